Background: an optimization exercise with open tools, aiming at small area, a short achievable clock period and few clock cycles. Do not read the settings as production practice. RTL that was checked went through simulation tests only; none was proved equivalent to the original. The runs stand in the order in which they began. Some may have run side by side, so a run need not build on the results above it, and the first need not be the original design. Not every run is shown, and edits may drop behaviour that the tests do not exercise. No functional check of the RTL was part of runs 1 to 6.

$ cat design/flow/config.mk
export PLATFORM = sky130hd
export DESIGN_NAME = nio61_qcf
export DESIGN_NICKNAME = nio61_qcf
export VERILOG_FILES = /design/flow/design.v
export SDC_FILE = /design/flow/constraint.sdc
export NUM_CORES = 4
export LEC_CHECK = 0
export CAP_MARGIN = 20
export CORE_MARGIN = 2
export CORE_UTILIZATION = 40
export PLACE_DENSITY = 0.6
export SLEW_MARGIN = 20
$ cat design/flow/constraint.sdc
create_clock -name core_clock -period 7.0 [get_ports {clk}]
set_input_delay 1.4000 -clock core_clock [delete_from_list [all_inputs] [get_ports {clk}]]
set_output_delay 1.4000 -clock core_clock [all_outputs]
set_load 0.01 [all_outputs]
$ cat design/flow/design.v
module nio61_qcf (
    input  wire        clk,
    input  wire        rst,
    input  wire        host_we,
    input  wire [7:0]  host_addr,
    input  wire [31:0] host_wdata,
    output reg  [31:0] host_rdata,
    output wire        busy,
    output reg         tx_valid,
    output reg         tx_err,
    output reg  [31:0] tx_data
);
    localparam [7:0] A_CMD        = 8'h00, A_STATUS     = 8'h04,
                     A_IN_LEN     = 8'h08, A_IN_W0      = 8'h0C,
                     A_IN_W1      = 8'h10, A_IN_W2      = 8'h14,
                     A_CK_LEN     = 8'h18, A_CK_OUT     = 8'h1C,
                     A_RQ_CLIENT  = 8'h20, A_RQ_ADDR    = 8'h24,
                     A_RQ_VALUE   = 8'h28, A_RQ_VMAX    = 8'h2C,
                     A_RQ_DIGITS  = 8'h30, A_RQ_CKSUM   = 8'h34,
                     A_Q_VALUE    = 8'h38, A_Q_VMAX     = 8'h3C,
                     A_Q_DIGITS   = 8'h40, A_Q_SIGN     = 8'h44,
                     A_Q_PATTERN  = 8'h48, A_Q_DVALUE   = 8'h4C,
                     A_RS_VALID   = 8'h50, A_RS_SIGN    = 8'h54,
                     A_RS_PATTERN = 8'h58, A_RS_DIGITS  = 8'h5C,
                     A_RS_ADDR    = 8'h60, A_OUT_WORD   = 8'h64;
    localparam [3:0] OP_CKSUM = 4'h1, OP_DECREQ = 4'h2, OP_ENCREQ = 4'h3,
                     OP_OCT2ADDR = 4'h4, OP_ENCRESP = 4'h5, OP_DECRESP = 4'h6,
                     OP_QENC = 4'h7, OP_QDEC = 4'h8, OP_PROCESS = 4'h9;
    localparam [3:0] ST_NONE = 4'h0, ST_OK = 4'h1, ST_MALFORMED = 4'h2,
                     ST_CKSUM = 4'h3, ST_INVALID = 4'h4, ST_RANGE = 4'h5,
                     ST_ILLEGAL = 4'h6;
    localparam [2:0] S_IDLE  = 3'd0,   
                     S_START = 3'd1,   
                     S_CRC   = 3'd2,   
                     S_PCHK  = 3'd3,   
                     S_QENC  = 3'd4,   
                     S_QDEC  = 3'd5;   
    reg [3:0]  status;
    reg [7:0]  in_len;
    reg [31:0] in_w0, in_w1, in_w2;
    reg [7:0]  ck_len;
    reg [15:0] ck_out;
    reg [15:0] rq_client;
    reg [23:0] rq_addr;
    reg [15:0] rq_value, rq_vmax;
    reg [7:0]  rq_digits;
    reg [15:0] rq_cksum;
    reg [15:0] q_value, q_vmax;
    reg [7:0]  q_digits;
    reg        q_sign;
    reg [26:0] q_pattern;
    reg [31:0] q_dvalue;
    reg        rs_valid, rs_sign;
    reg [26:0] rs_pattern;
    reg [7:0]  rs_digits;
    reg [15:0] rs_addr;
    reg [31:0] out_word;
    reg [2:0]  state;
    reg [3:0]  op;           
    reg [15:0] crc;          
    reg [3:0]  byte_idx;     
    reg [3:0]  byte_cnt;     
    reg [4:0]  dig_idx;      
    reg [4:0]  dig_cnt;      
    reg [15:0] rem;          
    reg        mag_zero;     
    reg        neg;          
    reg [15:0] weight;       
    reg [26:0] pat;          
    reg [17:0] acc;          
    assign busy = (state != S_IDLE);
    wire [95:0] req = {in_w0, in_w1, in_w2};
    wire [7:0]  b_d0     = in_w0[15:8];
    wire [7:0]  b_d1     = in_w0[7:0];
    wire [7:0]  b_d2     = in_w1[31:24];
    wire [15:0] b_value  = in_w1[23:8];
    wire [15:0] b_vmax   = {in_w1[7:0], in_w2[31:24]};
    wire [7:0]  b_digits = in_w2[23:16];
    wire [15:0] b_cksum  = in_w2[15:0];
    function [15:0] crc_byte(input [15:0] c_in, input [7:0] b);
        integer j;
        reg [15:0] c;
        begin
            c = c_in ^ {b, 8'h00};
            for (j = 0; j < 8; j = j + 1)
                c = c[15] ? ((c << 1) ^ 16'h1021) : (c << 1);
            crc_byte = c;
        end
    endfunction
    function [31:0] pack_resp(input v, input s, input [26:0] p, input [4:0] d,
                              input [15:0] a);
        reg [27:0] field;
        begin
            field = ({1'b0, p} & ((28'd1 << d) - 28'd1)) << (28 - d);
            pack_resp = {v, 2'b00, s, field[27:13], a[12:0]};
        end
    endfunction
    function [15:0] addr13(input [7:0] d0, input [7:0] d1, input [7:0] d2);
        addr13 = {7'd0, d0[2:0], d1[2:0], d2[2:0]};
    endfunction
    always @(*) begin
        case (host_addr)
            A_STATUS:     host_rdata = {28'd0, status};
            A_IN_LEN:     host_rdata = {24'd0, in_len};
            A_IN_W0:      host_rdata = in_w0;
            A_IN_W1:      host_rdata = in_w1;
            A_IN_W2:      host_rdata = in_w2;
            A_CK_LEN:     host_rdata = {24'd0, ck_len};
            A_CK_OUT:     host_rdata = {16'd0, ck_out};
            A_RQ_CLIENT:  host_rdata = {16'd0, rq_client};
            A_RQ_ADDR:    host_rdata = {8'd0, rq_addr};
            A_RQ_VALUE:   host_rdata = {16'd0, rq_value};
            A_RQ_VMAX:    host_rdata = {16'd0, rq_vmax};
            A_RQ_DIGITS:  host_rdata = {24'd0, rq_digits};
            A_RQ_CKSUM:   host_rdata = {16'd0, rq_cksum};
            A_Q_VALUE:    host_rdata = {16'd0, q_value};
            A_Q_VMAX:     host_rdata = {16'd0, q_vmax};
            A_Q_DIGITS:   host_rdata = {24'd0, q_digits};
            A_Q_SIGN:     host_rdata = {31'd0, q_sign};
            A_Q_PATTERN:  host_rdata = {5'd0, q_pattern};
            A_Q_DVALUE:   host_rdata = q_dvalue;
            A_RS_VALID:   host_rdata = {31'd0, rs_valid};
            A_RS_SIGN:    host_rdata = {31'd0, rs_sign};
            A_RS_PATTERN: host_rdata = {5'd0, rs_pattern};
            A_RS_DIGITS:  host_rdata = {24'd0, rs_digits};
            A_RS_ADDR:    host_rdata = {16'd0, rs_addr};
            A_OUT_WORD:   host_rdata = out_word;
            default:      host_rdata = 32'd0;    
        endcase
    end
    wire reg_write = host_we && (state == S_IDLE);
    wire        qe_proc   = (op == OP_PROCESS);
    wire [15:0] enc_value = qe_proc ? b_value : q_value;
    wire [15:0] enc_mag   = enc_value[15] ? (~enc_value + 16'd1) : enc_value;
    always @(posedge clk) begin
        if (rst) begin
            state      <= S_IDLE;
            op         <= 4'd0;
            status     <= ST_NONE;
            tx_valid   <= 1'b0;
            tx_err     <= 1'b0;
            tx_data    <= 32'd0;
            in_len     <= 8'd0;
            in_w0      <= 32'd0;
            in_w1      <= 32'd0;
            in_w2      <= 32'd0;
            ck_len     <= 8'd0;
            ck_out     <= 16'd0;
            rq_client  <= 16'd0;
            rq_addr    <= 24'd0;
            rq_value   <= 16'd0;
            rq_vmax    <= 16'd0;
            rq_digits  <= 8'd0;
            rq_cksum   <= 16'd0;
            q_value    <= 16'd0;
            q_vmax     <= 16'd0;
            q_digits   <= 8'd0;
            q_sign     <= 1'b0;
            q_pattern  <= 27'd0;
            q_dvalue   <= 32'd0;
            rs_valid   <= 1'b0;
            rs_sign    <= 1'b0;
            rs_pattern <= 27'd0;
            rs_digits  <= 8'd0;
            rs_addr    <= 16'd0;
            out_word   <= 32'd0;
            crc        <= 16'd0;
            byte_idx   <= 4'd0;
            byte_cnt   <= 4'd0;
            dig_idx    <= 5'd0;
            dig_cnt    <= 5'd0;
            rem        <= 16'd0;
            mag_zero   <= 1'b0;
            neg        <= 1'b0;
            weight     <= 16'd0;
            pat        <= 27'd0;
            acc        <= 18'd0;
        end else begin
            tx_valid <= 1'b0;
            case (state)
            S_IDLE: begin
                if (reg_write) begin
                    case (host_addr)
                        A_CMD: begin
                            if (host_wdata[31:4] != 28'd0 ||
                                host_wdata[3:0] == 4'h0 || host_wdata[3:0] > OP_PROCESS) begin
                                op    <= 4'h0;
                                state <= S_START;    
                            end else begin
                                op    <= host_wdata[3:0];
                                state <= S_START;
                            end
                        end
                        A_IN_LEN:     in_len     <= host_wdata[7:0];
                        A_IN_W0:      in_w0      <= host_wdata;
                        A_IN_W1:      in_w1      <= host_wdata;
                        A_IN_W2:      in_w2      <= host_wdata;
                        A_CK_LEN:     ck_len     <= host_wdata[7:0];
                        A_CK_OUT:     ck_out     <= host_wdata[15:0];
                        A_RQ_CLIENT:  rq_client  <= host_wdata[15:0];
                        A_RQ_ADDR:    rq_addr    <= host_wdata[23:0];
                        A_RQ_VALUE:   rq_value   <= host_wdata[15:0];
                        A_RQ_VMAX:    rq_vmax    <= host_wdata[15:0];
                        A_RQ_DIGITS:  rq_digits  <= host_wdata[7:0];
                        A_RQ_CKSUM:   rq_cksum   <= host_wdata[15:0];
                        A_Q_VALUE:    q_value    <= host_wdata[15:0];
                        A_Q_VMAX:     q_vmax     <= host_wdata[15:0];
                        A_Q_DIGITS:   q_digits   <= host_wdata[7:0];
                        A_Q_SIGN:     q_sign     <= host_wdata[0];
                        A_Q_PATTERN:  q_pattern  <= host_wdata[26:0];
                        A_Q_DVALUE:   q_dvalue   <= host_wdata;
                        A_RS_VALID:   rs_valid   <= host_wdata[0];
                        A_RS_SIGN:    rs_sign    <= host_wdata[0];
                        A_RS_PATTERN: rs_pattern <= host_wdata[26:0];
                        A_RS_DIGITS:  rs_digits  <= host_wdata[7:0];
                        A_RS_ADDR:    rs_addr    <= host_wdata[15:0];
                        A_OUT_WORD:   out_word   <= host_wdata;
                        default: ;                   
                    endcase
                end
            end
            S_START: begin
                state <= S_IDLE;    
                case (op)
                    OP_CKSUM: begin
                        if (ck_len > 8'd12) begin
                            status <= ST_RANGE;
                        end else begin
                            crc      <= 16'hFFFF;
                            byte_idx <= 4'd0;
                            byte_cnt <= ck_len[3:0];
                            state    <= S_CRC;
                        end
                    end
                    OP_DECREQ: begin
                        if (in_len != 8'd12) begin
                            status <= ST_MALFORMED;
                        end else begin
                            rq_client <= in_w0[31:16];
                            rq_addr   <= {b_d0, b_d1, b_d2};
                            rq_value  <= b_value;
                            rq_vmax   <= b_vmax;
                            rq_digits <= b_digits;
                            rq_cksum  <= b_cksum;
                            status    <= ST_OK;
                        end
                    end
                    OP_ENCREQ: begin
                        in_w0  <= {rq_client, rq_addr[23:8]};
                        in_w1  <= {rq_addr[7:0], rq_value, rq_vmax[15:8]};
                        in_w2  <= {rq_vmax[7:0], rq_digits, rq_cksum};
                        in_len <= 8'd12;
                        status <= ST_OK;
                    end
                    OP_OCT2ADDR: begin
                        if (rq_addr[23:16] > 8'd7 || rq_addr[15:8] > 8'd7 || rq_addr[7:0] > 8'd7) begin
                            status <= ST_RANGE;
                        end else begin
                            rs_addr <= addr13(rq_addr[23:16], rq_addr[15:8], rq_addr[7:0]);
                            status  <= ST_OK;
                        end
                    end
                    OP_ENCRESP: begin
                        if (rs_digits < 8'd1 || rs_digits > 8'd15) begin
                            status <= ST_RANGE;
                        end else begin
                            out_word <= pack_resp(rs_valid, rs_sign, rs_pattern,
                                                  rs_digits[4:0], rs_addr);
                            status   <= ST_OK;
                        end
                    end
                    OP_DECRESP: begin
                        if (rs_digits < 8'd1 || rs_digits > 8'd15) begin
                            status <= ST_RANGE;
                        end else begin
                            rs_valid   <= out_word[31];
                            rs_sign    <= out_word[28];
                            rs_pattern <= {12'd0, out_word[27:13] >> (15 - rs_digits[4:0])};
                            rs_addr    <= {3'd0, out_word[12:0]};
                            status     <= ST_OK;
                        end
                    end
                    OP_QENC: begin
                        if (q_digits < 8'd1 || q_digits > 8'd27 || q_vmax == 16'd0) begin
                            status <= ST_RANGE;
                        end else begin
                            rem      <= enc_mag;
                            mag_zero <= (enc_value == 16'd0);
                            neg      <= enc_value[15];
                            weight   <= q_vmax;
                            pat      <= 27'd0;
                            dig_idx  <= 5'd0;
                            dig_cnt  <= q_digits[4:0];
                            state    <= S_QENC;
                        end
                    end
                    OP_QDEC: begin
                        if (q_digits < 8'd1 || q_digits > 8'd27 || q_vmax == 16'd0) begin
                            status <= ST_RANGE;
                        end else begin
                            neg     <= q_sign;
                            weight  <= q_vmax;
                            pat     <= q_pattern << (5'd27 - q_digits[4:0]);
                            acc     <= 18'd0;
                            dig_idx <= 5'd0;
                            dig_cnt <= q_digits[4:0];
                            state   <= S_QDEC;
                        end
                    end
                    OP_PROCESS: begin
                        if (in_len != 8'd12) begin
                            status   <= ST_MALFORMED;
                            tx_valid <= 1'b1;
                            tx_err   <= 1'b1;
                            tx_data  <= {28'd0, ST_MALFORMED};
                        end else begin
                            crc      <= 16'hFFFF;
                            byte_idx <= 4'd0;
                            byte_cnt <= 4'd10;
                            state    <= S_CRC;
                        end
                    end
                    default: status <= ST_ILLEGAL;
                endcase
            end
            S_CRC: begin
                if (byte_idx == byte_cnt) begin
                    if (op == OP_PROCESS) begin
                        state <= S_PCHK;
                    end else begin
                        ck_out <= crc;
                        status <= ST_OK;
                        state  <= S_IDLE;
                    end
                end else begin
                    crc      <= crc_byte(crc, req[95 - 8*byte_idx -: 8]);
                    byte_idx <= byte_idx + 4'd1;
                end
            end
            S_PCHK: begin
                if (crc != b_cksum) begin
                    status   <= ST_CKSUM;
                    tx_valid <= 1'b1;
                    tx_err   <= 1'b1;
                    tx_data  <= {28'd0, ST_CKSUM};
                    state    <= S_IDLE;
                end else if (b_digits < 8'd1 || b_digits > 8'd15 || b_vmax == 16'd0 ||
                             b_d0 > 8'd7 || b_d1 > 8'd7 || b_d2 > 8'd7) begin
                    status   <= ST_INVALID;
                    tx_valid <= 1'b1;
                    tx_err   <= 1'b1;
                    tx_data  <= {28'd0, ST_INVALID};
                    state    <= S_IDLE;
                end else begin
                    rem      <= enc_mag;
                    mag_zero <= (enc_value == 16'd0);
                    neg      <= enc_value[15];
                    weight   <= b_vmax;
                    pat      <= 27'd0;
                    dig_idx  <= 5'd0;
                    dig_cnt  <= b_digits[4:0];
                    state    <= S_QENC;
                end
            end
            S_QENC: begin
                if (dig_idx == dig_cnt) begin
                    if (op == OP_PROCESS) begin
                        out_word <= pack_resp(1'b1, neg, pat, dig_cnt,
                                              addr13(b_d0, b_d1, b_d2));
                        tx_valid <= 1'b1;
                        tx_err   <= 1'b0;
                        tx_data  <= pack_resp(1'b1, neg, pat, dig_cnt,
                                              addr13(b_d0, b_d1, b_d2));
                    end else begin
                        q_sign    <= neg;
                        q_pattern <= pat;
                    end
                    status <= ST_OK;
                    state  <= S_IDLE;
                end else begin
                    if (!mag_zero && rem >= weight) begin
                        pat <= {pat[25:0], 1'b1};
                        rem <= rem - weight;
                    end else begin
                        pat <= {pat[25:0], 1'b0};
                    end
                    weight  <= weight >> 1;
                    dig_idx <= dig_idx + 5'd1;
                end
            end
            S_QDEC: begin
                if (dig_idx == dig_cnt) begin
                    q_dvalue <= neg ? -{14'd0, acc} : {14'd0, acc};
                    status   <= ST_OK;
                    state    <= S_IDLE;
                end else begin
                    if (pat[26])
                        acc <= acc + {2'd0, weight};
                    pat     <= pat << 1;
                    weight  <= weight >> 1;
                    dig_idx <= dig_idx + 5'd1;
                end
            end
            default: state <= S_IDLE;
            endcase
        end
    end
endmodule
$ cat design/flow/run.sh
#!/bin/bash
# synth_recipe.tcl (not shown) runs the flow's synth.tcl, then flattens the netlist and writes it again
# the make line also repeats each setting of config.mk as NAME=value (left out here)
make -C /OpenROAD-flow-scripts/flow DESIGN_CONFIG=/design/flow/config.mk WORK_HOME=/design/flow/orfs CLKGATE_MAP_FILE= SYNTH_SCRIPT=/design/flow/synth_recipe.tcl finish
==> flow_metrics.tcl, run 1 <==
set metrics [dict create \
    status "timing/DRC/antenna clean" \
    tns_ns 0 \
    startpoint_type "primary input" \
    synth.distinct_cells 103 \
    crit_path_end_kind "primary output" \
    num-nets-final 4832 \
    die_x_um 306 \
    hold_buffers 0 \
    overflow 0 \
    syn_inst 4852 \
    ys_async_sr_fraction_pct 0 \
    skew_ns 0.0339 \
    syn_area_um2 36400 \
    ys_ff_latch 560 \
    crit_fanout 27 \
    cp_slowest_cell "clkdlybuf4s50_1" \
    cts_resized 0 \
    grt_max_degree 169 \
    ant_nets 0 \
    crit_type "primary input to primary output" \
    vias_per_cell 6.86 \
    hp-class "flop to flop" \
    cts_setup_buffers 0 \
    path_cells "clkdlybuf4s50_1, nor2b_1, nand2_1, nor2_2, buf_4, a22oi_1, nand3_1, nor2_1, nand4_1, clkdlybuf4s50_1" \
    drive_above_1_share_pct 8.34 \
    syn_to_final_growth_pct 12.4 \
    wl_per_cell_um 34.2 \
    final_hold_viol_count 0 \
    rsz0062_at_grt "false" \
    hpwl_um 150000 \
    min_period_ns 6.02 \
    antenna_found_initial 16 \
    drt-initial-drc-count 6488 \
    drc_errors 0 \
    grt_first_pass_wirelength_um 283000 \
    ys.flop_type "dfxtp_1" \
    clock-sinks 560 \
    cp_top_family "buffers and inverters" \
    cts_tree "done" \
    yosysSeqAreaShare_pct 30.8 \
    worst_pin_slew_ns 1.24 \
    die_h_um 306 \
    coreArea_um2 90100 \
    cts.htree.levels 3 \
    maxCapViolCount 0 \
    worstPathArrival_ns 4.62 \
    fmax_mhz 166 \
    fin_crit_sh_pct 85.9 \
    cpMostUsedCell "clkdlybuf4s50_1" \
    first_pass_iters 7 \
    ys.warnings.count 1 \
    start_util_pct 40.4 \
    clk_path_buf_depth 3 \
    setup_viol 0 \
    relSlewSlack_pct 17.2 \
    grt.total_usage_pct 42.0 \
    clk_latency_ns 0.66 \
    ios 110 \
    dr_total_vias 41000 \
    synth_edf_count 0 \
    root_buffer "clkbuf_16" \
    numCtsBuffers 68 \
    gp_congestion 1.07 \
    routed_wl_um 204000 \
    rows 110 \
    cp_slowest_stage_delay_ns 0.60 \
    fp.dieArea_um2 93500 \
    drv_slew 0 \
    cts.reportedPaths.clkPinSlew_ns 0.06 \
    path_buf_inv 3 \
    syn_avg_cell_area_um2 7.51 \
    cp_data_required_time_ns 5.60 \
    numPortBuffers 103 \
    grt_pass1_vias 36200 \
]
[tightest hold or removal path, delay by kind of cell (launching register included)]
kind	cells	cell delay (ns)
compound gates	1	0.06
simple gates	1	0.06
flops	1	0.31
[per-layer routing]
metal | vias up | track usage (%) | part of all wire [%]
li1 | 17800 | - | -
met1 | 19800 | 55.5 | 40
met2 | 2782 | 60.2 | 41
met3 | 619 | 12.0 | 12
met4 | 16 | 24.8 | 7.1
met5 | - | 0.517 | 0.065
[path summary, 6_finish.rpt]
check	startpoint	to	slack, ns	depth (start not counted)
worst max-delay path	host_addr[4]	host_rdata[4]	0.98	10
worst min-delay path	tx_data[5]	tx_data[5]	0.48	2
worst max register to register	rs_digits[2]	out_word[16]	1.91	14
worst min register to register	tx_data[5]	tx_data[5]	0.48	2
[logic make-up (layout without fill, tap and decap cells)]
family,count (synthesis),count (layout),synth area share (%)
AO/OA/AOI/OAI,1607,1607,30.1
XOR/XNOR,127,127,3.05
adder cells (fa/ha/maj),60,60,2.10
buffers and inverters,492,418,5.28
flip-flops,560,560,30.8
multiplexers,163,163,5.86
other,1,16,0.0103
AND/OR/NAND/NOR,1842,1842,22.8
[cells in the final DEF, fill, tap and decap left out, types with 19 or more instances in the layout]
cell               n
a211oi_1         311
a21o_1            25
a21oi_1          457
a221oi_1          52
a222oi_1          19
a22o_1            50
a22oi_1          186
a311oi_1          87
a31oi_1           47
and2_1            53
and3_1            27
buf_4            128
clkbuf_16         71
clkdlybuf4s50_1  102
dfxtp_1          559
ha_1              57
inv_1             50
mux2_2            22
mux2i_1          101
mux4_2            38
nand2_1          561
nand2b_1          46
nand3_1          127
nand4_1           71
nor2_1           670
nor2b_1           37
nor3_1            92
nor4_1            44
o211ai_1          39
o21ai_0          132
o22ai_1           23
o31ai_1           23
xnor2_1           61
xor2_1            62
[metrics by stage]
| step | utilization, % | area [µm²] | instances | hold WS (ns) | setup slack (ns) |
|---|---|---|---|---|---|
| 3_5_place_dp | 42.7 | 38500 | 5832 | 0.466 | 1.14 |
| 4_1_cts | 45.3 | 40900 | 5956 | 0.476 | 1.12 |
| 2_1_floorplan | - | 36400 | 4857 | 0.431 | 2.13 |
| 6_report | 45.4 | 40900 | 5969 | 0.480 | 0.984 |
| 3_3_place_gp | 42.7 | 38500 | 5832 | 0.460 | 1.13 |
| 5_1_grt | 45.4 | 40900 | 5959 | 0.497 | 0.934 |
[sequential cells by signal (all words and copies together) (netlist names), 18 cells and up]
signal      cells
pat            27
in_w2          32
q_pattern      27
in_w0          32
q_dvalue       32
rs_pattern     27
tx_data        26
rq_addr        24
acc            18
out_word       32
in_w1          32
[final cells by class]
cell class,instances,area (µm²)
fillers,9022,49200
repair buffers,237,2120
well taps,1176,1470
diodes,10,25.0
flip-flops and latches,560,11200
clock buffers,96,2050
inverters,57,214
clock inverters,28,339
multi-input cells,3805,23500
[Yosys cell counts (all sizes together) (39+ instances only)]
master | count | area [µm²]
a211oi | 312 | 2350
nand3 | 127 | 636
clkbuf | 351 | 1320
nor3 | 98 | 505
ha | 58 | 726
and2 | 60 | 378
dfxtp | 560 | 11200
buf | 84 | 393
xnor2 | 63 | 552
a221oi | 52 | 455
nand2 | 562 | 2110
nand2b | 46 | 288
o211ai | 39 | 293
o21ai | 145 | 729
a31oi | 49 | 328
nor4 | 49 | 352
a311oi | 87 | 762
inv | 53 | 199
a21oi | 457 | 2290
xor2 | 64 | 561
a22o | 50 | 438
nor2 | 684 | 2570
mux2i | 102 | 1020
a22oi | 186 | 1400
nand4 | 71 | 444
Power of run 1 is not shown: the default activity estimate is doubtful for this run.
==> inputs of run 2 (changes only) <==
==> design/flow/design.v (replaced) <==
module nio61_qcf (
    input  wire        clk,
    input  wire        rst,
    input  wire        host_we,
    input  wire [7:0]  host_addr,
    input  wire [31:0] host_wdata,
    output reg  [31:0] host_rdata,
    output wire        busy,
    output reg         tx_valid,
    output wire        tx_err,
    output wire [31:0] tx_data
);
    localparam [4:0] R_CMD = 5'd0,  R_STATUS = 5'd1,  R_IN_LEN = 5'd2,
                     R_IN_W0 = 5'd3, R_IN_W1 = 5'd4,  R_IN_W2 = 5'd5,
                     R_CK_LEN = 5'd6, R_CK_OUT = 5'd7, R_RQ_CLIENT = 5'd8,
                     R_RQ_ADDR = 5'd9, R_RQ_VALUE = 5'd10, R_RQ_VMAX = 5'd11,
                     R_RQ_DIGITS = 5'd12, R_RQ_CKSUM = 5'd13, R_Q_VALUE = 5'd14,
                     R_Q_VMAX = 5'd15, R_Q_DIGITS = 5'd16, R_Q_SIGN = 5'd17,
                     R_Q_PATTERN = 5'd18, R_Q_DVALUE = 5'd19, R_RS_VALID = 5'd20,
                     R_RS_SIGN = 5'd21, R_RS_PATTERN = 5'd22, R_RS_DIGITS = 5'd23,
                     R_RS_ADDR = 5'd24, R_OUT_WORD = 5'd25;
    localparam [3:0] ST_OK = 4'h1, ST_MALFORMED = 4'h2, ST_CKSUM = 4'h3,
                     ST_INVALID = 4'h4, ST_RANGE = 4'h5, ST_ILLEGAL = 4'h6;
    localparam [2:0] S_IDLE = 3'd0, S_PROC = 3'd1, S_QENC = 3'd2,
                     S_QDLD = 3'd3, S_QDEC = 3'd4, S_CKS = 3'd5;
    localparam [1:0] J_NONE = 2'd0, J_PROC = 2'd1, J_QENC = 2'd2, J_QDEC = 2'd3;
    reg [3:0]  status;
    reg [7:0]  in_len;
    reg [31:0] in_w0, in_w1, in_w2;
    reg [7:0]  ck_len;
    reg [15:0] ck_out;
    reg [15:0] rq_client;
    reg [23:0] rq_addr;
    reg [15:0] rq_value, rq_vmax;
    reg [7:0]  rq_digits;
    reg [15:0] rq_cksum;
    reg [15:0] q_value, q_vmax;
    reg [7:0]  q_digits;
    reg        q_sign;
    reg [26:0] q_pattern;
    reg [31:0] q_dvalue;
    reg        rs_valid, rs_sign;
    reg [26:0] rs_pattern;
    reg [7:0]  rs_digits;
    reg [15:0] rs_addr;
    reg [31:0] out_word;
    reg [2:0]  state;
    wire       idle = (state == S_IDLE);
    assign busy = ~idle;
    assign tx_err  = (status != ST_OK);
    assign tx_data = tx_err ? {28'd0, status} : out_word;
    wire [4:0] ha = host_addr[6:2];
    always @(*) begin
        case (ha)
            R_STATUS:     host_rdata = {28'd0, status};
            R_IN_LEN:     host_rdata = {24'd0, in_len};
            R_IN_W0:      host_rdata = in_w0;
            R_IN_W1:      host_rdata = in_w1;
            R_IN_W2:      host_rdata = in_w2;
            R_CK_LEN:     host_rdata = {24'd0, ck_len};
            R_CK_OUT:     host_rdata = {16'd0, ck_out};
            R_RQ_CLIENT:  host_rdata = {16'd0, rq_client};
            R_RQ_ADDR:    host_rdata = {8'd0, rq_addr};
            R_RQ_VALUE:   host_rdata = {16'd0, rq_value};
            R_RQ_VMAX:    host_rdata = {16'd0, rq_vmax};
            R_RQ_DIGITS:  host_rdata = {24'd0, rq_digits};
            R_RQ_CKSUM:   host_rdata = {16'd0, rq_cksum};
            R_Q_VALUE:    host_rdata = {16'd0, q_value};
            R_Q_VMAX:     host_rdata = {16'd0, q_vmax};
            R_Q_DIGITS:   host_rdata = {24'd0, q_digits};
            R_Q_SIGN:     host_rdata = {31'd0, q_sign};
            R_Q_PATTERN:  host_rdata = {5'd0, q_pattern};
            R_Q_DVALUE:   host_rdata = q_dvalue;
            R_RS_VALID:   host_rdata = {31'd0, rs_valid};
            R_RS_SIGN:    host_rdata = {31'd0, rs_sign};
            R_RS_PATTERN: host_rdata = {5'd0, rs_pattern};
            R_RS_DIGITS:  host_rdata = {24'd0, rs_digits};
            R_RS_ADDR:    host_rdata = {16'd0, rs_addr};
            R_OUT_WORD:   host_rdata = out_word;
            default:      host_rdata = 32'd0;
        endcase
    end
    wire hw = host_we & idle;
    wire w_in_len  = hw & (ha == R_IN_LEN);
    wire w_in_w0   = hw & (ha == R_IN_W0);
    wire w_in_w1   = hw & (ha == R_IN_W1);
    wire w_in_w2   = hw & (ha == R_IN_W2);
    wire w_q_value = hw & (ha == R_Q_VALUE);
    wire w_q_vmax  = hw & (ha == R_Q_VMAX);
    wire cmd_wr    = hw & (ha == R_CMD);
    wire [3:0] opw   = host_wdata[3:0];
    wire       op_hi = (host_wdata[31:4] == 28'd0);
    wire c_cksum  = cmd_wr & op_hi & (opw == 4'h1);
    wire c_decreq = cmd_wr & op_hi & (opw == 4'h2);
    wire c_encreq = cmd_wr & op_hi & (opw == 4'h3);
    wire c_oct    = cmd_wr & op_hi & (opw == 4'h4);
    wire c_encrsp = cmd_wr & op_hi & (opw == 4'h5);
    wire c_decrsp = cmd_wr & op_hi & (opw == 4'h6);
    wire c_qenc   = cmd_wr & op_hi & (opw == 4'h7);
    wire c_qdec   = cmd_wr & op_hi & (opw == 4'h8);
    wire c_proc   = cmd_wr & op_hi & (opw == 4'h9);
    wire c_ill    = cmd_wr & ~(op_hi & (opw != 4'h0) & (opw <= 4'h9));
    wire in12    = (in_len == 8'd12);
    wire ck_bad  = (ck_len > 8'd12);
    wire ck_zero = (ck_len == 8'd0);
    wire oct_bad = (rq_addr[23:19] != 0) | (rq_addr[15:11] != 0) | (rq_addr[7:3] != 0);
    wire rsd_bad = (rs_digits == 8'd0) | (rs_digits > 8'd15);
    wire qd_bad  = (q_digits == 8'd0) | (q_digits > 8'd27) | (q_vmax == 16'd0);
    wire [7:0]  b_d0     = in_w0[15:8];
    wire [7:0]  b_d1     = in_w0[7:0];
    wire [7:0]  b_d2     = in_w1[31:24];
    wire [15:0] b_value  = in_w1[23:8];
    wire [15:0] b_vmax   = {in_w1[7:0], in_w2[31:24]};
    wire [7:0]  b_digits = in_w2[23:16];
    wire pd_bad = (b_digits == 8'd0) | (b_digits > 8'd15) | (b_vmax == 16'd0) |
                  (b_d0[7:3] != 0) | (b_d1[7:3] != 0) | (b_d2[7:3] != 0);
    wire [12:0] b_addr13 = {b_d0[2:0], b_d1[2:0], b_d2[2:0]};
    function [15:0] crc_byte(input [15:0] c_in, input [7:0] b);
        integer j;
        reg [15:0] c;
        begin
            c = c_in ^ {b, 8'h00};
            for (j = 0; j < 8; j = j + 1)
                c = c[15] ? ((c << 1) ^ 16'h1021) : (c << 1);
            crc_byte = c;
        end
    endfunction
    reg [15:0] c_st;
    reg [1:0]  c_prog;
    reg [3:0]  c_left;
    wire [15:0] cu_in  = (c_prog == 2'd0) ? 16'hFFFF : c_st;
    wire [31:0] cu_w   = (c_prog == 2'd0) ? in_w0 : (c_prog == 2'd1) ? in_w1 : in_w2;
    wire [15:0] cu_b1  = crc_byte(cu_in, cu_w[31:24]);
    wire [15:0] cu_b2  = crc_byte(cu_b1, cu_w[23:16]);
    wire [15:0] cu_b3  = crc_byte(cu_b2, cu_w[15:8]);
    wire [15:0] cu_b4  = crc_byte(cu_b3, cu_w[7:0]);
    wire        cks_m  = (state == S_CKS);
    wire [15:0] cu_out = (~cks_m | c_left[3:2] != 2'd0) ? cu_b4 :
                         (c_left[1:0] == 2'd1) ? cu_b1 :
                         (c_left[1:0] == 2'd2) ? cu_b2 : cu_b3;
    wire cks_last = (c_left <= 4'd4);
    wire crc_rdy  = (c_prog == 2'd3);
    wire crc_bad  = (c_st != 16'd0);    
    reg  [26:0] ri;
    wire [4:0]  rd = idle ? rs_digits[4:0] : q_digits[4:0];
    wire [30:0] rz;
    genvar gk;
    generate for (gk = 0; gk < 27; gk = gk + 1) begin : g_rev
        assign rz[gk + 4] = ri[26 - gk];
    end endgenerate
    assign rz[3:0] = 4'd0;
    wire [30:0] rsh = rz >> (~rd);
    wire [26:0] ro  = rsh[26:0];
    reg [1:0]  e_job;
    reg        e_run;
    reg [17:0] e_a;       
    reg [15:0] e_w;       
    reg [15:0] e_g;       
    reg [3:0]  e_stp;     
    reg        e_neg, e_mz;
    reg        e_dec, e_sub;  
    wire [17:0] e_x0  = {2'b00, e_w};
    wire [17:0] e_x1  = {3'b000, e_w[15:1]};
    wire [17:0] e_s0  = e_a + (e_x0 ^ {18{e_sub}}) + {17'd0, e_sub};
    wire        e_c0  = e_dec ? e_g[15] : (~e_s0[17] & ~e_mz);
    wire [17:0] e_a1  = e_c0 ? e_s0 : e_a;
    wire [17:0] e_s1  = e_a1 + (e_x1 ^ {18{e_sub}}) + {17'd0, e_sub};
    wire        e_c1  = e_dec ? e_g[14] : (~e_s1[17] & ~e_mz);
    wire [17:0] e_a2  = e_c1 ? e_s1 : e_a1;
    wire [4:0]  e_cnt   = {e_stp, 1'b0};
    wire [4:0]  e_cnt2  = e_cnt + 5'd2;
    wire        e_wz_n  = (e_w[15:2] == 14'd0);
    reg [15:0] e_g_st;
    integer gi;
    always @(*) begin
        e_g_st = e_g;
        if (e_run) begin
            if (e_dec) begin
                e_g_st = {e_g[13:0], 2'b00};
            end else begin
                for (gi = 0; gi < 16; gi = gi + 1)
                    if ((gi / 2) == e_stp)
                        e_g_st[15 - gi] = (gi % 2 == 0) ? e_c0 : e_c1;
            end
        end
    end
    wire [4:0] dp = b_digits[4:0];
    wire p_rdy = (e_job == J_PROC) &
                 (~e_run | e_mz | (e_cnt >= dp) | e_wz_n | (e_cnt2 >= dp));
    wire q_rdy = (e_job == J_QENC) & (~e_run | e_mz | (e_cnt >= q_digits[4:0]));
    wire d_fin = (e_g[13:0] == 14'd0) | e_wz_n | (e_stp == 4'd7);
    wire [14:0] p_mask = ~(15'h7FFF >> dp);
    wire [31:0] p_word = {1'b1, 2'b00, e_neg, e_g_st[15:1] & p_mask, b_addr13};
    wire [31:0] in_w0_d = c_encreq ? {rq_client, rq_addr[23:8]} : host_wdata;
    wire [31:0] in_w1_d = c_encreq ? {rq_addr[7:0], rq_value, rq_vmax[15:8]} : host_wdata;
    wire [31:0] in_w2_d = c_encreq ? {rq_vmax[7:0], rq_digits, rq_cksum} : host_wdata;
    wire [31:0] nv_w1 = (w_in_w1 | c_encreq) ? in_w1_d : in_w1;
    wire [31:0] nv_w2 = (w_in_w2 | c_encreq) ? in_w2_d : in_w2;
    wire ld_p = w_in_w1 | w_in_w2 | c_encreq |
                (c_proc & in12 & (e_job != J_PROC));
    wire ld_q = w_q_value | w_q_vmax | (c_qenc & ~qd_bad & (e_job != J_QENC));
    wire [15:0] ld_val  = ld_p ? nv_w1[23:8] : (w_q_value ? host_wdata[15:0] : q_value);
    wire [15:0] ld_vmax = ld_p ? {nv_w1[7:0], nv_w2[31:24]} :
                          (w_q_vmax ? host_wdata[15:0] : q_vmax);
    wire [15:0] ld_mag  = ld_val[15] ? (~ld_val + 16'd1) : ld_val;
    wire        ld_nz   = (ld_val != 16'd0);
    always @(*) begin
        ri = 27'd0;
        if (idle) begin
            if (host_wdata[0]) ri = rs_pattern;               
            else begin                                        
                for (gi = 0; gi < 15; gi = gi + 1) ri[gi] = out_word[27 - gi];
            end
        end else if (state == S_QENC) begin
            for (gi = 0; gi < 16; gi = gi + 1) ri[gi] = e_g[15 - gi];
            for (gi = 16; gi < 27; gi = gi + 1) ri[gi] = ~e_mz;
        end else begin
            ri = q_pattern;                                   
        end
    end
    always @(posedge clk) begin
        if (rst) begin
            state      <= S_IDLE;
            status     <= 4'd0;
            tx_valid   <= 1'b0;
            in_len     <= 8'd0;
            in_w0      <= 32'd0;
            in_w1      <= 32'd0;
            in_w2      <= 32'd0;
            ck_len     <= 8'd0;
            ck_out     <= 16'd0;
            rq_client  <= 16'd0;
            rq_addr    <= 24'd0;
            rq_value   <= 16'd0;
            rq_vmax    <= 16'd0;
            rq_digits  <= 8'd0;
            rq_cksum   <= 16'd0;
            q_value    <= 16'd0;
            q_vmax     <= 16'd0;
            q_digits   <= 8'd0;
            q_sign     <= 1'b0;
            q_pattern  <= 27'd0;
            q_dvalue   <= 32'd0;
            rs_valid   <= 1'b0;
            rs_sign    <= 1'b0;
            rs_pattern <= 27'd0;
            rs_digits  <= 8'd0;
            rs_addr    <= 16'd0;
            out_word   <= 32'd0;
            c_prog     <= 2'd0;
            e_job      <= J_NONE;
            e_run      <= 1'b0;
        end else begin
            tx_valid <= 1'b0;
            if (hw) begin
                case (ha)
                    R_IN_LEN:     in_len     <= host_wdata[7:0];
                    R_IN_W0:      in_w0      <= host_wdata;
                    R_IN_W1:      in_w1      <= host_wdata;
                    R_IN_W2:      in_w2      <= host_wdata;
                    R_CK_LEN:     ck_len     <= host_wdata[7:0];
                    R_CK_OUT:     ck_out     <= host_wdata[15:0];
                    R_RQ_CLIENT:  rq_client  <= host_wdata[15:0];
                    R_RQ_ADDR:    rq_addr    <= host_wdata[23:0];
                    R_RQ_VALUE:   rq_value   <= host_wdata[15:0];
                    R_RQ_VMAX:    rq_vmax    <= host_wdata[15:0];
                    R_RQ_DIGITS:  rq_digits  <= host_wdata[7:0];
                    R_RQ_CKSUM:   rq_cksum   <= host_wdata[15:0];
                    R_Q_VALUE:    q_value    <= host_wdata[15:0];
                    R_Q_VMAX:     q_vmax     <= host_wdata[15:0];
                    R_Q_DIGITS:   q_digits   <= host_wdata[7:0];
                    R_Q_SIGN:     q_sign     <= host_wdata[0];
                    R_Q_PATTERN:  q_pattern  <= host_wdata[26:0];
                    R_Q_DVALUE:   q_dvalue   <= host_wdata;
                    R_RS_VALID:   rs_valid   <= host_wdata[0];
                    R_RS_SIGN:    rs_sign    <= host_wdata[0];
                    R_RS_PATTERN: rs_pattern <= host_wdata[26:0];
                    R_RS_DIGITS:  rs_digits  <= host_wdata[7:0];
                    R_RS_ADDR:    rs_addr    <= host_wdata[15:0];
                    R_OUT_WORD:   out_word   <= host_wdata;
                    default: ;
                endcase
            end
            if (cks_m) begin
                if (cks_last) begin
                    ck_out <= cu_out;
                    status <= ST_OK;
                    state  <= S_IDLE;
                    c_prog <= 2'd0;
                end else begin
                    c_st   <= cu_out;
                    c_prog <= c_prog + 2'd1;
                    c_left <= c_left - 4'd4;
                end
            end else begin
                if (w_in_w0 | c_encreq)      c_prog <= 2'd0;
                else if (w_in_w1)            c_prog <= (c_prog == 2'd0) ? 2'd1 : 2'd1;
                else if (w_in_w2)            c_prog <= (c_prog == 2'd0) ? 2'd1 : 2'd2;
                else if (c_prog != 2'd3)     c_prog <= c_prog + 2'd1;
                if (c_prog != 2'd3) c_st <= cu_out;
                if (c_cksum & ~ck_bad & ~ck_zero) begin
                    c_prog <= 2'd0;
                    c_left <= ck_len[3:0];
                end
            end
            if (e_run) begin
                e_a   <= e_a2;
                e_w   <= e_w >> 2;
                e_g   <= e_g_st;
                e_stp <= e_stp + 4'd1;
                if (e_wz_n | (e_stp == 4'd7)) e_run <= 1'b0;
            end
            if (ld_p | ld_q) begin
                e_job <= ld_p ? J_PROC : J_QENC;
                e_run <= 1'b1;
                e_a   <= {2'b00, ld_mag};
                e_w   <= ld_vmax;
                e_g   <= {16{ld_nz}};
                e_stp <= 4'd0;
                e_dec <= 1'b0;
                e_sub <= 1'b1;
                e_neg <= ld_val[15];
                e_mz  <= ~ld_nz;
            end
            case (state)
            S_IDLE: begin
                if (c_ill) status <= ST_ILLEGAL;
                if (c_cksum) begin
                    if (ck_bad) status <= ST_RANGE;
                    else if (ck_zero) begin
                        ck_out <= 16'hFFFF;
                        status <= ST_OK;
                    end else state <= S_CKS;
                end
                if (c_decreq) begin
                    if (~in12) status <= ST_MALFORMED;
                    else begin
                        rq_client <= in_w0[31:16];
                        rq_addr   <= {b_d0, b_d1, b_d2};
                        rq_value  <= b_value;
                        rq_vmax   <= b_vmax;
                        rq_digits <= b_digits;
                        rq_cksum  <= in_w2[15:0];
                        status    <= ST_OK;
                    end
                end
                if (c_encreq) begin
                    in_w0  <= in_w0_d;
                    in_w1  <= in_w1_d;
                    in_w2  <= in_w2_d;
                    in_len <= 8'd12;
                    status <= ST_OK;
                end
                if (c_oct) begin
                    if (oct_bad) status <= ST_RANGE;
                    else begin
                        rs_addr <= {7'd0, rq_addr[18:16], rq_addr[10:8], rq_addr[2:0]};
                        status  <= ST_OK;
                    end
                end
                if (c_encrsp) begin
                    if (rsd_bad) status <= ST_RANGE;
                    else begin
                        out_word <= {rs_valid, 2'b00, rs_sign,
                                     ro[0], ro[1], ro[2], ro[3], ro[4], ro[5], ro[6], ro[7],
                                     ro[8], ro[9], ro[10], ro[11], ro[12], ro[13], ro[14],
                                     rs_addr[12:0]};
                        status   <= ST_OK;
                    end
                end
                if (c_decrsp) begin
                    if (rsd_bad) status <= ST_RANGE;
                    else begin
                        rs_valid   <= out_word[31];
                        rs_sign    <= out_word[28];
                        rs_pattern <= ro;
                        rs_addr    <= {3'd0, out_word[12:0]};
                        status     <= ST_OK;
                    end
                end
                if (c_qenc) begin
                    if (qd_bad) status <= ST_RANGE;
                    else state <= S_QENC;
                end
                if (c_qdec) begin
                    if (qd_bad) status <= ST_RANGE;
                    else state <= S_QDLD;
                end
                if (c_proc) begin
                    if (~in12) begin
                        status   <= ST_MALFORMED;
                        tx_valid <= 1'b1;
                    end else if (~crc_rdy) begin
                        state <= S_PROC;
                    end else if (crc_bad) begin
                        status   <= ST_CKSUM;
                        tx_valid <= 1'b1;
                    end else if (pd_bad) begin
                        status   <= ST_INVALID;
                        tx_valid <= 1'b1;
                    end else if (b_value == 16'd0) begin
                        out_word <= {1'b1, 15'd0, 3'd0, b_addr13};
                        status   <= ST_OK;
                        tx_valid <= 1'b1;
                    end else if (p_rdy) begin
                        out_word <= p_word;
                        status   <= ST_OK;
                        tx_valid <= 1'b1;
                    end else begin
                        state <= S_PROC;
                    end
                end
            end
            S_PROC: begin
                if (crc_rdy) begin
                    if (crc_bad) begin
                        status   <= ST_CKSUM;
                        tx_valid <= 1'b1;
                        state    <= S_IDLE;
                    end else if (pd_bad) begin
                        status   <= ST_INVALID;
                        tx_valid <= 1'b1;
                        state    <= S_IDLE;
                    end else if (b_value == 16'd0) begin
                        out_word <= {1'b1, 15'd0, 3'd0, b_addr13};
                        status   <= ST_OK;
                        tx_valid <= 1'b1;
                        state    <= S_IDLE;
                    end else if (p_rdy) begin
                        out_word <= p_word;
                        status   <= ST_OK;
                        tx_valid <= 1'b1;
                        state    <= S_IDLE;
                    end
                end
            end
            S_QENC: begin
                if (q_rdy) begin
                    q_sign    <= e_neg;
                    q_pattern <= ro;
                    status    <= ST_OK;
                    state     <= S_IDLE;
                end
            end
            S_QDLD: begin
                e_job <= J_QDEC;
                e_run <= 1'b1;
                e_a   <= 18'd0;
                e_w   <= q_vmax;
                e_g   <= {ro[0], ro[1], ro[2], ro[3], ro[4], ro[5], ro[6], ro[7],
                          ro[8], ro[9], ro[10], ro[11], ro[12], ro[13], ro[14], ro[15]};
                e_stp <= 4'd0;
                e_dec <= 1'b1;
                e_sub <= q_sign;
                e_neg <= q_sign;
                e_mz  <= 1'b0;
                state <= S_QDEC;
            end
            S_QDEC: begin
                if (d_fin) begin
                    q_dvalue <= {{14{e_a2[17]}}, e_a2};
                    status   <= ST_OK;
                    state    <= S_IDLE;
                end
            end
            default: ;
            endcase
        end
    end
endmodule
==> design/flow/flow/run.sh (new file) <==
#!/bin/bash
set -euo pipefail
export BUFFER_PORTS_ARGS="-buffer_cell sky130_fd_sc_hd__buf_2"
bash standard.sh > standard_flow.log 2>&1
==> design/flow/standard.sh (new file) <==
#!/bin/bash
# synth_recipe.tcl (not shown) runs the flow's synth.tcl, then flattens the netlist and writes it again
# the make line also repeats each setting of config.mk as NAME=value (left out here)
make -C /OpenROAD-flow-scripts/flow DESIGN_CONFIG=/design/flow/config.mk WORK_HOME=/design/flow/orfs CLKGATE_MAP_FILE= SYNTH_SCRIPT=/design/flow/synth_recipe.tcl "${@:-finish}"
removed: design/flow/run.sh
==> run 2 against run 1 <==
Effect of this change: register-to-register slack got worse by 1.5 ns; first-iteration DRC count increased by 5.2%; clock skew increased by 0.035 ns; still clean.
==> flow_metrics.tcl, run 2 <==
set metrics [dict create \
    gp_congestion 1.11 \
    drive_above_1_share_pct 11.1 \
    hpwl_um 134000 \
    rrSetupSlack_ns 0.40 \
    antenna_found_initial 16 \
    startpoint_type "flop" \
    clk_path_buf_depth 3 \
    crit_type "flop to flop" \
    num-nets-final 4447 \
    fmax_mhz 152 \
    rows 107 \
    syn_avg_cell_area_um2 7.84 \
    cts.reportedPaths.clkPinSlew_ns 0.06 \
    synth_top_area_share_pct 24.5 \
    syn_to_final_growth_pct 12.0 \
    vias_per_cell 6.91 \
    wl_per_cell_um 33.5 \
    cp_slowest_stage_delay_ns 0.43 \
    numPortBuffers 106 \
    clk_latency_ns 0.70 \
    ant_nets 0 \
    routed_wl_um 186000 \
    maxCapViolCount 0 \
    dp_slack_ns 0.294 \
    synth.distinct_cells 90 \
    cp_slowest_cell "or3_1" \
    fin_crit_sh_pct 94.3 \
    layout_commonest_cell "nand2_1" \
    worstPathArrival_ns 7.00 \
    grt.total_usage_pct 40.0 \
    first_pass_iters 10 \
    ys_async_sr_fraction_pct 0 \
    hp-class "flop to flop" \
    dpl_cell_area_um2 36500 \
    drv_slew 0 \
    die_x_um 298 \
    layout_common_cells "586 x nand2_1, 493 x nor2_1, 422 x dfxtp_1" \
    ios 110 \
    coreArea_um2 85400 \
    cts.htree.levels 2 \
    status "timing/DRC/antenna clean" \
    dr_total_vias 38400 \
    n_fill_cell 8628 \
    syn_inst 4407 \
    die_h_um 298 \
    synth.most_common_cell "nand2_1" \
    cts_tree "done" \
    crit_fanout 27 \
    grt_max_degree 206 \
    final_hold_viol_count 0 \
    fin_ws_ns 0.402 \
    clock-sinks 500 \
    min_period_ns 6.60 \
    crit_path_end_kind "flop" \
    yosysSeqAreaShare_pct 31.2 \
    numCtsBuffers 60 \
    worst_pin_slew_ns 1.26 \
    ys_ff_latch 500 \
    cp_top_family "compound AO/OA/AOI/OAI gates" \
    skew_ns 0.0693 \
    synthTopCellsByArea "dfxtp_1 24%, mux2i_1 9.4%, edfxtp_1 6.8%, nand2_1 6.4%, nor2_1 5.5%" \
    ys.warnings.count 1 \
    fp.dieArea_um2 88700 \
    ys.flop_type "dfxtp_1" \
    synth_largest_area_cell "dfxtp_1" \
    grt_first_pass_wirelength_um 258000 \
    syn_area_um2 34600 \
    root_buffer "clkbuf_16" \
    drc_errors 0 \
    start_util_pct 40.5 \
    grt_pass1_vias 34200 \
    cpMostUsedCell "a21o_1" \
    setup_viol 0 \
    yosys-top-cells-count "591 x nand2_1, 505 x nor2_1, 422 x dfxtp_1" \
    synth_edf_count 78 \
    overflow 0 \
    drt-initial-drc-count 6824 \
    relSlewSlack_pct 15.7 \
    cp_data_required_time_ns 7.40 \
    fin_area_um2 38700 \
    path_buf_inv 4 \
]
==> run 2: layout make-up <==
class | instances | area [µm²] | share of cell area, %
Antenna cell | 11 | 27.5 | 0.0711
Inverter | 48 | 180 | 0.466
Timing Repair Buffer | 273 | 1930 | 4.98
Clock buffer | 90 | 1760 | 4.54
Multi-Input combinational cell | 3465 | 22300 | 57.5
Tap cell | 1144 | 1430 | 3.70
Clock inverter | 21 | 323 | 0.834
Sequential cell | 500 | 10800 | 27.9
==> run 2: worst paths after layout <==
check	start	end	depth (start not counted)
setup reg to reg	e_sub	e_a[10]	27
hold reg to reg	ck_len[4]	ck_len[4]	2
hold / removal	ck_len[4]	ck_len[4]	2
setup / recovery	e_sub	e_a[10]	27
==> run 2: timing repair <==
action | CTS | global route
hold endpoints to repair | 0 | 0
endpoints found under the setup margin | 0 | 63
setup buffers | 0 | 3
gates resized for setup | 0 | 3
hold buffers | 0 | 0
==> run 2: worst register-to-register path, stage by stage, from the launching register on <==
cell and delay, ns:
edfxtp_1 0.35, buf_4 0.19, xor2_1 0.27, ha_1 0.33
a21o_1 0.20, a21o_1 0.18, a21oi_1 0.33, o21ai_0 0.26
a21oi_2 0.22, nor2_1 0.13, xnor2_1 0.20, o21ai_2 0.20
buf_12 0.20, nor2_1 0.06, a21oi_1 0.20, ha_1 0.32
a21o_1 0.21, a21o_1 0.17, a21oi_1 0.26, nand4_1 0.12
or3_1 0.43, a311oi_1 0.29, buf_4 0.17, xor2_1 0.19
o21a_1 0.18, buf_12 0.18, mux2i_1 0.39, o22ai_1 0.14
==> run 2: kinds of logic after synthesis <==
kind of cell / count (synthesis) / share of synthesized area, %
and+or+nand+nor: 1589 / 20.3
AOI/OAI and AO/OA: 1296 / 25.6
DFF: 500 / 31.2
buffers and inverters: 442 / 4.93
muxes: 350 / 10.4
xor gates and xnor gates: 173 / 5.44
adders and majority gates: 57 / 2.10
==> run 2: layer usage <==
metal | up-vias | part of all wire [%] | track usage (%)
met1 | 18100 | 36 | 50.1
li1 | 16100 | - | -
met5 | - | 0.048 | 0
met3 | 885 | 16 | 16.0
met2 | 3263 | 38 | 54.1
met4 | 14 | 9.9 | 30.9
==> run 2: per-stage QoR <==
step	setup TNS [ns]	hold WS [ns]	utilization [%]	instances
after floorplan	0	0.443	-	4407
after global placement	0	0.463	42.7	5423
after detailed placement	0	0.469	42.7	5424
after CTS	0	0.478	45.1	5535
after global routing	-0.0781	0.495	45.3	5541
final	0	0.476	45.3	5552
Power of run 2 is not shown: the default activity estimate is doubtful for this run.
==> inputs of run 3 (changes only) <==
==> design/flow/design.v (replaced) <==
module nio61_qcf (
    input  wire        clk,
    input  wire        rst,
    input  wire        host_we,
    input  wire [7:0]  host_addr,
    input  wire [31:0] host_wdata,
    output reg  [31:0] host_rdata,
    output wire        busy,
    output reg         tx_valid,
    output wire        tx_err,
    output wire [31:0] tx_data
);
    localparam [4:0] R_CMD = 5'd0,  R_STATUS = 5'd1,  R_IN_LEN = 5'd2,
                     R_IN_W0 = 5'd3, R_IN_W1 = 5'd4,  R_IN_W2 = 5'd5,
                     R_CK_LEN = 5'd6, R_CK_OUT = 5'd7, R_RQ_CLIENT = 5'd8,
                     R_RQ_ADDR = 5'd9, R_RQ_VALUE = 5'd10, R_RQ_VMAX = 5'd11,
                     R_RQ_DIGITS = 5'd12, R_RQ_CKSUM = 5'd13, R_Q_VALUE = 5'd14,
                     R_Q_VMAX = 5'd15, R_Q_DIGITS = 5'd16, R_Q_SIGN = 5'd17,
                     R_Q_PATTERN = 5'd18, R_Q_DVALUE = 5'd19, R_RS_VALID = 5'd20,
                     R_RS_SIGN = 5'd21, R_RS_PATTERN = 5'd22, R_RS_DIGITS = 5'd23,
                     R_RS_ADDR = 5'd24, R_OUT_WORD = 5'd25;
    localparam [3:0] ST_OK = 4'h1, ST_MALFORMED = 4'h2, ST_CKSUM = 4'h3,
                     ST_INVALID = 4'h4, ST_RANGE = 4'h5, ST_ILLEGAL = 4'h6;
    localparam [2:0] S_IDLE = 3'd0, S_PROC = 3'd1, S_QENC = 3'd2,
                     S_QDLD = 3'd3, S_QDEC = 3'd4, S_CKS = 3'd5;
    localparam [1:0] J_NONE = 2'd0, J_PROC = 2'd1, J_QENC = 2'd2, J_QDEC = 2'd3;
    reg [3:0]  status;
    reg [7:0]  in_len;
    reg [31:0] in_w0, in_w1, in_w2;
    reg [7:0]  ck_len;
    reg [15:0] ck_out;
    reg [15:0] rq_client;
    reg [23:0] rq_addr;
    reg [15:0] rq_value, rq_vmax;
    reg [7:0]  rq_digits;
    reg [15:0] rq_cksum;
    reg [15:0] q_value, q_vmax;
    reg [7:0]  q_digits;
    reg        q_sign;
    reg [26:0] q_pattern;
    reg [31:0] q_dvalue;
    reg        rs_valid, rs_sign;
    reg [26:0] rs_pattern;
    reg [7:0]  rs_digits;
    reg [15:0] rs_addr;
    reg [31:0] out_word;
    reg [2:0]  state;
    wire       idle = (state == S_IDLE);
    assign busy = ~idle;
    assign tx_err  = (status != ST_OK);
    assign tx_data = tx_err ? {28'd0, status} : out_word;
    wire [4:0] ha = host_addr[6:2];
    always @(*) begin
        case (ha)
            R_STATUS:     host_rdata = {28'd0, status};
            R_IN_LEN:     host_rdata = {24'd0, in_len};
            R_IN_W0:      host_rdata = in_w0;
            R_IN_W1:      host_rdata = in_w1;
            R_IN_W2:      host_rdata = in_w2;
            R_CK_LEN:     host_rdata = {24'd0, ck_len};
            R_CK_OUT:     host_rdata = {16'd0, ck_out};
            R_RQ_CLIENT:  host_rdata = {16'd0, rq_client};
            R_RQ_ADDR:    host_rdata = {8'd0, rq_addr};
            R_RQ_VALUE:   host_rdata = {16'd0, rq_value};
            R_RQ_VMAX:    host_rdata = {16'd0, rq_vmax};
            R_RQ_DIGITS:  host_rdata = {24'd0, rq_digits};
            R_RQ_CKSUM:   host_rdata = {16'd0, rq_cksum};
            R_Q_VALUE:    host_rdata = {16'd0, q_value};
            R_Q_VMAX:     host_rdata = {16'd0, q_vmax};
            R_Q_DIGITS:   host_rdata = {24'd0, q_digits};
            R_Q_SIGN:     host_rdata = {31'd0, q_sign};
            R_Q_PATTERN:  host_rdata = {5'd0, q_pattern};
            R_Q_DVALUE:   host_rdata = q_dvalue;
            R_RS_VALID:   host_rdata = {31'd0, rs_valid};
            R_RS_SIGN:    host_rdata = {31'd0, rs_sign};
            R_RS_PATTERN: host_rdata = {5'd0, rs_pattern};
            R_RS_DIGITS:  host_rdata = {24'd0, rs_digits};
            R_RS_ADDR:    host_rdata = {16'd0, rs_addr};
            R_OUT_WORD:   host_rdata = out_word;
            default:      host_rdata = 32'd0;
        endcase
    end
    wire [31:0] wd = rst ? 32'd0 : host_wdata;
    wire nr = ~rst;
    wire hw = host_we & idle;
    wire w_in_len  = hw & (ha == R_IN_LEN);
    wire w_in_w0   = hw & (ha == R_IN_W0);
    wire w_in_w1   = hw & (ha == R_IN_W1);
    wire w_in_w2   = hw & (ha == R_IN_W2);
    wire w_q_value = hw & (ha == R_Q_VALUE);
    wire w_q_vmax  = hw & (ha == R_Q_VMAX);
    wire cmd_wr    = hw & (ha == R_CMD);
    wire [3:0] opw   = host_wdata[3:0];
    wire       op_hi = (host_wdata[31:4] == 28'd0);
    wire c_cksum  = cmd_wr & op_hi & (opw == 4'h1);
    wire c_decreq = cmd_wr & op_hi & (opw == 4'h2);
    wire c_encreq = cmd_wr & op_hi & (opw == 4'h3);
    wire c_oct    = cmd_wr & op_hi & (opw == 4'h4);
    wire c_encrsp = cmd_wr & op_hi & (opw == 4'h5);
    wire c_decrsp = cmd_wr & op_hi & (opw == 4'h6);
    wire c_qenc   = cmd_wr & op_hi & (opw == 4'h7);
    wire c_qdec   = cmd_wr & op_hi & (opw == 4'h8);
    wire c_proc   = cmd_wr & op_hi & (opw == 4'h9);
    wire c_ill    = cmd_wr & ~(op_hi & (opw != 4'h0) & (opw <= 4'h9));
    wire in12    = (in_len == 8'd12);
    wire ck_bad  = (ck_len > 8'd12);
    wire ck_zero = (ck_len == 8'd0);
    wire oct_bad = (rq_addr[23:19] != 0) | (rq_addr[15:11] != 0) | (rq_addr[7:3] != 0);
    wire rsd_bad = (rs_digits == 8'd0) | (rs_digits > 8'd15);
    wire qd_bad  = (q_digits == 8'd0) | (q_digits > 8'd27) | (q_vmax == 16'd0);
    wire [7:0]  b_d0     = in_w0[15:8];
    wire [7:0]  b_d1     = in_w0[7:0];
    wire [7:0]  b_d2     = in_w1[31:24];
    wire [15:0] b_value  = in_w1[23:8];
    wire [15:0] b_vmax   = {in_w1[7:0], in_w2[31:24]};
    wire [7:0]  b_digits = in_w2[23:16];
    wire pd_bad = (b_digits == 8'd0) | (b_digits > 8'd15) | (b_vmax == 16'd0) |
                  (b_d0[7:3] != 0) | (b_d1[7:3] != 0) | (b_d2[7:3] != 0);
    wire [12:0] b_addr13 = {b_d0[2:0], b_d1[2:0], b_d2[2:0]};
    function [15:0] crc_byte(input [15:0] c_in, input [7:0] b);
        integer j;
        reg [15:0] c;
        begin
            c = c_in ^ {b, 8'h00};
            for (j = 0; j < 8; j = j + 1)
                c = c[15] ? ((c << 1) ^ 16'h1021) : (c << 1);
            crc_byte = c;
        end
    endfunction
    reg [15:0] c_st;
    reg [1:0]  c_prog;
    reg [3:0]  c_left;
    wire [15:0] cu_in  = (c_prog == 2'd0) ? 16'hFFFF : c_st;
    wire [31:0] cu_w   = (c_prog == 2'd0) ? in_w0 : (c_prog == 2'd1) ? in_w1 : in_w2;
    wire [15:0] cu_b1  = crc_byte(cu_in, cu_w[31:24]);
    wire [15:0] cu_b2  = crc_byte(cu_b1, cu_w[23:16]);
    wire [15:0] cu_b3  = crc_byte(cu_b2, cu_w[15:8]);
    wire [15:0] cu_b4  = crc_byte(cu_b3, cu_w[7:0]);
    wire        cks_m  = (state == S_CKS);
    wire [15:0] cu_out = (~cks_m | c_left[3:2] != 2'd0) ? cu_b4 :
                         (c_left[1:0] == 2'd1) ? cu_b1 :
                         (c_left[1:0] == 2'd2) ? cu_b2 : cu_b3;
    wire cks_last = (c_left <= 4'd4);
    wire crc_rdy  = (c_prog == 2'd3);
    wire crc_bad  = (c_st != 16'd0);    
    reg  [26:0] ri;
    wire [4:0]  rd = idle ? rs_digits[4:0] : q_digits[4:0];
    wire [30:0] rz;
    genvar gk;
    generate for (gk = 0; gk < 27; gk = gk + 1) begin : g_rev
        assign rz[gk + 4] = ri[26 - gk];
    end endgenerate
    assign rz[3:0] = 4'd0;
    wire [30:0] rsh = rz >> (~rd);
    wire [26:0] ro  = rsh[26:0];
    reg [1:0]  e_job;
    reg        e_run;
    reg [17:0] e_a;       
    reg [15:0] e_w;       
    reg [15:0] e_g;       
    reg [3:0]  e_stp;     
    reg        e_neg, e_mz;
    reg        e_dec, e_sub;  
    wire [17:0] e_x0  = {2'b00, e_w};
    wire [17:0] e_x1  = {3'b000, e_w[15:1]};
    wire [17:0] e_s0  = e_a + (e_x0 ^ {18{e_sub}}) + {17'd0, e_sub};
    wire        e_c0  = e_dec ? e_g[15] : (~e_s0[17] & ~e_mz);
    wire [17:0] e_a1  = e_c0 ? e_s0 : e_a;
    wire [17:0] e_s1  = e_a1 + (e_x1 ^ {18{e_sub}}) + {17'd0, e_sub};
    wire        e_c1  = e_dec ? e_g[14] : (~e_s1[17] & ~e_mz);
    wire [17:0] e_a2  = e_c1 ? e_s1 : e_a1;
    wire [4:0]  e_cnt   = {e_stp, 1'b0};
    wire [4:0]  e_cnt2  = e_cnt + 5'd2;
    wire        e_wz_n  = (e_w[15:2] == 14'd0);
    reg [15:0] e_g_st;
    integer gi;
    always @(*) begin
        e_g_st = e_g;
        if (e_run) begin
            if (e_dec) begin
                e_g_st = {e_g[13:0], 2'b00};
            end else begin
                for (gi = 0; gi < 16; gi = gi + 1)
                    if ((gi / 2) == e_stp)
                        e_g_st[15 - gi] = (gi % 2 == 0) ? e_c0 : e_c1;
            end
        end
    end
    wire [4:0] dp = b_digits[4:0];
    wire p_rdy = (e_job == J_PROC) &
                 (~e_run | e_mz | (e_cnt >= dp) | e_wz_n | (e_cnt2 >= dp));
    wire q_rdy = (e_job == J_QENC) & (~e_run | e_mz | (e_cnt >= q_digits[4:0]));
    wire d_fin = (e_g[13:0] == 14'd0) | e_wz_n | (e_stp == 4'd7);
    wire [14:0] p_mask = ~(15'h7FFF >> dp);
    wire [31:0] p_word = {1'b1, 2'b00, e_neg & ~e_mz, e_g_st[15:1] & p_mask, b_addr13};
    wire [31:0] enc_w0 = {rq_client, rq_addr[23:8]};
    wire [31:0] enc_w1 = {rq_addr[7:0], rq_value, rq_vmax[15:8]};
    wire [31:0] enc_w2 = {rq_vmax[7:0], rq_digits, rq_cksum};
    wire [31:0] nv_w1 = c_encreq ? enc_w1 : w_in_w1 ? host_wdata : in_w1;
    wire [31:0] nv_w2 = c_encreq ? enc_w2 : w_in_w2 ? host_wdata : in_w2;
    wire ld_p = w_in_w1 | w_in_w2 | c_encreq |
                (c_proc & in12 & (e_job != J_PROC));
    wire ld_q = w_q_value | w_q_vmax | (c_qenc & ~qd_bad & (e_job != J_QENC));
    wire [15:0] ld_val  = ld_p ? nv_w1[23:8] : (w_q_value ? host_wdata[15:0] : q_value);
    wire [15:0] ld_vmax = ld_p ? {nv_w1[7:0], nv_w2[31:24]} :
                          (w_q_vmax ? host_wdata[15:0] : q_vmax);
    wire [15:0] ld_mag  = ld_val[15] ? (~ld_val + 16'd1) : ld_val;
    wire        ld_nz   = (ld_val != 16'd0);
    always @(*) begin
        ri = 27'd0;
        if (idle) begin
            if (host_wdata[0]) ri = rs_pattern;               
            else begin                                        
                for (gi = 0; gi < 15; gi = gi + 1) ri[gi] = out_word[27 - gi];
            end
        end else if (state == S_QENC) begin
            for (gi = 0; gi < 16; gi = gi + 1) ri[gi] = e_g[15 - gi];
            for (gi = 16; gi < 27; gi = gi + 1) ri[gi] = ~e_mz;
        end else begin
            ri = q_pattern;                                   
        end
    end
    wire s_proc = (state == S_PROC);
    wire s_qenc = (state == S_QENC);
    wire s_qdld = (state == S_QDLD);
    wire s_qdec = (state == S_QDEC);
    wire p_act   = (c_proc & in12) | s_proc;
    wire p_wait  = ~crc_rdy | (~crc_bad & ~pd_bad & (b_value != 16'd0) & ~p_rdy);
    wire p_done  = p_act & ~p_wait;             
    wire p_ok    = p_done & ~crc_bad & ~pd_bad;
    wire p_zero  = (b_value == 16'd0);
    wire p_mal   = c_proc & ~in12;
    wire k_cks   = c_cksum & ~ck_bad & ~ck_zero;    
    wire k_cksok = cks_m & cks_last;                
    wire q_encok = s_qenc & q_rdy;
    wire q_decok = s_qdec & d_fin;
    wire st_we = c_ill | c_cksum | c_decreq | c_encreq | c_oct | c_encrsp | c_decrsp |
                 (c_qenc & qd_bad) | (c_qdec & qd_bad) | p_mal | p_done |
                 k_cksok | q_encok | q_decok;
    reg [3:0] st_code;
    always @(*) begin
        st_code = ST_OK;
        if (c_ill) st_code = ST_ILLEGAL;
        else if (c_cksum & ck_bad) st_code = ST_RANGE;
        else if (c_decreq & ~in12) st_code = ST_MALFORMED;
        else if (c_oct & oct_bad) st_code = ST_RANGE;
        else if ((c_encrsp | c_decrsp) & rsd_bad) st_code = ST_RANGE;
        else if ((c_qenc | c_qdec) & qd_bad) st_code = ST_RANGE;
        else if (p_mal) st_code = ST_MALFORMED;
        else if (p_act & crc_bad) st_code = ST_CKSUM;
        else if (p_act & pd_bad) st_code = ST_INVALID;
    end
    reg [2:0] state_d;
    always @(*) begin
        state_d = state;
        case (state)
            S_IDLE: begin
                if (k_cks) state_d = S_CKS;
                if (c_qenc & ~qd_bad) state_d = S_QENC;
                if (c_qdec & ~qd_bad) state_d = S_QDLD;
                if (c_proc & in12 & p_wait) state_d = S_PROC;
            end
            S_PROC: if (p_done) state_d = S_IDLE;
            S_QENC: if (q_rdy) state_d = S_IDLE;
            S_QDLD: state_d = S_QDEC;
            S_QDEC: if (d_fin) state_d = S_IDLE;
            S_CKS:  if (cks_last) state_d = S_IDLE;
            default: state_d = S_IDLE;
        endcase
    end
    wire dr_in_w  = nr & c_encreq;
    wire dr_rq    = nr & c_decreq & in12;
    wire dr_ckout = nr & (k_cksok | (c_cksum & ck_zero));
    wire dr_oct   = nr & c_oct & ~oct_bad;
    wire dr_ersp  = nr & c_encrsp & ~rsd_bad;
    wire dr_drsp  = nr & c_decrsp & ~rsd_bad;
    wire dr_qenc  = nr & q_encok;
    wire dr_qdec  = nr & q_decok;
    wire dr_proc  = nr & p_ok;
    function hwr(input [4:0] idx);
        hwr = rst | (hw & (ha == idx));
    endfunction
    always @(posedge clk) begin
        state    <= rst ? S_IDLE : state_d;
        tx_valid <= nr & (p_mal | p_done);
        if (rst | st_we) status <= rst ? 4'd0 : st_code;
        if (hwr(R_IN_LEN) | dr_in_w)  in_len <= dr_in_w ? 8'd12 : wd[7:0];
        if (hwr(R_IN_W0) | dr_in_w)   in_w0  <= dr_in_w ? enc_w0 : wd;
        if (hwr(R_IN_W1) | dr_in_w)   in_w1  <= dr_in_w ? enc_w1 : wd;
        if (hwr(R_IN_W2) | dr_in_w)   in_w2  <= dr_in_w ? enc_w2 : wd;
        if (hwr(R_CK_LEN))            ck_len <= wd[7:0];
        if (hwr(R_CK_OUT) | dr_ckout) ck_out <= dr_ckout ? (cks_m ? cu_out : 16'hFFFF) : wd[15:0];
        if (hwr(R_RQ_CLIENT) | dr_rq) rq_client <= dr_rq ? in_w0[31:16] : wd[15:0];
        if (hwr(R_RQ_ADDR) | dr_rq)   rq_addr   <= dr_rq ? {b_d0, b_d1, b_d2} : wd[23:0];
        if (hwr(R_RQ_VALUE) | dr_rq)  rq_value  <= dr_rq ? b_value : wd[15:0];
        if (hwr(R_RQ_VMAX) | dr_rq)   rq_vmax   <= dr_rq ? b_vmax : wd[15:0];
        if (hwr(R_RQ_DIGITS) | dr_rq) rq_digits <= dr_rq ? b_digits : wd[7:0];
        if (hwr(R_RQ_CKSUM) | dr_rq)  rq_cksum  <= dr_rq ? in_w2[15:0] : wd[15:0];
        if (hwr(R_Q_VALUE))           q_value   <= wd[15:0];
        if (hwr(R_Q_VMAX))            q_vmax    <= wd[15:0];
        if (hwr(R_Q_DIGITS))          q_digits  <= wd[7:0];
        if (hwr(R_Q_SIGN) | dr_qenc)  q_sign    <= dr_qenc ? (e_neg & ~e_mz) : wd[0];
        if (hwr(R_Q_PATTERN) | dr_qenc) q_pattern <= dr_qenc ? ro : wd[26:0];
        if (hwr(R_Q_DVALUE) | dr_qdec)  q_dvalue  <= dr_qdec ? {{14{e_a2[17]}}, e_a2} : wd;
        if (hwr(R_RS_VALID) | dr_drsp)  rs_valid  <= dr_drsp ? out_word[31] : wd[0];
        if (hwr(R_RS_SIGN) | dr_drsp)   rs_sign   <= dr_drsp ? out_word[28] : wd[0];
        if (hwr(R_RS_PATTERN) | dr_drsp) rs_pattern <= dr_drsp ? ro : wd[26:0];
        if (hwr(R_RS_DIGITS))           rs_digits <= wd[7:0];
        if (hwr(R_RS_ADDR) | dr_drsp | dr_oct)
            rs_addr <= dr_drsp ? {3'd0, out_word[12:0]} :
                       dr_oct  ? {7'd0, rq_addr[18:16], rq_addr[10:8], rq_addr[2:0]} : wd[15:0];
        if (hwr(R_OUT_WORD) | dr_ersp | dr_proc)
            out_word <= dr_proc ? (p_zero ? {1'b1, 18'd0, b_addr13} : p_word) :
                        dr_ersp ? {rs_valid, 2'b00, rs_sign,
                                   ro[0], ro[1], ro[2], ro[3], ro[4], ro[5], ro[6], ro[7],
                                   ro[8], ro[9], ro[10], ro[11], ro[12], ro[13], ro[14],
                                   rs_addr[12:0]} : wd;
        if (rst) begin
            c_prog <= 2'd0;
        end else if (cks_m) begin
            if (~cks_last) begin
                c_st   <= cu_out;
                c_prog <= c_prog + 2'd1;
                c_left <= c_left - 4'd4;
            end else begin
                c_prog <= 2'd0;
            end
        end else if (k_cks) begin
            c_prog <= 2'd0;
            c_left <= ck_len[3:0];
        end else begin
            if (c_prog != 2'd3) c_st <= cu_out;
            if (w_in_w0 | c_encreq)  c_prog <= 2'd0;
            else if (w_in_w1)        c_prog <= 2'd1;
            else if (w_in_w2)        c_prog <= (c_prog == 2'd0) ? 2'd1 : 2'd2;
            else if (c_prog != 2'd3) c_prog <= c_prog + 2'd1;
        end
        if (e_run) begin
            e_a   <= e_a2;
            e_w   <= e_w >> 2;
            e_g   <= e_g_st;
            e_stp <= e_stp + 4'd1;
        end
        if (rst) begin
            e_job <= J_NONE;
            e_run <= 1'b0;
        end else if (ld_p | ld_q) begin
            e_job <= ld_p ? J_PROC : J_QENC;
            e_run <= 1'b1;
            e_a   <= {2'b00, ld_mag};
            e_w   <= ld_vmax;
            e_g   <= {16{ld_nz}};
            e_stp <= 4'd0;
            e_dec <= 1'b0;
            e_sub <= 1'b1;
            e_neg <= ld_val[15];
            e_mz  <= ~ld_nz;
        end else if (s_qdld) begin
            e_job <= J_QDEC;
            e_run <= 1'b1;
            e_a   <= 18'd0;
            e_w   <= q_vmax;
            e_g   <= {ro[0], ro[1], ro[2], ro[3], ro[4], ro[5], ro[6], ro[7],
                      ro[8], ro[9], ro[10], ro[11], ro[12], ro[13], ro[14], ro[15]};
            e_stp <= 4'd0;
            e_dec <= 1'b1;
            e_sub <= q_sign;
            e_neg <= q_sign;
            e_mz  <= 1'b0;
        end else if (e_run & (e_wz_n | (e_stp == 4'd7))) begin
            e_run <= 1'b0;
        end
    end
endmodule
--- a/design/flow/config.mk
+++ b/design/flow/config.mk
@@ -9,4 +9,5 @@
 export CORE_MARGIN = 2
 export CORE_UTILIZATION = 40
 export PLACE_DENSITY = 0.6
+export SETUP_SLACK_MARGIN = 2.0
 export SLEW_MARGIN = 20
==> run 3 against run 2 <==
Effect of this change: die area fell by 4.1%; cell area up 4.2%; hold slack better by 0.058 ns; non-clock buffer count is 141 higher; critical endpoint is now q_dvalue[16]; first-iteration DRC count down 12%; worst setup slack improved by 0.50 ns; fmax is 8.2% higher; still clean on timing, DRC and antenna; clock skew fell by 0.036 ns; critical path depth increased by 1; sequential share of layout area grew 7.7 points; clock-buffer cell count shrank 24.
==> flow_metrics.tcl, run 3 <==
set metrics [dict create \
    relSlewSlack_pct 14.2 \
    cts.htree.levels 2 \
    grt_pass1_vias 30000 \
    overflow 0 \
    hpwl_um 140000 \
    crit_type "flop to flop" \
    gp_congestion 1.09 \
    start_util_pct 40.4 \
    yosysSeqAreaShare_pct 43.3 \
    crit_path_end_kind "flop" \
    synth.most_common_cell "nand2_1" \
    hold_ws_ns 0.534 \
    hold_buffers 0 \
    rsz0062_at_grt "true" \
    die_x_um 292 \
    grt_max_degree 112 \
    synth_largest_area_cell "edfxtp_1" \
    wl_per_cell_um 38.9 \
    grt_first_pass_wirelength_um 251000 \
    numPortBuffers 106 \
    drive_above_1_share_pct 21.5 \
    numCtsBuffers 59 \
    worstPathArrival_ns 6.47 \
    syn_to_final_growth_pct 21.7 \
    clk_latency_ns 0.67 \
    root_buffer "clkbuf_16" \
    fmax_mhz 164 \
    cpMostUsedCell "a21o_1" \
    final_hold_viol_count 0 \
    syn_area_um2 33100 \
    n_fill_cell 7697 \
    maxCapViolCount 0 \
    ys.flop_type "edfxtp_1" \
    vias_per_cell 6.89 \
    fin_crit_sh_pct 87.1 \
    synthTopCellsByArea "edfxtp_1 40%, nand2_1 5.9%, mux2i_1 5.1%, dfxtp_1 3.8%, o21ai_0 3.4%" \
    crit_fanout 8 \
    coreArea_um2 82100 \
    fin_area_um2 40300 \
    drv_slew 0 \
    yosys-top-cells-count "519 x nand2_1, 436 x edfxtp_1, 252 x nor2_1" \
    syn_inst 3515 \
    setup_viol 0 \
    drc_errors 0 \
    num-nets-final 3827 \
    syn_avg_cell_area_um2 9.43 \
    die_h_um 292 \
    ant_nets 0 \
    cp_slowest_cell "edfxtp_1" \
    dp_slack_ns 0.447 \
    layout_commonest_cell "nand2_1" \
    fin_ws_ns 0.900 \
    layout_common_cells "513 x nand2_1, 436 x edfxtp_1, 256 x buf_4" \
    synth.distinct_cells 95 \
    clock-sinks 499 \
    ios 110 \
    fp.dieArea_um2 85200 \
    skew_ns 0.0334 \
    ys.warnings.count 1 \
    clk_path_buf_depth 3 \
    cts_tree "done" \
    cp_data_required_time_ns 7.37 \
    dr_total_vias 33500 \
    ys_async_sr_fraction_pct 0 \
    drt-initial-drc-count 6036 \
    antenna_found_initial 15 \
    worst_pin_slew_ns 1.29 \
    cp_slowest_stage_delay_ns 0.47 \
    hp-class "flop to flop" \
    min_period_ns 6.10 \
    grt.total_usage_pct 42.6 \
    dpl_cell_area_um2 35600 \
    status "timing/DRC/antenna clean" \
    rows 105 \
    ys_ff_latch 499 \
    first_pass_iters 10 \
    startpoint_type "flop" \
    tns_ns 0 \
    routed_wl_um 189000 \
    synth_top_area_share_pct 39.5 \
    cts.reportedPaths.clkPinSlew_ns 0.07 \
    synth_edf_count 436 \
]
-- run 3: cell count changes in the layout (fill, tap and decap cells not counted), sizes merged, moves of 72 or more --
cell    previous run  this run
a211oi           185        37
a21oi            308       215
mux2i            324       174
nand2            591       519
a311oi            90         2
dfxtp            422        63
nand3            148        56
edfxtp            78       436
nor2             505       252
buf              273       408
-- run 3: repair_timing --
| action | CTS | global route |
|---|---|---|
| setup buffers | 81 | 53 |
| resized for setup | 177 | 138 |
| pin swaps | 50 | 66 |
| cloned | 5 | 3 |
| endpoints found under the setup margin | 123 | 90 |
-- run 3: kinds of logic (layout without fill, tap and decap cells) --
logic type / Yosys count / after routing / synth area share, %
mux: 222 / 222 / 7.49
flops: 499 / 499 / 43.3
fa+ha+maj: 56 / 56 / 2.16
buf+inv: 336 / 598 / 3.92
compound gates: 1063 / 1063 / 21.4
simple gates: 1180 / 1180 / 16.3
xor+xnor: 159 / 159 / 5.46
other cells: 0 / 8 / 0
-- run 3: per-stage QoR --
step	cells	util, %
global placement	4594	43.3
detailed placement	4595	43.3
floorplan	3515	-
CTS	4791	47.7
finish	4855	49.1
global route	4849	49.1
-- run 3: worst paths after layout --
path / cells after the start / slack, ns / startpoint / endpoint
setup / recovery: 28 / 0.90 / e_sub / q_dvalue[16]
hold / removal: 2 / 0.53 / c_prog[1] / c_prog[1]
setup reg to reg: 28 / 0.90 / e_sub / q_dvalue[16]
hold reg to reg: 2 / 0.53 / c_prog[1] / c_prog[1]
-- run 3: cell type report --
type                    count  area, µm²  area share, %
multi-input cells        2680      19100           47.2
flip-flops and latches    499      14400           35.6
repair buffers            414       3340           8.29
clock buffers              66       1500           3.73
well taps                1070       1340           3.32
clock inverters            44        425           1.05
inverters                  74        293          0.726
diodes                      8       20.0         0.0496
-- run 3: routing by layer --
layer  track usage (%)  up-vias  part of all wire (%)
met3              16.3      617                    16
li1                  -    13600                     -
met5              1.53        -                  0.21
met2              59.8     2894                    40
met1              55.9    16300                    37
met4              23.4       10                   7.5
-- run 3: worst max-delay path: cells and delay by family, from the launching register on --
family                     cells  cell delay [ns]
AOI/OAI and AO/OA             11             1.85
and+or+nand+nor                5             1.13
muxes                          3             0.85
buffers and inverters          5             0.74
DFF                            1             0.47
xor gates and xnor gates       2             0.42
adders and majority gates      2             0.35
Power of run 3 is not shown: the default activity estimate is doubtful for this run.
==> inputs of run 4 (changes only) <==
--- a/design/flow/design.v
+++ b/design/flow/design.v
@@ -161,17 +161,36 @@
     reg [3:0]  e_stp;     
     reg        e_neg, e_mz;
     reg        e_dec, e_sub;  
-    wire [17:0] e_x0  = {2'b00, e_w};
-    wire [17:0] e_x1  = {3'b000, e_w[15:1]};
-    wire [17:0] e_s0  = e_a + (e_x0 ^ {18{e_sub}}) + {17'd0, e_sub};
-    wire        e_c0  = e_dec ? e_g[15] : (~e_s0[17] & ~e_mz);
+    function ge16(input [15:0] a, input [15:0] b);
+        reg [15:0] gt, eq;
+        reg [3:0]  g4, e4;
+        integer i, k;
+        begin
+            for (i = 0; i < 16; i = i + 1) begin
+                gt[i] = a[i] & ~b[i];
+                eq[i] = ~(a[i] ^ b[i]);
+            end
+            for (k = 0; k < 4; k = k + 1) begin
+                g4[k] = gt[4*k+3] | (eq[4*k+3] & gt[4*k+2]) |
+                        (eq[4*k+3] & eq[4*k+2] & gt[4*k+1]) |
+                        (eq[4*k+3] & eq[4*k+2] & eq[4*k+1] & gt[4*k]);
+                e4[k] = eq[4*k+3] & eq[4*k+2] & eq[4*k+1] & eq[4*k];
+            end
+            ge16 = g4[3] | (e4[3] & g4[2]) | (e4[3] & e4[2] & g4[1]) |
+                   (e4[3] & e4[2] & e4[1] & (g4[0] | e4[0]));
+        end
+    endfunction
+    wire [17:0] e_x0  = {{2{e_sub}}, e_w};
+    wire [17:0] e_x1  = {{3{e_sub}}, e_w[15:1]};
+    wire [17:0] e_s0  = e_a + e_x0 + {17'd0, e_sub};
+    wire        e_c0  = e_dec ? e_g[15] : (ge16(e_a[15:0], ~e_w) & ~e_mz);
     wire [17:0] e_a1  = e_c0 ? e_s0 : e_a;
-    wire [17:0] e_s1  = e_a1 + (e_x1 ^ {18{e_sub}}) + {17'd0, e_sub};
-    wire        e_c1  = e_dec ? e_g[14] : (~e_s1[17] & ~e_mz);
+    wire [17:0] e_s1  = e_a1 + e_x1 + {17'd0, e_sub};
+    wire        e_c1  = e_dec ? e_g[14] : (ge16(e_a1[15:0], ~{1'b1, e_w[15:1]}) & ~e_mz);
     wire [17:0] e_a2  = e_c1 ? e_s1 : e_a1;
     wire [4:0]  e_cnt   = {e_stp, 1'b0};
     wire [4:0]  e_cnt2  = e_cnt + 5'd2;
-    wire        e_wz_n  = (e_w[15:2] == 14'd0);
+    wire        e_wz_n  = (e_w[15:2] == {14{e_sub}});
     reg [15:0] e_g_st;
     integer gi;
     always @(*) begin
@@ -337,7 +356,7 @@
         end
         if (e_run) begin
             e_a   <= e_a2;
-            e_w   <= e_w >> 2;
+            e_w   <= {{2{e_sub}}, e_w[15:2]};
             e_g   <= e_g_st;
             e_stp <= e_stp + 4'd1;
         end
@@ -348,7 +367,7 @@
             e_job <= ld_p ? J_PROC : J_QENC;
             e_run <= 1'b1;
             e_a   <= {2'b00, ld_mag};
-            e_w   <= ld_vmax;
+            e_w   <= ~ld_vmax;
             e_g   <= {16{ld_nz}};
             e_stp <= 4'd0;
             e_dec <= 1'b0;
@@ -359,7 +378,7 @@
             e_job <= J_QDEC;
             e_run <= 1'b1;
             e_a   <= 18'd0;
-            e_w   <= q_vmax;
+            e_w   <= q_vmax ^ {16{q_sign}};
             e_g   <= {ro[0], ro[1], ro[2], ro[3], ro[4], ro[5], ro[6], ro[7],
                       ro[8], ro[9], ro[10], ro[11], ro[12], ro[13], ro[14], ro[15]};
             e_stp <= 4'd0;
--- a/design/flow/config.mk
+++ b/design/flow/config.mk
@@ -9,5 +9,5 @@
 export CORE_MARGIN = 2
 export CORE_UTILIZATION = 40
 export PLACE_DENSITY = 0.6
-export SETUP_SLACK_MARGIN = 2.0
+export SETUP_SLACK_MARGIN = 1.0
 export SLEW_MARGIN = 20
==> run 4 against run 3 <==
Effect of this change: clock skew increased by 0.0040 ns; critical path depth decreased by 16; sequential share of layout area increased by 3.1 points; still clean; wire length decreased by 5.6%; die area decreased by 1.1%; critical path type is now primary input to flop; synthesized cell count decreased by 2.6%; sequential cell count unchanged.
==> flow_metrics.tcl, run 4 <==
set metrics [dict create \
    fp.dieArea_um2 84200 \
    rows 104 \
    cts_tree "done" \
    synth_top_area_share_pct 40.0 \
    num-nets-final 3595 \
    final_hold_viol_count 0 \
    wl_per_cell_um 38.7 \
    hp-class "flop to flop" \
    die_x_um 290 \
    rsz0062_at_grt "false" \
    rrSetupSlack_ns 1.12 \
    ys.warnings.count 1 \
    yosysSeqAreaShare_pct 43.8 \
    worst_pin_slew_ns 1.37 \
    synthTopCellsByArea "edfxtp_1 40%, nand2_1 5.2%, mux2i_1 4.3%, dfxtp_1 3.8%, nor2_1 3.3%" \
    drc_errors 0 \
    path_buf_inv 3 \
    yosys-top-cells-count "452 x nand2_1, 436 x edfxtp_1, 286 x nor2_1" \
    syn_to_final_growth_pct 13.3 \
    syn_area_um2 32800 \
    synth_edf_count 436 \
    clock-sinks 499 \
    whs_path_depth 2 \
    crit_fanout 26 \
    crit_path_end_kind "flop" \
    syn_inst 3423 \
    hold_buffers 0 \
    crit_type "primary input to flop" \
    root_buffer "clkbuf_16" \
    grt.met1_usage_pct 53.3 \
    grt.total_usage_pct 40.7 \
    clk_latency_ns 0.66 \
    grt_max_degree 113 \
    cp_slowest_stage_delay_ns 1.19 \
    worstPathArrival_ns 6.39 \
    r2r_start "e_w[10]" \
    tns_ns 0 \
    timing.rr.end "q_dvalue[18]" \
    ys.flop_type "edfxtp_1" \
    status "timing/DRC/antenna clean" \
    clk_path_buf_depth 3 \
    cpMostUsedCell "nor2_1" \
    numPortBuffers 106 \
    die_h_um 290 \
    maxCapViolCount 0 \
    setup_viol 0 \
    vias_per_cell 7.05 \
    min_period_ns 6.05 \
    grt_pass1_vias 29000 \
    syn_avg_cell_area_um2 9.57 \
    overflow 0 \
    synth_largest_area_cell "edfxtp_1" \
    fmax_mhz 165 \
    cp_slowest_cell "nor4_1" \
    coreArea_um2 80800 \
    drv_slew 0 \
    crit_cells 12 \
    routed_wl_um 178000 \
    endpoint "out_word[22]" \
    startpoint_type "primary input" \
    gp_congestion 1.10 \
    relSlewSlack_pct 7.61 \
    synth.most_common_cell "nand2_1" \
    cp_top_family "simple AND/OR/NAND/NOR gates" \
    layout_commonest_cell "nand2_1" \
    met2_usage_pct 55.9 \
    cp_data_required_time_ns 7.34 \
    hpwl_um 132000 \
    skew_ns 0.0375 \
    drive_above_1_share_pct 14.8 \
    ios 110 \
    crit_start "host_wdata[26]" \
    grt_first_pass_wirelength_um 240000 \
    drt-initial-drc-count 6551 \
    busiest_layer "met2" \
    cts.htree.levels 2 \
    ant_nets 0 \
    antenna_found_initial 13 \
    synth.distinct_cells 100 \
    met3_usage_pct 16.7 \
    dr_total_vias 32500 \
    fin_crit_sh_pct 86.4 \
    r2r_cells 22 \
    numPlacedInstances 4477 \
    first_pass_iters 8 \
    start_util_pct 40.5 \
    cts.reportedPaths.clkPinSlew_ns 0.06 \
    ys_ff_latch 499 \
    instances_no_fill 4603 \
    layout_common_cells "450 x nand2_1, 436 x edfxtp_1, 276 x nor2_1" \
    ys_async_sr_fraction_pct 0 \
    path_cells "buf_2, nor4_1, nand3_1, nor3_1, and3_1, nor2_1, nor2_1, o211ai_1, buf_4, and2_1, nand3_2, buf_12" \
    numCtsBuffers 57 \
]
-- run 4: layer usage --
metal	up-vias	routed length, µm
li1	13100	-
met5	-	90
met4	14	13600
met1	15700	65700
met2	2969	69800
met3	675	28900
-- run 4: tightest hold or removal path: stages (launching register included) --
cell	delay, ns
dfxtp_1	0.32
nor2_1	0.11
nor3_1	0.05
-- run 4: kinds of logic (layout without fill, tap and decap cells) --
group,after synthesis,after routing,synth area share [%]
adder cells (fa/ha/maj),60,60,2.38
buffers and inverters,326,437,3.85
AO/OA/AOI/OAI,1036,1036,21.6
multiplexers,184,184,6.38
flip-flops,499,499,43.8
AND/OR/NAND/NOR,1144,1146,15.9
XOR/XNOR,174,174,6.04
other,0,7,0
-- run 4: area by class of cell --
class / instances / area, µm²
Antenna cell: 7 / 17.5
Multi-Input combinational cell: 2600 / 17600
Tap cell: 1060 / 1330
Clock inverter: 33 / 284
Inverter: 68 / 255
Timing Repair Buffer: 266 / 1830
Fill cell: 7785 / 43700
Sequential cell: 499 / 14400
Clock buffer: 70 / 1500
-- run 4: how the worst min path moves through the flow --
stage,start,slack (ns),endpoint
2_1_floorplan,e_job[0],0.48,e_job[0]
3_3_place_gp,e_job[0],0.50,e_job[0]
3_5_place_dp,e_job[0],0.50,e_job[0]
4_1_cts,e_job[0],0.51,e_job[0]
5_1_grt,e_a[16],0.56,e_a[16]
6_report,e_job[0],0.52,e_job[0]
-- run 4: timing repair --
action / 4_1_cts / 5_1_grt
setup buffers: 1 / 10
pin swaps: 3 / 12
gates cloned: 1 / 1
gates resized for setup: 12 / 40
endpoints found under the setup margin: 40 / 54
hold endpoints to repair: 0 / 0
-- run 4: per-stage QoR --
stage               area [µm²]  setup slack, ns  hold slack (ns)  util, %
floorplan                32800             1.09            0.476        -
global placement         35000            0.283            0.497     43.3
detailed placement       35000            0.183            0.499     43.3
CTS                      36800             1.01            0.512     45.6
global route             37100            0.968            0.558     45.9
finish                   37100            0.953            0.519     46.0
Power of run 4 is not shown: the default activity estimate is doubtful for this run.
==> inputs of run 5 (changes only) <==
--- a/design/flow/design.v
+++ b/design/flow/design.v
@@ -22,7 +22,7 @@
     localparam [3:0] ST_OK = 4'h1, ST_MALFORMED = 4'h2, ST_CKSUM = 4'h3,
                      ST_INVALID = 4'h4, ST_RANGE = 4'h5, ST_ILLEGAL = 4'h6;
     localparam [2:0] S_IDLE = 3'd0, S_PROC = 3'd1, S_QENC = 3'd2,
-                     S_QDLD = 3'd3, S_QDEC = 3'd4, S_CKS = 3'd5;
+                     S_QDLD = 3'd3, S_QDEC = 3'd4, S_CKS = 3'd5, S_QDFN = 3'd6;
     localparam [1:0] J_NONE = 2'd0, J_PROC = 2'd1, J_QENC = 2'd2, J_QDEC = 2'd3;
     reg [3:0]  status;
     reg [7:0]  in_len;
@@ -129,7 +129,6 @@
     endfunction
     reg [15:0] c_st;
     reg [1:0]  c_prog;
-    reg [3:0]  c_left;
     wire [15:0] cu_in  = (c_prog == 2'd0) ? 16'hFFFF : c_st;
     wire [31:0] cu_w   = (c_prog == 2'd0) ? in_w0 : (c_prog == 2'd1) ? in_w1 : in_w2;
     wire [15:0] cu_b1  = crc_byte(cu_in, cu_w[31:24]);
@@ -137,10 +136,10 @@
     wire [15:0] cu_b3  = crc_byte(cu_b2, cu_w[15:8]);
     wire [15:0] cu_b4  = crc_byte(cu_b3, cu_w[7:0]);
     wire        cks_m  = (state == S_CKS);
-    wire [15:0] cu_out = (~cks_m | c_left[3:2] != 2'd0) ? cu_b4 :
-                         (c_left[1:0] == 2'd1) ? cu_b1 :
-                         (c_left[1:0] == 2'd2) ? cu_b2 : cu_b3;
-    wire cks_last = (c_left <= 4'd4);
+    wire        cks_last = (ck_len[3:2] == c_prog) | (ck_len[3:0] == {c_prog + 2'd1, 2'b00});
+    wire [15:0] cu_out = (~cks_m | ~cks_last | ck_len[1:0] == 2'd0) ? cu_b4 :
+                         (ck_len[1:0] == 2'd1) ? cu_b1 :
+                         (ck_len[1:0] == 2'd2) ? cu_b2 : cu_b3;
     wire crc_rdy  = (c_prog == 2'd3);
     wire crc_bad  = (c_st != 16'd0);    
     reg  [26:0] ri;
@@ -252,7 +251,7 @@
     wire k_cks   = c_cksum & ~ck_bad & ~ck_zero;    
     wire k_cksok = cks_m & cks_last;                
     wire q_encok = s_qenc & q_rdy;
-    wire q_decok = s_qdec & d_fin;
+    wire q_decok = (state == S_QDFN);
     wire st_we = c_ill | c_cksum | c_decreq | c_encreq | c_oct | c_encrsp | c_decrsp |
                  (c_qenc & qd_bad) | (c_qdec & qd_bad) | p_mal | p_done |
                  k_cksok | q_encok | q_decok;
@@ -282,7 +281,8 @@
             S_PROC: if (p_done) state_d = S_IDLE;
             S_QENC: if (q_rdy) state_d = S_IDLE;
             S_QDLD: state_d = S_QDEC;
-            S_QDEC: if (d_fin) state_d = S_IDLE;
+            S_QDEC: if (d_fin) state_d = S_QDFN;
+            S_QDFN: state_d = S_IDLE;
             S_CKS:  if (cks_last) state_d = S_IDLE;
             default: state_d = S_IDLE;
         endcase
@@ -320,7 +320,7 @@
         if (hwr(R_Q_DIGITS))          q_digits  <= wd[7:0];
         if (hwr(R_Q_SIGN) | dr_qenc)  q_sign    <= dr_qenc ? (e_neg & ~e_mz) : wd[0];
         if (hwr(R_Q_PATTERN) | dr_qenc) q_pattern <= dr_qenc ? ro : wd[26:0];
-        if (hwr(R_Q_DVALUE) | dr_qdec)  q_dvalue  <= dr_qdec ? {{14{e_a2[17]}}, e_a2} : wd;
+        if (hwr(R_Q_DVALUE) | dr_qdec)  q_dvalue  <= dr_qdec ? {{14{e_a[17]}}, e_a} : wd;
         if (hwr(R_RS_VALID) | dr_drsp)  rs_valid  <= dr_drsp ? out_word[31] : wd[0];
         if (hwr(R_RS_SIGN) | dr_drsp)   rs_sign   <= dr_drsp ? out_word[28] : wd[0];
         if (hwr(R_RS_PATTERN) | dr_drsp) rs_pattern <= dr_drsp ? ro : wd[26:0];
@@ -340,13 +340,11 @@
             if (~cks_last) begin
                 c_st   <= cu_out;
                 c_prog <= c_prog + 2'd1;
-                c_left <= c_left - 4'd4;
             end else begin
                 c_prog <= 2'd0;
             end
         end else if (k_cks) begin
             c_prog <= 2'd0;
-            c_left <= ck_len[3:0];
         end else begin
             if (c_prog != 2'd3) c_st <= cu_out;
             if (w_in_w0 | c_encreq)  c_prog <= 2'd0;
==> run 5 against run 4 <==
Effect of this change: still clean on timing, DRC and antenna; die area is 1.1% lower; critical path depth stayed put; via count is 0.13% lower; sequential cell count is 4 lower.
==> flow_metrics.tcl, run 5 <==
set metrics [dict create \
    status "timing/DRC/antenna clean" \
    synthTopCellsByArea "edfxtp_1 40%, mux2i_1 5.0%, nand2_1 4.4%, dfxtp_1 3.9%, a21oi_1 3.8%" \
    synth_simple_gate_area_share_pct 15.8 \
    ys.flop_type "edfxtp_1" \
    n_fill_cell 7818 \
    hp-class "flop to flop" \
    wl_per_cell_um 37.8 \
    synth_top_area_share_pct 40.0 \
    gp_congestion 1.16 \
    cts.reportedPaths.clkPinSlew_ns 0.06 \
    fmax_mhz 173 \
    crit_fanout 15 \
    die_h_um 289 \
    synth_fa_ha_area_share_pct 2.33 \
    cts.htree.levels 2 \
    layout_common_cells "432 x edfxtp_1, 380 x nand2_1, 296 x nor2_1" \
    numCtsBuffers 56 \
    ys.warnings.count 1 \
    ys_async_sr_fraction_pct 0 \
    antenna_found_initial 26 \
    syn_to_final_growth_pct 12.9 \
    grt.total_usage_pct 40.0 \
    drc_errors 0 \
    syn_avg_cell_area_um2 9.62 \
    fin_crit_sh_pct 82.6 \
    dp_slack_ns 0.386 \
    fp.dieArea_um2 83300 \
    seqCellArea_um2 14200 \
    root_buffer "clkbuf_16" \
    skew_ns 0.0427 \
    synth.distinct_cells 91 \
    multi_input_area_um2 17200 \
    yosysSeqAreaShare_pct 43.9 \
    startpoint_type "primary input" \
    die_x_um 289 \
    cp_slowest_cell "or4_1" \
    vias_per_cell 7.14 \
    numPlacedInstances 4410 \
    synth-compound-area-share_pct 21.9 \
    drive_above_1_share_pct 13.7 \
    dpl_cell_area_um2 34500 \
    synth_largest_area_cell "edfxtp_1" \
    cp_top_family "simple AND/OR/NAND/NOR gates" \
    num-nets-final 3512 \
    overflow 0 \
    tns_ns 0 \
    rows 104 \
    final_hold_viol_count 0 \
    relSlewSlack_pct 11.2 \
    coreArea_um2 80400 \
    cp_slowest_stage_delay_ns 0.78 \
    setup_viol 0 \
    crit_cells 12 \
    first_pass_iters 10 \
    routed_wl_um 172000 \
    rsz0062_at_grt "true" \
    drt-initial-drc-count 6492 \
    drv_slew 0 \
    maxCapViolCount 0 \
    path_cells "buf_2, nor4_1, nand2_1, or4_4, or4_1, o221ai_1, nand4_2, nor4_4, and3b_2, nor2_1, a21oi_1, o22ai_1" \
    fin_ws_ns 1.22 \
    grt_first_pass_wirelength_um 231000 \
    min_period_ns 5.78 \
    instances_no_fill 4537 \
    worstPathArrival_ns 6.27 \
    muxShareOfSynthArea_pct 6.33 \
    ys_ff_latch 495 \
    ant_nets 0 \
    synth.most_common_cell "edfxtp_1" \
    start_util_pct 40.3 \
    fin_area_um2 36600 \
    worst_pin_slew_ns 1.33 \
    r2r_cells 24 \
    grt_pass1_vias 28700 \
    path_buf_inv 1 \
    yosys-top-cells-count "432 x edfxtp_1, 382 x nand2_1, 301 x nor2_1" \
    crit_type "primary input to flop" \
    syn_inst 3368 \
    clock-sinks 495 \
    hpwl_um 125000 \
    synth_comb_area_leader "compound AO/OA/AOI/OAI gates" \
    clk_latency_ns 0.67 \
    synth_xor_area_share_pct 5.78 \
    whs_path_depth 2 \
    grt_max_degree 95 \
    hold_buffers 0 \
    syn_area_um2 32400 \
    numPortBuffers 106 \
    layout_commonest_cell "edfxtp_1" \
    clk_path_buf_depth 3 \
    cp_data_required_time_ns 7.48 \
    crit_path_end_kind "flop" \
    cts_tree "done" \
    ios 110 \
    dr_total_vias 32400 \
    synth_edf_count 432 \
]
==> run 5: worst min-delay path: stages, from the launching register on <==
cell     delay [ns]
dfxtp_1        0.32
nand2_1        0.06
mux2i_1        0.05
==> run 5: final timing paths <==
kind                                      from  endpoint  slack [ns]
worst max-delay path            host_wdata[13]    e_g[7]        1.22
worst min-delay path                   e_a[17]   e_a[17]        0.48
worst max register to register          e_a[9]   e_a[14]        1.34
worst min register to register         e_a[17]   e_a[17]        0.48
==> run 5: routing by layer <==
| layer | global-route usage [%] | vias up | wire length [µm] |
|---|---|---|---|
| met5 | 2.50 | - | 404 |
| met4 | 24.4 | 20 | 13600 |
| met3 | 18.1 | 712 | 29100 |
| met2 | 54.2 | 3121 | 66300 |
| met1 | 51.3 | 15700 | 62300 |
| li1 | - | 12900 | - |
==> run 5: logic make-up (layout without fill, tap and decap cells) <==
family	after synthesis	count (layout)
and+or+nand+nor	1094	1094
other	0	21
DFF	495	495
AOI/OAI and AO/OA	1022	1022
muxes	196	196
xor gates and xnor gates	175	175
adders and majority gates	58	58
buffers and inverters	328	416
==> run 5: final cells by class <==
type | count | share of cell area [%]
timing repair buffer | 249 | 4.55
multi-input combinational | 2545 | 47.0
tap | 1060 | 3.63
sequential | 495 | 38.9
clock buffer | 74 | 4.27
antenna | 21 | 0.144
inverter | 64 | 0.657
clock inverter | 29 | 0.783
==> run 5: per-stage QoR <==
stage / util (%) / hold slack, ns
floorplan: - / 0.439
global placement: 43.0 / 0.462
detailed placement: 43.0 / 0.477
CTS: 45.3 / 0.485
global route: 45.4 / 0.500
finish: 45.5 / 0.480
==> run 5: repair_timing <==
| item | 4_1_cts | 5_1_grt |
|---|---|---|
| pin swaps | 0 | 7 |
| resized for setup | 5 | 16 |
| setup endpoints to repair | 9 | 36 |
| setup buffers | 0 | 3 |
| hold endpoints to repair | 0 | 0 |
Power of run 5 is not shown: the default activity estimate is doubtful for this run.
==> inputs of run 6 (changes only) <==
--- a/design/flow/design.v
+++ b/design/flow/design.v
@@ -160,33 +160,16 @@
     reg [3:0]  e_stp;     
     reg        e_neg, e_mz;
     reg        e_dec, e_sub;  
-    function ge16(input [15:0] a, input [15:0] b);
-        reg [15:0] gt, eq;
-        reg [3:0]  g4, e4;
-        integer i, k;
-        begin
-            for (i = 0; i < 16; i = i + 1) begin
-                gt[i] = a[i] & ~b[i];
-                eq[i] = ~(a[i] ^ b[i]);
-            end
-            for (k = 0; k < 4; k = k + 1) begin
-                g4[k] = gt[4*k+3] | (eq[4*k+3] & gt[4*k+2]) |
-                        (eq[4*k+3] & eq[4*k+2] & gt[4*k+1]) |
-                        (eq[4*k+3] & eq[4*k+2] & eq[4*k+1] & gt[4*k]);
-                e4[k] = eq[4*k+3] & eq[4*k+2] & eq[4*k+1] & eq[4*k];
-            end
-            ge16 = g4[3] | (e4[3] & g4[2]) | (e4[3] & e4[2] & g4[1]) |
-                   (e4[3] & e4[2] & e4[1] & (g4[0] | e4[0]));
-        end
-    endfunction
     wire [17:0] e_x0  = {{2{e_sub}}, e_w};
     wire [17:0] e_x1  = {{3{e_sub}}, e_w[15:1]};
-    wire [17:0] e_s0  = e_a + e_x0 + {17'd0, e_sub};
-    wire        e_c0  = e_dec ? e_g[15] : (ge16(e_a[15:0], ~e_w) & ~e_mz);
-    wire [17:0] e_a1  = e_c0 ? e_s0 : e_a;
-    wire [17:0] e_s1  = e_a1 + e_x1 + {17'd0, e_sub};
-    wire        e_c1  = e_dec ? e_g[14] : (ge16(e_a1[15:0], ~{1'b1, e_w[15:1]}) & ~e_mz);
-    wire [17:0] e_a2  = e_c1 ? e_s1 : e_a1;
+    wire [17:0] e_sA  = e_a + e_x0 + {17'd0, e_sub};
+    wire [17:0] e_sB  = e_a + e_x1 + {17'd0, e_sub};
+    wire [17:0] e_cs  = e_a ^ e_x0 ^ e_x1;
+    wire [17:0] e_cc  = (e_a & e_x0) | (e_a & e_x1) | (e_x0 & e_x1);
+    wire [17:0] e_sC  = e_cs + {e_cc[16:0], e_sub} + {17'd0, e_sub};
+    wire        e_c0  = e_dec ? e_g[15] : (~e_sA[17] & ~e_mz);
+    wire        e_c1  = e_dec ? e_g[14] : (e_c0 ? ~e_sC[17] : ~e_sB[17]) & ~e_mz;
+    wire [17:0] e_a2  = e_c0 ? (e_c1 ? e_sC : e_sA) : (e_c1 ? e_sB : e_a);
     wire [4:0]  e_cnt   = {e_stp, 1'b0};
     wire [4:0]  e_cnt2  = e_cnt + 5'd2;
     wire        e_wz_n  = (e_w[15:2] == {14{e_sub}});
--- a/design/flow/config.mk
+++ b/design/flow/config.mk
@@ -7,7 +7,7 @@
 export LEC_CHECK = 0
 export CAP_MARGIN = 20
 export CORE_MARGIN = 2
-export CORE_UTILIZATION = 40
-export PLACE_DENSITY = 0.6
-export SETUP_SLACK_MARGIN = 1.0
+export CORE_UTILIZATION = 50
+export PLACE_DENSITY = 0.65
+export SETUP_SLACK_MARGIN = 1.5
 export SLEW_MARGIN = 20
==> run 6 against run 5 <==
Effect of this change: still clean; clock skew shrank 0.0099 ns; wire length up 7.3%; fmax grew 3.0%; first-iteration DRC count rose by 7.7%; critical path depth up 1; hold slack better by 0.069 ns; sequential share of layout area is 0.85 points lower; worst setup slack better by 0.17 ns; clock-buffer cell count shrank 10; largest cell class unchanged.
==> flow_metrics.tcl, run 6 <==
set metrics [dict create \
    yosys-top-cells-count "577 x nand2_1, 432 x edfxtp_1, 275 x nor2_1" \
    numCtsBuffers 55 \
    synth_simple_gate_area_share_pct 16.8 \
    cp_top_family "simple AND/OR/NAND/NOR gates" \
    first_pass_iters 12 \
    ys.warnings.count 1 \
    crit_fanout 28 \
    synth.most_common_cell "nand2_1" \
    vias_per_cell 7.62 \
    dr_total_vias 34500 \
    cts.htree.levels 2 \
    grt.total_usage_pct 52.4 \
    fin_crit_sh_pct 80.2 \
    rsz0062_at_grt "false" \
    final_hold_viol_count 0 \
    syn_to_final_growth_pct 12.2 \
    drc_errors 0 \
    ys.flop_type "edfxtp_1" \
    hpwl_um 136000 \
    path_cells "buf_2, nor4_2, nand4_1, nor4_2, or2_4, o311a_1, nand2_1, or4b_1, nor2_1, a21boi_0, xnor2_1, o32ai_1, a311o_1" \
    layout_commonest_cell "nand2_1" \
    numPortBuffers 106 \
    crit_type "primary input to flop" \
    min_period_ns 5.61 \
    fp.dieArea_um2 68700 \
    ios 110 \
    hp-class "flop to flop" \
    die_h_um 262 \
    gp_congestion 1.12 \
    worstPathArrival_ns 6.14 \
    synth_fa_ha_area_share_pct 3.81 \
    drive_above_1_share_pct 12.2 \
    worst_pin_slew_ns 1.43 \
    tns_ns 0 \
    clock-sinks 495 \
    grt_max_degree 60 \
    fmax_mhz 178 \
    muxShareOfSynthArea_pct 7.33 \
    drv_slew 0 \
    num-nets-final 3739 \
    syn_inst 3547 \
    root_buffer "clkbuf_16" \
    cts.reportedPaths.clkPinSlew_ns 0.07 \
    yosysSeqAreaShare_pct 42.7 \
    startpoint_type "primary input" \
    cp_slowest_cell "nor4_2" \
    routed_wl_um 184000 \
    cp_data_required_time_ns 7.53 \
    synth_xor_area_share_pct 5.43 \
    synth.distinct_cells 89 \
    cp_slowest_stage_delay_ns 0.83 \
    synth-compound-area-share_pct 20.1 \
    status "timing/DRC/antenna clean" \
    coreArea_um2 65900 \
    overflow 0 \
    syn_area_um2 33300 \
    skew_ns 0.0328 \
    ys_async_sr_fraction_pct 0 \
    synth_edf_count 432 \
    synthTopCellsByArea "edfxtp_1 39%, nand2_1 6.5%, mux2i_1 6.5%, dfxtp_1 3.8%, nor2_1 3.1%" \
    synth_comb_area_leader "compound AO/OA/AOI/OAI gates" \
    clk_latency_ns 0.65 \
    synth_largest_area_cell "edfxtp_1" \
    drt-initial-drc-count 6990 \
    rows 94 \
    path_buf_inv 1 \
    start_util_pct 50.6 \
    setup_viol 0 \
    antenna_found_initial 17 \
    cpMostUsedCell "nor4_2" \
    clk_path_buf_depth 3 \
    grt_first_pass_wirelength_um 249000 \
    hold_buffers 0 \
    cts_tree "done" \
    synth_top_area_share_pct 38.9 \
    ys_ff_latch 495 \
    maxCapViolCount 0 \
    syn_avg_cell_area_um2 9.40 \
    crit_path_end_kind "flop" \
    relSlewSlack_pct 4.57 \
    die_x_um 262 \
    grt_pass1_vias 31300 \
    layout_common_cells "575 x nand2_1, 432 x edfxtp_1, 266 x nor2_1" \
    ant_nets 0 \
    wl_per_cell_um 40.6 \
]
## run 6: cell families after synthesis
group,count (synthesis)
AOI/OAI and AO/OA,978
xor gates and xnor gates,165
adders and majority gates,89
buffers and inverters,329
DFF,495
muxes,239
and+or+nand+nor,1252
## run 6: per-stage QoR
stage | instance area [µm²] | worst slack (ns) | hold WS [ns] | cells | utilization [%]
after floorplan | 33300 | 2.17 | 0.513 | 3547 | -
after global placement | 35300 | 0.634 | 0.526 | 4409 | 53.6
after detailed placement | 35300 | 0.966 | 0.540 | 4410 | 53.6
after CTS | 37300 | 1.59 | 0.555 | 4512 | 56.6
after global routing | 37300 | 1.53 | 0.599 | 4517 | 56.7
final | 37400 | 1.39 | 0.548 | 4531 | 56.8
## run 6: what timing repair did
action / 4_1_cts / 5_1_grt
pin swaps: 0 / 1
endpoints found under the setup margin: 6 / 30
resized for setup: 2 / 6
setup buffers: 0 / 4
endpoints found under the hold margin: 0 / 0
## run 6: layout make-up
cell class,instances,area (µm²)
Inverter,83,312
Tap cell,864,1080
Timing Repair Buffer,249,1660
Sequential cell,495,14200
Fill cell,5847,28500
Antenna cell,15,37.5
Multi-Input combinational cell,2723,18100
Clock buffer,64,1410
Clock inverter,38,537
## run 6: final timing paths
path	startpoint	to	cells past startpoint	slack [ns]
setup / recovery	host_wdata[30]	e_a[11]	13	1.39
hold / removal	e_job[1]	e_job[1]	2	0.55
setup reg to reg	c_prog[1]	ck_out[2]	14	1.55
hold reg to reg	e_job[1]	e_job[1]	2	0.55
## run 6: layer usage
metal / track usage [%] / up-vias / share of wire, %
met1: 64.8 / 16500 / 34
met2: 71.8 / 3615 / 38
met5: 2.15 / - / 0.25
met4: 34.5 / 26 / 9.4
met3: 25.8 / 960 / 18
li1: - / 13400 / -
## run 6: worst register-to-register path, delay by kind of cell, from the launching register on
kind / cells / cell delay (ns)
adder cells (fa/ha/maj): 1 / 0.35
AO/OA/AOI/OAI: 3 / 1.73
XOR/XNOR: 6 / 1.76
multiplexers: 1 / 0.27
buffers and inverters: 2 / 0.55
AND/OR/NAND/NOR: 1 / 0.20
flip-flops: 1 / 0.35
Power of run 6 is not shown: the default activity estimate is doubtful for this run.
==> inputs of run 7 (changes only) <==
--- a/design/flow/design.v
+++ b/design/flow/design.v
@@ -143,7 +143,7 @@
     wire crc_rdy  = (c_prog == 2'd3);
     wire crc_bad  = (c_st != 16'd0);    
     reg  [26:0] ri;
-    wire [4:0]  rd = idle ? rs_digits[4:0] : q_digits[4:0];
+    wire [4:0]  rd = (idle & ~host_wdata[3]) ? rs_digits[4:0] : q_digits[4:0];
     wire [30:0] rz;
     genvar gk;
     generate for (gk = 0; gk < 27; gk = gk + 1) begin : g_rev
@@ -197,19 +197,17 @@
     wire [31:0] enc_w0 = {rq_client, rq_addr[23:8]};
     wire [31:0] enc_w1 = {rq_addr[7:0], rq_value, rq_vmax[15:8]};
     wire [31:0] enc_w2 = {rq_vmax[7:0], rq_digits, rq_cksum};
-    wire [31:0] nv_w1 = c_encreq ? enc_w1 : w_in_w1 ? host_wdata : in_w1;
-    wire [31:0] nv_w2 = c_encreq ? enc_w2 : w_in_w2 ? host_wdata : in_w2;
-    wire ld_p = w_in_w1 | w_in_w2 | c_encreq |
-                (c_proc & in12 & (e_job != J_PROC));
-    wire ld_q = w_q_value | w_q_vmax | (c_qenc & ~qd_bad & (e_job != J_QENC));
-    wire [15:0] ld_val  = ld_p ? nv_w1[23:8] : (w_q_value ? host_wdata[15:0] : q_value);
-    wire [15:0] ld_vmax = ld_p ? {nv_w1[7:0], nv_w2[31:24]} :
+    wire ld_p = w_in_w2 | (c_proc & in12 & (e_job != J_PROC));
+    wire ld_q = w_q_vmax | (c_qenc & ~qd_bad & (e_job != J_QENC));
+    wire ld_x = (w_in_w1 & (e_job == J_PROC)) | (w_q_value & (e_job == J_QENC));
+    wire [15:0] ld_val  = ld_p ? in_w1[23:8] : q_value;
+    wire [15:0] ld_vmax = ld_p ? {in_w1[7:0], (w_in_w2 ? host_wdata[31:24] : in_w2[31:24])} :
                           (w_q_vmax ? host_wdata[15:0] : q_vmax);
     wire [15:0] ld_mag  = ld_val[15] ? (~ld_val + 16'd1) : ld_val;
     wire        ld_nz   = (ld_val != 16'd0);
     always @(*) begin
         ri = 27'd0;
-        if (idle) begin
+        if (idle & ~host_wdata[3]) begin
             if (host_wdata[0]) ri = rs_pattern;               
             else begin                                        
                 for (gi = 0; gi < 15; gi = gi + 1) ri[gi] = out_word[27 - gi];
@@ -234,7 +232,7 @@
     wire k_cks   = c_cksum & ~ck_bad & ~ck_zero;    
     wire k_cksok = cks_m & cks_last;                
     wire q_encok = s_qenc & q_rdy;
-    wire q_decok = (state == S_QDFN);
+    wire q_decok = s_qdec & d_fin;
     wire st_we = c_ill | c_cksum | c_decreq | c_encreq | c_oct | c_encrsp | c_decrsp |
                  (c_qenc & qd_bad) | (c_qdec & qd_bad) | p_mal | p_done |
                  k_cksok | q_encok | q_decok;
@@ -258,14 +256,13 @@
             S_IDLE: begin
                 if (k_cks) state_d = S_CKS;
                 if (c_qenc & ~qd_bad) state_d = S_QENC;
-                if (c_qdec & ~qd_bad) state_d = S_QDLD;
+                if (c_qdec & ~qd_bad) state_d = S_QDEC;
                 if (c_proc & in12 & p_wait) state_d = S_PROC;
             end
             S_PROC: if (p_done) state_d = S_IDLE;
             S_QENC: if (q_rdy) state_d = S_IDLE;
             S_QDLD: state_d = S_QDEC;
-            S_QDEC: if (d_fin) state_d = S_QDFN;
-            S_QDFN: state_d = S_IDLE;
+            S_QDEC: if (d_fin) state_d = S_IDLE;
             S_CKS:  if (cks_last) state_d = S_IDLE;
             default: state_d = S_IDLE;
         endcase
@@ -303,7 +300,7 @@
         if (hwr(R_Q_DIGITS))          q_digits  <= wd[7:0];
         if (hwr(R_Q_SIGN) | dr_qenc)  q_sign    <= dr_qenc ? (e_neg & ~e_mz) : wd[0];
         if (hwr(R_Q_PATTERN) | dr_qenc) q_pattern <= dr_qenc ? ro : wd[26:0];
-        if (hwr(R_Q_DVALUE) | dr_qdec)  q_dvalue  <= dr_qdec ? {{14{e_a[17]}}, e_a} : wd;
+        if (hwr(R_Q_DVALUE) | dr_qdec)  q_dvalue  <= dr_qdec ? {{14{e_a2[17]}}, e_a2} : wd;
         if (hwr(R_RS_VALID) | dr_drsp)  rs_valid  <= dr_drsp ? out_word[31] : wd[0];
         if (hwr(R_RS_SIGN) | dr_drsp)   rs_sign   <= dr_drsp ? out_word[28] : wd[0];
         if (hwr(R_RS_PATTERN) | dr_drsp) rs_pattern <= dr_drsp ? ro : wd[26:0];
@@ -341,7 +338,7 @@
             e_g   <= e_g_st;
             e_stp <= e_stp + 4'd1;
         end
-        if (rst) begin
+        if (rst | c_encreq | ld_x) begin
             e_job <= J_NONE;
             e_run <= 1'b0;
         end else if (ld_p | ld_q) begin
@@ -355,7 +352,7 @@
             e_sub <= 1'b1;
             e_neg <= ld_val[15];
             e_mz  <= ~ld_nz;
-        end else if (s_qdld) begin
+        end else if (c_qdec & ~qd_bad) begin
             e_job <= J_QDEC;
             e_run <= 1'b1;
             e_a   <= 18'd0;
--- a/design/flow/config.mk
+++ b/design/flow/config.mk
@@ -5,9 +5,10 @@
 export SDC_FILE = /design/flow/constraint.sdc
 export NUM_CORES = 4
 export LEC_CHECK = 0
-export CAP_MARGIN = 20
+export CAP_MARGIN = 10
 export CORE_MARGIN = 2
 export CORE_UTILIZATION = 50
+export CTS_BUF_LIST = sky130_fd_sc_hd__clkbuf_4 sky130_fd_sc_hd__clkbuf_8
 export PLACE_DENSITY = 0.65
 export SETUP_SLACK_MARGIN = 1.5
-export SLEW_MARGIN = 20
+export SLEW_MARGIN = 10
==> run 7 against run 6 <==
Effect of this change: still clean on timing, DRC and antenna; fmax grew 1.3%; cell area shrank 0.57%; register-to-register slack gained 0.10 ns; worst setup slack gained 0.070 ns; critical path type is now primary input to primary output; largest cell class unchanged.
==> flow_metrics.tcl, run 7 <==
set metrics [dict create \
    die_h_um 261 \
    ys_ff_latch 495 \
    grt.total_usage_pct 50.8 \
    cp_slowest_stage_delay_ns 1.10 \
    setup_viol 0 \
    crit_type "primary input to primary output" \
    clk_latency_ns 0.74 \
    synth_largest_area_cell "edfxtp_1" \
    cp_data_required_time_ns 5.60 \
    cts_tree "done" \
    dpl_cell_area_um2 35100 \
    die_x_um 261 \
    antenna_found_initial 18 \
    seqCellArea_um2 14200 \
    status "timing/DRC/antenna clean" \
    fin_area_um2 37200 \
    synthTopCellsByArea "edfxtp_1 39%, mux2i_1 5.9%, a21o_1 4.4%, dfxtp_1 3.8%, nand2_1 3.6%" \
    final_hold_viol_count 0 \
    syn_inst 3371 \
    clock-sinks 495 \
    grt_max_degree 84 \
    worstPathArrival_ns 4.14 \
    numCtsBuffers 88 \
    syn_area_um2 33100 \
    hp-class "flop to flop" \
    whs_path_depth 2 \
    drive_above_1_share_pct 14.3 \
    layout_commonest_cell "edfxtp_1" \
    numPlacedInstances 4240 \
    overflow 0 \
    fin_ws_ns 1.46 \
    syn_to_final_growth_pct 12.2 \
    cpMostUsedCell "buf_2" \
    grt_pass1_vias 30200 \
    grt_first_pass_wirelength_um 240000 \
    synth_edf_count 432 \
    tns_ns 0 \
    hpwl_um 130000 \
    synth.most_common_cell "edfxtp_1" \
    ys.warnings.count 1 \
    coreArea_um2 65600 \
    num-nets-final 3603 \
    skew_ns 0.0631 \
    ant_nets 0 \
    yosysSeqAreaShare_pct 43.0 \
    synth_top_area_share_pct 39.1 \
    yosys-top-cells-count "432 x edfxtp_1, 314 x nand2_1, 257 x nor2_1" \
    drt-initial-drc-count 7021 \
    start_util_pct 50.5 \
    ys_async_sr_fraction_pct 0 \
    fmax_mhz 180 \
    startpoint_type "primary input" \
    relSlewSlack_pct 9.07 \
    cts.reportedPaths.clkPinSlew_ns 0.07 \
    gp_congestion 1.10 \
    path_cells "buf_2, buf_12, nand2b_4, nor2_2, buf_4, a222oi_1, and4_1, nand3_1, buf_2" \
    cp_slowest_cell "a222oi_1" \
    n_fill_cell 5903 \
    cts.htree.levels 3 \
    dr_total_vias 33100 \
    syn_avg_cell_area_um2 9.83 \
    instances_no_fill 4419 \
    worst_pin_slew_ns 1.36 \
    drv_slew 0 \
    ios 110 \
    hold_buffers 0 \
    first_pass_iters 10 \
    synth.distinct_cells 94 \
    wl_per_cell_um 39.9 \
    ys.flop_type "edfxtp_1" \
    routed_wl_um 176000 \
    dp_slack_ns 1.21 \
    vias_per_cell 7.50 \
    fp.dieArea_um2 68300 \
    numPortBuffers 106 \
    rows 94 \
    root_buffer "clkbuf_8" \
    drc_errors 0 \
    crit_fanout 25 \
    fin_crit_sh_pct 79.2 \
    multi_input_area_um2 18000 \
    layout_common_cells "432 x edfxtp_1, 312 x nand2_1, 251 x nor2_1" \
    r2r_cells 13 \
    clk_path_buf_depth 3 \
    maxCapViolCount 0 \
    rsz0062_at_grt "false" \
    crit_path_end_kind "primary output" \
    min_period_ns 5.54 \
]
## run 7: cells by family (layout without fill, tap and decap cells)
| family | after synthesis | after routing | share of synthesized area (%) |
|---|---|---|---|
| AO/OA/AOI/OAI | 1073 | 1073 | 22.5 |
| AND/OR/NAND/NOR | 1019 | 1019 | 14.7 |
| flip-flops | 495 | 495 | 43.0 |
| buffers and inverters | 307 | 477 | 3.57 |
| multiplexers | 214 | 214 | 6.63 |
| XOR/XNOR | 174 | 174 | 5.89 |
| adder cells (fa/ha/maj) | 89 | 89 | 3.84 |
| other | 0 | 14 | 0 |
## run 7: layout make-up
class                      instances  area share [%]
clock buffer                     129            4.31
multi-input combinational       2569            48.4
antenna                           14          0.0943
sequential                       495            38.3
clock inverter                    31           0.885
tap                              864            2.91
inverter                          76           0.768
timing repair buffer             241            4.34
## run 7: worst max-delay path: cells and delay by family
family	cells	cell delay [ns]
simple gates	4	0.82
buf+inv	4	0.79
compound gates	1	1.10
## run 7: timing repair
action                     4_1_cts  5_1_grt
setup buffers                    0        3
pin swaps                        2        3
setup endpoints to repair        6        4
hold endpoints to repair         0        0
gates resized for setup          5       15
## run 7: metal layers
metal	GRT usage, %	routed length (µm)	part of all wire (%)	vias to the layer above
li1	-	-	-	13100
met3	19.8	28100	16	863
met1	63.0	60300	34	15900
met4	39.9	18200	10	20
met2	70.5	69500	39	3305
met5	0	138	0.078	-
## run 7: path summary, 6_finish.rpt
path,from,to,slack [ns]
min reg2reg,rq_digits[5],in_w2[21],0.53
max,host_addr[2],host_rdata[10],1.46
min,rq_digits[5],in_w2[21],0.53
max reg2reg,c_prog[0],ck_out[9],1.65
## run 7: through the flow
step | hold WS (ns) | util, %
finish | 0.532 | 56.6
floorplan | 0.514 | -
global placement | 0.527 | 53.4
CTS | 0.516 | 56.4
detailed placement | 0.536 | 53.4
global route | 0.567 | 56.6
Testbench counts for the RTL of run 7, summed over its fixed seeds: cycles 69,166.
Power of run 7 is not shown: the default activity estimate is doubtful for this run.
==> inputs of run 8 (changes only) <==
--- a/design/flow/config.mk
+++ b/design/flow/config.mk
@@ -10,5 +10,5 @@
 export CORE_UTILIZATION = 50
 export CTS_BUF_LIST = sky130_fd_sc_hd__clkbuf_4 sky130_fd_sc_hd__clkbuf_8
 export PLACE_DENSITY = 0.65
-export SETUP_SLACK_MARGIN = 1.5
+export SETUP_SLACK_MARGIN = 2.0
 export SLEW_MARGIN = 10
==> run 8 against run 7 <==
Effect of this change: still clean on timing, DRC and antenna; area after synthesis unchanged; synthesized cell count unchanged; clock-buffer cell count decreased by 4; wire length increased by 0.49%; first-iteration DRC count about the same; utilization increased by 0.76 points; fmax increased by 9.3%; die area unchanged; sequential cell count unchanged; cell count increased by 1.1%; hold slack improved by 0.0028 ns; critical path type unchanged; largest cell class unchanged.
==> flow_metrics.tcl, run 8 <==
set metrics [dict create \
    status "timing/DRC/antenna clean" \
    drt-initial-drc-count 7020 \
    layout_commonest_cell "edfxtp_1" \
    cpMostUsedCell "nand3_1" \
    routed_wl_um 177000 \
    skew_ns 0.0723 \
    multi_input_area_um2 18300 \
    die_x_um 261 \
    drc_errors 0 \
    r2r_start "c_prog[1]" \
    root_buffer "clkbuf_8" \
    worstPathArrival_ns 3.67 \
    fp.dieArea_um2 68300 \
    path_cells "buf_4, nand3_1, nor3_4, buf_6, a22o_1, a221oi_2, and3_1, nand3_1, buf_2" \
    setup_viol 0 \
    clk_latency_ns 0.77 \
    wl_per_cell_um 39.6 \
    cp_slowest_stage_delay_ns 0.77 \
    die_h_um 261 \
    syn_inst 3371 \
    first_pass_iters 11 \
    synth.most_common_cell "edfxtp_1" \
    cts_tree "done" \
    grt.total_usage_pct 51.0 \
    overflow 0 \
    startpoint_type "primary input" \
    timing.rr.end "ck_out[8]" \
    seqCellArea_um2 14200 \
    ios 110 \
    hp-class "flop to flop" \
    synthTopCellsByArea "edfxtp_1 39%, mux2i_1 5.9%, a21o_1 4.4%, dfxtp_1 3.8%, nand2_1 3.6%" \
    cp_data_required_time_ns 5.60 \
    min_period_ns 5.07 \
    yosys-top-cells-count "432 x edfxtp_1, 314 x nand2_1, 257 x nor2_1" \
    drv_slew 0 \
    numCtsBuffers 87 \
    relSlewSlack_pct 9.07 \
    synth.distinct_cells 94 \
    fin_util_pct 57.4 \
    ys.warnings.count 1 \
    antenna_found_initial 24 \
    grt_pass1_vias 30800 \
    coreArea_um2 65600 \
    clock-sinks 495 \
    fin_crit_sh_pct 72.4 \
    ys_ff_latch 495 \
    drive_above_1_share_pct 16.2 \
    synth_top_area_share_pct 39.1 \
    hpwl_um 130000 \
    cp_top_family "simple AND/OR/NAND/NOR gates" \
    ant_nets 0 \
    crit_start "host_addr[4]" \
    num-nets-final 3639 \
    rsz0062_at_grt "true" \
    dr_total_vias 33700 \
    synth_edf_count 432 \
    grt_first_pass_wirelength_um 241000 \
    n_fill_cell 5759 \
    path_buf_inv 3 \
    syn_to_final_growth_pct 13.7 \
    worst_pin_slew_ns 1.36 \
    crit_type "primary input to primary output" \
    start_util_pct 50.5 \
    gp_congestion 1.11 \
    tns_ns 0 \
    final_hold_viol_count 0 \
    r2r_cells 14 \
    ys_async_sr_fraction_pct 0 \
    cp_slowest_cell "nor3_4" \
    endpoint "host_rdata[11]" \
    numPortBuffers 106 \
    syn_avg_cell_area_um2 9.83 \
    layout_common_cells "432 x edfxtp_1, 311 x nand2_1, 247 x nor2_1" \
    ys.flop_type "edfxtp_1" \
    grt_max_degree 91 \
    cts.htree.levels 3 \
    rrSetupSlack_ns 2.05 \
    clk_path_buf_depth 3 \
    yosysSeqAreaShare_pct 43.0 \
    crit_path_end_kind "primary output" \
    crit_fanout 15 \
    fmax_mhz 197 \
    synth_largest_area_cell "edfxtp_1" \
    cts.reportedPaths.clkPinSlew_ns 0.07 \
    maxCapViolCount 0 \
    rows 94 \
    syn_area_um2 33100 \
    vias_per_cell 7.55 \
    crit_cells 9 \
]
run 8: per-stage QoR:
stage / hold slack, ns / worst slack, ns / cells / instance area (µm²)
floorplan: 0.514 / 2.01 / 3371 / 33200
global placement: 0.526 / 0.857 / 4248 / 35200
detailed placement: 0.532 / 0.857 / 4249 / 35200
CTS: 0.512 / 1.96 / 4415 / 37200
global route: 0.569 / 1.99 / 4442 / 37600
finish: 0.534 / 1.93 / 4469 / 37700
run 8: how the worst min path moves through the flow:
stage | slack (ns) | cells past startpoint | from | to
6_report | 0.53 | 2 | rq_client[1] | in_w0[17]
5_1_grt | 0.57 | 1 | rq_cksum[9] | in_w2[9]
4_1_cts | 0.51 | 2 | rq_client[1] | in_w0[17]
3_5_place_dp | 0.53 | 2 | rq_digits[5] | in_w2[21]
3_3_place_gp | 0.53 | 2 | rq_digits[5] | in_w2[21]
2_1_floorplan | 0.51 | 2 | c_prog[1] | c_prog[1]
run 8: cell type report:
cell class	instances	share of cell area [%]
Tap cell	864	2.87
Sequential cell	495	37.8
Clock buffer	125	3.97
Inverter	76	0.767
Antenna cell	29	0.193
Multi-Input combinational cell	2569	48.5
Clock inverter	33	0.664
Timing Repair Buffer	278	5.20
run 8: kinds of logic after synthesis:
family,after synthesis,synth area share (%)
xor gates and xnor gates,174,5.89
AOI/OAI and AO/OA,1073,22.5
adders and majority gates,89,3.84
muxes,214,6.63
DFF,495,43.0
buffers and inverters,307,3.57
and+or+nand+nor,1019,14.7
run 8: worst reg2reg max path, stage by stage (launching register included):
cell and delay, ns:
dfxtp_1 0.43, inv_1 0.15, ha_4 0.21, buf_12 0.15, buf_4 0.20, mux2i_1 0.13, o21ai_0 0.92, xnor2_1 0.22
xnor3_2 0.36, xnor2_4 0.27, xnor3_2 0.53, xnor3_2 0.46, xnor2_1 0.22, o21ai_1 0.13, o221a_2 0.34
run 8: routing by layer:
| layer | up-vias | GRT usage, % | wire length, µm |
|---|---|---|---|
| li1 | 13200 | - | - |
| met1 | 16100 | 61.5 | 59900 |
| met2 | 3397 | 70.8 | 70600 |
| met3 | 955 | 22.9 | 29200 |
| met4 | 14 | 38.8 | 17300 |
| met5 | - | 1.04 | 153 |
run 8: timing repair:
action | in CTS | in global routing
resized for setup | 37 | 46
pin swaps | 4 | 21
hold buffers | 0 | 0
endpoints found under the setup margin | 191 | 178
setup buffers | 8 | 23
gates cloned | 0 | 1
Power of run 8 is not shown: the default activity estimate is doubtful for this run.
==> inputs of run 9 (changes only) <==
--- a/design/flow/config.mk
+++ b/design/flow/config.mk
@@ -8,7 +8,9 @@
 export CAP_MARGIN = 10
 export CORE_MARGIN = 2
 export CORE_UTILIZATION = 50
-export CTS_BUF_LIST = sky130_fd_sc_hd__clkbuf_4 sky130_fd_sc_hd__clkbuf_8
+export CTS_BUF_LIST = sky130_fd_sc_hd__clkbuf_8 sky130_fd_sc_hd__clkbuf_16
+export CTS_CLUSTER_DIAMETER = 50
+export CTS_CLUSTER_SIZE = 16
 export PLACE_DENSITY = 0.65
 export SETUP_SLACK_MARGIN = 2.0
 export SLEW_MARGIN = 10
==> run 9 against run 8 <==
Effect of this change: cell count down 0.96%; cell area up 1.5%; still clean on timing, DRC and antenna; clock-buffer cell count down 55; critical path depth up 2; first-iteration DRC count up 0.78%.
==> flow_metrics.tcl, run 9 <==
set metrics [dict create \
    status "timing/DRC/antenna clean" \
    relSlewSlack_pct 5.76 \
    layout_commonest_cell "edfxtp_1" \
    drv_slew 0 \
    grt_max_degree 91 \
    grt_pass1_vias 30400 \
    min_period_ns 5.13 \
    clk_latency_ns 0.65 \
    die_h_um 261 \
    rsz0062_at_grt "true" \
    ys.warnings.count 1 \
    path_cells "buf_4, nor3_1, buf_4, nand2_2, nor2_4, buf_4, a222oi_1, nand3_2, nor2_1, nand3_1, buf_2" \
    cpMostUsedCell "buf_4" \
    clk_path_buf_depth 3 \
    cts_tree "done" \
    cts.reportedPaths.clkPinSlew_ns 0.06 \
    hp-class "flop to flop" \
    ys.flop_type "edfxtp_1" \
    numCtsBuffers 66 \
    grt_first_pass_wirelength_um 241000 \
    vias_per_cell 7.62 \
    cp_top_family "simple AND/OR/NAND/NOR gates" \
    syn_avg_cell_area_um2 9.83 \
    synth.most_common_cell "edfxtp_1" \
    synth.distinct_cells 94 \
    cp_slowest_stage_delay_ns 0.41 \
    synth_largest_area_cell "edfxtp_1" \
    ant_nets 0 \
    startpoint_type "primary input" \
    maxCapViolCount 0 \
    cp_data_required_time_ns 5.60 \
    final_hold_viol_count 0 \
    syn_inst 3371 \
    hold_buffers 0 \
    synthTopCellsByArea "edfxtp_1 39%, mux2i_1 5.9%, a21o_1 4.4%, dfxtp_1 3.8%, nand2_1 3.6%" \
    first_pass_iters 10 \
    crit_path_end_kind "primary output" \
    cp_slowest_cell "a222oi_1" \
    grt.total_usage_pct 51.1 \
    tns_ns 0 \
    fp.dieArea_um2 68300 \
    drc_errors 0 \
    fin_crit_sh_pct 73.3 \
    cts.htree.levels 3 \
    num-nets-final 3617 \
    hpwl_um 130000 \
    worstPathArrival_ns 3.73 \
    synth_edf_count 432 \
    path_buf_inv 4 \
    routed_wl_um 178000 \
    drt-initial-drc-count 7075 \
    synth_top_area_share_pct 39.1 \
    setup_viol 0 \
    crit_fanout 13 \
    root_buffer "clkbuf_16" \
    clock-sinks 495 \
    drive_above_1_share_pct 15.6 \
    layout_common_cells "432 x edfxtp_1, 311 x nand2_1, 246 x nor2_1" \
    die_x_um 261 \
    syn_area_um2 33100 \
    syn_to_final_growth_pct 15.4 \
    ys_ff_latch 495 \
    crit_type "primary input to primary output" \
    start_util_pct 50.5 \
    coreArea_um2 65600 \
    numPortBuffers 106 \
    yosysSeqAreaShare_pct 43.0 \
    wl_per_cell_um 40.1 \
    ios 110 \
    fmax_mhz 195 \
    skew_ns 0.0555 \
    gp_congestion 1.11 \
    worst_pin_slew_ns 1.41 \
    ys_async_sr_fraction_pct 0 \
    yosys-top-cells-count "432 x edfxtp_1, 314 x nand2_1, 257 x nor2_1" \
    dr_total_vias 33700 \
    overflow 0 \
    antenna_found_initial 24 \
    rows 94 \
]
run 9: cell types whose count changed in the layout (fill, tap and decap cells not counted), moves of 5 or more:
cell,previous run,this run
clkbuf_4,37,2
clkinv_1,17,4
bufinv_16,1,6
clkinv_4,0,5
clkbuf_8,89,3
inv_1,71,79
diode_2,29,24
clkbuf_16,1,68
inv_6,1,9
clkinv_8,1,6
run 9: repair_timing:
action | 4_1_cts | 5_1_grt
endpoints found under the setup margin | 238 | 223
pin swaps | 6 | 19
setup buffers | 15 | 14
gates resized for setup | 39 | 53
cloned | 0 | 2
run 9: final timing paths:
path         slack, ns         start  cells after the start            end
max               1.87  host_addr[3]                     11  host_rdata[6]
max reg2reg       2.15     c_prog[0]                     13      ck_out[8]
min reg2reg       0.55   rq_vmax[15]                      1       in_w1[7]
min               0.55   rq_vmax[15]                      1       in_w1[7]
run 9: cells by family (layout without fill, tap and decap cells):
family / after synthesis / in the layout / share of synthesized area [%]
AOI/OAI and AO/OA: 1073 / 1073 / 22.5
and+or+nand+nor: 1019 / 1019 / 14.7
DFF: 495 / 495 / 43.0
buffers and inverters: 307 / 473 / 3.57
muxes: 214 / 215 / 6.63
xor gates and xnor gates: 174 / 174 / 5.89
adders and majority gates: 89 / 89 / 3.84
other: 0 / 24 / 0
run 9: stage by stage:
stage               std cells  util (%)  setup WS, ns  hold slack (ns)  instance area [µm²]
finish                   4426      58.3          1.87            0.551                38200
floorplan                3371         -          2.01            0.514                33200
global placement         4248      53.6         0.857            0.526                35200
CTS                      4385      57.6          2.00            0.545                37800
global route             4405      58.2          1.92            0.573                38200
detailed placement       4249      53.6         0.857            0.532                35200
run 9: area by class of cell:
cell class	count	area, µm²
fill	5640	27400
sequential	495	14200
timing repair buffer	276	1950
inverter	76	289
antenna	24	60.1
tap	864	1080
clock inverter	51	539
clock buffer	70	1720
multi-input combinational	2570	18400
run 9: routing by layer:
layer	GRT usage [%]	up-vias	share of wire, %
met2	70.7	3393	40
li1	-	13200	-
met4	38.7	8	10
met1	62.4	16300	34
met3	22.2	861	17
met5	0.694	-	0.025
Power of run 9 is not shown: the default activity estimate is doubtful for this run.
==> inputs of run 10 (changes only) <==
==> design/flow/config.mk (replaced) <==
export PLATFORM = sky130hd
export DESIGN_NAME = nio61_qcf
export DESIGN_NICKNAME = nio61_qcf
export VERILOG_FILES = /design/flow/design.v
export SDC_FILE = /design/flow/constraint.sdc
export NUM_CORES = 4
export LEC_CHECK = 0
export CAP_MARGIN = 10
export CORE_MARGIN = 2
export CORE_UTILIZATION = 52
export CTS_BUF_LIST = sky130_fd_sc_hd__clkbuf_4 sky130_fd_sc_hd__clkbuf_8
export PLACE_DENSITY = 0.67
export SETUP_SLACK_MARGIN = 2.0
export SLEW_MARGIN = 10
==> run 10 against run 9 <==
Effect of this change: sequential share of layout area up 0.40 points; highest routed layer unchanged; worst setup slack worse by 0.018 ns; hold slack lost 0.0099 ns; register-to-register slack got worse by 0.10 ns; wire length about the same; sequential cell count is the same; via count up 0.92%; fmax fell by 0.35%; clock-buffer cell count is 50 higher; clock skew is 0.0037 ns higher; still clean on timing, DRC and antenna; die area fell by 3.8%; cell count up 0.25%.
==> flow_metrics.tcl, run 10 <==
set metrics [dict create \
    gp_congestion 1.13 \
    dpl_cell_area_um2 35000 \
    drv_slew 0 \
    startpoint_type "primary input" \
    synth.distinct_cells 94 \
    die_x_um 256 \
    syn_area_um2 33100 \
    rsz0062_at_grt "true" \
    root_buffer "clkbuf_8" \
    maxCapViolCount 0 \
    synth_edf_count 432 \
    worstPathArrival_ns 3.75 \
    die_h_um 256 \
    ios 110 \
    clock-sinks 495 \
    crit_path_end_kind "primary output" \
    synth_top_area_share_pct 39.1 \
    dr_total_vias 34000 \
    crit_fanout 15 \
    clk_path_buf_depth 3 \
    clk_latency_ns 0.76 \
    fin_area_um2 37800 \
    synthTopCellsByArea "edfxtp_1 39%, mux2i_1 5.9%, a21o_1 4.4%, dfxtp_1 3.8%, nand2_1 3.6%" \
    layout_common_cells "432 x edfxtp_1, 309 x nand2_1, 245 x nor2_1" \
    multi_input_area_um2 18400 \
    syn_to_final_growth_pct 14.2 \
    ant_nets 0 \
    fin_crit_sh_pct 73.6 \
    ys.warnings.count 1 \
    coreArea_um2 63100 \
    cp_data_required_time_ns 5.60 \
    cts_tree "done" \
    hp-class "flop to flop" \
    min_period_ns 5.15 \
    setup_viol 0 \
    instances_no_fill 4437 \
    layout_commonest_cell "edfxtp_1" \
    cts.reportedPaths.clkPinSlew_ns 0.07 \
    grt_max_degree 91 \
    hpwl_um 128000 \
    num-nets-final 3627 \
    wl_per_cell_um 40.0 \
    drt-initial-drc-count 6944 \
    crit_type "primary input to primary output" \
    skew_ns 0.0591 \
    yosysSeqAreaShare_pct 43.0 \
    fp.dieArea_um2 65800 \
    syn_avg_cell_area_um2 9.83 \
    fmax_mhz 194 \
    grt.total_usage_pct 52.5 \
    ys_async_sr_fraction_pct 0 \
    start_util_pct 52.5 \
    grt_first_pass_wirelength_um 241000 \
    cts.htree.levels 3 \
    ys.flop_type "edfxtp_1" \
    syn_inst 3371 \
    vias_per_cell 7.67 \
    relSlewSlack_pct 16.2 \
    final_hold_viol_count 0 \
    numPortBuffers 106 \
    first_pass_iters 10 \
    numPlacedInstances 4208 \
    worst_pin_slew_ns 1.25 \
    whs_path_depth 2 \
    routed_wl_um 178000 \
    synth.most_common_cell "edfxtp_1" \
    rows 92 \
    drc_errors 0 \
    seqCellArea_um2 14200 \
    ys_ff_latch 495 \
    tns_ns 0 \
    drive_above_1_share_pct 16.1 \
    grt_pass1_vias 31000 \
    status "timing/DRC/antenna clean" \
    n_fill_cell 5422 \
    r2r_cells 8 \
    yosys-top-cells-count "432 x edfxtp_1, 314 x nand2_1, 257 x nor2_1" \
    numCtsBuffers 89 \
    overflow 0 \
    antenna_found_initial 22 \
    synth_largest_area_cell "edfxtp_1" \
]
run 10: final cells by class:
cell class / instances / share of cell area (%)
antenna: 20 / 0.132
clock buffer: 120 / 3.90
clock inverter: 47 / 1.36
inverter: 76 / 0.757
timing repair buffer: 261 / 4.92
multi-input combinational: 2572 / 48.5
tap: 846 / 2.80
sequential: 495 / 37.6
run 10: cell families (layout without fill, tap and decap cells):
kind of cell | Yosys count | count (layout) | synth area share [%]
adder cells (fa/ha/maj) | 89 | 89 | 3.84
flip-flops | 495 | 495 | 43.0
multiplexers | 214 | 215 | 6.63
XOR/XNOR | 174 | 174 | 5.89
AND/OR/NAND/NOR | 1019 | 1021 | 14.7
other | 0 | 20 | 0
AO/OA/AOI/OAI | 1073 | 1073 | 22.5
buffers and inverters | 307 | 504 | 3.57
run 10: worst max-delay path, stage by stage:
cell      delay (ns)
clkbuf_4        0.28
nor2_1          0.12
nand2_2         0.27
nor2_4          0.17
buf_4           0.22
a222oi_1        0.81
nand4_1         0.24
buf_2           0.22
run 10: path summary, 6_finish.rpt:
| path | startpoint | to | slack, ns |
|---|---|---|---|
| min reg2reg | rq_digits[2] | in_w2[18] | 0.54 |
| max reg2reg | state[0] | rs_addr[5] | 2.05 |
| max | host_addr[4] | host_rdata[5] | 1.85 |
| min | rq_digits[2] | in_w2[18] | 0.54 |
run 10: routing by layer:
| layer | routed length, µm | track usage [%] |
|---|---|---|
| met1 | 58100 | 61.9 |
| met3 | 30500 | 25.3 |
| met4 | 18200 | 39.9 |
| met2 | 70400 | 73.4 |
| met5 | 223 | 0.877 |
run 10: what timing repair did:
| action | CTS | global route |
|---|---|---|
| gates cloned | 2 | 1 |
| setup buffers | 21 | 17 |
| pin swaps | 10 | 16 |
| hold buffers | 0 | 0 |
| gates resized for setup | 36 | 52 |
| endpoints found under the setup margin | 129 | 141 |
run 10: per-stage QoR:
step	worst slack, ns	hold WS, ns	util (%)
finish	1.85	0.541	60.0
floorplan	2.01	0.514	-
global placement	1.15	0.530	55.5
CTS	1.83	0.541	59.2
global route	1.88	0.560	59.9
detailed placement	1.12	0.540	55.5
Power of run 10 is not shown: the default activity estimate is doubtful for this run.

==> static timing again, ports no longer ideal <==
How much do the figures lean on ideal ports? The routed layouts below were timed once more, with nothing changed but the port constraints. Step 1: set_driving_cell puts a clkbuf_16 on clk and a buf_2 on each other input, an assumption about the parent block. Step 2 adds t to the input delays and takes it off the output delays; t is the mean of the earliest and latest rising clock arrival at the registers after step 1. Input paths then give back, and output paths get back, about the clock's delay inside the block. Three values: ideal, step 1, step 2; two values: the first two.
| run | t (ns) | setup WS [ns] | worst setup path at the end | latest minus earliest clock arrival (ns) | cell pins on the clock port's net |
|---|---|---|---|---|---|
| run 1 | 0.710 | 0.984 / 0.948 / 0.948 | input to output | 0.040 / 0.039 | 1 |
| run 2 | 0.728 | 0.402 / 0.402 / 0.388 | input to register | 0.070 / 0.069 | 1 |
| run 3 | 0.724 | 0.900 / 0.900 / 0.900 | register to register | 0.035 / 0.035 | 1 |
| run 4 | 0.705 | 0.953 / 0.991 / 0.286 | input to register | 0.037 / 0.038 | 1 |
| run 5 | 0.714 | 1.219 / 1.218 / 0.555 | input to register | 0.042 / 0.043 | 1 |
| run 6 | 0.701 | 1.386 / 1.377 / 0.729 | input to register | 0.033 / 0.033 | 1 |
| run 7 | 0.776 | 1.456 / 1.432 / 0.953 | input to register | 0.063 / 0.063 | 1 |
| run 8 | 0.807 | 1.929 / 1.897 / 1.241 | input to register | 0.072 / 0.072 | 1 |
| run 9 | 0.686 | 1.866 / 1.836 / 1.383 | input to register | 0.056 / 0.056 | 1 |
| run 10 | 0.794 | 1.848 / 1.816 / 1.175 | input to register | 0.059 / 0.059 | 1 |
After both steps setup and hold are still met in every run listed. For run 8, which loses most, drivers alone change the setup slack by -0.032 ns; drivers and shift together by -0.688 ns.
